From an optimization exercise on the open Yosys and OpenROAD flow, aimed at small area, a short achievable clock period and few clock cycles per item; shortcuts taken in it are not production practice. In this exercise RTL edits were held to simulation tests only and were not proved equivalent to the original. Runs are listed by start time; runs that overlapped did not see each other's results, and the first one shown may already differ from the original design. Not every run is shown, and edits may drop behaviour that the tests do not exercise. Power and IR drop assume default switching activity.

==> flow/design.v <==
module fp32_round_pack (
    input  wire               sign,
    input  wire               nz,
    input  wire [25:0]        norm,
    input  wire               st0,
    input  wire signed [12:0] e_lead,
    output wire [31:0]        result,
    output wire               ovf
);
    wire        subn  = (e_lead < 13'sd1);
    wire [12:0] sh_w  = 13'sd1 - e_lead;
    wire [4:0]  shamt = (sh_w > 13'd26) ? 5'd26 : sh_w[4:0];
    wire        all   = (sh_w > 13'd26);
    wire [25:0] den   = subn ? (all ? 26'd0 : norm >> shamt) : norm;
    wire        lost  = subn & (all ? (|norm) : |(norm & ~({26{1'b1}} << shamt)));
    wire [23:0] mant   = den[25:2];
    wire        guard  = den[1];
    wire        sticky = den[0] | st0 | lost;
    wire [8:0]  efield = subn ? 9'd0 : e_lead[8:0];
    wire        big    = !subn && (e_lead > 13'sd254);
    wire        rnd    = guard & (sticky | mant[0]);
    wire [31:0] rounded = {efield, mant[22:0]} + {31'd0, rnd};
    assign ovf    = nz && (big || rounded[31:23] >= 9'd255);
    assign result = (!nz || rounded[30:0] == 31'd0) ? 32'd0 : {sign, rounded[30:0]};
endmodule
module fp32_mul (
    input  wire        clk,
    input  wire [31:0] a,
    input  wire [31:0] b,
    output wire [31:0] y,
    output wire        ovf
);
    wire [7:0]  ea = a[30:23];
    wire [7:0]  eb = b[30:23];
    wire [23:0] ma = {ea != 8'd0, a[22:0]};
    wire [23:0] mb = {eb != 8'd0, b[22:0]};
    wire [8:0]  xa = (ea == 8'd0) ? 9'd1 : {1'b0, ea};
    wire [8:0]  xb = (eb == 8'd0) ? 9'd1 : {1'b0, eb};
    reg  [35:0] s1_pl, s1_ph;
    reg  signed [12:0] s1_x;
    reg         s1_sign;
    always @(posedge clk) begin
        s1_pl   <= ma * mb[11:0];
        s1_ph   <= ma * mb[23:12];
        s1_x    <= $signed({4'd0, xa}) + $signed({4'd0, xb}) - 13'sd126;
        s1_sign <= a[31] ^ b[31];
    end
    wire [47:0] prod = {12'd0, s1_pl} + {s1_ph, 12'd0};
    reg  [5:0]  lz;
    integer i;
    always @* begin
        lz = 6'd0;
        for (i = 0; i < 48; i = i + 1)
            if (prod[i]) lz = 6'd47 - i[5:0];
    end
    wire [47:0] norm = prod << lz;
    reg  [25:0] s2_norm;
    reg         s2_st0, s2_nz, s2_sign;
    reg  signed [12:0] s2_e;
    always @(posedge clk) begin
        s2_norm <= norm[47:22];
        s2_st0  <= |norm[21:0];
        s2_nz   <= norm[47];
        s2_e    <= s1_x - $signed({7'd0, lz});
        s2_sign <= s1_sign;
    end
    fp32_round_pack u_rp (
        .sign(s2_sign), .nz(s2_nz), .norm(s2_norm), .st0(s2_st0),
        .e_lead(s2_e), .result(y), .ovf(ovf)
    );
endmodule
module fp32_add (
    input  wire        clk,
    input  wire [31:0] a,
    input  wire [31:0] b,
    input  wire        sub,
    output wire [31:0] y,
    output wire        ovf
);
    wire        sb = b[31] ^ sub;
    wire [7:0]  ea = a[30:23];
    wire [7:0]  eb = b[30:23];
    wire [23:0] ma = {ea != 8'd0, a[22:0]};
    wire [23:0] mb = {eb != 8'd0, b[22:0]};
    wire [7:0]  xa = (ea == 8'd0) ? 8'd1 : ea;
    wire [7:0]  xb = (eb == 8'd0) ? 8'd1 : eb;
    wire        swap  = a[30:0] < b[30:0];
    wire        s_big = swap ? sb : a[31];
    wire        s_sml = swap ? a[31] : sb;
    wire [7:0]  x_big = swap ? xb : xa;
    wire [7:0]  x_sml = swap ? xa : xb;
    wire [23:0] m_big = swap ? mb : ma;
    wire [23:0] m_sml = swap ? ma : mb;
    wire [7:0]  d     = x_big - x_sml;
    wire [4:0]  dsh   = (d > 8'd27) ? 5'd27 : d[4:0];
    wire [26:0] sml_e = {m_sml, 3'b000};
    wire [26:0] sml_s = sml_e >> dsh;
    wire        stk   = |(sml_e & ~({27{1'b1}} << dsh));
    reg  [23:0] s1_big;
    reg  [26:0] s1_sml;
    reg  [7:0]  s1_x;
    reg         s1_sign, s1_eff;
    always @(posedge clk) begin
        s1_big  <= m_big;
        s1_sml  <= {sml_s[26:1], sml_s[0] | stk};
        s1_x    <= x_big;
        s1_sign <= s_big;
        s1_eff  <= s_big ^ s_sml;
    end
    wire [27:0] sum = s1_eff ? ({1'b0, s1_big, 3'b000} - {1'b0, s1_sml})
                             : ({1'b0, s1_big, 3'b000} + {1'b0, s1_sml});
    reg  [4:0]  lz;
    integer i;
    always @* begin
        lz = 5'd0;
        for (i = 0; i < 28; i = i + 1)
            if (sum[i]) lz = 5'd27 - i[4:0];
    end
    wire [27:0] norm = sum << lz;
    reg  [25:0] s2_norm;
    reg         s2_st0, s2_nz, s2_sign;
    reg  signed [12:0] s2_e;
    always @(posedge clk) begin
        s2_norm <= norm[27:2];
        s2_st0  <= |norm[1:0];
        s2_nz   <= norm[27];
        s2_e    <= $signed({5'd0, s1_x}) + 13'sd1 - $signed({8'd0, lz});
        s2_sign <= s1_sign;
    end
    fp32_round_pack u_rp (
        .sign(s2_sign), .nz(s2_nz), .norm(s2_norm), .st0(s2_st0),
        .e_lead(s2_e), .result(y), .ovf(ovf)
    );
endmodule
module mae_bq #(
    parameter N_CH = 8
) (
    input  wire        clk,
    input  wire        rst,
    input  wire        cmd_valid,
    output wire        cmd_ready,
    input  wire [31:0] cmd_data,
    output wire        rsp_valid,
    input  wire        rsp_ready,
    output wire [31:0] rsp_data
);
    localparam [2:0] ST_OK      = 3'd0;
    localparam [2:0] ST_ILLEGAL = 3'd1;
    localparam [2:0] ST_BADOP   = 3'd2;
    localparam [2:0] ST_NOTCFG  = 3'd3;
    localparam [2:0] ST_INDEX   = 3'd4;
    localparam [2:0] ST_NUMERIC = 3'd7;
    localparam NK = 13;      
    reg        rdy;           
    reg        in_args;       
    reg  [2:0] argc;          
    reg  [2:0] nargs;
    reg        f_proc, f_setc, f_keep, f_chok;
    reg  [2:0] f_ch;
    reg        bad;
    reg [31:0] opw [0:4];     
    reg        iss, iss_a, iss_setc, iss_zero;
    reg  [2:0] iss_st, iss_ch;
    reg        cfg;
    reg [31:0] a0, a1, a2, b1, b2;
    reg [31:0] z1 [0:N_CH-1];
    reg [31:0] z2 [0:N_CH-1];
    reg  [NK-1:1]   act_r;
    reg  [3*NK-1:3] ach_r;
    reg  [2*NK-1:2] aidx_r;
    reg  [NK-1:1]   aflt_r;
    wire [NK-1:0]   act  = {act_r, iss_a};
    wire [3*NK-1:0] ach  = {ach_r, iss_ch};
    wire [2*NK-1:0] aidx = {aidx_r, tail};
    wire [NK-1:0]   aflt = {aflt_r, 1'b0};
    reg  [2:0]  rob_st  [0:3];
    reg  [31:0] rob_dat [0:3];
    reg  [3:0]  rob_done, rob_hd;
    reg  [1:0]  head, tail;
    reg  [2:0]  cnt;
    reg         ov, oph;
    reg  [31:0] odat;
    reg  [31:0] mr, ar, yreg, p2reg;
    reg         mr_ovf, ar_ovf;
    wire [31:0] x = opw[0];
    wire [31:0] mul_a = (act[6] | act[7]) ? yreg : x;
    wire [31:0] mul_b = act[3] ? a1 : act[4] ? a2 : act[6] ? b1 : act[7] ? b2 : a0;
    wire [31:0] mul_y, add_y;
    wire        mul_ovf, add_ovf;
    wire [31:0] add_a = act[9] ? ar : act[10] ? p2reg : mr;
    wire [31:0] add_b = act[3] ? z1[ach[9 +: 3]] : act[6] ? z2[ach[18 +: 3]] : mr;
    wire        add_sub = act[9] | act[10];
    fp32_mul u_mul (.clk(clk), .a(mul_a), .b(mul_b), .y(mul_y), .ovf(mul_ovf));
    fp32_add u_add (.clk(clk), .a(add_a), .b(add_b), .sub(add_sub), .y(add_y), .ovf(add_ovf));
    wire add_done = act[5] | act[8] | act[11];
    always @(posedge clk) begin
        mr     <= mul_y;
        mr_ovf <= mul_ovf;
        if (add_done) begin
            ar     <= add_y;
            ar_ovf <= add_ovf;
        end
        if (act[5]) yreg  <= add_y;
        if (act[7]) p2reg <= mr;
    end
    wire [NK-1:0] flt_in;
    assign flt_in[0]  = 1'b0;
    assign flt_in[1]  = aflt[0];
    assign flt_in[2]  = aflt[1];
    assign flt_in[3]  = aflt[2];
    assign flt_in[4]  = aflt[3] | mr_ovf;
    assign flt_in[5]  = aflt[4];
    assign flt_in[6]  = aflt[5];
    assign flt_in[7]  = aflt[6] | mr_ovf | ar_ovf;
    assign flt_in[8]  = aflt[7] | mr_ovf;
    assign flt_in[9]  = aflt[8];
    assign flt_in[10] = aflt[9] | mr_ovf | ar_ovf;
    assign flt_in[11] = aflt[10] | mr_ovf;
    assign flt_in[12] = aflt[11];
    wire fault12 = aflt[12] | ar_ovf | add_ovf;    
    wire commit  = act[12] & ~fault12;
    wire samp_ok  = ~act[0] & ~act[1] & ~act[2] & ~act[4] & ~act[5];
    reg  ch_busy;
    integer k;
    always @* begin
        ch_busy = 1'b0;
        for (k = 0; k <= 7; k = k + 1)
            if (act[k] && ach[3*k +: 3] == f_ch) ch_busy = 1'b1;
    end
    wire coef_ok  = ~|act[4:0];
    wire zero_ok  = ~|act[10:0];
    wire x_ok     = ~|act[2:0];
    wire        acc      = cmd_valid & rdy;
    wire [2:0]  hn       = cmd_data[23:21];
    wire        h_proc   = (cmd_data[31:16] == 16'h4620);
    wire        h_setc   = (cmd_data[31:17] == 15'h23D0) && (cmd_data[15:0] == 16'd0);
    wire        nonfin   = (cmd_data[30:23] == 8'hFF);
    wire        last_arg = in_args && (argc + 3'd1 == nargs);
    wire        last     = acc && (in_args ? (argc + 3'd1 == nargs) : (hn == 3'd0));
    wire        bad_n    = bad | nonfin;
    reg  [2:0] st_now;
    always @* begin
        if (f_proc) begin
            if (bad_n)        st_now = ST_BADOP;
            else if (!cfg)    st_now = ST_NOTCFG;
            else if (!f_chok) st_now = ST_INDEX;
            else              st_now = ST_OK;
        end else if (f_setc) begin
            if (bad_n)                st_now = ST_BADOP;
            else if (f_keep && !cfg)  st_now = ST_NOTCFG;
            else                      st_now = ST_OK;
        end else
            st_now = ST_ILLEGAL;
    end
    reg        rdy_next;
    reg        in_args_n;
    reg  [2:0] argc_n;
    always @* begin
        in_args_n = in_args;
        argc_n    = argc;
        if (acc) begin
            if (!in_args) begin
                in_args_n = (hn != 3'd0);
                argc_n    = 3'd0;
            end else begin
                argc_n = argc + 3'd1;
                if (argc + 3'd1 == nargs) in_args_n = 1'b0;
            end
        end
    end
    wire [3:0] held2 = {1'b0, cnt} + {3'd0, iss} + {3'd0, last};
    wire       room2 = held2 <= 4'd3;
    always @* begin
        if (acc && !in_args) begin
            rdy_next = 1'b0;
        end else if (!in_args_n) begin
            rdy_next = room2;
        end else begin
            if (argc_n + 3'd1 == nargs) begin
                if (f_proc)      rdy_next = room2 & samp_ok & ~ch_busy;
                else if (f_setc) rdy_next = room2 & (f_keep ? coef_ok : zero_ok);
                else             rdy_next = room2;
            end else if (argc_n == 3'd0 && (f_proc || f_setc)) begin
                rdy_next = x_ok;
            end else
                rdy_next = 1'b1;
        end
    end
    assign cmd_ready = rdy;
    integer j;
    always @(posedge clk) begin
        if (rst) begin
            rdy      <= 1'b1;
            in_args  <= 1'b0;
            iss      <= 1'b0;
            iss_a    <= 1'b0;
            iss_setc <= 1'b0;
            iss_zero <= 1'b0;
            cfg      <= 1'b0;
        end else begin
            rdy     <= rdy_next;
            in_args <= in_args_n;
            argc    <= argc_n;
            iss      <= last;
            iss_a    <= 1'b0;
            iss_setc <= 1'b0;
            iss_zero <= 1'b0;
            if (acc && !in_args) begin
                nargs  <= hn;
                f_proc <= h_proc;
                f_setc <= h_setc;
                f_keep <= cmd_data[16];
                f_chok <= (cmd_data[15:0] < N_CH);
                f_ch   <= cmd_data[2:0];
                bad    <= 1'b0;
                iss_st <= ST_ILLEGAL;
            end
            if (acc && in_args) begin
                bad <= bad_n;
                if ((f_proc || f_setc) && argc < 3'd5) opw[argc] <= cmd_data;
                if (last) begin
                    iss_st   <= st_now;
                    iss_a    <= f_proc && st_now == ST_OK;
                    iss_setc <= f_setc && st_now == ST_OK;
                    iss_zero <= f_setc && st_now == ST_OK && !f_keep;
                    iss_ch   <= f_ch;
                end
            end
            if (iss_setc) cfg <= 1'b1;
        end
    end
    always @(posedge clk) begin
        if (iss_setc) begin
            a0 <= opw[0];
            a1 <= opw[1];
            a2 <= opw[2];
            b1 <= opw[3];
            b2 <= opw[4];
        end
    end
    always @(posedge clk) begin
        for (j = 0; j < N_CH; j = j + 1) begin
            if (iss_zero) begin
                z1[j] <= 32'd0;
                z2[j] <= 32'd0;
            end else if (commit && ach[36 +: 3] == j) begin
                z1[j] <= ar;
                z2[j] <= add_y;
            end
        end
    end
    always @(posedge clk) begin
        if (rst)
            act_r <= {(NK-1){1'b0}};
        else
            act_r <= act[NK-2:0];
        ach_r  <= ach[3*NK-4:0];
        aidx_r <= aidx[2*NK-3:0];
        aflt_r <= flt_in[NK-1:1];
    end
    wire        can_load = ~ov | (oph & rsp_ready);
    wire        take_st  = ov & ~oph & rsp_ready;
    wire        load     = can_load & rob_done[head] & (cnt != 3'd0);
    wire        free     = take_st;
    always @(posedge clk) begin
        if (rst) begin
            head <= 2'd0;
            tail <= 2'd0;
            cnt  <= 3'd0;
            ov   <= 1'b0;
            oph  <= 1'b0;
            rob_done <= 4'd0;
        end else begin
            if (iss) begin
                rob_done[tail] <= ~iss_a;
                rob_st[tail]   <= iss_st;
                rob_hd[tail]   <= iss_a;
                tail <= tail + 2'd1;
            end
            if (act[12]) begin
                rob_done[aidx[24 +: 2]] <= 1'b1;
                rob_st[aidx[24 +: 2]]   <= fault12 ? ST_NUMERIC : ST_OK;
            end
            cnt <= cnt + {2'd0, iss} - {2'd0, free};
            if (load) begin
                ov   <= 1'b1;
                oph  <= 1'b0;
                odat <= {29'd0, rob_st[head]};
            end else if (take_st) begin
                oph  <= 1'b1;
                odat <= (rob_st[head] == ST_OK && rob_hd[head]) ? rob_dat[head] : 32'd0;
                rob_done[head] <= 1'b0;
                head <= head + 2'd1;
            end else if (ov & oph & rsp_ready) begin
                ov <= 1'b0;
            end
        end
        if (act[6]) rob_dat[aidx[12 +: 2]] <= yreg;
    end
    assign rsp_valid = ov;
    assign rsp_data  = odat;
endmodule
==> flow/run.sh <==
#!/bin/bash
# synth_recipe.tcl (not shown) runs the flow's synth.tcl, then flattens the netlist and writes it again
# the make line also repeats each setting of config.mk as NAME=value (left out here)
make -C /OpenROAD-flow-scripts/flow DESIGN_CONFIG=/design/flow/config.mk WORK_HOME=/design/flow/orfs CLKGATE_MAP_FILE= SYNTH_SCRIPT=/design/flow/synth_recipe.tcl finish
==> flow/config.mk <==
export PLATFORM = sky130hd
export DESIGN_NAME = mae_bq
export DESIGN_NICKNAME = mae_bq
export VERILOG_FILES = /design/flow/design.v
export SDC_FILE = /design/flow/constraint.sdc
export NUM_CORES = 4
export LEC_CHECK = 0
export CAP_MARGIN = 20
export CORE_MARGIN = 2
export CORE_UTILIZATION = 40
export PLACE_DENSITY = 0.6
export SLEW_MARGIN = 20
==> flow/constraint.sdc <==
create_clock -name core_clock -period 22.0 [get_ports {clk}]
set_input_delay 4.4000 -clock core_clock [delete_from_list [all_inputs] [get_ports {clk}]]
set_output_delay 4.4000 -clock core_clock [all_outputs]
set_load 0.01 [all_outputs]
==> results of run 1 <==
power breakdown:
part	switching [W]	internal [W]
clock network	0.00116	0.00151
registers	0.000274	0.00305
logic	0.00220	0.00116
area by class of cell:
| type | count | area [µm²] |
|---|---|---|
| tap | 3009 | 3760 |
| timing repair buffer | 227 | 1890 |
| fill | 21600 | 128000 |
| antenna | 3 | 7.51 |
| clock inverter | 67 | 887 |
| clock buffer | 211 | 4330 |
| inverter | 667 | 2500 |
| multi-input combinational | 6803 | 50500 |
| sequential | 1490 | 36000 |
through the flow:
step           hold WS [ps]  cells  worst slack, ps  utilization (%)
2_1_floorplan           310   9565            11120                -
3_3_place_gp            310  12200            11570             41.6
3_5_place_dp            312  12200            11620             41.6
4_1_cts                 321  12500            11590             43.9
5_1_grt                 330  12500            11030             43.9
6_report                321  12500            11480             43.9
cell families after synthesis:
kind of cell | after synthesis
adder cells (fa/ha/maj) | 749
AO/OA/AOI/OAI | 2068
AND/OR/NAND/NOR | 3118
multiplexers | 634
flip-flops | 1490
XOR/XNOR | 234
buffers and inverters | 1272
flip-flops by register name, indices dropped and copies added (netlist names), 24 cells and up, named ones only:
signal / flops
a2: 32
aidx_r: 24
ar: 32
u_mul.s1_pl: 36
odat: 32
ach_r: 36
b1: 32
u_add.s1_big: 24
u_add.s2_norm: 26
p2reg: 32
yreg: 32
a0: 32
mr: 32
z2: 256
u_mul.s2_norm: 26
a1: 32
u_mul.s1_ph: 36
u_add.s1_sml: 27
b2: 32
z1: 256
rob_dat: 128
opw: 160
synth_stat cells, types with 43 or more instances:
cell,instances
and2_1,88
xnor2_1,162
o2bb2ai_1,103
nand3_1,146
buf_2,60
a31oi_1,43
dfxtp_1,877
fa_1,447
ha_1,301
nor2b_1,95
mux4_2,90
inv_1,654
nand2_1,1346
mux2i_1,430
clkbuf_1,395
nor4_1,53
a211oi_1,59
o21a_1,45
nand3b_1,93
a21oi_1,693
o21ai_0,414
nor3_1,148
o211ai_1,68
edfxtp_1,613
xor2_1,69
mux2_2,113
a21o_1,67
and3_1,44
o21ai_1,54
o22ai_1,62
nand2b_1,51
nor2_1,776
a221oi_1,58
buf_1,90
a22oi_1,47
nand4_1,69
worst max-delay path by stage:
stage,end,cells past startpoint
2_1_floorplan,u_add.s1_sml[8],45
3_3_place_gp,u_add.s1_sml[8],32
3_5_place_dp,u_add.s1_sml[8],32
4_1_cts,u_add.s1_sml[8],32
5_1_grt,u_add.s1_sml[8],32
6_report,u_add.s1_sml[8],32
cells in the final DEF, fill, tap and decap left out, types with 59 or more instances in the layout:
master | synthesis | layout
a211oi_1 | 59 | 59
a21o_1 | 67 | 67
a21oi_1 | 693 | 685
and2_1 | 88 | 88
buf_4 | 18 | 156
clkbuf_16 | 0 | 156
clkdlybuf4s50_1 | 0 | 68
dfxtp_1 | 877 | 862
edfxtp_1 | 613 | 613
fa_1 | 447 | 447
ha_1 | 301 | 301
inv_1 | 654 | 654
mux2_2 | 113 | 113
mux2i_1 | 430 | 430
mux4_2 | 90 | 90
nand2_1 | 1346 | 1346
nand3_1 | 146 | 143
nand3b_1 | 93 | 93
nand4_1 | 69 | 69
nor2_1 | 776 | 767
nor2b_1 | 95 | 95
nor3_1 | 148 | 148
o211ai_1 | 68 | 68
o21ai_0 | 414 | 411
o22ai_1 | 62 | 62
o2bb2ai_1 | 103 | 103
xnor2_1 | 162 | 161
xor2_1 | 69 | 69
per-layer routing:
| metal | global-route usage (%) | up-vias | part of all wire [%] |
|---|---|---|---|
| met5 | 0 | - | 0.011 |
| met4 | 12.6 | 4 | 5.3 |
| met3 | 3.48 | 579 | 6.9 |
| met2 | 42.3 | 2863 | 47 |
| met1 | 33.4 | 36400 | 41 |
| li1 | - | 33000 | - |
worst max-delay path: cells and delay by family, from the launching register on:
family | cells | cell delay, ps
fa+ha+maj | 3 | 940
mux | 8 | 2840
compound gates | 14 | 2960
flops | 1 | 710
buf+inv | 2 | 670
simple gates | 4 | 1970
xor+xnor | 1 | 200
==> summary.md, run 1 <==
| Metric | Value |
|---|---|
| Post-synthesis adder-cell area fraction | `13.9%` |
| Sum Neg Setup Slack | `0 ps` |
| Drt drc | `0` |
| Hold path cells | `0` |
| Syn Nets | `10300` |
| Synth area leader | `edfxtp_1` |
| Layout cell share with drive strength beyond 1 | `8.47%` |
| PwrDens | `93.6 nW/µm²` |
| Worst setup startpoint | `ach_r[18]` |
| Power Total | `0.00935 W` |
| CP most frequent cell | `a21o_1` |
| VDD IR max | `0.0865 mV` |
| Run status | `timing/DRC/antenna clean` |
| Die span in y | `483 µm` |
| Worst reg-to-reg path cell count | `32` |
| XOR/XNOR Fraction of Synth Area | `2.26%` |
| Global-route wire length before repair | `458000 µm` |
| Synthesized area per cell | `9.58 µm²` |
| R2R Path End | `u_add.s1_sml[8]` |
| Post-CTS setup buffers | `0` |
| Largest net degree at the start of global routing | `200` |
| Ys Warns | `5` |
| Grt ovf | `0` |
| Worst Setup Start Kind | `register` |
| Crit path required time | `22640 ps` |
| Max H-tree Level | `4` |
| Max-slew violations | `0` |
| Fin nets | `10100` |
| Clock root buffer | `clkbuf_16` |
| Complex-gate fraction of the synthesized area | `14.6%` |
| Initial antenna violation count | `15` |
| Hold Buf Count CTS | `0` |
| Hold Fails Final Rpt | `0` |
| Worst Max-Slew Pin Slew | `1220 ps` |
| MaxCap Viol Count | `0` |
| Routed WL | `305000 µm` |
| Detailed Routing Iterations Pass 1 | `8` |
| CP max-delay cell | `or2_2` |
| Largest family of logic cells by synthesized area | `simple AND/OR/NAND/NOR gates` |
| Post-route ant nets | `0` |
| Placed instance area | `94600 µm²` |
| FFs w/ async S/R, synth | `0%` |
| Synthesized area | `91600 µm²` |
| RSZ-0062 raised after global routing | `false` |
| Top post-synthesis cells by area | `edfxtp_1 (20%), dfxtp_1 (19%), fa_1 (9.8%), nand2_1 (5.5%), mux2i_1 (4.7%)` |
| Chip width | `483 µm` |
| Post-CTS sizing | `0` |
| Worst hold endpoint | `aidx_r[19]` |
| Avg WL per Cell | `24.5 µm` |
| Syn Inst Count | `9565` |
| Critical Path Max Stage Delay | `780 ps` |
| Max clock buf depth | `3` |
| Worst hold path type | `register to register` |
| Vias in the first global route | `72400` |
| Die ar. | `233000 µm²` |
| CTS Buf Count | `154` |
| Top_reg_cell synth | `dfxtp_1` |
| EDFF count, synth | `613` |
| Post-route minimum period | `10520 ps` |
| Reg2Reg Setup Slack | `11480 ps` |
| Final HPWL DP | `217000 µm` |
| Core outline area | `227000 µm²` |
| # IOs | `70` |
| I/O Buffers | `69` |
| Skew final | `71.4 ps` |
| Critical path arrival | `11160 ps` |
| CP max FO | `47` |
| Core Rows | `175` |
| FMAX | `95.1 MHz` |
| Top cell type's share of synthesized area | `20.1%` |
| CTS tree | `built` |
| Leakage | `39.1 nW` |
| Critical path class | `register to register` |
| Via count | `72900` |
| #FFs+latches synth | `1490` |
| Gpl congestion | `0.919` |
| Worst-Skew Late Latency | `830 ps` |
| Critical Path End Type | `register` |
| Fin area | `99900 µm²` |
| Vias/cell | `5.84` |
| Register area share after synthesis | `39.3%` |
| Yosys cell types | `141` |
| First DRT Iteration DRCs | `7184` |
| Hold path start | `aidx_r[17]` |
| Clock Sinks | `1490` |
| Post-synthesis simple-gate area fraction | `15.8%` |
| Area delta synth->final | `9.05%` |
| Worst slew margin | `18.4%` |
| Multiplexer share of the synthesized area | `8.33%` |
| Reg2reg start | `ach_r[18]` |
| GRT Total Usage | `25.8%` |
| Final setup fails | `0` |
| Crit share post-route | `47.8%` |
| Clk pin slew, worst setup/hold paths | `70 ps` |
| Initial Utilization | `40.3%` |
Testbench counts, summed over its fixed seeds: cycles 18,406, items 3,200.
==> run 2: changes to the inputs <==
--- a/flow/design.v
+++ b/flow/design.v
@@ -21,5 +21,5 @@
     wire        rnd    = guard & (sticky | mant[0]);
     wire [31:0] rounded = {efield, mant[22:0]} + {31'd0, rnd};
-    assign ovf    = nz && (big || rounded[31:23] >= 9'd255);
+    assign ovf    = nz && (big || (!subn && e_lead[8:0] == 9'd254 && (&mant[22:0]) && rnd));
     assign result = (!nz || rounded[30:0] == 31'd0) ? 32'd0 : {sign, rounded[30:0]};
 endmodule
@@ -37,14 +37,16 @@
     wire [8:0]  xa = (ea == 8'd0) ? 9'd1 : {1'b0, ea};
     wire [8:0]  xb = (eb == 8'd0) ? 9'd1 : {1'b0, eb};
-    reg  [35:0] s1_pl, s1_ph;
+    wire [47:0] cs_s, cs_c;
+    mul24_csa u_csa (.a(ma), .b(mb), .s(cs_s), .c(cs_c));
+    reg  [46:0] s1_s, s1_c;
     reg  signed [12:0] s1_x;
     reg         s1_sign;
     always @(posedge clk) begin
-        s1_pl   <= ma * mb[11:0];
-        s1_ph   <= ma * mb[23:12];
+        s1_s    <= cs_s[46:0];
+        s1_c    <= cs_c[46:0];
         s1_x    <= $signed({4'd0, xa}) + $signed({4'd0, xb}) - 13'sd126;
         s1_sign <= a[31] ^ b[31];
     end
-    wire [47:0] prod = {12'd0, s1_pl} + {s1_ph, 12'd0};
+    wire [47:0] prod = {1'b0, s1_s} + {1'b0, s1_c};
     reg  [5:0]  lz;
     integer i;
@@ -70,4 +72,1125 @@
     );
 endmodule
+module mul24_csa (
+    input  wire [23:0] a,
+    input  wire [23:0] b,
+    output wire [47:0] s,
+    output wire [47:0] c
+);
+    wire [23:0] pp [0:23];
+    genvar gi;
+    generate for (gi = 0; gi < 24; gi = gi + 1) begin : g_pp
+        assign pp[gi] = a & {24{b[gi]}};
+    end endgenerate
+    wire w1, w2, w3, w4, w5, w6, w7, w8, w9, w10, w11, w12, w13, w14, w15, w16, w17, w18, w19, w20, w21, w22, w23, w24, w25, w26, w27, w28, w29, w30, w31, w32, w33, w34, w35, w36, w37, w38, w39, w40, w41, w42, w43, w44, w45, w46, w47, w48, w49, w50, w51, w52, w53, w54, w55, w56, w57, w58, w59, w60, w61, w62, w63, w64, w65, w66, w67, w68, w69, w70, w71, w72, w73, w74, w75, w76, w77, w78, w79, w80, w81, w82, w83, w84, w85, w86, w87, w88, w89, w90, w91, w92, w93, w94, w95, w96, w97, w98, w99, w100, w101, w102, w103, w104, w105, w106, w107, w108, w109, w110, w111, w112, w113, w114, w115, w116, w117, w118, w119, w120, w121, w122, w123, w124, w125, w126, w127, w128, w129, w130, w131, w132, w133, w134, w135, w136, w137, w138, w139, w140, w141, w142, w143, w144, w145, w146, w147, w148, w149, w150, w151, w152, w153, w154, w155, w156, w157, w158, w159, w160, w161, w162, w163, w164, w165, w166, w167, w168, w169, w170, w171, w172, w173, w174, w175, w176, w177, w178, w179, w180, w181, w182, w183, w184, w185, w186, w187, w188, w189, w190, w191, w192, w193, w194, w195, w196, w197, w198, w199, w200, w201, w202, w203, w204, w205, w206, w207, w208, w209, w210, w211, w212, w213, w214, w215, w216, w217, w218, w219, w220, w221, w222, w223, w224, w225, w226, w227, w228, w229, w230, w231, w232, w233, w234, w235, w236, w237, w238, w239, w240, w241, w242, w243, w244, w245, w246, w247, w248, w249, w250, w251, w252, w253, w254, w255, w256, w257, w258, w259, w260, w261, w262, w263, w264, w265, w266, w267, w268, w269, w270, w271, w272, w273, w274, w275, w276, w277, w278, w279, w280, w281, w282, w283, w284, w285, w286, w287, w288, w289, w290, w291, w292, w293, w294, w295, w296, w297, w298, w299, w300, w301, w302, w303, w304, w305, w306, w307, w308, w309, w310, w311, w312, w313, w314, w315, w316, w317, w318, w319, w320, w321, w322, w323, w324, w325, w326, w327, w328, w329, w330, w331, w332, w333, w334, w335, w336, w337, w338, w339, w340, w341, w342, w343, w344, w345, w346, w347, w348, w349, w350, w351, w352, w353, w354, w355, w356, w357, w358, w359, w360, w361, w362, w363, w364, w365, w366, w367, w368, w369, w370, w371, w372, w373, w374, w375, w376, w377, w378, w379, w380, w381, w382, w383, w384, w385, w386, w387, w388, w389, w390, w391, w392, w393, w394, w395, w396, w397, w398, w399, w400, w401, w402, w403, w404, w405, w406, w407, w408, w409, w410, w411, w412, w413, w414, w415, w416, w417, w418, w419, w420, w421, w422, w423, w424, w425, w426, w427, w428, w429, w430, w431, w432, w433, w434, w435, w436, w437, w438, w439, w440, w441, w442, w443, w444, w445, w446, w447, w448, w449, w450, w451, w452, w453, w454, w455, w456, w457, w458, w459, w460, w461, w462, w463, w464, w465, w466, w467, w468, w469, w470, w471, w472, w473, w474, w475, w476, w477, w478, w479, w480, w481, w482, w483, w484, w485, w486, w487, w488, w489, w490, w491, w492, w493, w494, w495, w496, w497, w498, w499, w500, w501, w502, w503, w504, w505, w506, w507, w508, w509, w510, w511, w512, w513, w514, w515, w516, w517, w518, w519, w520, w521, w522, w523, w524, w525, w526, w527, w528, w529, w530, w531, w532, w533, w534, w535, w536, w537, w538, w539, w540, w541, w542, w543, w544, w545, w546, w547, w548, w549, w550, w551, w552, w553, w554, w555, w556, w557, w558, w559, w560, w561, w562, w563, w564, w565, w566, w567, w568, w569, w570, w571, w572, w573, w574, w575, w576, w577, w578, w579, w580, w581, w582, w583, w584, w585, w586, w587, w588, w589, w590, w591, w592, w593, w594, w595, w596, w597, w598, w599, w600, w601, w602, w603, w604, w605, w606, w607, w608, w609, w610, w611, w612, w613, w614, w615, w616, w617, w618, w619, w620, w621, w622, w623, w624, w625, w626, w627, w628, w629, w630, w631, w632, w633, w634, w635, w636, w637, w638, w639, w640, w641, w642, w643, w644, w645, w646, w647, w648, w649, w650, w651, w652, w653, w654, w655, w656, w657, w658, w659, w660, w661, w662, w663, w664, w665, w666, w667, w668, w669, w670, w671, w672, w673, w674, w675, w676, w677, w678, w679, w680, w681, w682, w683, w684, w685, w686, w687, w688, w689, w690, w691, w692, w693, w694, w695, w696, w697, w698, w699, w700, w701, w702, w703, w704, w705, w706, w707, w708, w709, w710, w711, w712, w713, w714, w715, w716, w717, w718, w719, w720, w721, w722, w723, w724, w725, w726, w727, w728, w729, w730, w731, w732, w733, w734, w735, w736, w737, w738, w739, w740, w741, w742, w743, w744, w745, w746, w747, w748, w749, w750, w751, w752, w753, w754, w755, w756, w757, w758, w759, w760, w761, w762, w763, w764, w765, w766, w767, w768, w769, w770, w771, w772, w773, w774, w775, w776, w777, w778, w779, w780, w781, w782, w783, w784, w785, w786, w787, w788, w789, w790, w791, w792, w793, w794, w795, w796, w797, w798, w799, w800, w801, w802, w803, w804, w805, w806, w807, w808, w809, w810, w811, w812, w813, w814, w815, w816, w817, w818, w819, w820, w821, w822, w823, w824, w825, w826, w827, w828, w829, w830, w831, w832, w833, w834, w835, w836, w837, w838, w839, w840, w841, w842, w843, w844, w845, w846, w847, w848, w849, w850, w851, w852, w853, w854, w855, w856, w857, w858, w859, w860, w861, w862, w863, w864, w865, w866, w867, w868, w869, w870, w871, w872, w873, w874, w875, w876, w877, w878, w879, w880, w881, w882, w883, w884, w885, w886, w887, w888, w889, w890, w891, w892, w893, w894, w895, w896, w897, w898, w899, w900, w901, w902, w903, w904, w905, w906, w907, w908, w909, w910, w911, w912, w913, w914, w915, w916, w917, w918, w919, w920, w921, w922, w923, w924, w925, w926, w927, w928, w929, w930, w931, w932, w933, w934, w935, w936, w937, w938, w939, w940, w941, w942, w943, w944, w945, w946, w947, w948, w949, w950, w951, w952, w953, w954, w955, w956, w957, w958, w959, w960, w961, w962, w963, w964, w965, w966, w967, w968, w969, w970, w971, w972, w973, w974, w975, w976, w977, w978, w979, w980, w981, w982, w983, w984, w985, w986, w987, w988, w989, w990, w991, w992, w993, w994, w995, w996, w997, w998, w999, w1000, w1001, w1002, w1003, w1004, w1005, w1006, w1007, w1008, w1009, w1010, w1011, w1012;
+    assign w1 = pp[0][19] ^ pp[1][18];
+    assign w2 = pp[0][19] & pp[1][18];
+    assign w3 = pp[0][20] ^ pp[1][19] ^ pp[2][18];
+    assign w4 = (pp[0][20] & pp[1][19]) | (pp[0][20] & pp[2][18]) | (pp[1][19] & pp[2][18]);
+    assign w5 = pp[3][17] ^ pp[4][16];
+    assign w6 = pp[3][17] & pp[4][16];
+    assign w7 = pp[0][21] ^ pp[1][20] ^ pp[2][19];
+    assign w8 = (pp[0][21] & pp[1][20]) | (pp[0][21] & pp[2][19]) | (pp[1][20] & pp[2][19]);
+    assign w9 = pp[3][18] ^ pp[4][17] ^ pp[5][16];
+    assign w10 = (pp[3][18] & pp[4][17]) | (pp[3][18] & pp[5][16]) | (pp[4][17] & pp[5][16]);
+    assign w11 = pp[6][15] ^ pp[7][14];
+    assign w12 = pp[6][15] & pp[7][14];
+    assign w13 = pp[0][22] ^ pp[1][21] ^ pp[2][20];
+    assign w14 = (pp[0][22] & pp[1][21]) | (pp[0][22] & pp[2][20]) | (pp[1][21] & pp[2][20]);
+    assign w15 = pp[3][19] ^ pp[4][18] ^ pp[5][17];
+    assign w16 = (pp[3][19] & pp[4][18]) | (pp[3][19] & pp[5][17]) | (pp[4][18] & pp[5][17]);
+    assign w17 = pp[6][16] ^ pp[7][15] ^ pp[8][14];
+    assign w18 = (pp[6][16] & pp[7][15]) | (pp[6][16] & pp[8][14]) | (pp[7][15] & pp[8][14]);
+    assign w19 = pp[9][13] ^ pp[10][12];
+    assign w20 = pp[9][13] & pp[10][12];
+    assign w21 = pp[0][23] ^ pp[1][22] ^ pp[2][21];
+    assign w22 = (pp[0][23] & pp[1][22]) | (pp[0][23] & pp[2][21]) | (pp[1][22] & pp[2][21]);
+    assign w23 = pp[3][20] ^ pp[4][19] ^ pp[5][18];
+    assign w24 = (pp[3][20] & pp[4][19]) | (pp[3][20] & pp[5][18]) | (pp[4][19] & pp[5][18]);
+    assign w25 = pp[6][17] ^ pp[7][16] ^ pp[8][15];
+    assign w26 = (pp[6][17] & pp[7][16]) | (pp[6][17] & pp[8][15]) | (pp[7][16] & pp[8][15]);
+    assign w27 = pp[9][14] ^ pp[10][13] ^ pp[11][12];
+    assign w28 = (pp[9][14] & pp[10][13]) | (pp[9][14] & pp[11][12]) | (pp[10][13] & pp[11][12]);
+    assign w29 = pp[12][11] ^ pp[13][10];
+    assign w30 = pp[12][11] & pp[13][10];
+    assign w31 = pp[1][23] ^ pp[2][22] ^ pp[3][21];
+    assign w32 = (pp[1][23] & pp[2][22]) | (pp[1][23] & pp[3][21]) | (pp[2][22] & pp[3][21]);
+    assign w33 = pp[4][20] ^ pp[5][19] ^ pp[6][18];
+    assign w34 = (pp[4][20] & pp[5][19]) | (pp[4][20] & pp[6][18]) | (pp[5][19] & pp[6][18]);
+    assign w35 = pp[7][17] ^ pp[8][16] ^ pp[9][15];
+    assign w36 = (pp[7][17] & pp[8][16]) | (pp[7][17] & pp[9][15]) | (pp[8][16] & pp[9][15]);
+    assign w37 = pp[10][14] ^ pp[11][13] ^ pp[12][12];
+    assign w38 = (pp[10][14] & pp[11][13]) | (pp[10][14] & pp[12][12]) | (pp[11][13] & pp[12][12]);
+    assign w39 = pp[13][11] ^ pp[14][10];
+    assign w40 = pp[13][11] & pp[14][10];
+    assign w41 = pp[2][23] ^ pp[3][22] ^ pp[4][21];
+    assign w42 = (pp[2][23] & pp[3][22]) | (pp[2][23] & pp[4][21]) | (pp[3][22] & pp[4][21]);
+    assign w43 = pp[5][20] ^ pp[6][19] ^ pp[7][18];
+    assign w44 = (pp[5][20] & pp[6][19]) | (pp[5][20] & pp[7][18]) | (pp[6][19] & pp[7][18]);
+    assign w45 = pp[8][17] ^ pp[9][16] ^ pp[10][15];
+    assign w46 = (pp[8][17] & pp[9][16]) | (pp[8][17] & pp[10][15]) | (pp[9][16] & pp[10][15]);
+    assign w47 = pp[11][14] ^ pp[12][13] ^ pp[13][12];
+    assign w48 = (pp[11][14] & pp[12][13]) | (pp[11][14] & pp[13][12]) | (pp[12][13] & pp[13][12]);
+    assign w49 = pp[3][23] ^ pp[4][22] ^ pp[5][21];
+    assign w50 = (pp[3][23] & pp[4][22]) | (pp[3][23] & pp[5][21]) | (pp[4][22] & pp[5][21]);
+    assign w51 = pp[6][20] ^ pp[7][19] ^ pp[8][18];
+    assign w52 = (pp[6][20] & pp[7][19]) | (pp[6][20] & pp[8][18]) | (pp[7][19] & pp[8][18]);
+    assign w53 = pp[9][17] ^ pp[10][16] ^ pp[11][15];
+    assign w54 = (pp[9][17] & pp[10][16]) | (pp[9][17] & pp[11][15]) | (pp[10][16] & pp[11][15]);
+    assign w55 = pp[4][23] ^ pp[5][22] ^ pp[6][21];
+    assign w56 = (pp[4][23] & pp[5][22]) | (pp[4][23] & pp[6][21]) | (pp[5][22] & pp[6][21]);
+    assign w57 = pp[7][20] ^ pp[8][19] ^ pp[9][18];
+    assign w58 = (pp[7][20] & pp[8][19]) | (pp[7][20] & pp[9][18]) | (pp[8][19] & pp[9][18]);
+    assign w59 = pp[5][23] ^ pp[6][22] ^ pp[7][21];
+    assign w60 = (pp[5][23] & pp[6][22]) | (pp[5][23] & pp[7][21]) | (pp[6][22] & pp[7][21]);
+    assign w61 = pp[0][13] ^ pp[1][12];
+    assign w62 = pp[0][13] & pp[1][12];
+    assign w63 = pp[0][14] ^ pp[1][13] ^ pp[2][12];
+    assign w64 = (pp[0][14] & pp[1][13]) | (pp[0][14] & pp[2][12]) | (pp[1][13] & pp[2][12]);
+    assign w65 = pp[3][11] ^ pp[4][10];
+    assign w66 = pp[3][11] & pp[4][10];
+    assign w67 = pp[0][15] ^ pp[1][14] ^ pp[2][13];
+    assign w68 = (pp[0][15] & pp[1][14]) | (pp[0][15] & pp[2][13]) | (pp[1][14] & pp[2][13]);
+    assign w69 = pp[3][12] ^ pp[4][11] ^ pp[5][10];
+    assign w70 = (pp[3][12] & pp[4][11]) | (pp[3][12] & pp[5][10]) | (pp[4][11] & pp[5][10]);
+    assign w71 = pp[6][9] ^ pp[7][8];
+    assign w72 = pp[6][9] & pp[7][8];
+    assign w73 = pp[0][16] ^ pp[1][15] ^ pp[2][14];
+    assign w74 = (pp[0][16] & pp[1][15]) | (pp[0][16] & pp[2][14]) | (pp[1][15] & pp[2][14]);
+    assign w75 = pp[3][13] ^ pp[4][12] ^ pp[5][11];
+    assign w76 = (pp[3][13] & pp[4][12]) | (pp[3][13] & pp[5][11]) | (pp[4][12] & pp[5][11]);
+    assign w77 = pp[6][10] ^ pp[7][9] ^ pp[8][8];
+    assign w78 = (pp[6][10] & pp[7][9]) | (pp[6][10] & pp[8][8]) | (pp[7][9] & pp[8][8]);
+    assign w79 = pp[9][7] ^ pp[10][6];
+    assign w80 = pp[9][7] & pp[10][6];
+    assign w81 = pp[0][17] ^ pp[1][16] ^ pp[2][15];
+    assign w82 = (pp[0][17] & pp[1][16]) | (pp[0][17] & pp[2][15]) | (pp[1][16] & pp[2][15]);
+    assign w83 = pp[3][14] ^ pp[4][13] ^ pp[5][12];
+    assign w84 = (pp[3][14] & pp[4][13]) | (pp[3][14] & pp[5][12]) | (pp[4][13] & pp[5][12]);
+    assign w85 = pp[6][11] ^ pp[7][10] ^ pp[8][9];
+    assign w86 = (pp[6][11] & pp[7][10]) | (pp[6][11] & pp[8][9]) | (pp[7][10] & pp[8][9]);
+    assign w87 = pp[9][8] ^ pp[10][7] ^ pp[11][6];
+    assign w88 = (pp[9][8] & pp[10][7]) | (pp[9][8] & pp[11][6]) | (pp[10][7] & pp[11][6]);
+    assign w89 = pp[12][5] ^ pp[13][4];
+    assign w90 = pp[12][5] & pp[13][4];
+    assign w91 = pp[0][18] ^ pp[1][17] ^ pp[2][16];
+    assign w92 = (pp[0][18] & pp[1][17]) | (pp[0][18] & pp[2][16]) | (pp[1][17] & pp[2][16]);
+    assign w93 = pp[3][15] ^ pp[4][14] ^ pp[5][13];
+    assign w94 = (pp[3][15] & pp[4][14]) | (pp[3][15] & pp[5][13]) | (pp[4][14] & pp[5][13]);
+    assign w95 = pp[6][12] ^ pp[7][11] ^ pp[8][10];
+    assign w96 = (pp[6][12] & pp[7][11]) | (pp[6][12] & pp[8][10]) | (pp[7][11] & pp[8][10]);
+    assign w97 = pp[9][9] ^ pp[10][8] ^ pp[11][7];
+    assign w98 = (pp[9][9] & pp[10][8]) | (pp[9][9] & pp[11][7]) | (pp[10][8] & pp[11][7]);
+    assign w99 = pp[12][6] ^ pp[13][5] ^ pp[14][4];
+    assign w100 = (pp[12][6] & pp[13][5]) | (pp[12][6] & pp[14][4]) | (pp[13][5] & pp[14][4]);
+    assign w101 = pp[15][3] ^ pp[16][2];
+    assign w102 = pp[15][3] & pp[16][2];
+    assign w103 = pp[2][17] ^ pp[3][16] ^ pp[4][15];
+    assign w104 = (pp[2][17] & pp[3][16]) | (pp[2][17] & pp[4][15]) | (pp[3][16] & pp[4][15]);
+    assign w105 = pp[5][14] ^ pp[6][13] ^ pp[7][12];
+    assign w106 = (pp[5][14] & pp[6][13]) | (pp[5][14] & pp[7][12]) | (pp[6][13] & pp[7][12]);
+    assign w107 = pp[8][11] ^ pp[9][10] ^ pp[10][9];
+    assign w108 = (pp[8][11] & pp[9][10]) | (pp[8][11] & pp[10][9]) | (pp[9][10] & pp[10][9]);
+    assign w109 = pp[11][8] ^ pp[12][7] ^ pp[13][6];
+    assign w110 = (pp[11][8] & pp[12][7]) | (pp[11][8] & pp[13][6]) | (pp[12][7] & pp[13][6]);
+    assign w111 = pp[14][5] ^ pp[15][4] ^ pp[16][3];
+    assign w112 = (pp[14][5] & pp[15][4]) | (pp[14][5] & pp[16][3]) | (pp[15][4] & pp[16][3]);
+    assign w113 = pp[17][2] ^ pp[18][1] ^ pp[19][0];
+    assign w114 = (pp[17][2] & pp[18][1]) | (pp[17][2] & pp[19][0]) | (pp[18][1] & pp[19][0]);
+    assign w115 = pp[5][15] ^ pp[6][14] ^ pp[7][13];
+    assign w116 = (pp[5][15] & pp[6][14]) | (pp[5][15] & pp[7][13]) | (pp[6][14] & pp[7][13]);
+    assign w117 = pp[8][12] ^ pp[9][11] ^ pp[10][10];
+    assign w118 = (pp[8][12] & pp[9][11]) | (pp[8][12] & pp[10][10]) | (pp[9][11] & pp[10][10]);
+    assign w119 = pp[11][9] ^ pp[12][8] ^ pp[13][7];
+    assign w120 = (pp[11][9] & pp[12][8]) | (pp[11][9] & pp[13][7]) | (pp[12][8] & pp[13][7]);
+    assign w121 = pp[14][6] ^ pp[15][5] ^ pp[16][4];
+    assign w122 = (pp[14][6] & pp[15][5]) | (pp[14][6] & pp[16][4]) | (pp[15][5] & pp[16][4]);
+    assign w123 = pp[17][3] ^ pp[18][2] ^ pp[19][1];
+    assign w124 = (pp[17][3] & pp[18][2]) | (pp[17][3] & pp[19][1]) | (pp[18][2] & pp[19][1]);
+    assign w125 = pp[20][0] ^ w3 ^ w5;
+    assign w126 = (pp[20][0] & w3) | (pp[20][0] & w5) | (w3 & w5);
+    assign w127 = pp[8][13] ^ pp[9][12] ^ pp[10][11];
+    assign w128 = (pp[8][13] & pp[9][12]) | (pp[8][13] & pp[10][11]) | (pp[9][12] & pp[10][11]);
+    assign w129 = pp[11][10] ^ pp[12][9] ^ pp[13][8];
+    assign w130 = (pp[11][10] & pp[12][9]) | (pp[11][10] & pp[13][8]) | (pp[12][9] & pp[13][8]);
+    assign w131 = pp[14][7] ^ pp[15][6] ^ pp[16][5];
+    assign w132 = (pp[14][7] & pp[15][6]) | (pp[14][7] & pp[16][5]) | (pp[15][6] & pp[16][5]);
+    assign w133 = pp[17][4] ^ pp[18][3] ^ pp[19][2];
+    assign w134 = (pp[17][4] & pp[18][3]) | (pp[17][4] & pp[19][2]) | (pp[18][3] & pp[19][2]);
+    assign w135 = pp[20][1] ^ pp[21][0] ^ w7;
+    assign w136 = (pp[20][1] & pp[21][0]) | (pp[20][1] & w7) | (pp[21][0] & w7);
+    assign w137 = w9 ^ w11 ^ w4;
+    assign w138 = (w9 & w11) | (w9 & w4) | (w11 & w4);
+    assign w139 = pp[11][11] ^ pp[12][10] ^ pp[13][9];
+    assign w140 = (pp[11][11] & pp[12][10]) | (pp[11][11] & pp[13][9]) | (pp[12][10] & pp[13][9]);
+    assign w141 = pp[14][8] ^ pp[15][7] ^ pp[16][6];
+    assign w142 = (pp[14][8] & pp[15][7]) | (pp[14][8] & pp[16][6]) | (pp[15][7] & pp[16][6]);
+    assign w143 = pp[17][5] ^ pp[18][4] ^ pp[19][3];
+    assign w144 = (pp[17][5] & pp[18][4]) | (pp[17][5] & pp[19][3]) | (pp[18][4] & pp[19][3]);
+    assign w145 = pp[20][2] ^ pp[21][1] ^ pp[22][0];
+    assign w146 = (pp[20][2] & pp[21][1]) | (pp[20][2] & pp[22][0]) | (pp[21][1] & pp[22][0]);
+    assign w147 = w13 ^ w15 ^ w17;
+    assign w148 = (w13 & w15) | (w13 & w17) | (w15 & w17);
+    assign w149 = w19 ^ w8 ^ w10;
+    assign w150 = (w19 & w8) | (w19 & w10) | (w8 & w10);
+    assign w151 = pp[14][9] ^ pp[15][8] ^ pp[16][7];
+    assign w152 = (pp[14][9] & pp[15][8]) | (pp[14][9] & pp[16][7]) | (pp[15][8] & pp[16][7]);
+    assign w153 = pp[17][6] ^ pp[18][5] ^ pp[19][4];
+    assign w154 = (pp[17][6] & pp[18][5]) | (pp[17][6] & pp[19][4]) | (pp[18][5] & pp[19][4]);
+    assign w155 = pp[20][3] ^ pp[21][2] ^ pp[22][1];
+    assign w156 = (pp[20][3] & pp[21][2]) | (pp[20][3] & pp[22][1]) | (pp[21][2] & pp[22][1]);
+    assign w157 = pp[23][0] ^ w21 ^ w23;
+    assign w158 = (pp[23][0] & w21) | (pp[23][0] & w23) | (w21 & w23);
+    assign w159 = w25 ^ w27 ^ w29;
+    assign w160 = (w25 & w27) | (w25 & w29) | (w27 & w29);
+    assign w161 = w14 ^ w16 ^ w18;
+    assign w162 = (w14 & w16) | (w14 & w18) | (w16 & w18);
+    assign w163 = pp[15][9] ^ pp[16][8] ^ pp[17][7];
+    assign w164 = (pp[15][9] & pp[16][8]) | (pp[15][9] & pp[17][7]) | (pp[16][8] & pp[17][7]);
+    assign w165 = pp[18][6] ^ pp[19][5] ^ pp[20][4];
+    assign w166 = (pp[18][6] & pp[19][5]) | (pp[18][6] & pp[20][4]) | (pp[19][5] & pp[20][4]);
+    assign w167 = pp[21][3] ^ pp[22][2] ^ pp[23][1];
+    assign w168 = (pp[21][3] & pp[22][2]) | (pp[21][3] & pp[23][1]) | (pp[22][2] & pp[23][1]);
+    assign w169 = w31 ^ w33 ^ w35;
+    assign w170 = (w31 & w33) | (w31 & w35) | (w33 & w35);
+    assign w171 = w37 ^ w39 ^ w22;
+    assign w172 = (w37 & w39) | (w37 & w22) | (w39 & w22);
+    assign w173 = w24 ^ w26 ^ w28;
+    assign w174 = (w24 & w26) | (w24 & w28) | (w26 & w28);
+    assign w175 = pp[14][11] ^ pp[15][10] ^ pp[16][9];
+    assign w176 = (pp[14][11] & pp[15][10]) | (pp[14][11] & pp[16][9]) | (pp[15][10] & pp[16][9]);
+    assign w177 = pp[17][8] ^ pp[18][7] ^ pp[19][6];
+    assign w178 = (pp[17][8] & pp[18][7]) | (pp[17][8] & pp[19][6]) | (pp[18][7] & pp[19][6]);
+    assign w179 = pp[20][5] ^ pp[21][4] ^ pp[22][3];
+    assign w180 = (pp[20][5] & pp[21][4]) | (pp[20][5] & pp[22][3]) | (pp[21][4] & pp[22][3]);
+    assign w181 = pp[23][2] ^ w41 ^ w43;
+    assign w182 = (pp[23][2] & w41) | (pp[23][2] & w43) | (w41 & w43);
+    assign w183 = w45 ^ w47 ^ w32;
+    assign w184 = (w45 & w47) | (w45 & w32) | (w47 & w32);
+    assign w185 = w34 ^ w36 ^ w38;
+    assign w186 = (w34 & w36) | (w34 & w38) | (w36 & w38);
+    assign w187 = pp[12][14] ^ pp[13][13] ^ pp[14][12];
+    assign w188 = (pp[12][14] & pp[13][13]) | (pp[12][14] & pp[14][12]) | (pp[13][13] & pp[14][12]);
+    assign w189 = pp[15][11] ^ pp[16][10] ^ pp[17][9];
+    assign w190 = (pp[15][11] & pp[16][10]) | (pp[15][11] & pp[17][9]) | (pp[16][10] & pp[17][9]);
+    assign w191 = pp[18][8] ^ pp[19][7] ^ pp[20][6];
+    assign w192 = (pp[18][8] & pp[19][7]) | (pp[18][8] & pp[20][6]) | (pp[19][7] & pp[20][6]);
+    assign w193 = pp[21][5] ^ pp[22][4] ^ pp[23][3];
+    assign w194 = (pp[21][5] & pp[22][4]) | (pp[21][5] & pp[23][3]) | (pp[22][4] & pp[23][3]);
+    assign w195 = w49 ^ w51 ^ w53;
+    assign w196 = (w49 & w51) | (w49 & w53) | (w51 & w53);
+    assign w197 = w42 ^ w44 ^ w46;
+    assign w198 = (w42 & w44) | (w42 & w46) | (w44 & w46);
+    assign w199 = pp[10][17] ^ pp[11][16] ^ pp[12][15];
+    assign w200 = (pp[10][17] & pp[11][16]) | (pp[10][17] & pp[12][15]) | (pp[11][16] & pp[12][15]);
+    assign w201 = pp[13][14] ^ pp[14][13] ^ pp[15][12];
+    assign w202 = (pp[13][14] & pp[14][13]) | (pp[13][14] & pp[15][12]) | (pp[14][13] & pp[15][12]);
+    assign w203 = pp[16][11] ^ pp[17][10] ^ pp[18][9];
+    assign w204 = (pp[16][11] & pp[17][10]) | (pp[16][11] & pp[18][9]) | (pp[17][10] & pp[18][9]);
+    assign w205 = pp[19][8] ^ pp[20][7] ^ pp[21][6];
+    assign w206 = (pp[19][8] & pp[20][7]) | (pp[19][8] & pp[21][6]) | (pp[20][7] & pp[21][6]);
+    assign w207 = pp[22][5] ^ pp[23][4] ^ w55;
+    assign w208 = (pp[22][5] & pp[23][4]) | (pp[22][5] & w55) | (pp[23][4] & w55);
+    assign w209 = w57 ^ w50 ^ w52;
+    assign w210 = (w57 & w50) | (w57 & w52) | (w50 & w52);
+    assign w211 = pp[8][20] ^ pp[9][19] ^ pp[10][18];
+    assign w212 = (pp[8][20] & pp[9][19]) | (pp[8][20] & pp[10][18]) | (pp[9][19] & pp[10][18]);
+    assign w213 = pp[11][17] ^ pp[12][16] ^ pp[13][15];
+    assign w214 = (pp[11][17] & pp[12][16]) | (pp[11][17] & pp[13][15]) | (pp[12][16] & pp[13][15]);
+    assign w215 = pp[14][14] ^ pp[15][13] ^ pp[16][12];
+    assign w216 = (pp[14][14] & pp[15][13]) | (pp[14][14] & pp[16][12]) | (pp[15][13] & pp[16][12]);
+    assign w217 = pp[17][11] ^ pp[18][10] ^ pp[19][9];
+    assign w218 = (pp[17][11] & pp[18][10]) | (pp[17][11] & pp[19][9]) | (pp[18][10] & pp[19][9]);
+    assign w219 = pp[20][8] ^ pp[21][7] ^ pp[22][6];
+    assign w220 = (pp[20][8] & pp[21][7]) | (pp[20][8] & pp[22][6]) | (pp[21][7] & pp[22][6]);
+    assign w221 = pp[23][5] ^ w59 ^ w56;
+    assign w222 = (pp[23][5] & w59) | (pp[23][5] & w56) | (w59 & w56);
+    assign w223 = pp[6][23] ^ pp[7][22] ^ pp[8][21];
+    assign w224 = (pp[6][23] & pp[7][22]) | (pp[6][23] & pp[8][21]) | (pp[7][22] & pp[8][21]);
+    assign w225 = pp[9][20] ^ pp[10][19] ^ pp[11][18];
+    assign w226 = (pp[9][20] & pp[10][19]) | (pp[9][20] & pp[11][18]) | (pp[10][19] & pp[11][18]);
+    assign w227 = pp[12][17] ^ pp[13][16] ^ pp[14][15];
+    assign w228 = (pp[12][17] & pp[13][16]) | (pp[12][17] & pp[14][15]) | (pp[13][16] & pp[14][15]);
+    assign w229 = pp[15][14] ^ pp[16][13] ^ pp[17][12];
+    assign w230 = (pp[15][14] & pp[16][13]) | (pp[15][14] & pp[17][12]) | (pp[16][13] & pp[17][12]);
+    assign w231 = pp[18][11] ^ pp[19][10] ^ pp[20][9];
+    assign w232 = (pp[18][11] & pp[19][10]) | (pp[18][11] & pp[20][9]) | (pp[19][10] & pp[20][9]);
+    assign w233 = pp[21][8] ^ pp[22][7] ^ pp[23][6];
+    assign w234 = (pp[21][8] & pp[22][7]) | (pp[21][8] & pp[23][6]) | (pp[22][7] & pp[23][6]);
+    assign w235 = pp[7][23] ^ pp[8][22] ^ pp[9][21];
+    assign w236 = (pp[7][23] & pp[8][22]) | (pp[7][23] & pp[9][21]) | (pp[8][22] & pp[9][21]);
+    assign w237 = pp[10][20] ^ pp[11][19] ^ pp[12][18];
+    assign w238 = (pp[10][20] & pp[11][19]) | (pp[10][20] & pp[12][18]) | (pp[11][19] & pp[12][18]);
+    assign w239 = pp[13][17] ^ pp[14][16] ^ pp[15][15];
+    assign w240 = (pp[13][17] & pp[14][16]) | (pp[13][17] & pp[15][15]) | (pp[14][16] & pp[15][15]);
+    assign w241 = pp[16][14] ^ pp[17][13] ^ pp[18][12];
+    assign w242 = (pp[16][14] & pp[17][13]) | (pp[16][14] & pp[18][12]) | (pp[17][13] & pp[18][12]);
+    assign w243 = pp[19][11] ^ pp[20][10] ^ pp[21][9];
+    assign w244 = (pp[19][11] & pp[20][10]) | (pp[19][11] & pp[21][9]) | (pp[20][10] & pp[21][9]);
+    assign w245 = pp[8][23] ^ pp[9][22] ^ pp[10][21];
+    assign w246 = (pp[8][23] & pp[9][22]) | (pp[8][23] & pp[10][21]) | (pp[9][22] & pp[10][21]);
+    assign w247 = pp[11][20] ^ pp[12][19] ^ pp[13][18];
+    assign w248 = (pp[11][20] & pp[12][19]) | (pp[11][20] & pp[13][18]) | (pp[12][19] & pp[13][18]);
+    assign w249 = pp[14][17] ^ pp[15][16] ^ pp[16][15];
+    assign w250 = (pp[14][17] & pp[15][16]) | (pp[14][17] & pp[16][15]) | (pp[15][16] & pp[16][15]);
+    assign w251 = pp[17][14] ^ pp[18][13] ^ pp[19][12];
+    assign w252 = (pp[17][14] & pp[18][13]) | (pp[17][14] & pp[19][12]) | (pp[18][13] & pp[19][12]);
+    assign w253 = pp[9][23] ^ pp[10][22] ^ pp[11][21];
+    assign w254 = (pp[9][23] & pp[10][22]) | (pp[9][23] & pp[11][21]) | (pp[10][22] & pp[11][21]);
+    assign w255 = pp[12][20] ^ pp[13][19] ^ pp[14][18];
+    assign w256 = (pp[12][20] & pp[13][19]) | (pp[12][20] & pp[14][18]) | (pp[13][19] & pp[14][18]);
+    assign w257 = pp[15][17] ^ pp[16][16] ^ pp[17][15];
+    assign w258 = (pp[15][17] & pp[16][16]) | (pp[15][17] & pp[17][15]) | (pp[16][16] & pp[17][15]);
+    assign w259 = pp[10][23] ^ pp[11][22] ^ pp[12][21];
+    assign w260 = (pp[10][23] & pp[11][22]) | (pp[10][23] & pp[12][21]) | (pp[11][22] & pp[12][21]);
+    assign w261 = pp[13][20] ^ pp[14][19] ^ pp[15][18];
+    assign w262 = (pp[13][20] & pp[14][19]) | (pp[13][20] & pp[15][18]) | (pp[14][19] & pp[15][18]);
+    assign w263 = pp[11][23] ^ pp[12][22] ^ pp[13][21];
+    assign w264 = (pp[11][23] & pp[12][22]) | (pp[11][23] & pp[13][21]) | (pp[12][22] & pp[13][21]);
+    assign w265 = pp[0][9] ^ pp[1][8];
+    assign w266 = pp[0][9] & pp[1][8];
+    assign w267 = pp[0][10] ^ pp[1][9] ^ pp[2][8];
+    assign w268 = (pp[0][10] & pp[1][9]) | (pp[0][10] & pp[2][8]) | (pp[1][9] & pp[2][8]);
+    assign w269 = pp[3][7] ^ pp[4][6];
+    assign w270 = pp[3][7] & pp[4][6];
+    assign w271 = pp[0][11] ^ pp[1][10] ^ pp[2][9];
+    assign w272 = (pp[0][11] & pp[1][10]) | (pp[0][11] & pp[2][9]) | (pp[1][10] & pp[2][9]);
+    assign w273 = pp[3][8] ^ pp[4][7] ^ pp[5][6];
+    assign w274 = (pp[3][8] & pp[4][7]) | (pp[3][8] & pp[5][6]) | (pp[4][7] & pp[5][6]);
+    assign w275 = pp[6][5] ^ pp[7][4];
+    assign w276 = pp[6][5] & pp[7][4];
+    assign w277 = pp[0][12] ^ pp[1][11] ^ pp[2][10];
+    assign w278 = (pp[0][12] & pp[1][11]) | (pp[0][12] & pp[2][10]) | (pp[1][11] & pp[2][10]);
+    assign w279 = pp[3][9] ^ pp[4][8] ^ pp[5][7];
+    assign w280 = (pp[3][9] & pp[4][8]) | (pp[3][9] & pp[5][7]) | (pp[4][8] & pp[5][7]);
+    assign w281 = pp[6][6] ^ pp[7][5] ^ pp[8][4];
+    assign w282 = (pp[6][6] & pp[7][5]) | (pp[6][6] & pp[8][4]) | (pp[7][5] & pp[8][4]);
+    assign w283 = pp[9][3] ^ pp[10][2];
+    assign w284 = pp[9][3] & pp[10][2];
+    assign w285 = pp[2][11] ^ pp[3][10] ^ pp[4][9];
+    assign w286 = (pp[2][11] & pp[3][10]) | (pp[2][11] & pp[4][9]) | (pp[3][10] & pp[4][9]);
+    assign w287 = pp[5][8] ^ pp[6][7] ^ pp[7][6];
+    assign w288 = (pp[5][8] & pp[6][7]) | (pp[5][8] & pp[7][6]) | (pp[6][7] & pp[7][6]);
+    assign w289 = pp[8][5] ^ pp[9][4] ^ pp[10][3];
+    assign w290 = (pp[8][5] & pp[9][4]) | (pp[8][5] & pp[10][3]) | (pp[9][4] & pp[10][3]);
+    assign w291 = pp[11][2] ^ pp[12][1] ^ pp[13][0];
+    assign w292 = (pp[11][2] & pp[12][1]) | (pp[11][2] & pp[13][0]) | (pp[12][1] & pp[13][0]);
+    assign w293 = pp[5][9] ^ pp[6][8] ^ pp[7][7];
+    assign w294 = (pp[5][9] & pp[6][8]) | (pp[5][9] & pp[7][7]) | (pp[6][8] & pp[7][7]);
+    assign w295 = pp[8][6] ^ pp[9][5] ^ pp[10][4];
+    assign w296 = (pp[8][6] & pp[9][5]) | (pp[8][6] & pp[10][4]) | (pp[9][5] & pp[10][4]);
+    assign w297 = pp[11][3] ^ pp[12][2] ^ pp[13][1];
+    assign w298 = (pp[11][3] & pp[12][2]) | (pp[11][3] & pp[13][1]) | (pp[12][2] & pp[13][1]);
+    assign w299 = pp[14][0] ^ w63 ^ w65;
+    assign w300 = (pp[14][0] & w63) | (pp[14][0] & w65) | (w63 & w65);
+    assign w301 = pp[8][7] ^ pp[9][6] ^ pp[10][5];
+    assign w302 = (pp[8][7] & pp[9][6]) | (pp[8][7] & pp[10][5]) | (pp[9][6] & pp[10][5]);
+    assign w303 = pp[11][4] ^ pp[12][3] ^ pp[13][2];
+    assign w304 = (pp[11][4] & pp[12][3]) | (pp[11][4] & pp[13][2]) | (pp[12][3] & pp[13][2]);
+    assign w305 = pp[14][1] ^ pp[15][0] ^ w67;
+    assign w306 = (pp[14][1] & pp[15][0]) | (pp[14][1] & w67) | (pp[15][0] & w67);
+    assign w307 = w69 ^ w71 ^ w64;
+    assign w308 = (w69 & w71) | (w69 & w64) | (w71 & w64);
+    assign w309 = pp[11][5] ^ pp[12][4] ^ pp[13][3];
+    assign w310 = (pp[11][5] & pp[12][4]) | (pp[11][5] & pp[13][3]) | (pp[12][4] & pp[13][3]);
+    assign w311 = pp[14][2] ^ pp[15][1] ^ pp[16][0];
+    assign w312 = (pp[14][2] & pp[15][1]) | (pp[14][2] & pp[16][0]) | (pp[15][1] & pp[16][0]);
+    assign w313 = w73 ^ w75 ^ w77;
+    assign w314 = (w73 & w75) | (w73 & w77) | (w75 & w77);
+    assign w315 = w79 ^ w68 ^ w70;
+    assign w316 = (w79 & w68) | (w79 & w70) | (w68 & w70);
+    assign w317 = pp[14][3] ^ pp[15][2] ^ pp[16][1];
+    assign w318 = (pp[14][3] & pp[15][2]) | (pp[14][3] & pp[16][1]) | (pp[15][2] & pp[16][1]);
+    assign w319 = pp[17][0] ^ w81 ^ w83;
+    assign w320 = (pp[17][0] & w81) | (pp[17][0] & w83) | (w81 & w83);
+    assign w321 = w85 ^ w87 ^ w89;
+    assign w322 = (w85 & w87) | (w85 & w89) | (w87 & w89);
+    assign w323 = w74 ^ w76 ^ w78;
+    assign w324 = (w74 & w76) | (w74 & w78) | (w76 & w78);
+    assign w325 = pp[17][1] ^ pp[18][0] ^ w91;
+    assign w326 = (pp[17][1] & pp[18][0]) | (pp[17][1] & w91) | (pp[18][0] & w91);
+    assign w327 = w93 ^ w95 ^ w97;
+    assign w328 = (w93 & w95) | (w93 & w97) | (w95 & w97);
+    assign w329 = w99 ^ w101 ^ w82;
+    assign w330 = (w99 & w101) | (w99 & w82) | (w101 & w82);
+    assign w331 = w84 ^ w86 ^ w88;
+    assign w332 = (w84 & w86) | (w84 & w88) | (w86 & w88);
+    assign w333 = w1 ^ w103 ^ w105;
+    assign w334 = (w1 & w103) | (w1 & w105) | (w103 & w105);
+    assign w335 = w107 ^ w109 ^ w111;
+    assign w336 = (w107 & w109) | (w107 & w111) | (w109 & w111);
+    assign w337 = w113 ^ w92 ^ w94;
+    assign w338 = (w113 & w92) | (w113 & w94) | (w92 & w94);
+    assign w339 = w96 ^ w98 ^ w100;
+    assign w340 = (w96 & w98) | (w96 & w100) | (w98 & w100);
+    assign w341 = w2 ^ w115 ^ w117;
+    assign w342 = (w2 & w115) | (w2 & w117) | (w115 & w117);
+    assign w343 = w119 ^ w121 ^ w123;
+    assign w344 = (w119 & w121) | (w119 & w123) | (w121 & w123);
+    assign w345 = w125 ^ w104 ^ w106;
+    assign w346 = (w125 & w104) | (w125 & w106) | (w104 & w106);
+    assign w347 = w108 ^ w110 ^ w112;
+    assign w348 = (w108 & w110) | (w108 & w112) | (w110 & w112);
+    assign w349 = w6 ^ w127 ^ w129;
+    assign w350 = (w6 & w127) | (w6 & w129) | (w127 & w129);
+    assign w351 = w131 ^ w133 ^ w135;
+    assign w352 = (w131 & w133) | (w131 & w135) | (w133 & w135);
+    assign w353 = w137 ^ w116 ^ w118;
+    assign w354 = (w137 & w116) | (w137 & w118) | (w116 & w118);
+    assign w355 = w120 ^ w122 ^ w124;
+    assign w356 = (w120 & w122) | (w120 & w124) | (w122 & w124);
+    assign w357 = w12 ^ w139 ^ w141;
+    assign w358 = (w12 & w139) | (w12 & w141) | (w139 & w141);
+    assign w359 = w143 ^ w145 ^ w147;
+    assign w360 = (w143 & w145) | (w143 & w147) | (w145 & w147);
+    assign w361 = w149 ^ w128 ^ w130;
+    assign w362 = (w149 & w128) | (w149 & w130) | (w128 & w130);
+    assign w363 = w132 ^ w134 ^ w136;
+    assign w364 = (w132 & w134) | (w132 & w136) | (w134 & w136);
+    assign w365 = w20 ^ w151 ^ w153;
+    assign w366 = (w20 & w151) | (w20 & w153) | (w151 & w153);
+    assign w367 = w155 ^ w157 ^ w159;
+    assign w368 = (w155 & w157) | (w155 & w159) | (w157 & w159);
+    assign w369 = w161 ^ w140 ^ w142;
+    assign w370 = (w161 & w140) | (w161 & w142) | (w140 & w142);
+    assign w371 = w144 ^ w146 ^ w148;
+    assign w372 = (w144 & w146) | (w144 & w148) | (w146 & w148);
+    assign w373 = w30 ^ w163 ^ w165;
+    assign w374 = (w30 & w163) | (w30 & w165) | (w163 & w165);
+    assign w375 = w167 ^ w169 ^ w171;
+    assign w376 = (w167 & w169) | (w167 & w171) | (w169 & w171);
+    assign w377 = w173 ^ w152 ^ w154;
+    assign w378 = (w173 & w152) | (w173 & w154) | (w152 & w154);
+    assign w379 = w156 ^ w158 ^ w160;
+    assign w380 = (w156 & w158) | (w156 & w160) | (w158 & w160);
+    assign w381 = w40 ^ w175 ^ w177;
+    assign w382 = (w40 & w175) | (w40 & w177) | (w175 & w177);
+    assign w383 = w179 ^ w181 ^ w183;
+    assign w384 = (w179 & w181) | (w179 & w183) | (w181 & w183);
+    assign w385 = w185 ^ w164 ^ w166;
+    assign w386 = (w185 & w164) | (w185 & w166) | (w164 & w166);
+    assign w387 = w168 ^ w170 ^ w172;
+    assign w388 = (w168 & w170) | (w168 & w172) | (w170 & w172);
+    assign w389 = w48 ^ w187 ^ w189;
+    assign w390 = (w48 & w187) | (w48 & w189) | (w187 & w189);
+    assign w391 = w191 ^ w193 ^ w195;
+    assign w392 = (w191 & w193) | (w191 & w195) | (w193 & w195);
+    assign w393 = w197 ^ w176 ^ w178;
+    assign w394 = (w197 & w176) | (w197 & w178) | (w176 & w178);
+    assign w395 = w180 ^ w182 ^ w184;
+    assign w396 = (w180 & w182) | (w180 & w184) | (w182 & w184);
+    assign w397 = w54 ^ w199 ^ w201;
+    assign w398 = (w54 & w199) | (w54 & w201) | (w199 & w201);
+    assign w399 = w203 ^ w205 ^ w207;
+    assign w400 = (w203 & w205) | (w203 & w207) | (w205 & w207);
+    assign w401 = w209 ^ w188 ^ w190;
+    assign w402 = (w209 & w188) | (w209 & w190) | (w188 & w190);
+    assign w403 = w192 ^ w194 ^ w196;
+    assign w404 = (w192 & w194) | (w192 & w196) | (w194 & w196);
+    assign w405 = w58 ^ w211 ^ w213;
+    assign w406 = (w58 & w211) | (w58 & w213) | (w211 & w213);
+    assign w407 = w215 ^ w217 ^ w219;
+    assign w408 = (w215 & w217) | (w215 & w219) | (w217 & w219);
+    assign w409 = w221 ^ w200 ^ w202;
+    assign w410 = (w221 & w200) | (w221 & w202) | (w200 & w202);
+    assign w411 = w204 ^ w206 ^ w208;
+    assign w412 = (w204 & w206) | (w204 & w208) | (w206 & w208);
+    assign w413 = w60 ^ w223 ^ w225;
+    assign w414 = (w60 & w223) | (w60 & w225) | (w223 & w225);
+    assign w415 = w227 ^ w229 ^ w231;
+    assign w416 = (w227 & w229) | (w227 & w231) | (w229 & w231);
+    assign w417 = w233 ^ w212 ^ w214;
+    assign w418 = (w233 & w212) | (w233 & w214) | (w212 & w214);
+    assign w419 = w216 ^ w218 ^ w220;
+    assign w420 = (w216 & w218) | (w216 & w220) | (w218 & w220);
+    assign w421 = pp[22][8] ^ pp[23][7] ^ w235;
+    assign w422 = (pp[22][8] & pp[23][7]) | (pp[22][8] & w235) | (pp[23][7] & w235);
+    assign w423 = w237 ^ w239 ^ w241;
+    assign w424 = (w237 & w239) | (w237 & w241) | (w239 & w241);
+    assign w425 = w243 ^ w224 ^ w226;
+    assign w426 = (w243 & w224) | (w243 & w226) | (w224 & w226);
+    assign w427 = w228 ^ w230 ^ w232;
+    assign w428 = (w228 & w230) | (w228 & w232) | (w230 & w232);
+    assign w429 = pp[20][11] ^ pp[21][10] ^ pp[22][9];
+    assign w430 = (pp[20][11] & pp[21][10]) | (pp[20][11] & pp[22][9]) | (pp[21][10] & pp[22][9]);
+    assign w431 = pp[23][8] ^ w245 ^ w247;
+    assign w432 = (pp[23][8] & w245) | (pp[23][8] & w247) | (w245 & w247);
+    assign w433 = w249 ^ w251 ^ w236;
+    assign w434 = (w249 & w251) | (w249 & w236) | (w251 & w236);
+    assign w435 = w238 ^ w240 ^ w242;
+    assign w436 = (w238 & w240) | (w238 & w242) | (w240 & w242);
+    assign w437 = pp[18][14] ^ pp[19][13] ^ pp[20][12];
+    assign w438 = (pp[18][14] & pp[19][13]) | (pp[18][14] & pp[20][12]) | (pp[19][13] & pp[20][12]);
+    assign w439 = pp[21][11] ^ pp[22][10] ^ pp[23][9];
+    assign w440 = (pp[21][11] & pp[22][10]) | (pp[21][11] & pp[23][9]) | (pp[22][10] & pp[23][9]);
+    assign w441 = w253 ^ w255 ^ w257;
+    assign w442 = (w253 & w255) | (w253 & w257) | (w255 & w257);
+    assign w443 = w246 ^ w248 ^ w250;
+    assign w444 = (w246 & w248) | (w246 & w250) | (w248 & w250);
+    assign w445 = pp[16][17] ^ pp[17][16] ^ pp[18][15];
+    assign w446 = (pp[16][17] & pp[17][16]) | (pp[16][17] & pp[18][15]) | (pp[17][16] & pp[18][15]);
+    assign w447 = pp[19][14] ^ pp[20][13] ^ pp[21][12];
+    assign w448 = (pp[19][14] & pp[20][13]) | (pp[19][14] & pp[21][12]) | (pp[20][13] & pp[21][12]);
+    assign w449 = pp[22][11] ^ pp[23][10] ^ w259;
+    assign w450 = (pp[22][11] & pp[23][10]) | (pp[22][11] & w259) | (pp[23][10] & w259);
+    assign w451 = w261 ^ w254 ^ w256;
+    assign w452 = (w261 & w254) | (w261 & w256) | (w254 & w256);
+    assign w453 = pp[14][20] ^ pp[15][19] ^ pp[16][18];
+    assign w454 = (pp[14][20] & pp[15][19]) | (pp[14][20] & pp[16][18]) | (pp[15][19] & pp[16][18]);
+    assign w455 = pp[17][17] ^ pp[18][16] ^ pp[19][15];
+    assign w456 = (pp[17][17] & pp[18][16]) | (pp[17][17] & pp[19][15]) | (pp[18][16] & pp[19][15]);
+    assign w457 = pp[20][14] ^ pp[21][13] ^ pp[22][12];
+    assign w458 = (pp[20][14] & pp[21][13]) | (pp[20][14] & pp[22][12]) | (pp[21][13] & pp[22][12]);
+    assign w459 = pp[23][11] ^ w263 ^ w260;
+    assign w460 = (pp[23][11] & w263) | (pp[23][11] & w260) | (w263 & w260);
+    assign w461 = pp[12][23] ^ pp[13][22] ^ pp[14][21];
+    assign w462 = (pp[12][23] & pp[13][22]) | (pp[12][23] & pp[14][21]) | (pp[13][22] & pp[14][21]);
+    assign w463 = pp[15][20] ^ pp[16][19] ^ pp[17][18];
+    assign w464 = (pp[15][20] & pp[16][19]) | (pp[15][20] & pp[17][18]) | (pp[16][19] & pp[17][18]);
+    assign w465 = pp[18][17] ^ pp[19][16] ^ pp[20][15];
+    assign w466 = (pp[18][17] & pp[19][16]) | (pp[18][17] & pp[20][15]) | (pp[19][16] & pp[20][15]);
+    assign w467 = pp[21][14] ^ pp[22][13] ^ pp[23][12];
+    assign w468 = (pp[21][14] & pp[22][13]) | (pp[21][14] & pp[23][12]) | (pp[22][13] & pp[23][12]);
+    assign w469 = pp[13][23] ^ pp[14][22] ^ pp[15][21];
+    assign w470 = (pp[13][23] & pp[14][22]) | (pp[13][23] & pp[15][21]) | (pp[14][22] & pp[15][21]);
+    assign w471 = pp[16][20] ^ pp[17][19] ^ pp[18][18];
+    assign w472 = (pp[16][20] & pp[17][19]) | (pp[16][20] & pp[18][18]) | (pp[17][19] & pp[18][18]);
+    assign w473 = pp[19][17] ^ pp[20][16] ^ pp[21][15];
+    assign w474 = (pp[19][17] & pp[20][16]) | (pp[19][17] & pp[21][15]) | (pp[20][16] & pp[21][15]);
+    assign w475 = pp[14][23] ^ pp[15][22] ^ pp[16][21];
+    assign w476 = (pp[14][23] & pp[15][22]) | (pp[14][23] & pp[16][21]) | (pp[15][22] & pp[16][21]);
+    assign w477 = pp[17][20] ^ pp[18][19] ^ pp[19][18];
+    assign w478 = (pp[17][20] & pp[18][19]) | (pp[17][20] & pp[19][18]) | (pp[18][19] & pp[19][18]);
+    assign w479 = pp[15][23] ^ pp[16][22] ^ pp[17][21];
+    assign w480 = (pp[15][23] & pp[16][22]) | (pp[15][23] & pp[17][21]) | (pp[16][22] & pp[17][21]);
+    assign w481 = pp[0][6] ^ pp[1][5];
+    assign w482 = pp[0][6] & pp[1][5];
+    assign w483 = pp[0][7] ^ pp[1][6] ^ pp[2][5];
+    assign w484 = (pp[0][7] & pp[1][6]) | (pp[0][7] & pp[2][5]) | (pp[1][6] & pp[2][5]);
+    assign w485 = pp[3][4] ^ pp[4][3];
+    assign w486 = pp[3][4] & pp[4][3];
+    assign w487 = pp[0][8] ^ pp[1][7] ^ pp[2][6];
+    assign w488 = (pp[0][8] & pp[1][7]) | (pp[0][8] & pp[2][6]) | (pp[1][7] & pp[2][6]);
+    assign w489 = pp[3][5] ^ pp[4][4] ^ pp[5][3];
+    assign w490 = (pp[3][5] & pp[4][4]) | (pp[3][5] & pp[5][3]) | (pp[4][4] & pp[5][3]);
+    assign w491 = pp[6][2] ^ pp[7][1];
+    assign w492 = pp[6][2] & pp[7][1];
+    assign w493 = pp[2][7] ^ pp[3][6] ^ pp[4][5];
+    assign w494 = (pp[2][7] & pp[3][6]) | (pp[2][7] & pp[4][5]) | (pp[3][6] & pp[4][5]);
+    assign w495 = pp[5][4] ^ pp[6][3] ^ pp[7][2];
+    assign w496 = (pp[5][4] & pp[6][3]) | (pp[5][4] & pp[7][2]) | (pp[6][3] & pp[7][2]);
+    assign w497 = pp[8][1] ^ pp[9][0] ^ w265;
+    assign w498 = (pp[8][1] & pp[9][0]) | (pp[8][1] & w265) | (pp[9][0] & w265);
+    assign w499 = pp[5][5] ^ pp[6][4] ^ pp[7][3];
+    assign w500 = (pp[5][5] & pp[6][4]) | (pp[5][5] & pp[7][3]) | (pp[6][4] & pp[7][3]);
+    assign w501 = pp[8][2] ^ pp[9][1] ^ pp[10][0];
+    assign w502 = (pp[8][2] & pp[9][1]) | (pp[8][2] & pp[10][0]) | (pp[9][1] & pp[10][0]);
+    assign w503 = w267 ^ w269 ^ w266;
+    assign w504 = (w267 & w269) | (w267 & w266) | (w269 & w266);
+    assign w505 = pp[8][3] ^ pp[9][2] ^ pp[10][1];
+    assign w506 = (pp[8][3] & pp[9][2]) | (pp[8][3] & pp[10][1]) | (pp[9][2] & pp[10][1]);
+    assign w507 = pp[11][0] ^ w271 ^ w273;
+    assign w508 = (pp[11][0] & w271) | (pp[11][0] & w273) | (w271 & w273);
+    assign w509 = w275 ^ w268 ^ w270;
+    assign w510 = (w275 & w268) | (w275 & w270) | (w268 & w270);
+    assign w511 = pp[11][1] ^ pp[12][0] ^ w277;
+    assign w512 = (pp[11][1] & pp[12][0]) | (pp[11][1] & w277) | (pp[12][0] & w277);
+    assign w513 = w279 ^ w281 ^ w283;
+    assign w514 = (w279 & w281) | (w279 & w283) | (w281 & w283);
+    assign w515 = w272 ^ w274 ^ w276;
+    assign w516 = (w272 & w274) | (w272 & w276) | (w274 & w276);
+    assign w517 = w61 ^ w285 ^ w287;
+    assign w518 = (w61 & w285) | (w61 & w287) | (w285 & w287);
+    assign w519 = w289 ^ w291 ^ w278;
+    assign w520 = (w289 & w291) | (w289 & w278) | (w291 & w278);
+    assign w521 = w280 ^ w282 ^ w284;
+    assign w522 = (w280 & w282) | (w280 & w284) | (w282 & w284);
+    assign w523 = w62 ^ w293 ^ w295;
+    assign w524 = (w62 & w293) | (w62 & w295) | (w293 & w295);
+    assign w525 = w297 ^ w299 ^ w286;
+    assign w526 = (w297 & w299) | (w297 & w286) | (w299 & w286);
+    assign w527 = w288 ^ w290 ^ w292;
+    assign w528 = (w288 & w290) | (w288 & w292) | (w290 & w292);
+    assign w529 = w66 ^ w301 ^ w303;
+    assign w530 = (w66 & w301) | (w66 & w303) | (w301 & w303);
+    assign w531 = w305 ^ w307 ^ w294;
+    assign w532 = (w305 & w307) | (w305 & w294) | (w307 & w294);
+    assign w533 = w296 ^ w298 ^ w300;
+    assign w534 = (w296 & w298) | (w296 & w300) | (w298 & w300);
+    assign w535 = w72 ^ w309 ^ w311;
+    assign w536 = (w72 & w309) | (w72 & w311) | (w309 & w311);
+    assign w537 = w313 ^ w315 ^ w302;
+    assign w538 = (w313 & w315) | (w313 & w302) | (w315 & w302);
+    assign w539 = w304 ^ w306 ^ w308;
+    assign w540 = (w304 & w306) | (w304 & w308) | (w306 & w308);
+    assign w541 = w80 ^ w317 ^ w319;
+    assign w542 = (w80 & w317) | (w80 & w319) | (w317 & w319);
+    assign w543 = w321 ^ w323 ^ w310;
+    assign w544 = (w321 & w323) | (w321 & w310) | (w323 & w310);
+    assign w545 = w312 ^ w314 ^ w316;
+    assign w546 = (w312 & w314) | (w312 & w316) | (w314 & w316);
+    assign w547 = w90 ^ w325 ^ w327;
+    assign w548 = (w90 & w325) | (w90 & w327) | (w325 & w327);
+    assign w549 = w329 ^ w331 ^ w318;
+    assign w550 = (w329 & w331) | (w329 & w318) | (w331 & w318);
+    assign w551 = w320 ^ w322 ^ w324;
+    assign w552 = (w320 & w322) | (w320 & w324) | (w322 & w324);
+    assign w553 = w102 ^ w333 ^ w335;
+    assign w554 = (w102 & w333) | (w102 & w335) | (w333 & w335);
+    assign w555 = w337 ^ w339 ^ w326;
+    assign w556 = (w337 & w339) | (w337 & w326) | (w339 & w326);
+    assign w557 = w328 ^ w330 ^ w332;
+    assign w558 = (w328 & w330) | (w328 & w332) | (w330 & w332);
+    assign w559 = w114 ^ w341 ^ w343;
+    assign w560 = (w114 & w341) | (w114 & w343) | (w341 & w343);
+    assign w561 = w345 ^ w347 ^ w334;
+    assign w562 = (w345 & w347) | (w345 & w334) | (w347 & w334);
+    assign w563 = w336 ^ w338 ^ w340;
+    assign w564 = (w336 & w338) | (w336 & w340) | (w338 & w340);
+    assign w565 = w126 ^ w349 ^ w351;
+    assign w566 = (w126 & w349) | (w126 & w351) | (w349 & w351);
+    assign w567 = w353 ^ w355 ^ w342;
+    assign w568 = (w353 & w355) | (w353 & w342) | (w355 & w342);
+    assign w569 = w344 ^ w346 ^ w348;
+    assign w570 = (w344 & w346) | (w344 & w348) | (w346 & w348);
+    assign w571 = w138 ^ w357 ^ w359;
+    assign w572 = (w138 & w357) | (w138 & w359) | (w357 & w359);
+    assign w573 = w361 ^ w363 ^ w350;
+    assign w574 = (w361 & w363) | (w361 & w350) | (w363 & w350);
+    assign w575 = w352 ^ w354 ^ w356;
+    assign w576 = (w352 & w354) | (w352 & w356) | (w354 & w356);
+    assign w577 = w150 ^ w365 ^ w367;
+    assign w578 = (w150 & w365) | (w150 & w367) | (w365 & w367);
+    assign w579 = w369 ^ w371 ^ w358;
+    assign w580 = (w369 & w371) | (w369 & w358) | (w371 & w358);
+    assign w581 = w360 ^ w362 ^ w364;
+    assign w582 = (w360 & w362) | (w360 & w364) | (w362 & w364);
+    assign w583 = w162 ^ w373 ^ w375;
+    assign w584 = (w162 & w373) | (w162 & w375) | (w373 & w375);
+    assign w585 = w377 ^ w379 ^ w366;
+    assign w586 = (w377 & w379) | (w377 & w366) | (w379 & w366);
+    assign w587 = w368 ^ w370 ^ w372;
+    assign w588 = (w368 & w370) | (w368 & w372) | (w370 & w372);
+    assign w589 = w174 ^ w381 ^ w383;
+    assign w590 = (w174 & w381) | (w174 & w383) | (w381 & w383);
+    assign w591 = w385 ^ w387 ^ w374;
+    assign w592 = (w385 & w387) | (w385 & w374) | (w387 & w374);
+    assign w593 = w376 ^ w378 ^ w380;
+    assign w594 = (w376 & w378) | (w376 & w380) | (w378 & w380);
+    assign w595 = w186 ^ w389 ^ w391;
+    assign w596 = (w186 & w389) | (w186 & w391) | (w389 & w391);
+    assign w597 = w393 ^ w395 ^ w382;
+    assign w598 = (w393 & w395) | (w393 & w382) | (w395 & w382);
+    assign w599 = w384 ^ w386 ^ w388;
+    assign w600 = (w384 & w386) | (w384 & w388) | (w386 & w388);
+    assign w601 = w198 ^ w397 ^ w399;
+    assign w602 = (w198 & w397) | (w198 & w399) | (w397 & w399);
+    assign w603 = w401 ^ w403 ^ w390;
+    assign w604 = (w401 & w403) | (w401 & w390) | (w403 & w390);
+    assign w605 = w392 ^ w394 ^ w396;
+    assign w606 = (w392 & w394) | (w392 & w396) | (w394 & w396);
+    assign w607 = w210 ^ w405 ^ w407;
+    assign w608 = (w210 & w405) | (w210 & w407) | (w405 & w407);
+    assign w609 = w409 ^ w411 ^ w398;
+    assign w610 = (w409 & w411) | (w409 & w398) | (w411 & w398);
+    assign w611 = w400 ^ w402 ^ w404;
+    assign w612 = (w400 & w402) | (w400 & w404) | (w402 & w404);
+    assign w613 = w222 ^ w413 ^ w415;
+    assign w614 = (w222 & w413) | (w222 & w415) | (w413 & w415);
+    assign w615 = w417 ^ w419 ^ w406;
+    assign w616 = (w417 & w419) | (w417 & w406) | (w419 & w406);
+    assign w617 = w408 ^ w410 ^ w412;
+    assign w618 = (w408 & w410) | (w408 & w412) | (w410 & w412);
+    assign w619 = w234 ^ w421 ^ w423;
+    assign w620 = (w234 & w421) | (w234 & w423) | (w421 & w423);
+    assign w621 = w425 ^ w427 ^ w414;
+    assign w622 = (w425 & w427) | (w425 & w414) | (w427 & w414);
+    assign w623 = w416 ^ w418 ^ w420;
+    assign w624 = (w416 & w418) | (w416 & w420) | (w418 & w420);
+    assign w625 = w244 ^ w429 ^ w431;
+    assign w626 = (w244 & w429) | (w244 & w431) | (w429 & w431);
+    assign w627 = w433 ^ w435 ^ w422;
+    assign w628 = (w433 & w435) | (w433 & w422) | (w435 & w422);
+    assign w629 = w424 ^ w426 ^ w428;
+    assign w630 = (w424 & w426) | (w424 & w428) | (w426 & w428);
+    assign w631 = w252 ^ w437 ^ w439;
+    assign w632 = (w252 & w437) | (w252 & w439) | (w437 & w439);
+    assign w633 = w441 ^ w443 ^ w430;
+    assign w634 = (w441 & w443) | (w441 & w430) | (w443 & w430);
+    assign w635 = w432 ^ w434 ^ w436;
+    assign w636 = (w432 & w434) | (w432 & w436) | (w434 & w436);
+    assign w637 = w258 ^ w445 ^ w447;
+    assign w638 = (w258 & w445) | (w258 & w447) | (w445 & w447);
+    assign w639 = w449 ^ w451 ^ w438;
+    assign w640 = (w449 & w451) | (w449 & w438) | (w451 & w438);
+    assign w641 = w440 ^ w442 ^ w444;
+    assign w642 = (w440 & w442) | (w440 & w444) | (w442 & w444);
+    assign w643 = w262 ^ w453 ^ w455;
+    assign w644 = (w262 & w453) | (w262 & w455) | (w453 & w455);
+    assign w645 = w457 ^ w459 ^ w446;
+    assign w646 = (w457 & w459) | (w457 & w446) | (w459 & w446);
+    assign w647 = w448 ^ w450 ^ w452;
+    assign w648 = (w448 & w450) | (w448 & w452) | (w450 & w452);
+    assign w649 = w264 ^ w461 ^ w463;
+    assign w650 = (w264 & w461) | (w264 & w463) | (w461 & w463);
+    assign w651 = w465 ^ w467 ^ w454;
+    assign w652 = (w465 & w467) | (w465 & w454) | (w467 & w454);
+    assign w653 = w456 ^ w458 ^ w460;
+    assign w654 = (w456 & w458) | (w456 & w460) | (w458 & w460);
+    assign w655 = pp[22][14] ^ pp[23][13] ^ w469;
+    assign w656 = (pp[22][14] & pp[23][13]) | (pp[22][14] & w469) | (pp[23][13] & w469);
+    assign w657 = w471 ^ w473 ^ w462;
+    assign w658 = (w471 & w473) | (w471 & w462) | (w473 & w462);
+    assign w659 = w464 ^ w466 ^ w468;
+    assign w660 = (w464 & w466) | (w464 & w468) | (w466 & w468);
+    assign w661 = pp[20][17] ^ pp[21][16] ^ pp[22][15];
+    assign w662 = (pp[20][17] & pp[21][16]) | (pp[20][17] & pp[22][15]) | (pp[21][16] & pp[22][15]);
+    assign w663 = pp[23][14] ^ w475 ^ w477;
+    assign w664 = (pp[23][14] & w475) | (pp[23][14] & w477) | (w475 & w477);
+    assign w665 = w470 ^ w472 ^ w474;
+    assign w666 = (w470 & w472) | (w470 & w474) | (w472 & w474);
+    assign w667 = pp[18][20] ^ pp[19][19] ^ pp[20][18];
+    assign w668 = (pp[18][20] & pp[19][19]) | (pp[18][20] & pp[20][18]) | (pp[19][19] & pp[20][18]);
+    assign w669 = pp[21][17] ^ pp[22][16] ^ pp[23][15];
+    assign w670 = (pp[21][17] & pp[22][16]) | (pp[21][17] & pp[23][15]) | (pp[22][16] & pp[23][15]);
+    assign w671 = w479 ^ w476 ^ w478;
+    assign w672 = (w479 & w476) | (w479 & w478) | (w476 & w478);
+    assign w673 = pp[16][23] ^ pp[17][22] ^ pp[18][21];
+    assign w674 = (pp[16][23] & pp[17][22]) | (pp[16][23] & pp[18][21]) | (pp[17][22] & pp[18][21]);
+    assign w675 = pp[19][20] ^ pp[20][19] ^ pp[21][18];
+    assign w676 = (pp[19][20] & pp[20][19]) | (pp[19][20] & pp[21][18]) | (pp[20][19] & pp[21][18]);
+    assign w677 = pp[22][17] ^ pp[23][16] ^ w480;
+    assign w678 = (pp[22][17] & pp[23][16]) | (pp[22][17] & w480) | (pp[23][16] & w480);
+    assign w679 = pp[17][23] ^ pp[18][22] ^ pp[19][21];
+    assign w680 = (pp[17][23] & pp[18][22]) | (pp[17][23] & pp[19][21]) | (pp[18][22] & pp[19][21]);
+    assign w681 = pp[20][20] ^ pp[21][19] ^ pp[22][18];
+    assign w682 = (pp[20][20] & pp[21][19]) | (pp[20][20] & pp[22][18]) | (pp[21][19] & pp[22][18]);
+    assign w683 = pp[18][23] ^ pp[19][22] ^ pp[20][21];
+    assign w684 = (pp[18][23] & pp[19][22]) | (pp[18][23] & pp[20][21]) | (pp[19][22] & pp[20][21]);
+    assign w685 = pp[0][4] ^ pp[1][3];
+    assign w686 = pp[0][4] & pp[1][3];
+    assign w687 = pp[0][5] ^ pp[1][4] ^ pp[2][3];
+    assign w688 = (pp[0][5] & pp[1][4]) | (pp[0][5] & pp[2][3]) | (pp[1][4] & pp[2][3]);
+    assign w689 = pp[3][2] ^ pp[4][1];
+    assign w690 = pp[3][2] & pp[4][1];
+    assign w691 = pp[2][4] ^ pp[3][3] ^ pp[4][2];
+    assign w692 = (pp[2][4] & pp[3][3]) | (pp[2][4] & pp[4][2]) | (pp[3][3] & pp[4][2]);
+    assign w693 = pp[5][1] ^ pp[6][0] ^ w481;
+    assign w694 = (pp[5][1] & pp[6][0]) | (pp[5][1] & w481) | (pp[6][0] & w481);
+    assign w695 = pp[5][2] ^ pp[6][1] ^ pp[7][0];
+    assign w696 = (pp[5][2] & pp[6][1]) | (pp[5][2] & pp[7][0]) | (pp[6][1] & pp[7][0]);
+    assign w697 = w483 ^ w485 ^ w482;
+    assign w698 = (w483 & w485) | (w483 & w482) | (w485 & w482);
+    assign w699 = pp[8][0] ^ w487 ^ w489;
+    assign w700 = (pp[8][0] & w487) | (pp[8][0] & w489) | (w487 & w489);
+    assign w701 = w491 ^ w484 ^ w486;
+    assign w702 = (w491 & w484) | (w491 & w486) | (w484 & w486);
+    assign w703 = w493 ^ w495 ^ w497;
+    assign w704 = (w493 & w495) | (w493 & w497) | (w495 & w497);
+    assign w705 = w488 ^ w490 ^ w492;
+    assign w706 = (w488 & w490) | (w488 & w492) | (w490 & w492);
+    assign w707 = w499 ^ w501 ^ w503;
+    assign w708 = (w499 & w501) | (w499 & w503) | (w501 & w503);
+    assign w709 = w494 ^ w496 ^ w498;
+    assign w710 = (w494 & w496) | (w494 & w498) | (w496 & w498);
+    assign w711 = w505 ^ w507 ^ w509;
+    assign w712 = (w505 & w507) | (w505 & w509) | (w507 & w509);
+    assign w713 = w500 ^ w502 ^ w504;
+    assign w714 = (w500 & w502) | (w500 & w504) | (w502 & w504);
+    assign w715 = w511 ^ w513 ^ w515;
+    assign w716 = (w511 & w513) | (w511 & w515) | (w513 & w515);
+    assign w717 = w506 ^ w508 ^ w510;
+    assign w718 = (w506 & w508) | (w506 & w510) | (w508 & w510);
+    assign w719 = w517 ^ w519 ^ w521;
+    assign w720 = (w517 & w519) | (w517 & w521) | (w519 & w521);
+    assign w721 = w512 ^ w514 ^ w516;
+    assign w722 = (w512 & w514) | (w512 & w516) | (w514 & w516);
+    assign w723 = w523 ^ w525 ^ w527;
+    assign w724 = (w523 & w525) | (w523 & w527) | (w525 & w527);
+    assign w725 = w518 ^ w520 ^ w522;
+    assign w726 = (w518 & w520) | (w518 & w522) | (w520 & w522);
+    assign w727 = w529 ^ w531 ^ w533;
+    assign w728 = (w529 & w531) | (w529 & w533) | (w531 & w533);
+    assign w729 = w524 ^ w526 ^ w528;
+    assign w730 = (w524 & w526) | (w524 & w528) | (w526 & w528);
+    assign w731 = w535 ^ w537 ^ w539;
+    assign w732 = (w535 & w537) | (w535 & w539) | (w537 & w539);
+    assign w733 = w530 ^ w532 ^ w534;
+    assign w734 = (w530 & w532) | (w530 & w534) | (w532 & w534);
+    assign w735 = w541 ^ w543 ^ w545;
+    assign w736 = (w541 & w543) | (w541 & w545) | (w543 & w545);
+    assign w737 = w536 ^ w538 ^ w540;
+    assign w738 = (w536 & w538) | (w536 & w540) | (w538 & w540);
+    assign w739 = w547 ^ w549 ^ w551;
+    assign w740 = (w547 & w549) | (w547 & w551) | (w549 & w551);
+    assign w741 = w542 ^ w544 ^ w546;
+    assign w742 = (w542 & w544) | (w542 & w546) | (w544 & w546);
+    assign w743 = w553 ^ w555 ^ w557;
+    assign w744 = (w553 & w555) | (w553 & w557) | (w555 & w557);
+    assign w745 = w548 ^ w550 ^ w552;
+    assign w746 = (w548 & w550) | (w548 & w552) | (w550 & w552);
+    assign w747 = w559 ^ w561 ^ w563;
+    assign w748 = (w559 & w561) | (w559 & w563) | (w561 & w563);
+    assign w749 = w554 ^ w556 ^ w558;
+    assign w750 = (w554 & w556) | (w554 & w558) | (w556 & w558);
+    assign w751 = w565 ^ w567 ^ w569;
+    assign w752 = (w565 & w567) | (w565 & w569) | (w567 & w569);
+    assign w753 = w560 ^ w562 ^ w564;
+    assign w754 = (w560 & w562) | (w560 & w564) | (w562 & w564);
+    assign w755 = w571 ^ w573 ^ w575;
+    assign w756 = (w571 & w573) | (w571 & w575) | (w573 & w575);
+    assign w757 = w566 ^ w568 ^ w570;
+    assign w758 = (w566 & w568) | (w566 & w570) | (w568 & w570);
+    assign w759 = w577 ^ w579 ^ w581;
+    assign w760 = (w577 & w579) | (w577 & w581) | (w579 & w581);
+    assign w761 = w572 ^ w574 ^ w576;
+    assign w762 = (w572 & w574) | (w572 & w576) | (w574 & w576);
+    assign w763 = w583 ^ w585 ^ w587;
+    assign w764 = (w583 & w585) | (w583 & w587) | (w585 & w587);
+    assign w765 = w578 ^ w580 ^ w582;
+    assign w766 = (w578 & w580) | (w578 & w582) | (w580 & w582);
+    assign w767 = w589 ^ w591 ^ w593;
+    assign w768 = (w589 & w591) | (w589 & w593) | (w591 & w593);
+    assign w769 = w584 ^ w586 ^ w588;
+    assign w770 = (w584 & w586) | (w584 & w588) | (w586 & w588);
+    assign w771 = w595 ^ w597 ^ w599;
+    assign w772 = (w595 & w597) | (w595 & w599) | (w597 & w599);
+    assign w773 = w590 ^ w592 ^ w594;
+    assign w774 = (w590 & w592) | (w590 & w594) | (w592 & w594);
+    assign w775 = w601 ^ w603 ^ w605;
+    assign w776 = (w601 & w603) | (w601 & w605) | (w603 & w605);
+    assign w777 = w596 ^ w598 ^ w600;
+    assign w778 = (w596 & w598) | (w596 & w600) | (w598 & w600);
+    assign w779 = w607 ^ w609 ^ w611;
+    assign w780 = (w607 & w609) | (w607 & w611) | (w609 & w611);
+    assign w781 = w602 ^ w604 ^ w606;
+    assign w782 = (w602 & w604) | (w602 & w606) | (w604 & w606);
+    assign w783 = w613 ^ w615 ^ w617;
+    assign w784 = (w613 & w615) | (w613 & w617) | (w615 & w617);
+    assign w785 = w608 ^ w610 ^ w612;
+    assign w786 = (w608 & w610) | (w608 & w612) | (w610 & w612);
+    assign w787 = w619 ^ w621 ^ w623;
+    assign w788 = (w619 & w621) | (w619 & w623) | (w621 & w623);
+    assign w789 = w614 ^ w616 ^ w618;
+    assign w790 = (w614 & w616) | (w614 & w618) | (w616 & w618);
+    assign w791 = w625 ^ w627 ^ w629;
+    assign w792 = (w625 & w627) | (w625 & w629) | (w627 & w629);
+    assign w793 = w620 ^ w622 ^ w624;
+    assign w794 = (w620 & w622) | (w620 & w624) | (w622 & w624);
+    assign w795 = w631 ^ w633 ^ w635;
+    assign w796 = (w631 & w633) | (w631 & w635) | (w633 & w635);
+    assign w797 = w626 ^ w628 ^ w630;
+    assign w798 = (w626 & w628) | (w626 & w630) | (w628 & w630);
+    assign w799 = w637 ^ w639 ^ w641;
+    assign w800 = (w637 & w639) | (w637 & w641) | (w639 & w641);
+    assign w801 = w632 ^ w634 ^ w636;
+    assign w802 = (w632 & w634) | (w632 & w636) | (w634 & w636);
+    assign w803 = w643 ^ w645 ^ w647;
+    assign w804 = (w643 & w645) | (w643 & w647) | (w645 & w647);
+    assign w805 = w638 ^ w640 ^ w642;
+    assign w806 = (w638 & w640) | (w638 & w642) | (w640 & w642);
+    assign w807 = w649 ^ w651 ^ w653;
+    assign w808 = (w649 & w651) | (w649 & w653) | (w651 & w653);
+    assign w809 = w644 ^ w646 ^ w648;
+    assign w810 = (w644 & w646) | (w644 & w648) | (w646 & w648);
+    assign w811 = w655 ^ w657 ^ w659;
+    assign w812 = (w655 & w657) | (w655 & w659) | (w657 & w659);
+    assign w813 = w650 ^ w652 ^ w654;
+    assign w814 = (w650 & w652) | (w650 & w654) | (w652 & w654);
+    assign w815 = w661 ^ w663 ^ w665;
+    assign w816 = (w661 & w663) | (w661 & w665) | (w663 & w665);
+    assign w817 = w656 ^ w658 ^ w660;
+    assign w818 = (w656 & w658) | (w656 & w660) | (w658 & w660);
+    assign w819 = w667 ^ w669 ^ w671;
+    assign w820 = (w667 & w669) | (w667 & w671) | (w669 & w671);
+    assign w821 = w662 ^ w664 ^ w666;
+    assign w822 = (w662 & w664) | (w662 & w666) | (w664 & w666);
+    assign w823 = w673 ^ w675 ^ w677;
+    assign w824 = (w673 & w675) | (w673 & w677) | (w675 & w677);
+    assign w825 = w668 ^ w670 ^ w672;
+    assign w826 = (w668 & w670) | (w668 & w672) | (w670 & w672);
+    assign w827 = pp[23][17] ^ w679 ^ w681;
+    assign w828 = (pp[23][17] & w679) | (pp[23][17] & w681) | (w679 & w681);
+    assign w829 = w674 ^ w676 ^ w678;
+    assign w830 = (w674 & w676) | (w674 & w678) | (w676 & w678);
+    assign w831 = pp[21][20] ^ pp[22][19] ^ pp[23][18];
+    assign w832 = (pp[21][20] & pp[22][19]) | (pp[21][20] & pp[23][18]) | (pp[22][19] & pp[23][18]);
+    assign w833 = w683 ^ w680 ^ w682;
+    assign w834 = (w683 & w680) | (w683 & w682) | (w680 & w682);
+    assign w835 = pp[19][23] ^ pp[20][22] ^ pp[21][21];
+    assign w836 = (pp[19][23] & pp[20][22]) | (pp[19][23] & pp[21][21]) | (pp[20][22] & pp[21][21]);
+    assign w837 = pp[22][20] ^ pp[23][19] ^ w684;
+    assign w838 = (pp[22][20] & pp[23][19]) | (pp[22][20] & w684) | (pp[23][19] & w684);
+    assign w839 = pp[20][23] ^ pp[21][22] ^ pp[22][21];
+    assign w840 = (pp[20][23] & pp[21][22]) | (pp[20][23] & pp[22][21]) | (pp[21][22] & pp[22][21]);
+    assign w841 = pp[0][3] ^ pp[1][2];
+    assign w842 = pp[0][3] & pp[1][2];
+    assign w843 = pp[2][2] ^ pp[3][1] ^ pp[4][0];
+    assign w844 = (pp[2][2] & pp[3][1]) | (pp[2][2] & pp[4][0]) | (pp[3][1] & pp[4][0]);
+    assign w845 = pp[5][0] ^ w687 ^ w689;
+    assign w846 = (pp[5][0] & w687) | (pp[5][0] & w689) | (w687 & w689);
+    assign w847 = w691 ^ w693 ^ w688;
+    assign w848 = (w691 & w693) | (w691 & w688) | (w693 & w688);
+    assign w849 = w695 ^ w697 ^ w692;
+    assign w850 = (w695 & w697) | (w695 & w692) | (w697 & w692);
+    assign w851 = w699 ^ w701 ^ w696;
+    assign w852 = (w699 & w701) | (w699 & w696) | (w701 & w696);
+    assign w853 = w703 ^ w705 ^ w700;
+    assign w854 = (w703 & w705) | (w703 & w700) | (w705 & w700);
+    assign w855 = w707 ^ w709 ^ w704;
+    assign w856 = (w707 & w709) | (w707 & w704) | (w709 & w704);
+    assign w857 = w711 ^ w713 ^ w708;
+    assign w858 = (w711 & w713) | (w711 & w708) | (w713 & w708);
+    assign w859 = w715 ^ w717 ^ w712;
+    assign w860 = (w715 & w717) | (w715 & w712) | (w717 & w712);
+    assign w861 = w719 ^ w721 ^ w716;
+    assign w862 = (w719 & w721) | (w719 & w716) | (w721 & w716);
+    assign w863 = w723 ^ w725 ^ w720;
+    assign w864 = (w723 & w725) | (w723 & w720) | (w725 & w720);
+    assign w865 = w727 ^ w729 ^ w724;
+    assign w866 = (w727 & w729) | (w727 & w724) | (w729 & w724);
+    assign w867 = w731 ^ w733 ^ w728;
+    assign w868 = (w731 & w733) | (w731 & w728) | (w733 & w728);
+    assign w869 = w735 ^ w737 ^ w732;
+    assign w870 = (w735 & w737) | (w735 & w732) | (w737 & w732);
+    assign w871 = w739 ^ w741 ^ w736;
+    assign w872 = (w739 & w741) | (w739 & w736) | (w741 & w736);
+    assign w873 = w743 ^ w745 ^ w740;
+    assign w874 = (w743 & w745) | (w743 & w740) | (w745 & w740);
+    assign w875 = w747 ^ w749 ^ w744;
+    assign w876 = (w747 & w749) | (w747 & w744) | (w749 & w744);
+    assign w877 = w751 ^ w753 ^ w748;
+    assign w878 = (w751 & w753) | (w751 & w748) | (w753 & w748);
+    assign w879 = w755 ^ w757 ^ w752;
+    assign w880 = (w755 & w757) | (w755 & w752) | (w757 & w752);
+    assign w881 = w759 ^ w761 ^ w756;
+    assign w882 = (w759 & w761) | (w759 & w756) | (w761 & w756);
+    assign w883 = w763 ^ w765 ^ w760;
+    assign w884 = (w763 & w765) | (w763 & w760) | (w765 & w760);
+    assign w885 = w767 ^ w769 ^ w764;
+    assign w886 = (w767 & w769) | (w767 & w764) | (w769 & w764);
+    assign w887 = w771 ^ w773 ^ w768;
+    assign w888 = (w771 & w773) | (w771 & w768) | (w773 & w768);
+    assign w889 = w775 ^ w777 ^ w772;
+    assign w890 = (w775 & w777) | (w775 & w772) | (w777 & w772);
+    assign w891 = w779 ^ w781 ^ w776;
+    assign w892 = (w779 & w781) | (w779 & w776) | (w781 & w776);
+    assign w893 = w783 ^ w785 ^ w780;
+    assign w894 = (w783 & w785) | (w783 & w780) | (w785 & w780);
+    assign w895 = w787 ^ w789 ^ w784;
+    assign w896 = (w787 & w789) | (w787 & w784) | (w789 & w784);
+    assign w897 = w791 ^ w793 ^ w788;
+    assign w898 = (w791 & w793) | (w791 & w788) | (w793 & w788);
+    assign w899 = w795 ^ w797 ^ w792;
+    assign w900 = (w795 & w797) | (w795 & w792) | (w797 & w792);
+    assign w901 = w799 ^ w801 ^ w796;
+    assign w902 = (w799 & w801) | (w799 & w796) | (w801 & w796);
+    assign w903 = w803 ^ w805 ^ w800;
+    assign w904 = (w803 & w805) | (w803 & w800) | (w805 & w800);
+    assign w905 = w807 ^ w809 ^ w804;
+    assign w906 = (w807 & w809) | (w807 & w804) | (w809 & w804);
+    assign w907 = w811 ^ w813 ^ w808;
+    assign w908 = (w811 & w813) | (w811 & w808) | (w813 & w808);
+    assign w909 = w815 ^ w817 ^ w812;
+    assign w910 = (w815 & w817) | (w815 & w812) | (w817 & w812);
+    assign w911 = w819 ^ w821 ^ w816;
+    assign w912 = (w819 & w821) | (w819 & w816) | (w821 & w816);
+    assign w913 = w823 ^ w825 ^ w820;
+    assign w914 = (w823 & w825) | (w823 & w820) | (w825 & w820);
+    assign w915 = w827 ^ w829 ^ w824;
+    assign w916 = (w827 & w829) | (w827 & w824) | (w829 & w824);
+    assign w917 = w831 ^ w833 ^ w828;
+    assign w918 = (w831 & w833) | (w831 & w828) | (w833 & w828);
+    assign w919 = w835 ^ w837 ^ w832;
+    assign w920 = (w835 & w837) | (w835 & w832) | (w837 & w832);
+    assign w921 = pp[23][20] ^ w839 ^ w836;
+    assign w922 = (pp[23][20] & w839) | (pp[23][20] & w836) | (w839 & w836);
+    assign w923 = pp[21][23] ^ pp[22][22] ^ pp[23][21];
+    assign w924 = (pp[21][23] & pp[22][22]) | (pp[21][23] & pp[23][21]) | (pp[22][22] & pp[23][21]);
+    assign w925 = pp[0][2] ^ pp[1][1];
+    assign w926 = pp[0][2] & pp[1][1];
+    assign w927 = pp[2][1] ^ pp[3][0] ^ w841;
+    assign w928 = (pp[2][1] & pp[3][0]) | (pp[2][1] & w841) | (pp[3][0] & w841);
+    assign w929 = w685 ^ w843 ^ w842;
+    assign w930 = (w685 & w843) | (w685 & w842) | (w843 & w842);
+    assign w931 = w686 ^ w845 ^ w844;
+    assign w932 = (w686 & w845) | (w686 & w844) | (w845 & w844);
+    assign w933 = w690 ^ w847 ^ w846;
+    assign w934 = (w690 & w847) | (w690 & w846) | (w847 & w846);
+    assign w935 = w694 ^ w849 ^ w848;
+    assign w936 = (w694 & w849) | (w694 & w848) | (w849 & w848);
+    assign w937 = w698 ^ w851 ^ w850;
+    assign w938 = (w698 & w851) | (w698 & w850) | (w851 & w850);
+    assign w939 = w702 ^ w853 ^ w852;
+    assign w940 = (w702 & w853) | (w702 & w852) | (w853 & w852);
+    assign w941 = w706 ^ w855 ^ w854;
+    assign w942 = (w706 & w855) | (w706 & w854) | (w855 & w854);
+    assign w943 = w710 ^ w857 ^ w856;
+    assign w944 = (w710 & w857) | (w710 & w856) | (w857 & w856);
+    assign w945 = w714 ^ w859 ^ w858;
+    assign w946 = (w714 & w859) | (w714 & w858) | (w859 & w858);
+    assign w947 = w718 ^ w861 ^ w860;
+    assign w948 = (w718 & w861) | (w718 & w860) | (w861 & w860);
+    assign w949 = w722 ^ w863 ^ w862;
+    assign w950 = (w722 & w863) | (w722 & w862) | (w863 & w862);
+    assign w951 = w726 ^ w865 ^ w864;
+    assign w952 = (w726 & w865) | (w726 & w864) | (w865 & w864);
+    assign w953 = w730 ^ w867 ^ w866;
+    assign w954 = (w730 & w867) | (w730 & w866) | (w867 & w866);
+    assign w955 = w734 ^ w869 ^ w868;
+    assign w956 = (w734 & w869) | (w734 & w868) | (w869 & w868);
+    assign w957 = w738 ^ w871 ^ w870;
+    assign w958 = (w738 & w871) | (w738 & w870) | (w871 & w870);
+    assign w959 = w742 ^ w873 ^ w872;
+    assign w960 = (w742 & w873) | (w742 & w872) | (w873 & w872);
+    assign w961 = w746 ^ w875 ^ w874;
+    assign w962 = (w746 & w875) | (w746 & w874) | (w875 & w874);
+    assign w963 = w750 ^ w877 ^ w876;
+    assign w964 = (w750 & w877) | (w750 & w876) | (w877 & w876);
+    assign w965 = w754 ^ w879 ^ w878;
+    assign w966 = (w754 & w879) | (w754 & w878) | (w879 & w878);
+    assign w967 = w758 ^ w881 ^ w880;
+    assign w968 = (w758 & w881) | (w758 & w880) | (w881 & w880);
+    assign w969 = w762 ^ w883 ^ w882;
+    assign w970 = (w762 & w883) | (w762 & w882) | (w883 & w882);
+    assign w971 = w766 ^ w885 ^ w884;
+    assign w972 = (w766 & w885) | (w766 & w884) | (w885 & w884);
+    assign w973 = w770 ^ w887 ^ w886;
+    assign w974 = (w770 & w887) | (w770 & w886) | (w887 & w886);
+    assign w975 = w774 ^ w889 ^ w888;
+    assign w976 = (w774 & w889) | (w774 & w888) | (w889 & w888);
+    assign w977 = w778 ^ w891 ^ w890;
+    assign w978 = (w778 & w891) | (w778 & w890) | (w891 & w890);
+    assign w979 = w782 ^ w893 ^ w892;
+    assign w980 = (w782 & w893) | (w782 & w892) | (w893 & w892);
+    assign w981 = w786 ^ w895 ^ w894;
+    assign w982 = (w786 & w895) | (w786 & w894) | (w895 & w894);
+    assign w983 = w790 ^ w897 ^ w896;
+    assign w984 = (w790 & w897) | (w790 & w896) | (w897 & w896);
+    assign w985 = w794 ^ w899 ^ w898;
+    assign w986 = (w794 & w899) | (w794 & w898) | (w899 & w898);
+    assign w987 = w798 ^ w901 ^ w900;
+    assign w988 = (w798 & w901) | (w798 & w900) | (w901 & w900);
+    assign w989 = w802 ^ w903 ^ w902;
+    assign w990 = (w802 & w903) | (w802 & w902) | (w903 & w902);
+    assign w991 = w806 ^ w905 ^ w904;
+    assign w992 = (w806 & w905) | (w806 & w904) | (w905 & w904);
+    assign w993 = w810 ^ w907 ^ w906;
+    assign w994 = (w810 & w907) | (w810 & w906) | (w907 & w906);
+    assign w995 = w814 ^ w909 ^ w908;
+    assign w996 = (w814 & w909) | (w814 & w908) | (w909 & w908);
+    assign w997 = w818 ^ w911 ^ w910;
+    assign w998 = (w818 & w911) | (w818 & w910) | (w911 & w910);
+    assign w999 = w822 ^ w913 ^ w912;
+    assign w1000 = (w822 & w913) | (w822 & w912) | (w913 & w912);
+    assign w1001 = w826 ^ w915 ^ w914;
+    assign w1002 = (w826 & w915) | (w826 & w914) | (w915 & w914);
+    assign w1003 = w830 ^ w917 ^ w916;
+    assign w1004 = (w830 & w917) | (w830 & w916) | (w917 & w916);
+    assign w1005 = w834 ^ w919 ^ w918;
+    assign w1006 = (w834 & w919) | (w834 & w918) | (w919 & w918);
+    assign w1007 = w838 ^ w921 ^ w920;
+    assign w1008 = (w838 & w921) | (w838 & w920) | (w921 & w920);
+    assign w1009 = w840 ^ w923 ^ w922;
+    assign w1010 = (w840 & w923) | (w840 & w922) | (w923 & w922);
+    assign w1011 = pp[22][23] ^ pp[23][22] ^ w924;
+    assign w1012 = (pp[22][23] & pp[23][22]) | (pp[22][23] & w924) | (pp[23][22] & w924);
+    assign s[0] = pp[0][0];
+    assign c[0] = 1'b0;
+    assign s[1] = pp[0][1];
+    assign c[1] = pp[1][0];
+    assign s[2] = pp[2][0];
+    assign c[2] = w925;
+    assign s[3] = w927;
+    assign c[3] = w926;
+    assign s[4] = w929;
+    assign c[4] = w928;
+    assign s[5] = w931;
+    assign c[5] = w930;
+    assign s[6] = w933;
+    assign c[6] = w932;
+    assign s[7] = w935;
+    assign c[7] = w934;
+    assign s[8] = w937;
+    assign c[8] = w936;
+    assign s[9] = w939;
+    assign c[9] = w938;
+    assign s[10] = w941;
+    assign c[10] = w940;
+    assign s[11] = w943;
+    assign c[11] = w942;
+    assign s[12] = w945;
+    assign c[12] = w944;
+    assign s[13] = w947;
+    assign c[13] = w946;
+    assign s[14] = w949;
+    assign c[14] = w948;
+    assign s[15] = w951;
+    assign c[15] = w950;
+    assign s[16] = w953;
+    assign c[16] = w952;
+    assign s[17] = w955;
+    assign c[17] = w954;
+    assign s[18] = w957;
+    assign c[18] = w956;
+    assign s[19] = w959;
+    assign c[19] = w958;
+    assign s[20] = w961;
+    assign c[20] = w960;
+    assign s[21] = w963;
+    assign c[21] = w962;
+    assign s[22] = w965;
+    assign c[22] = w964;
+    assign s[23] = w967;
+    assign c[23] = w966;
+    assign s[24] = w969;
+    assign c[24] = w968;
+    assign s[25] = w971;
+    assign c[25] = w970;
+    assign s[26] = w973;
+    assign c[26] = w972;
+    assign s[27] = w975;
+    assign c[27] = w974;
+    assign s[28] = w977;
+    assign c[28] = w976;
+    assign s[29] = w979;
+    assign c[29] = w978;
+    assign s[30] = w981;
+    assign c[30] = w980;
+    assign s[31] = w983;
+    assign c[31] = w982;
+    assign s[32] = w985;
+    assign c[32] = w984;
+    assign s[33] = w987;
+    assign c[33] = w986;
+    assign s[34] = w989;
+    assign c[34] = w988;
+    assign s[35] = w991;
+    assign c[35] = w990;
+    assign s[36] = w993;
+    assign c[36] = w992;
+    assign s[37] = w995;
+    assign c[37] = w994;
+    assign s[38] = w997;
+    assign c[38] = w996;
+    assign s[39] = w999;
+    assign c[39] = w998;
+    assign s[40] = w1001;
+    assign c[40] = w1000;
+    assign s[41] = w1003;
+    assign c[41] = w1002;
+    assign s[42] = w1005;
+    assign c[42] = w1004;
+    assign s[43] = w1007;
+    assign c[43] = w1006;
+    assign s[44] = w1009;
+    assign c[44] = w1008;
+    assign s[45] = w1011;
+    assign c[45] = w1010;
+    assign s[46] = pp[23][23];
+    assign c[46] = w1012;
+    assign s[47] = 1'b0;
+    assign c[47] = 1'b0;
+endmodule
 module fp32_add (
     input  wire        clk,
@@ -92,9 +1215,22 @@
     wire [23:0] m_big = swap ? mb : ma;
     wire [23:0] m_sml = swap ? ma : mb;
-    wire [7:0]  d     = x_big - x_sml;
+    wire [7:0]  dab   = xa - xb;
+    wire [7:0]  dba   = xb - xa;
+    wire [7:0]  d     = swap ? dba : dab;
     wire [4:0]  dsh   = (d > 8'd27) ? 5'd27 : d[4:0];
     wire [26:0] sml_e = {m_sml, 3'b000};
     wire [26:0] sml_s = sml_e >> dsh;
-    wire        stk   = |(sml_e & ~({27{1'b1}} << dsh));
+    reg  [4:0]  tza, tzb;
+    integer n;
+    always @* begin
+        tza = 5'd24;
+        tzb = 5'd24;
+        for (n = 23; n >= 0; n = n - 1) begin
+            if (ma[n]) tza = n[4:0];
+            if (mb[n]) tzb = n[4:0];
+        end
+    end
+    wire [5:0]  tz3   = {1'b0, swap ? tza : tzb} + 6'd3;
+    wire        stk   = tz3 < {1'b0, dsh};
     reg  [23:0] s1_big;
     reg  [26:0] s1_sml;
@@ -166,4 +1302,5 @@
     reg [31:0] z1 [0:N_CH-1];
     reg [31:0] z2 [0:N_CH-1];
+    reg [N_CH-1:0] zv;        
     reg  [NK-1:1]   act_r;
     reg  [3*NK-1:3] ach_r;
@@ -181,5 +1318,5 @@
     reg         ov, oph;
     reg  [31:0] odat;
-    reg  [31:0] mr, ar, yreg, p2reg;
+    reg  [31:0] mr, ar, yreg, p2reg, zreg;
     reg         mr_ovf, ar_ovf;
     wire [31:0] x = opw[0];
@@ -189,5 +1326,5 @@
     wire        mul_ovf, add_ovf;
     wire [31:0] add_a = act[9] ? ar : act[10] ? p2reg : mr;
-    wire [31:0] add_b = act[3] ? z1[ach[9 +: 3]] : act[6] ? z2[ach[18 +: 3]] : mr;
+    wire [31:0] add_b = (act[3] | act[6]) ? zreg : mr;
     wire        add_sub = act[9] | act[10];
     fp32_mul u_mul (.clk(clk), .a(mul_a), .b(mul_b), .y(mul_y), .ovf(mul_ovf));
@@ -203,4 +1340,11 @@
         if (act[5]) yreg  <= add_y;
         if (act[7]) p2reg <= mr;
+        if (act[2]) begin
+            if (commit && ach[36 +: 3] == ach[6 +: 3])
+                zreg <= ar;
+            else
+                zreg <= zv[ach[6 +: 3]] ? z1[ach[6 +: 3]] : 32'd0;
+        end else if (act[5])
+            zreg <= zv[ach[15 +: 3]] ? z2[ach[15 +: 3]] : 32'd0;
     end
     wire [NK-1:0] flt_in;
@@ -269,22 +1413,16 @@
         end
     end
-    wire [3:0] held2 = {1'b0, cnt} + {3'd0, iss} + {3'd0, last};
-    wire       room2 = held2 <= 4'd3;
-    always @* begin
-        if (acc && !in_args) begin
-            rdy_next = 1'b0;
-        end else if (!in_args_n) begin
-            rdy_next = room2;
-        end else begin
-            if (argc_n + 3'd1 == nargs) begin
-                if (f_proc)      rdy_next = room2 & samp_ok & ~ch_busy;
-                else if (f_setc) rdy_next = room2 & (f_keep ? coef_ok : zero_ok);
-                else             rdy_next = room2;
-            end else if (argc_n == 3'd0 && (f_proc || f_setc)) begin
-                rdy_next = x_ok;
-            end else
-                rdy_next = 1'b1;
-        end
-    end
+    wire [3:0] held  = {1'b0, cnt} + {3'd0, iss};
+    wire       room_n = held <= 4'd3;
+    wire       room_l = held <= 4'd2;
+    wire       last_ok = room_n & (f_proc ? (samp_ok & ~ch_busy) :
+                                   f_setc ? (f_keep ? coef_ok : zero_ok) : 1'b1);
+    wire       rdy_idle = !in_args ? room_n :
+                          (argc + 3'd1 == nargs) ? last_ok :
+                          (argc == 3'd0 && (f_proc || f_setc)) ? x_ok : 1'b1;
+    wire       rdy_acc  = !in_args ? 1'b0 :
+                          (argc + 3'd1 == nargs) ? room_l :
+                          (argc + 3'd2 == nargs) ? last_ok : 1'b1;
+    always @* rdy_next = acc ? rdy_acc : rdy_idle;
     assign cmd_ready = rdy;
     integer j;
@@ -341,12 +1479,13 @@
     always @(posedge clk) begin
         for (j = 0; j < N_CH; j = j + 1) begin
-            if (iss_zero) begin
-                z1[j] <= 32'd0;
-                z2[j] <= 32'd0;
-            end else if (commit && ach[36 +: 3] == j) begin
+            if (commit && ach[36 +: 3] == j) begin
                 z1[j] <= ar;
                 z2[j] <= add_y;
             end
         end
+        if (iss_zero)
+            zv <= {N_CH{1'b0}};
+        else if (commit)
+            zv[ach[36 +: 3]] <= 1'b1;
     end
     always @(posedge clk) begin
==> run 2 against run 1 <==
- sequential share of layout area grew 6.1 points
- via count shrank 7.5%
- clock power grew 7.9%
- core utilization grew 0.72 points
- fmax grew 29%
- flip-flop and latch count grew 61
- critical endpoint is now u_add.s1_sml[2]
- largest cell class unchanged
- largest power group is now sequential cells
==> summary.md, run 2 <==
| Metric | Value |
|---|---|
| Synthesized area per cell | `10.8 µm² (was 9.58 µm²)` |
| Worst path cell trace | `nor2_4 > buf_4 > mux2i_1 > ha_1 > a21o_1 > a21o_1 > a211o_1 > a21oi_1 > o221a_2 > a21oi_1 > or4_1 > a221oi_1 > xnor2_1 > o2bb2ai_1 > nand2_2 > and3_1 > a311oi_1 > mux2i_1 > mux2i_1 > a21oi_1 > a221oi_1` |
| Comb pwr share | `25.2% (was 36.0%)` |
| Layout cell share with drive strength beyond 1 | `9.75% (was 8.47%)` |
| WP buf/inv | `1 (was 2)` |
| Worst hold endpoint | `ach_r[6] (was aidx_r[19])` |
| Crit share post-route | `37.0% (was 47.8%)` |
| Clock root buffer | `clkbuf_16 (unchanged)` |
| CTS tree | `built (unchanged)` |
| Worst slew margin | `18.4% (about the same)` |
| Fin nets | `9137 (was 10100)` |
| Area delta synth->final | `11.0% (was 9.05%)` |
| Register area share after synthesis | `46.7% (was 39.3%)` |
| Initial Utilization | `40.2% (was 40.3%)` |
| Vias/cell | `5.85 (was 5.84)` |
| Reg2Reg Setup Slack | `13850 ps (was 11480 ps)` |
| Post-route ant nets | `0 (unchanged)` |
| FMAX | `123 MHz (was 95.1 MHz)` |
| Synth area leader | `edfxtp_1 (unchanged)` |
| Run status | `timing/DRC/antenna clean (unchanged)` |
| Flop pwr share | `41.3% (was 35.5%)` |
| VDD IR max | `0.0791 mV (was 0.0865 mV)` |
| XOR/XNOR Fraction of Synth Area | `1.86% (was 2.26%)` |
| Post-CTS setup buffers | `0 (unchanged)` |
| Routed WL | `292000 µm (was 305000 µm)` |
| Largest net degree at the start of global routing | `79 (was 200)` |
| Drt drc | `0 (unchanged)` |
| NetSw | `0.00289 W (was 0.00363 W)` |
| Hold Buf Count CTS | `0 (unchanged)` |
| Post-route minimum period | `8150 ps (was 10520 ps)` |
| Levels on crit path | `21 (was 32)` |
| Leakage | `37.7 nW (was 39.1 nW)` |
| Leading cell types in the layout, fill and taps excluded | `edfxtp_1 (1157), nor2_1 (1095), inv_1 (649) (was nand2_1 (1346), dfxtp_1 (862), nor2_1 (767))` |
| Gpl congestion | `0.923 (was 0.919)` |
| Largest family of logic cells by synthesized area | `adder cells (was simple AND/OR/NAND/NOR gates)` |
| Top cell type's share of synthesized area | `38.1% (was 20.1%)` |
| Worst reg-to-reg path cell count | `21 (was 32)` |
| Ys Warns | `6 (was 5)` |
| CP max-delay cell | `nand2_2 (was or2_2)` |
| Worst-Skew Late Latency | `850 ps (was 830 ps)` |
| Post-synth top cells | `edfxtp_1 (1157), nor2_1 (1106), inv_1 (651) (was nand2_1 (1346), dfxtp_1 (877), nor2_1 (776))` |
| Yosys cell types | `117 (was 141)` |
| Worst Max-Slew Pin Slew | `1220 ps (about the same)` |
| Detailed Routing Iterations Pass 1 | `6 (was 8)` |
| Post-synthesis adder-cell area fraction | `13.8% (was 13.9%)` |
| Global-route wire length before repair | `436000 µm (was 458000 µm)` |
| Max-slew violations | `0 (unchanged)` |
| Die span in y | `482 µm (was 483 µm)` |
| Top_reg_cell synth | `edfxtp_1 (was dfxtp_1)` |
| Pint | `0.00569 W (was 0.00572 W)` |
| Post-CTS sizing | `0 (unchanged)` |
| Vias in the first global route | `67200 (was 72400)` |
| Avg WL per Cell | `25.3 µm (was 24.5 µm)` |
| Commonest non-fill, non-tap cell in the layout | `edfxtp_1 (was nand2_1)` |
| Critical Path End Type | `register (unchanged)` |
| Die ar. | `232000 µm² (was 233000 µm²)` |
| Multiplexer share of the synthesized area | `7.09% (was 8.33%)` |
| Final HPWL DP | `203000 µm (was 217000 µm)` |
| # IOs | `70 (unchanged)` |
| Critical path arrival | `8840 ps (was 11160 ps)` |
| Top post-synthesis cells by area | `edfxtp_1 (38%), fa_1 (11%), dfxtp_1 (8.6%), mux2i_1 (4.6%), nor2_1 (4.5%) (was edfxtp_1 (20%), dfxtp_1 (19%), fa_1 (9.8%), nand2_1 (5.5%), mux2i_1 (4.7%))` |
| Initial antenna violation count | `7 (was 15)` |
| Reg2reg start | `act_r[3] (was ach_r[18])` |
| Crit path required time | `22690 ps (was 22640 ps)` |
| GRT Total Usage | `24.9% (was 25.8%)` |
| Most common cell in the netlist | `edfxtp_1 (was nand2_1)` |
| Grt ovf | `0 (unchanged)` |
| Max H-tree Level | `4 (unchanged)` |
| Hold Fails Final Rpt | `0 (unchanged)` |
| Switching Share | `33.7% (was 38.9%)` |
| Max clock buf depth | `3 (unchanged)` |
| Clk pin slew, worst setup/hold paths | `60 ps (was 70 ps)` |
| Hold WS | `322 ps (was 321 ps)` |
| FFs w/ async S/R, synth | `0% (unchanged)` |
| Syn Nets | `9230 (was 10300)` |
| Core outline area | `227000 µm² (about the same)` |
| First DRT Iteration DRCs | `6663 (was 7184)` |
| Syn Inst Count | `8483 (was 9565)` |
| CP delay by family, top | `compound AO/OA/AOI/OAI gates (unchanged)` |
| Hold path start | `ach_r[3] (was aidx_r[17])` |
| R2R Path End | `u_add.s1_sml[2] (was u_add.s1_sml[8])` |
| Sum Neg Setup Slack | `0 ps (unchanged)` |
| CP max FO | `53 (was 47)` |
| Post-synthesis simple-gate area fraction | `13.0% (was 15.8%)` |
| Clock Sinks | `1551 (was 1490)` |
| Chip width | `482 µm (was 483 µm)` |
| Critical path class | `register to register (unchanged)` |
| EDFF count, synth | `1157 (was 613)` |
| RSZ-0062 raised after global routing | `false (unchanged)` |
| MaxCap Viol Count | `0 (unchanged)` |
| PwrDens | `84.7 nW/µm² (was 93.6 nW/µm²)` |
| Critical Path Max Stage Delay | `820 ps (was 780 ps)` |
| Clock power share | `33.6% (was 28.5%)` |
| Worst hold path type | `register to register (unchanged)` |
| Final setup fails | `0 (unchanged)` |
| CTS Buf Count | `162 (was 154)` |
| #FFs+latches synth | `1551 (was 1490)` |
| Skew final | `72.3 ps (was 71.4 ps)` |
| I/O Buffers | `69 (unchanged)` |
| Synthesized area | `91300 µm² (was 91600 µm²)` |
| Worst Setup Start Kind | `register (unchanged)` |
| Core Rows | `175 (unchanged)` |
| Power Total | `0.00858 W (was 0.00935 W)` |
| Complex-gate fraction of the synthesized area | `12.8% (was 14.6%)` |
| Hold path cells | `0 (unchanged)` |
| Largest registers | `z1 (256), z2 (256), opw (160) (unchanged)` |
| Via count | `67400 (was 72900)` |
run 2: changes by cell type after synthesis, sizes merged, moves of 100 or more:
| cell | previous run | this run |
|---|---|---|
| a21oi | 694 | 464 |
| o21ai | 472 | 320 |
| nor2 | 784 | 1109 |
| o2bb2ai | 118 | 11 |
| edfxtp | 613 | 1157 |
| nand2 | 1351 | 570 |
| dfxtp | 877 | 394 |
| buf | 200 | 100 |
run 2: kinds of logic (layout without fill, tap and decap cells):
group	after synthesis	count (layout)
AND/OR/NAND/NOR	2580	2580
AO/OA/AOI/OAI	1739	1739
flip-flops	1551	1551
buffers and inverters	1138	1178
adder cells (fa/ha/maj)	712	712
multiplexers	569	569
XOR/XNOR	194	194
other	0	4
run 2: worst max-delay path by stage:
stage             startpoint               to
2_1_floorplan       act_r[6]  u_add.s1_sml[0]
3_3_place_gp   u_add.s2_e[1]         z2[6][9]
3_5_place_dp        act_r[3]  u_add.s1_sml[6]
4_1_cts             act_r[3]  u_add.s1_sml[6]
5_1_grt             act_r[3]  u_add.s1_sml[6]
6_report            act_r[3]  u_add.s1_sml[2]
run 2: cell type report:
| class | count | area, µm² |
|---|---|---|
| antenna | 4 | 10.0 |
| multi-input combinational | 5794 | 44800 |
| tap | 3009 | 3760 |
| fill | 21100 | 126000 |
| inverter | 656 | 2460 |
| sequential | 1551 | 42700 |
| timing repair buffer | 225 | 1910 |
| clock buffer | 189 | 4270 |
| clock inverter | 108 | 1420 |
run 2: routing by layer:
layer / global-route usage [%] / vias up / wire length (µm)
li1: - / 30100 / -
met1: 34.4 / 34200 / 127000
met2: 39.8 / 2664 / 135000
met3: 4.16 / 528 / 20500
met4: 7.99 / 2 / 9300
met5: 0 / - / 13
run 2: per-stage QoR:
| stage | area (µm²) | cells | util, % | setup slack (ps) |
|---|---|---|---|---|
| floorplan | 91300 | 8483 | - | 14410 |
| global placement | 95500 | 11200 | 42.1 | 14130 |
| detailed placement | 95600 | 11200 | 42.1 | 14050 |
| CTS | 101000 | 11500 | 44.6 | 14010 |
| global route | 101000 | 11500 | 44.6 | 13250 |
| finish | 101000 | 11500 | 44.6 | 13850 |
run 2: power groups by stage:
stage	combinational, W	clock (W)	sequential [W]
after global placement	0.00211	0	0.00360
after floorplan	0.00144	0	0.00344
final	0.00216	0.00288	0.00354
after detailed placement	0.00211	0	0.00359
after global routing	0.00235	0.00303	0.00354
after CTS	0.00213	0.00292	0.00353
Testbench counts for the RTL of run 2, summed over its fixed seeds: cycles 18,406, items 3,200.
==> run 3: changes to the inputs <==
==> flow/flow/run.sh (new file) <==
#!/bin/bash
# The standard flow, with synthesis unchanged, but with timing repair after
# placement, clock tree and global routing aiming for a setup slack of
# MARGIN ns (a clock period of about 22 - MARGIN ns) instead of 0.
set -euo pipefail
MARGIN=15.5
bash standard.sh synth > synth.log 2>&1
bash standard.sh SETUP_SLACK_MARGIN=$MARGIN TNS_END_PERCENT=100 finish > layout.log 2>&1
==> flow/standard.sh (new file) <==
#!/bin/bash
# synth_recipe.tcl (not shown) runs the flow's synth.tcl, then flattens the netlist and writes it again
# the make line also repeats each setting of config.mk as NAME=value (left out here)
make -C /OpenROAD-flow-scripts/flow DESIGN_CONFIG=/design/flow/config.mk WORK_HOME=/design/flow/orfs CLKGATE_MAP_FILE= SYNTH_SCRIPT=/design/flow/synth_recipe.tcl "${@:-finish}"
--- a/flow/config.mk
+++ b/flow/config.mk
@@ -6,4 +6,5 @@
 export NUM_CORES = 4
 export LEC_CHECK = 0
+export ABC_CLOCK_PERIOD_IN_PS = 5000
 export CAP_MARGIN = 20
 export CORE_MARGIN = 2
removed: flow/run.sh
==> run 3 against run 2 <==
- sequential power is essentially flat
- register-to-register slack gained 1800 ps
- clock skew shrank 11 ps
- first-iteration DRC count grew 9.0%
- synthesized cell count is the same
- design area grew 1.8%
- routed wire length grew 1.8%
- clock-buffer cell count grew 21
- combinational power grew 4%
- via count grew 1.3%
==> summary.md, run 3 <==
| Metric | Value |
|---|---|
| Syn Nets | `9230 (unchanged)` |
| Max H-tree Level | `4 (unchanged)` |
| Post-route ant nets | `0 (unchanged)` |
| Levels on crit path | `1 (was 21)` |
| Synth area leader | `edfxtp_1 (unchanged)` |
| Core Rows | `175 (unchanged)` |
| Worst reg-to-reg path cell count | `20 (was 21)` |
| Vias/cell | `5.87 (was 5.85)` |
| FFs w/ async S/R, synth | `0% (unchanged)` |
| Critical path class | `register to output pin (was register to register)` |
| #FFs+latches synth | `1551 (unchanged)` |
| Syn Inst Count | `8483 (unchanged)` |
| Grt ovf | `0 (unchanged)` |
| FMAX | `155 MHz (was 123 MHz)` |
| MaxCap Viol Count | `0 (unchanged)` |
| Post-route minimum period | `6460 ps (was 8150 ps)` |
| Power Total | `0.00853 W (was 0.00858 W)` |
| Worst path cell trace | `clkdlybuf4s50_1 (was nor2_4 > buf_4 > mux2i_1 > ha_1 > a21o_1 > a21o_1 > a211o_1 > a21oi_1 > o221a_2 > a21oi_1 > or4_1 > a221oi_1 > xnor2_1 > o2bb2ai_1 > nand2_2 > and3_1 > a311oi_1 > mux2i_1 > mux2i_1 > a21oi_1 > a221oi_1)` |
| Core outline area | `227000 µm² (unchanged)` |
| Hold Fails Final Rpt | `0 (unchanged)` |
| Pre-CTS worst setup slack | `13960 ps (was 14050 ps)` |
| Final worst slack | `15540 ps (was 13850 ps)` |
| Max clock buf depth | `3 (unchanged)` |
| Vias in the first global route | `67200 (about the same)` |
| Worst hold path type | `register to register (unchanged)` |
| Ys Warns | `6 (unchanged)` |
| Commonest non-fill, non-tap cell in the layout | `edfxtp_1 (unchanged)` |
| Layout cell share with drive strength beyond 1 | `12.5% (was 9.75%)` |
| Clk pin slew, worst setup/hold paths | `60 ps (about the same)` |
| Sum Neg Setup Slack | `0 ps (unchanged)` |
| I/O Buffers | `69 (unchanged)` |
| Critical path arrival | `2060 ps (was 8840 ps)` |
| Clock root buffer | `clkbuf_16 (unchanged)` |
| Core Util, Final | `45.4% (was 44.6%)` |
| VDD IR max | `0.0819 mV (was 0.0791 mV)` |
| CTS tree | `built (unchanged)` |
| Reg area | `42700 µm² (about the same)` |
| Final HPWL DP | `201000 µm (was 203000 µm)` |
| Top cell type's share of synthesized area | `38.1% (unchanged)` |
| Critical Path Max Stage Delay | `640 ps (was 820 ps)` |
| Routed WL | `297000 µm (was 292000 µm)` |
| Die span in y | `482 µm (unchanged)` |
| Drt drc | `0 (unchanged)` |
| Hold path cells | `0 (unchanged)` |
| PwrDens | `82.8 nW/µm² (was 84.7 nW/µm²)` |
| GRT Total Usage | `25.1% (was 24.9%)` |
| Crit path required time | `17600 ps (was 22690 ps)` |
| Top post-synthesis cells by area | `edfxtp_1 (38%), fa_1 (11%), dfxtp_1 (8.6%), mux2i_1 (4.6%), nor2_1 (4.5%) (unchanged)` |
| CP delay by family, top | `buffers and inverters (was compound AO/OA/AOI/OAI gates)` |
| Worst slew margin | `20.5% (was 18.4%)` |
| CP max FO | `1 (was 53)` |
| Reg2reg start | `u_add.s2_e[3] (was act_r[3])` |
| Max-slew violations | `0 (unchanged)` |
| Largest net degree at the start of global routing | `72 (was 79)` |
| Leakage | `38.2 nW (was 37.7 nW)` |
| Leading cell types in the layout, fill and taps excluded | `edfxtp_1 (1157), nor2_1 (1088), inv_1 (641) (was edfxtp_1 (1157), nor2_1 (1095), inv_1 (649))` |
| Die ar. | `232000 µm² (unchanged)` |
| R2R Path End | `z2[5][31] (was u_add.s1_sml[2])` |
| Post-synth top cells | `edfxtp_1 (1157), nor2_1 (1106), inv_1 (651) (unchanged)` |
| Worst Setup Start Kind | `register (unchanged)` |
| Critical Path End Type | `output pin (was register)` |
| Top_reg_cell synth | `edfxtp_1 (unchanged)` |
| Via count | `68300 (was 67400)` |
| Final setup fails | `0 (unchanged)` |
| Area delta synth->final | `13.0% (was 11.0%)` |
| First DRT Iteration DRCs | `7261 (was 6663)` |
| Synthesized area per cell | `10.8 µm² (unchanged)` |
| CP max-delay cell | `clkdlybuf4s50_1 (was nand2_2)` |
| Crit share post-route | `29.4% (was 37.0%)` |
| Global-route wire length before repair | `440000 µm (was 436000 µm)` |
| Fill count | `20700 (was 21100)` |
| Hold Buf Count CTS | `0 (unchanged)` |
| Hold path start | `aidx_r[18] (was ach_r[3])` |
| Fin nets | `9240 (was 9137)` |
| Reg2Reg Setup Slack | `15630 ps (was 13850 ps)` |
| Largest registers | `z1 (256), z2 (256), opw (160) (unchanged)` |
| # IOs | `70 (unchanged)` |
| RSZ-0062 raised after global routing | `true (was false)` |
| Initial Utilization | `40.2% (unchanged)` |
| EDFF count, synth | `1157 (unchanged)` |
| Detailed Routing Iterations Pass 1 | `8 (was 6)` |
| Register area share after synthesis | `46.7% (unchanged)` |
| CTS Buf Count | `163 (was 162)` |
| Worst Max-Slew Pin Slew | `1190 ps (was 1220 ps)` |
| Avg WL per Cell | `25.5 µm (was 25.3 µm)` |
| Multi-input gate area | `45900 µm² (was 44800 µm²)` |
| Run status | `timing/DRC/antenna clean (unchanged)` |
| Most common cell in the netlist | `edfxtp_1 (unchanged)` |
| Gpl congestion | `0.899 (was 0.923)` |
| Yosys cell types | `117 (unchanged)` |
| Chip width | `482 µm (unchanged)` |
| Initial antenna violation count | `12 (was 7)` |
| Worst-Skew Late Latency | `830 ps (was 850 ps)` |
| Synthesized area | `91300 µm² (unchanged)` |
| Worst hold endpoint | `aidx_r[20] (was ach_r[6])` |
| Clock Sinks | `1551 (unchanged)` |
| Skew final | `61.3 ps (was 72.3 ps)` |
| WP buf/inv | `1 (unchanged)` |
[run 3: cell count changes in the layout (fill, tap and decap cells not counted), sizes merged, moves of 5 or more]
cell / before / now
buf: 157 / 247
bufinv: 21 / 7
clkbuf: 189 / 213
clkinv: 75 / 64
clkinvlp: 7 / 14
diode: 4 / 9
[run 3: routing by layer]
metal	part of all wire [%]	global-route usage, %	vias to the layer above
li1	-	-	30300
met1	43	35.5	34400
met2	45	39.3	3046
met3	8.1	4.33	532
met4	3.1	7.32	4
met5	0.011	0	-
[run 3: final cells by class]
type | count | area share (%)
Antenna cell | 9 | 0.0218
Clock buffer | 210 | 4.27
Clock inverter | 88 | 0.859
Inverter | 656 | 2.42
Multi-Input combinational cell | 5801 | 44.5
Sequential cell | 1551 | 41.4
Tap cell | 3009 | 3.65
Timing Repair Buffer | 319 | 2.90
Timing Repair inverter | 1 | 0.00485
[run 3: how the worst max path moves through the flow]
stage	start	end
2_1_floorplan	act_r[6]	u_add.s1_sml[0]
3_3_place_gp	u_add.s2_e[1]	z1[6][9]
3_5_place_dp	u_add.s2_e[3]	z2[3][1]
4_1_cts	u_add.s2_e[1]	zreg[10]
5_1_grt	u_add.s2_e[1]	zreg[10]
6_report	odat[31]	rsp_data[31]
[run 3: through the flow]
step	instance area [µm²]	instances	hold WS, ps
6_report	103000	11600	321
5_1_grt	103000	11600	325
4_1_cts	102000	11600	324
3_5_place_dp	95600	11200	312
3_3_place_gp	95600	11200	310
2_1_floorplan	91300	8483	310
[run 3: power breakdown]
| group | leakage [nW] | internal (W) | switching, W |
|---|---|---|---|
| registers | 13.8 | 0.00332 | 0.000235 |
| logic | 21.9 | 0.000766 | 0.00149 |
| clock network | 2.57 | 0.00152 | 0.00121 |
| total | 38.2 | 0.00560 | 0.00293 |
[run 3: worst reg2reg max path: stages, from the launching register on]
cell,delay (ps)
dfxtp_4,410
or4_4,580
and4bb_2,380
xnor2_4,130
or3_4,500
nor3_4,360
buf_6,160
a21oi_1,100
a22oi_1,230
nand2_1,160
o311ai_2,360
ha_2,260
nand3b_1,160
nor4_4,450
nand2_1,120
xor2_1,170
nand3b_1,180
nor4_2,270
or4b_4,520
nor4_4,340
a41oi_2,230
[run 3: repair_timing]
action	CTS	global route
pin swaps	12	43
setup buffers	14	69
hold endpoints to repair	0	0
gates resized for setup	137	181
setup endpoints to repair	942	689
cloned	4	7
[run 3: kinds of logic (layout without fill, tap and decap cells)]
family,count (synthesis),count (layout),share of synthesized area (%)
compound gates,1739,1744,12.8
xor+xnor,194,194,1.86
flops,1551,1551,46.7
fa+ha+maj,712,712,13.8
mux,569,569,7.09
buf+inv,1138,1274,4.75
simple gates,2580,2582,13.0
other cells,0,9,0
==> run 4: changes to the inputs <==
--- a/flow/flow/run.sh
+++ b/flow/flow/run.sh
@@ -4,5 +4,5 @@
 # MARGIN ns (a clock period of about 22 - MARGIN ns) instead of 0.
 set -euo pipefail
-MARGIN=15.5
+MARGIN=16.2
 bash standard.sh synth > synth.log 2>&1
 bash standard.sh SETUP_SLACK_MARGIN=$MARGIN TNS_END_PERCENT=100 finish > layout.log 2>&1
==> run 4 against run 3 <==
- routed wire length is 9.1% higher
- non-clock buffer count is 349 higher
- combinational power is 15% higher
- critical path type is now register to register
==> summary.md, run 4 <==
| Metric | Value |
|---|---|
| Clock Sinks | `1551 (unchanged)` |
| Via count | `71300 (was 68300)` |
| Fill count | `20200 (was 20700)` |
| Clk pin slew, worst setup/hold paths | `60 ps (about the same)` |
| First DRT Iteration DRCs | `8021 (was 7261)` |
| Worst hold path type | `register to register (unchanged)` |
| Final HPWL DP | `204000 µm (was 201000 µm)` |
| Largest net degree at the start of global routing | `84 (was 72)` |
| Syn Inst Count | `8483 (unchanged)` |
| Post-route ant nets | `0 (unchanged)` |
| Levels on crit path | `22 (was 1)` |
| R2R Path End | `z2[4][31] (was z2[5][31])` |
| Grt ovf | `0 (unchanged)` |
| Detailed Routing Iterations Pass 1 | `8 (unchanged)` |
| FFs w/ async S/R, synth | `0% (unchanged)` |
| Worst reg-to-reg path cell count | `22 (was 20)` |
| Global-route wire length before repair | `463000 µm (was 440000 µm)` |
| Power Total | `0.00898 W (was 0.00853 W)` |
| Clock root buffer | `clkbuf_16 (unchanged)` |
| CP max FO | `7 (was 1)` |
| Top cell type's share of synthesized area | `38.1% (unchanged)` |
| Max layer used | `met5 (unchanged)` |
| Crit path required time | `22500 ps (was 17600 ps)` |
| Routed wl met3 | `29200 µm (was 24200 µm)` |
| FMAX | `162 MHz (was 155 MHz)` |
| Die ar. | `232000 µm² (unchanged)` |
| Max clock buf depth | `3 (unchanged)` |
| Reg2reg start | `u_add.s2_e[1] (was u_add.s2_e[3])` |
| CP most frequent cell | `nor4_4` |
| Post-route minimum period | `6180 ps (was 6460 ps)` |
| Run status | `timing/DRC/antenna clean (unchanged)` |
| Worst Max-Slew Pin Slew | `1090 ps (was 1190 ps)` |
| Met2 Wirelength | `147000 µm (was 135000 µm)` |
| VDD IR max | `0.0905 mV (was 0.0819 mV)` |
| CTS tree | `built (unchanged)` |
| Vias/cell | `5.93 (was 5.87)` |
| Register area share after synthesis | `46.7% (unchanged)` |
| Post-synth top cells | `edfxtp_1 (1157), nor2_1 (1106), inv_1 (651) (unchanged)` |
| Top post-synthesis cells by area | `edfxtp_1 (38%), fa_1 (11%), dfxtp_1 (8.6%), mux2i_1 (4.6%), nor2_1 (4.5%) (unchanged)` |
| Worst-Skew Late Latency | `830 ps (about the same)` |
| Most common cell in the netlist | `edfxtp_1 (unchanged)` |
| Die span in y | `482 µm (unchanged)` |
| WP buf/inv | `4 (was 1)` |
| Worst slew margin | `27.3% (was 20.5%)` |
| Skew final | `78.8 ps (was 61.3 ps)` |
| Layout cell share with drive strength beyond 1 | `20.0% (was 12.5%)` |
| Largest registers | `z1 (256), z2 (256), opw (160) (unchanged)` |
| Critical path arrival | `6680 ps (was 2060 ps)` |
| Initial antenna violation count | `15 (was 12)` |
| Drt drc | `0 (unchanged)` |
| Critical Path Max Stage Delay | `650 ps (was 640 ps)` |
| Synthesized area | `91300 µm² (unchanged)` |
| CP delay by family, top | `simple AND/OR/NAND/NOR gates (was buffers and inverters)` |
| Critical Path End Type | `register (was output pin)` |
| Gpl congestion | `0.927 (was 0.899)` |
| Vias in the first global route | `69400 (was 67200)` |
| Chip width | `482 µm (unchanged)` |
| Worst Setup Start Kind | `register (unchanged)` |
| Yosys cell types | `117 (unchanged)` |
| GRT Total Usage | `26.6% (was 25.1%)` |
| Avg WL per Cell | `27.0 µm (was 25.5 µm)` |
| Fin nets | `9614 (was 9240)` |
| # IOs | `70 (unchanged)` |
| Leakage | `41.2 nW (was 38.2 nW)` |
| Core outline area | `227000 µm² (unchanged)` |
| PwrDens | `81.5 nW/µm² (was 82.8 nW/µm²)` |
| Reg2Reg Setup Slack | `15820 ps (was 15630 ps)` |
| Final setup fails | `0 (unchanged)` |
| Max-slew violations | `0 (unchanged)` |
| Core Rows | `175 (unchanged)` |
| Routed WL | `325000 µm (was 297000 µm)` |
| Sum Neg Setup Slack | `0 ps (unchanged)` |
| RSZ-0062 raised after global routing | `true (unchanged)` |
| Synthesized area per cell | `10.8 µm² (unchanged)` |
| Ys Warns | `6 (unchanged)` |
| Hold path start | `aflt_r[5] (was aidx_r[18])` |
| CTS Buf Count | `165 (was 163)` |
| Leading cell types in the layout, fill and taps excluded | `edfxtp_1 (1157), nor2_1 (1064), inv_1 (625) (was edfxtp_1 (1157), nor2_1 (1088), inv_1 (641))` |
| MaxCap Viol Count | `0 (unchanged)` |
| Max H-tree Level | `4 (unchanged)` |
| Syn Nets | `9230 (unchanged)` |
| Core Util, Final | `48.5% (was 45.4%)` |
| Hold Buf Count CTS | `0 (unchanged)` |
| Critical path class | `register to register (was register to output pin)` |
| Top_reg_cell synth | `edfxtp_1 (unchanged)` |
| Initial Utilization | `40.2% (unchanged)` |
| Area delta synth->final | `20.7% (was 13.0%)` |
| Synth area leader | `edfxtp_1 (unchanged)` |
| I/O Buffers | `69 (unchanged)` |
| Commonest non-fill, non-tap cell in the layout | `edfxtp_1 (unchanged)` |
| Hold path cells | `0 (unchanged)` |
| Hold Fails Final Rpt | `0 (unchanged)` |
| #FFs+latches synth | `1551 (unchanged)` |
| Crit share post-route | `28.1% (was 29.4%)` |
| EDFF count, synth | `1157 (unchanged)` |
| Worst path cell trace | `buf_12 > or4_4 > and4bb_2 > xnor2_4 > or4_4 > buf_4 > buf_4 > o21ai_0 > nand3_1 > a21oi_1 > o32a_1 > o311ai_4 > ha_2 > nand3b_1 > nor4_4 > buf_6 > xor2_2 > or3_4 > nor4_4 > or4b_4 > nor4_4 > a41oi_2 (was clkdlybuf4s50_1)` |
| DRT met1 WL | `133000 µm (was 129000 µm)` |
| Worst hold endpoint | `aflt_r[6] (was aidx_r[20])` |
| CP max-delay cell | `or4_4 (was clkdlybuf4s50_1)` |
-- run 4: cell counts after synthesis --
Identical to the previous run, type by type.
-- run 4: worst register-to-register path, cell delays in order, from the launching register on --
cell	delay, ps
dfxtp_4	350
buf_12	130
or4_4	420
and4bb_2	380
xnor2_4	130
or4_4	650
buf_4	180
buf_4	130
o21ai_0	290
nand3_1	230
a21oi_1	270
o32a_1	230
o311ai_4	120
ha_2	200
nand3b_1	160
nor4_4	50
buf_6	160
xor2_2	180
or3_4	390
nor4_4	120
or4b_4	530
nor4_4	390
a41oi_2	240
-- run 4: logic make-up (layout without fill, tap and decap cells) --
logic type	count (synthesis)	after routing	share of synthesized area, %
compound gates	1739	1752	12.8
xor+xnor	194	194	1.86
fa+ha+maj	712	712	13.8
buf+inv	1138	1633	4.75
flops	1551	1551	46.7
mux	569	569	7.09
other cells	0	4	0
simple gates	2580	2596	13.0
-- run 4: layout make-up --
class | count | area, µm² | area share, %
Clock inverter | 105 | 1120 | 1.02
Timing Repair inverter | 2 | 10.0 | 0.00909
Tap cell | 3009 | 3760 | 3.42
Clock buffer | 202 | 4440 | 4.03
Inverter | 656 | 2520 | 2.28
Antenna cell | 4 | 10.0 | 0.00909
Timing Repair Buffer | 668 | 7290 | 6.62
Multi-Input combinational cell | 5823 | 48300 | 43.8
Sequential cell | 1551 | 42700 | 38.8
-- run 4: worst max-delay path by stage --
stage / start / endpoint
after floorplan: act_r[6] / u_add.s1_sml[0]
after global placement: u_add.s2_e[1] / z2[0][27]
after detailed placement: u_add.s2_e[1] / z2[2][27]
after CTS: u_add.s2_e[1] / z2[4][31]
after global routing: u_add.s2_e[1] / z2[4][31]
final: u_add.s2_e[1] / z2[4][31]
-- run 4: metrics by stage --
stage / hold slack, ps / instances / area [µm²] / worst slack [ps]
CTS: 322 / 11800 / 106000 / 15800
global placement: 310 / 11200 / 95700 / 14100
floorplan: 310 / 8483 / 91800 / 16030
global route: 325 / 12000 / 110000 / 15660
detailed placement: 312 / 11200 / 95700 / 14030
finish: 320 / 12000 / 110000 / 15820
-- run 4: metal layers --
metal / up-vias / GRT usage [%]
li1: 31100 / -
met1: 35800 / 36.7
met2: 3676 / 41.9
met3: 696 / 4.65
met4: 6 / 9.99
met5: - / 0
-- run 4: power breakdown --
| group | internal [W] | switching, W | leakage [nW] |
|---|---|---|---|
| Sequential | 0.00332 | 0.000242 | 13.8 |
| Combinational | 0.000948 | 0.00164 | 24.6 |
| Clock | 0.00160 | 0.00123 | 2.73 |
-- run 4: what timing repair did --
item / CTS / global route
pin swaps: 125 / 192
gates cloned: 44 / 32
setup endpoints to repair: 1287 / 882
setup buffers: 198 / 210
gates resized for setup: 624 / 431
==> run 5: changes to the inputs <==
--- a/flow/design.v
+++ b/flow/design.v
@@ -24,4 +24,24 @@
     assign result = (!nz || rounded[30:0] == 31'd0) ? 32'd0 : {sign, rounded[30:0]};
 endmodule
+module fp32_round_pack_al (
+    input  wire               sign,
+    input  wire               nz,
+    input  wire               subn,
+    input  wire [25:0]        norm,
+    input  wire               st0,
+    input  wire signed [12:0] e_lead,
+    output wire [31:0]        result,
+    output wire               ovf
+);
+    wire [23:0] mant   = norm[25:2];
+    wire        guard  = norm[1];
+    wire        sticky = norm[0] | st0;
+    wire [8:0]  efield = subn ? 9'd0 : e_lead[8:0];
+    wire        big    = !subn && (e_lead > 13'sd254);
+    wire        rnd    = guard & (sticky | mant[0]);
+    wire [31:0] rounded = {efield, mant[22:0]} + {31'd0, rnd};
+    assign ovf    = nz && (big || (!subn && e_lead[8:0] == 9'd254 && (&mant[22:0]) && rnd));
+    assign result = (!nz || rounded[30:0] == 31'd0) ? 32'd0 : {sign, rounded[30:0]};
+endmodule
 module fp32_mul (
     input  wire        clk,
@@ -1246,4 +1266,6 @@
     wire [27:0] sum = s1_eff ? ({1'b0, s1_big, 3'b000} - {1'b0, s1_sml})
                              : ({1'b0, s1_big, 3'b000} + {1'b0, s1_sml});
+    wire [27:0] stop = (s1_x > 8'd27) ? 28'd0 : (28'h8000000 >> s1_x);
+    wire [27:0] sgl  = sum | stop;
     reg  [4:0]  lz;
     integer i;
@@ -1251,19 +1273,20 @@
         lz = 5'd0;
         for (i = 0; i < 28; i = i + 1)
-            if (sum[i]) lz = 5'd27 - i[4:0];
+            if (sgl[i]) lz = 5'd27 - i[4:0];
     end
     wire [27:0] norm = sum << lz;
     reg  [25:0] s2_norm;
-    reg         s2_st0, s2_nz, s2_sign;
+    reg         s2_st0, s2_nz, s2_sign, s2_subn;
     reg  signed [12:0] s2_e;
     always @(posedge clk) begin
         s2_norm <= norm[27:2];
         s2_st0  <= |norm[1:0];
-        s2_nz   <= norm[27];
+        s2_nz   <= |sum;
+        s2_subn <= !norm[27];
         s2_e    <= $signed({5'd0, s1_x}) + 13'sd1 - $signed({8'd0, lz});
         s2_sign <= s1_sign;
     end
-    fp32_round_pack u_rp (
-        .sign(s2_sign), .nz(s2_nz), .norm(s2_norm), .st0(s2_st0),
+    fp32_round_pack_al u_rp (
+        .sign(s2_sign), .nz(s2_nz), .subn(s2_subn), .norm(s2_norm), .st0(s2_st0),
         .e_lead(s2_e), .result(y), .ovf(ovf)
     );
@@ -1288,4 +1311,6 @@
     localparam [2:0] ST_NUMERIC = 3'd7;
     localparam NK = 13;      
+    localparam NR = 5;       
+    localparam IW = 3;       
     reg        rdy;           
     reg        in_args;       
@@ -1296,6 +1321,11 @@
     reg        bad;
     reg [31:0] opw [0:4];     
-    reg        iss, iss_a, iss_setc, iss_zero;
+    reg        pk_v;
+    reg  [2:0] pk_ch;
+    reg  [IW-1:0] pk_idx;
+    reg [31:0] pk_x;
+    reg        iss, iss_s, iss_pk, iss_a, iss_fire, iss_setc, iss_zero;
     reg  [2:0] iss_st, iss_ch;
+    reg        rdy_dir;       
     reg        cfg;
     reg [31:0] a0, a1, a2, b1, b2;
@@ -1305,15 +1335,15 @@
     reg  [NK-1:1]   act_r;
     reg  [3*NK-1:3] ach_r;
-    reg  [2*NK-1:2] aidx_r;
+    reg  [IW*NK-1:IW] aidx_r;
     reg  [NK-1:1]   aflt_r;
     wire [NK-1:0]   act  = {act_r, iss_a};
     wire [3*NK-1:0] ach  = {ach_r, iss_ch};
-    wire [2*NK-1:0] aidx = {aidx_r, tail};
+    wire [IW*NK-1:0] aidx = {aidx_r, iss_fire ? pk_idx : tail};
     wire [NK-1:0]   aflt = {aflt_r, 1'b0};
-    reg  [2:0]  rob_st  [0:3];
-    reg  [31:0] rob_dat [0:3];
-    reg  [3:0]  rob_done, rob_hd;
-    reg  [1:0]  head, tail;
-    reg  [2:0]  cnt;
+    reg  [2:0]    rob_st  [0:NR-1];
+    reg  [31:0]   rob_dat [0:NR-1];
+    reg  [NR-1:0] rob_done, rob_hd;
+    reg  [IW-1:0] head, tail;
+    reg  [3:0]    cnt;
     reg         ov, oph;
     reg  [31:0] odat;
@@ -1364,15 +1394,28 @@
     wire fault12 = aflt[12] | ar_ovf | add_ovf;    
     wire commit  = act[12] & ~fault12;
-    wire samp_ok  = ~act[0] & ~act[1] & ~act[2] & ~act[4] & ~act[5];
-    reg  ch_busy;
-    integer k;
+    wire samp_ok = ~act[0] & ~act[1] & ~act[2] & ~act[3] & ~act[5] & ~act[6];
+    reg  [N_CH-1:0] busy;      
+    reg  [N_CH-1:0] busy1;     
+    integer k, c;
     always @* begin
-        ch_busy = 1'b0;
-        for (k = 0; k <= 7; k = k + 1)
-            if (act[k] && ach[3*k +: 3] == f_ch) ch_busy = 1'b1;
+        busy  = {N_CH{1'b0}};
+        busy1 = {N_CH{1'b0}};
+        for (k = 0; k <= 8; k = k + 1)
+            for (c = 0; c < N_CH; c = c + 1)
+                if (act[k] && ach[3*k +: 3] == c) begin
+                    busy[c] = 1'b1;
+                    if (k <= 7) busy1[c] = 1'b1;
+                end
     end
-    wire coef_ok  = ~|act[4:0];
-    wire zero_ok  = ~|act[10:0];
-    wire x_ok     = ~|act[2:0];
+    wire x_state = in_args && f_proc && (argc + 3'd1 == nargs);
+    wire fire = pk_v && samp_ok && !busy[pk_ch];
+    wire samp_ok1 = ~act[0] & ~act[1] & ~act[2] & ~act[4] & ~act[5] & ~fire;
+    function chan_blk(input [2:0] ch);
+        chan_blk = busy1[ch] || (pk_v && pk_ch == ch);
+    endfunction
+    wire park_ok1 = !pk_v || fire;
+    wire coef_ok  = ~|act[4:0] & ~pk_v;
+    wire zero_ok  = ~|act[10:0] & ~pk_v;
+    wire x_ok     = ~|act[2:0] & ~pk_v;
     wire        acc      = cmd_valid & rdy;
     wire [2:0]  hn       = cmd_data[23:21];
@@ -1380,5 +1423,4 @@
     wire        h_setc   = (cmd_data[31:17] == 15'h23D0) && (cmd_data[15:0] == 16'd0);
     wire        nonfin   = (cmd_data[30:23] == 8'hFF);
-    wire        last_arg = in_args && (argc + 3'd1 == nargs);
     wire        last     = acc && (in_args ? (argc + 3'd1 == nargs) : (hn == 3'd0));
     wire        bad_n    = bad | nonfin;
@@ -1397,5 +1439,11 @@
             st_now = ST_ILLEGAL;
     end
-    reg        rdy_next;
+    wire samp_now = acc && x_state && st_now == ST_OK;    
+    wire go_now   = samp_now && rdy_dir;                   
+    wire park_now = samp_now && !rdy_dir;                  
+    wire fire1    = pk_v && samp_ok1 && !busy1[pk_ch] && !go_now;
+    function dir_ok(input [2:0] ch);
+        dir_ok = samp_ok1 && !chan_blk(ch) && !fire1;
+    endfunction
     reg        in_args_n;
     reg  [2:0] argc_n;
@@ -1413,16 +1461,24 @@
         end
     end
-    wire [3:0] held  = {1'b0, cnt} + {3'd0, iss};
-    wire       room_n = held <= 4'd3;
-    wire       room_l = held <= 4'd2;
-    wire       last_ok = room_n & (f_proc ? (samp_ok & ~ch_busy) :
-                                   f_setc ? (f_keep ? coef_ok : zero_ok) : 1'b1);
+    wire [3:0] held  = cnt + {3'd0, iss};
+    wire       room_n = held <= NR - 1;
+    wire       room_l = held <= NR - 2;
+    wire       dir_f    = dir_ok(f_ch);
     wire       rdy_idle = !in_args ? room_n :
-                          (argc + 3'd1 == nargs) ? last_ok :
-                          (argc == 3'd0 && (f_proc || f_setc)) ? x_ok : 1'b1;
-    wire       rdy_acc  = !in_args ? 1'b0 :
+                          (argc + 3'd1 == nargs) ?
+                              room_n & (f_proc ? (dir_f | (park_ok1 & chan_blk(f_ch))) :
+                                        f_setc ? (f_keep ? coef_ok : zero_ok) : 1'b1) :
+                          (argc == 3'd0 && f_setc) ? x_ok : 1'b1;
+    wire       dir_h    = dir_ok(cmd_data[2:0]);
+    wire       rdy_acc  = !in_args ?
+                              ((hn == 3'd0) ? room_l :
+                               h_proc ? room_n & (dir_h | (park_ok1 & chan_blk(cmd_data[2:0]))) :
+                               h_setc ? x_ok : 1'b1) :
                           (argc + 3'd1 == nargs) ? room_l :
-                          (argc + 3'd2 == nargs) ? last_ok : 1'b1;
-    always @* rdy_next = acc ? rdy_acc : rdy_idle;
+                          (argc + 3'd2 == nargs) ?
+                              room_n & (f_setc ? (f_keep ? coef_ok : zero_ok) : 1'b1) :
+                          1'b1;
+    wire       rdy_next = acc ? rdy_acc : rdy_idle;
+    wire       rdy_dir_next = acc ? (!in_args && dir_h) : (in_args && dir_f);
     assign cmd_ready = rdy;
     integer j;
@@ -1430,18 +1486,28 @@
         if (rst) begin
             rdy      <= 1'b1;
+            rdy_dir  <= 1'b0;
             in_args  <= 1'b0;
             iss      <= 1'b0;
+            iss_s    <= 1'b0;
+            iss_pk   <= 1'b0;
             iss_a    <= 1'b0;
+            iss_fire <= 1'b0;
             iss_setc <= 1'b0;
             iss_zero <= 1'b0;
             cfg      <= 1'b0;
+            pk_v     <= 1'b0;
         end else begin
             rdy     <= rdy_next;
+            rdy_dir <= rdy_dir_next;
             in_args <= in_args_n;
             argc    <= argc_n;
             iss      <= last;
-            iss_a    <= 1'b0;
+            iss_s    <= 1'b0;
+            iss_pk   <= park_now;
+            iss_a    <= go_now | fire;
+            iss_fire <= fire;
             iss_setc <= 1'b0;
             iss_zero <= 1'b0;
+            iss_ch   <= fire ? pk_ch : f_ch;
             if (acc && !in_args) begin
                 nargs  <= hn;
@@ -1456,15 +1522,26 @@
             if (acc && in_args) begin
                 bad <= bad_n;
-                if ((f_proc || f_setc) && argc < 3'd5) opw[argc] <= cmd_data;
                 if (last) begin
                     iss_st   <= st_now;
-                    iss_a    <= f_proc && st_now == ST_OK;
+                    iss_s    <= samp_now;
                     iss_setc <= f_setc && st_now == ST_OK;
                     iss_zero <= f_setc && st_now == ST_OK && !f_keep;
-                    iss_ch   <= f_ch;
                 end
             end
+            if (fire) pk_v <= 1'b0;
+            if (park_now) pk_v <= 1'b1;
+            if (iss_pk) pk_idx <= tail;
             if (iss_setc) cfg <= 1'b1;
         end
+        if (fire)
+            opw[0] <= pk_x;
+        else if (acc && in_args && (f_setc || (x_state && rdy_dir)) && argc == 3'd0)
+            opw[0] <= cmd_data;
+        if (acc && in_args && f_setc && argc != 3'd0 && argc < 3'd5)
+            opw[argc] <= cmd_data;
+        if (acc && x_state && !rdy_dir) begin
+            pk_x  <= cmd_data;
+            pk_ch <= f_ch;
+        end
     end
     always @(posedge clk) begin
@@ -1495,45 +1572,48 @@
             act_r <= act[NK-2:0];
         ach_r  <= ach[3*NK-4:0];
-        aidx_r <= aidx[2*NK-3:0];
+        aidx_r <= aidx[IW*NK-IW-1:0];
         aflt_r <= flt_in[NK-1:1];
     end
-    wire        can_load = ~ov | (oph & rsp_ready);
-    wire        take_st  = ov & ~oph & rsp_ready;
-    wire        load     = can_load & rob_done[head] & (cnt != 3'd0);
-    wire        free     = take_st;
+    wire        take_dat = ov & oph & rsp_ready;
+    wire        free     = take_dat;
+    wire [IW-1:0] head1  = (head == NR - 1) ? {IW{1'b0}} : head + 1'b1;
+    wire [31:0] dat_h    = (rob_st[head] == ST_OK && rob_hd[head]) ? rob_dat[head] : 32'd0;
+    wire [31:0] w_rdy    = !ov  ? {29'd0, rob_st[head]} :
+                           !oph ? dat_h : {29'd0, rob_st[head1]};
+    wire [31:0] w_idle   = (ov & oph) ? dat_h : {29'd0, rob_st[head]};
     always @(posedge clk) begin
         if (rst) begin
-            head <= 2'd0;
-            tail <= 2'd0;
-            cnt  <= 3'd0;
+            head <= {IW{1'b0}};
+            tail <= {IW{1'b0}};
+            cnt  <= 4'd0;
             ov   <= 1'b0;
             oph  <= 1'b0;
-            rob_done <= 4'd0;
+            rob_done <= {NR{1'b0}};
         end else begin
             if (iss) begin
-                rob_done[tail] <= ~iss_a;
+                rob_done[tail] <= ~iss_s;
                 rob_st[tail]   <= iss_st;
-                rob_hd[tail]   <= iss_a;
-                tail <= tail + 2'd1;
+                rob_hd[tail]   <= iss_s;
+                tail <= (tail == NR - 1) ? {IW{1'b0}} : tail + 1'b1;
             end
             if (act[12]) begin
-                rob_done[aidx[24 +: 2]] <= 1'b1;
-                rob_st[aidx[24 +: 2]]   <= fault12 ? ST_NUMERIC : ST_OK;
+                rob_done[aidx[12*IW +: IW]] <= 1'b1;
+                rob_st[aidx[12*IW +: IW]]   <= fault12 ? ST_NUMERIC : ST_OK;
             end
-            cnt <= cnt + {2'd0, iss} - {2'd0, free};
-            if (load) begin
-                ov   <= 1'b1;
-                oph  <= 1'b0;
-                odat <= {29'd0, rob_st[head]};
-            end else if (take_st) begin
-                oph  <= 1'b1;
-                odat <= (rob_st[head] == ST_OK && rob_hd[head]) ? rob_dat[head] : 32'd0;
+            cnt <= cnt + {3'd0, iss} - {3'd0, free};
+            if (!ov) begin
+                ov  <= rob_done[head];
+                oph <= 1'b0;
+            end else if (!oph) begin
+                if (rsp_ready) oph <= 1'b1;
+            end else if (rsp_ready) begin
                 rob_done[head] <= 1'b0;
-                head <= head + 2'd1;
-            end else if (ov & oph & rsp_ready) begin
-                ov <= 1'b0;
+                head <= head1;
+                ov   <= rob_done[head1];
+                oph  <= 1'b0;
             end
         end
-        if (act[6]) rob_dat[aidx[12 +: 2]] <= yreg;
+        odat <= rsp_ready ? w_rdy : w_idle;
+        if (act[6]) rob_dat[aidx[6*IW +: IW]] <= yreg;
     end
     assign rsp_valid = ov;
--- a/flow/flow/run.sh
+++ b/flow/flow/run.sh
@@ -4,5 +4,5 @@
 # MARGIN ns (a clock period of about 22 - MARGIN ns) instead of 0.
 set -euo pipefail
-MARGIN=16.2
+MARGIN=15.5
 bash standard.sh synth > synth.log 2>&1
 bash standard.sh SETUP_SLACK_MARGIN=$MARGIN TNS_END_PERCENT=100 finish > layout.log 2>&1
==> run 5 against run 4 <==
- largest cell class is now registers
- critical path type is now register to output pin
- sequential power is 7.6% higher
- non-clock buffer count down 423
- combinational power rose by 25%
- critical path depth decreased by 21
- cell count shrank 4.7%
- worst hold slack barely moved
- clock-buffer cell count up 35
- core utilization is 3.1 points lower
- register-to-register slack worse by 130 ps
- clock skew shrank 13 ps
==> summary.md, run 5 <==
| Metric | Value |
|---|---|
| Post-synth top cells | `edfxtp_1 (1199), nor2_1 (1062), inv_1 (640) (was edfxtp_1 (1157), nor2_1 (1106), inv_1 (651))` |
| Clock root buffer | `clkbuf_16 (unchanged)` |
| Die span in y | `485 µm (was 482 µm)` |
| Synthesized area per cell | `11.2 µm² (was 10.8 µm²)` |
| Area delta synth->final | `12.8% (was 20.7%)` |
| Synthesized area | `92500 µm² (was 91300 µm²)` |
| Run status | `timing/DRC/antenna clean (unchanged)` |
| Worst-Skew Late Latency | `840 ps (was 830 ps)` |
| CP max-delay cell | `clkdlybuf4s50_1 (was or4_4)` |
| CP max FO | `9 (was 7)` |
| # IOs | `70 (unchanged)` |
| Via count | `66200 (was 71300)` |
| Worst path cell trace | `clkdlybuf4s50_1 (was buf_12 > or4_4 > and4bb_2 > xnor2_4 > or4_4 > buf_4 > buf_4 > o21ai_0 > nand3_1 > a21oi_1 > o32a_1 > o311ai_4 > ha_2 > nand3b_1 > nor4_4 > buf_6 > xor2_2 > or3_4 > nor4_4 > or4b_4 > nor4_4 > a41oi_2)` |
| Levels on crit path | `1 (was 22)` |
| Grt ovf | `0 (unchanged)` |
| I/O Buffers | `69 (unchanged)` |
| Top_reg_cell synth | `edfxtp_1 (unchanged)` |
| Ys Warns | `6 (unchanged)` |
| Vias in the first global route | `66000 (was 69400)` |
| Hold path cells | `0 (unchanged)` |
| Die ar. | `235000 µm² (was 232000 µm²)` |
| Sum Neg Setup Slack | `0 ps (unchanged)` |
| Register area share after synthesis | `48.6% (was 46.7%)` |
| Post-route ant nets | `0 (unchanged)` |
| Worst slew margin | `18.8% (was 27.3%)` |
| Worst Setup Start Kind | `register (unchanged)` |
| Final worst slack | `15650 ps (was 15820 ps)` |
| Pre-CTS worst setup slack | `13910 ps (was 14030 ps)` |
| FFs w/ async S/R, synth | `0% (unchanged)` |
| Initial Utilization | `40.2% (about the same)` |
| Max-slew violations | `0 (unchanged)` |
| Yosys cell types | `99 (was 117)` |
| Max H-tree Level | `4 (unchanged)` |
| Largest registers | `z1 (256), z2 (256) (was z1 (256), z2 (256), opw (160))` |
| Worst hold path type | `register to register (unchanged)` |
| Final Non-Filler Cells | `11500 (was 12000)` |
| CP delay by family, top | `buffers and inverters (was simple AND/OR/NAND/NOR gates)` |
| Top cell type's share of synthesized area | `38.9% (was 38.1%)` |
| Fin nets | `9018 (was 9614)` |
| Vias/cell | `5.78 (was 5.93)` |
| Fill count | `21000 (was 20200)` |
| Synth area leader | `edfxtp_1 (unchanged)` |
| Final setup fails | `0 (unchanged)` |
| #FFs+latches synth | `1648 (was 1551)` |
| Critical Path Max Stage Delay | `620 ps (was 650 ps)` |
| Worst Max-Slew Pin Slew | `1220 ps (was 1090 ps)` |
| FMAX | `157 MHz (was 162 MHz)` |
| Most common cell in the netlist | `edfxtp_1 (unchanged)` |
| Drt drc | `0 (unchanged)` |
| MaxCap Viol Count | `0 (unchanged)` |
| Hold Fails Final Rpt | `0 (unchanged)` |
| Leading cell types in the layout, fill and taps excluded | `edfxtp_1 (1199), nor2_1 (1036), inv_1 (636) (was edfxtp_1 (1157), nor2_1 (1064), inv_1 (625))` |
| Critical path arrival | `1950 ps (was 6680 ps)` |
| Power Total | `0.0101 W (was 0.00898 W)` |
| Core Rows | `176 (was 175)` |
| Critical path class | `register to output pin (was register to register)` |
| Dpl cells | `11100 (was 11200)` |
| Initial antenna violation count | `13 (was 15)` |
| Critical Path End Type | `output pin (was register)` |
| Layout cell share with drive strength beyond 1 | `12.2% (was 20.0%)` |
| CTS tree | `built (unchanged)` |
| Core Util, Final | `45.4% (was 48.5%)` |
| CTS Buf Count | `171 (was 165)` |
| PwrDens | `96.9 nW/µm² (was 81.5 nW/µm²)` |
| Avg WL per Cell | `25.2 µm (was 27.0 µm)` |
| Global-route wire length before repair | `427000 µm (was 463000 µm)` |
| RSZ-0062 raised after global routing | `true (unchanged)` |
| Hold Buf Count CTS | `0 (unchanged)` |
| Commonest non-fill, non-tap cell in the layout | `edfxtp_1 (unchanged)` |
| Clk pin slew, worst setup/hold paths | `60 ps (about the same)` |
| Crit share post-route | `28.9% (was 28.1%)` |
| Syn Inst Count | `8272 (was 8483)` |
| Post-route minimum period | `6350 ps (was 6180 ps)` |
| EDFF count, synth | `1199 (was 1157)` |
| Largest net degree at the start of global routing | `78 (was 84)` |
| Chip width | `485 µm (was 482 µm)` |
| VDD IR max | `0.0721 mV (was 0.0905 mV)` |
| Gpl congestion | `0.913 (was 0.927)` |
| Leakage | `38.6 nW (was 41.2 nW)` |
| Syn Nets | `9018 (was 9230)` |
| Top post-synthesis cells by area | `edfxtp_1 (39%), fa_1 (11%), dfxtp_1 (9.7%), mux2i_1 (4.5%), nor2_1 (4.3%) (was edfxtp_1 (38%), fa_1 (11%), dfxtp_1 (8.6%), mux2i_1 (4.6%), nor2_1 (4.5%))` |
| Skew final | `66.2 ps (was 78.8 ps)` |
| Detailed Routing Iterations Pass 1 | `8 (unchanged)` |
| WP buf/inv | `1 (was 4)` |
| GRT Total Usage | `24.0% (was 26.6%)` |
| Routed WL | `289000 µm (was 325000 µm)` |
| Final HPWL DP | `197000 µm (was 204000 µm)` |
| Crit path required time | `17600 ps (was 22500 ps)` |
| First DRT Iteration DRCs | `6285 (was 8021)` |
| Max clock buf depth | `3 (unchanged)` |
| Worst reg-to-reg path cell count | `17 (was 22)` |
| Core outline area | `230000 µm² (was 227000 µm²)` |
| Clock Sinks | `1648 (was 1551)` |
==> run 5: cell types whose count changed after synthesis, moves of 28 or more <==
cell / before / now
a221oi_1: 65 / 15
a21boi_0: 41 / 11
o21ai_0: 311 / 403
clkbuf_1: 381 / 350
nor2b_1: 85 / 57
nor2_1: 1106 / 1062
dfxtp_1: 394 / 449
edfxtp_1: 1157 / 1199
mux4_2: 52 / 105
nor3_1: 160 / 121
mux2_2: 96 / 129
nand2_1: 569 / 516
a21oi_1: 464 / 374
==> run 5: cell type report <==
cell class / instances / area (µm²) / area share, %
Sequential cell: 1648 / 45000 / 43.2
Multi-Input combinational cell: 5556 / 44700 / 42.9
Clock buffer: 237 / 4760 / 4.56
Tap cell: 3026 / 3790 / 3.63
Inverter: 648 / 2460 / 2.36
Timing Repair Buffer: 245 / 2350 / 2.26
Clock inverter: 80 / 1190 / 1.14
Antenna cell: 8 / 20.0 / 0.0192
Timing Repair inverter: 2 / 12.5 / 0.0120
==> run 5: power by group <==
| group | internal [W] | switching (W) |
|---|---|---|
| Combinational | 0.00114 | 0.00211 |
| Clock | 0.00176 | 0.00127 |
| Sequential | 0.00358 | 0.000243 |
==> run 5: kinds of logic after synthesis <==
| logic type | after synthesis | synth area share, % |
|---|---|---|
| xor gates and xnor gates | 187 | 1.77 |
| adders and majority gates | 710 | 13.6 |
| buffers and inverters | 1075 | 4.40 |
| muxes | 647 | 8.60 |
| AOI/OAI and AO/OA | 1573 | 10.9 |
| and+or+nand+nor | 2432 | 12.1 |
| DFF | 1648 | 48.6 |
==> run 5: worst reg2reg max path, delay by kind of cell, from the launching register on <==
kind / cells / cell delay (ps)
flip-flops: 1 / 560
AND/OR/NAND/NOR: 4 / 560
adder cells (fa/ha/maj): 6 / 3080
AO/OA/AOI/OAI: 3 / 1250
buffers and inverters: 3 / 440
multiplexers: 1 / 260
==> run 5: worst paths after layout <==
check | from | end | slack [ps]
setup / recovery | ov | rsp_valid | 15650
setup reg to reg | act_r[7] | u_mul.s1_s[31] | 15690
hold / removal | ach_r[27] | ach_r[30] | 320
hold reg to reg | ach_r[27] | ach_r[30] | 320
==> run 5: routing by layer <==
metal	GRT usage, %	part of all wire [%]	up-vias
met5	0	0.0045	-
met4	9.56	4.3	2
li1	-	-	29500
met2	38.3	46	2637
met1	33.0	43	33500
met3	3.46	6.6	512
==> run 5: repair_timing <==
item	CTS	global route
resized for setup	92	105
setup buffers	14	24
cloned	8	4
pin swaps	1	12
endpoints found under the setup margin	197	252
==> run 5: stage by stage <==
stage | hold WS, ps | area (µm²)
2_1_floorplan | 310 | 92600
3_3_place_gp | 311 | 96900
3_5_place_dp | 312 | 96900
4_1_cts | 320 | 103000
5_1_grt | 324 | 104000
6_report | 321 | 104000
Testbench counts for the RTL of run 5, summed over its fixed seeds: cycles 16,867, items 3,200.
==> run 6: changes to the inputs <==
--- a/flow/flow/run.sh
+++ b/flow/flow/run.sh
@@ -4,5 +4,5 @@
 # MARGIN ns (a clock period of about 22 - MARGIN ns) instead of 0.
 set -euo pipefail
-MARGIN=15.5
+MARGIN=15.8
 bash standard.sh synth > synth.log 2>&1
 bash standard.sh SETUP_SLACK_MARGIN=$MARGIN TNS_END_PERCENT=100 finish > layout.log 2>&1
==> run 6 against run 5 <==
- core utilization up 0.72 points
- clock power about the same
- total power up 0.64%
- design area up 1.6%
- highest routed layer unchanged
- combinational power up 3%
- cell count up 0.81%
- largest cell class is now multi-input combinational cells
- die area unchanged
- non-clock buffer count up 79
- worst setup slack better by 220 ps
- global-route usage up 0.20 points
- clock skew down 7.4 ps
==> summary.md, run 6 <==
| Metric | Value |
|---|---|
| Die span in y | `485 µm (unchanged)` |
| Top_reg_cell synth | `edfxtp_1 (unchanged)` |
| Clock Sinks | `1648 (unchanged)` |
| Initial antenna violation count | `16 (was 13)` |
| Ys Warns | `6 (unchanged)` |
| Synthesized area per cell | `11.2 µm² (unchanged)` |
| Most common cell in the netlist | `edfxtp_1 (unchanged)` |
| Syn Inst Count | `8272 (unchanged)` |
| Reg2reg start | `u_mul.s2_e[1] (was act_r[7])` |
| Comb pwr share | `33.0% (was 32.1%)` |
| PwrDens | `96.0 nW/µm² (was 96.9 nW/µm²)` |
| CTS Buf Count | `171 (unchanged)` |
| R2R Path End | `mr[31] (was u_mul.s1_s[31])` |
| Critical path class | `input port to register (was register to output pin)` |
| Post-route ant nets | `0 (unchanged)` |
| Syn Nets | `9018 (unchanged)` |
| Skew final | `58.8 ps (was 66.2 ps)` |
| Core Rows | `176 (unchanged)` |
| Fin nets | `9106 (was 9018)` |
| Synth area leader | `edfxtp_1 (unchanged)` |
| Hold WS | `316 ps (was 321 ps)` |
| Die ar. | `235000 µm² (unchanged)` |
| Flop pwr share | `37.6% (was 37.8%)` |
| MaxCap Viol Count | `0 (unchanged)` |
| CP max FO | `16 (was 9)` |
| Area delta synth->final | `14.6% (was 12.8%)` |
| GRT Total Usage | `24.2% (was 24.0%)` |
| FFs w/ async S/R, synth | `0% (unchanged)` |
| Reg2Reg Setup Slack | `15960 ps (was 15690 ps)` |
| Switching Share | `35.8% (about the same)` |
| Global-route wire length before repair | `432000 µm (was 427000 µm)` |
| Clk pin slew, worst setup/hold paths | `60 ps (about the same)` |
| Worst Max-Slew Pin Slew | `1200 ps (was 1220 ps)` |
| Critical path capture point | `opw[3][10] (was rsp_valid)` |
| Top cell type's share of synthesized area | `38.9% (unchanged)` |
| Worst-Skew Late Latency | `850 ps (was 840 ps)` |
| Max clock buf depth | `3 (unchanged)` |
| EDFF count, synth | `1199 (unchanged)` |
| Gpl congestion | `0.904 (was 0.913)` |
| VDD IR max | `0.0813 mV (was 0.0721 mV)` |
| Vias/cell | `5.81 (was 5.78)` |
| Clock root buffer | `clkbuf_16 (unchanged)` |
| Via count | `67100 (was 66200)` |
| Core outline area | `230000 µm² (unchanged)` |
| #FFs+latches synth | `1648 (unchanged)` |
| Yosys cell types | `99 (unchanged)` |
| Largest net degree at the start of global routing | `77 (was 78)` |
| Crit path required time | `22460 ps (was 17600 ps)` |
| Worst setup startpoint | `cmd_valid (was ov)` |
| Crit share post-route | `27.9% (was 28.9%)` |
| Synthesized area | `92500 µm² (unchanged)` |
| Grt ovf | `0 (unchanged)` |
| Final HPWL DP | `194000 µm (was 197000 µm)` |
| Post-route minimum period | `6130 ps (was 6350 ps)` |
| Worst hold path type | `register to register (unchanged)` |
| # IOs | `70 (unchanged)` |
| NetSw | `0.00364 W (was 0.00362 W)` |
| Hold Buf Count CTS | `0 (unchanged)` |
| Max-slew violations | `0 (unchanged)` |
| Core Util, Final | `46.1% (was 45.4%)` |
| Routed WL | `293000 µm (was 289000 µm)` |
| Vias in the first global route | `66200 (was 66000)` |
| Detailed Routing Iterations Pass 1 | `8 (unchanged)` |
| Fin area | `106000 µm² (was 104000 µm²)` |
| Critical Path End Type | `register (was output pin)` |
| Top post-synthesis cells by area | `edfxtp_1 (39%), fa_1 (11%), dfxtp_1 (9.7%), mux2i_1 (4.5%), nor2_1 (4.3%) (unchanged)` |
| Placed instance area | `96900 µm² (about the same)` |
| Post-synth top cells | `edfxtp_1 (1199), nor2_1 (1062), inv_1 (640) (unchanged)` |
| First DRT Iteration DRCs | `7026 (was 6285)` |
| Avg WL per Cell | `25.4 µm (was 25.2 µm)` |
| Sum Neg Setup Slack | `0 ps (unchanged)` |
| Leakage | `39.2 nW (was 38.6 nW)` |
| Worst Setup Start Kind | `input port (was register)` |
| Drt drc | `0 (unchanged)` |
| CTS tree | `built (unchanged)` |
| Register area share after synthesis | `48.6% (unchanged)` |
| Layout cell share with drive strength beyond 1 | `14.2% (was 12.2%)` |
| Hold Fails Final Rpt | `0 (unchanged)` |
| Worst reg-to-reg path cell count | `24 (was 17)` |
| Commonest non-fill, non-tap cell in the layout | `edfxtp_1 (unchanged)` |
| FMAX | `163 MHz (was 157 MHz)` |
| Max H-tree Level | `4 (unchanged)` |
| Leading cell types in the layout, fill and taps excluded | `edfxtp_1 (1199), nor2_1 (1031), inv_1 (636) (was edfxtp_1 (1199), nor2_1 (1036), inv_1 (636))` |
| RSZ-0062 raised after global routing | `true (unchanged)` |
| Pint | `0.00653 W (was 0.00648 W)` |
| I/O Buffers | `69 (unchanged)` |
| Worst slew margin | `20.0% (was 18.8%)` |
| Final setup fails | `0 (unchanged)` |
| Largest registers | `z1 (256), z2 (256) (unchanged)` |
| Chip width | `485 µm (unchanged)` |
| Critical path arrival | `6600 ps (was 1950 ps)` |
| Run status | `timing/DRC/antenna clean (unchanged)` |
| Initial Utilization | `40.2% (unchanged)` |
| Clock power share | `29.4% (was 30.0%)` |
run 6: cell counts after synthesis:
Identical to the previous run, type by type.
run 6: timing repair:
item,4_1_cts,5_1_grt
pin swaps,15,31
resized for setup,180,209
cloned,17,11
setup buffers,48,68
endpoints found under the hold margin,0,0
setup endpoints to repair,245,193
run 6: cells by family after synthesis:
group	count (synthesis)	share of synthesized area, %
AO/OA/AOI/OAI	1573	10.9
XOR/XNOR	187	1.77
adder cells (fa/ha/maj)	710	13.6
buffers and inverters	1075	4.40
flip-flops	1648	48.6
multiplexers	647	8.60
AND/OR/NAND/NOR	2432	12.1
run 6: metal layers:
metal	global-route usage [%]	up-vias	share of wire (%)
li1	-	29700	-
met1	33.3	33900	42
met2	38.4	2934	46
met3	3.65	584	7.7
met4	9.80	2	4.6
met5	0	-	0.0044
run 6: worst min path at each step:
stage	from	end	slack (ps)	cells after the start
2_1_floorplan	ach_r[27]	ach_r[30]	310	0
3_3_place_gp	aflt_r[8]	aflt_r[9]	310	0
3_5_place_dp	aidx_r[28]	aidx_r[31]	310	0
4_1_cts	ach_r[34]	ach_r[37]	320	0
5_1_grt	ach_r[29]	ach_r[32]	330	0
6_report	ach_r[34]	ach_r[37]	320	0
run 6: power groups by stage:
stage	clock [W]	combinational [W]	sequential (W)
floorplan	0	0.00214	0.00373
global placement	0	0.00305	0.00387
detailed placement	0	0.00306	0.00386
CTS	0.00304	0.00317	0.00381
global route	0.00316	0.00365	0.00383
finish	0.00300	0.00336	0.00382
run 6: final cells by class:
type | instances | area (µm²)
antenna | 10 | 25.0
clock buffer | 235 | 4680
clock inverter | 85 | 1200
fill | 20900 | 124000
inverter | 648 | 2460
multi-input combinational | 5565 | 45400
sequential | 1648 | 45000
tap | 3026 | 3790
timing repair buffer | 324 | 3340
timing repair inverter | 2 | 12.5
run 6: worst max-delay path, cell delays in order:
cell	delay, ps
clkdlybuf4s50_1	510
and2_2	240
nand2_1	130
nor4b_4	390
nor3b_2	470
and2_4	440
run 6: stage by stage:
step | setup slack, ps | power, W | std cells
3_3_place_gp | 14530 | 0.00692 | 11100
6_report | 15870 | 0.0102 | 11500
5_1_grt | 15690 | 0.0106 | 11500
3_5_place_dp | 14440 | 0.00693 | 11100
2_1_floorplan | 15560 | 0.00587 | 8272
4_1_cts | 15790 | 0.0100 | 11500
==> run 7: changes to the inputs <==
--- a/flow/flow/run.sh
+++ b/flow/flow/run.sh
@@ -4,5 +4,5 @@
 # MARGIN ns (a clock period of about 22 - MARGIN ns) instead of 0.
 set -euo pipefail
-MARGIN=15.8
+MARGIN=16.0
 bash standard.sh synth > synth.log 2>&1
 bash standard.sh SETUP_SLACK_MARGIN=$MARGIN TNS_END_PERCENT=100 finish > layout.log 2>&1
--- a/flow/config.mk
+++ b/flow/config.mk
@@ -9,5 +9,5 @@
 export CAP_MARGIN = 20
 export CORE_MARGIN = 2
-export CORE_UTILIZATION = 40
-export PLACE_DENSITY = 0.6
+export CORE_UTILIZATION = 55
+export PLACE_DENSITY = 0.7
 export SLEW_MARGIN = 20
==> run 7 against run 6 <==
- largest cell class unchanged
- flip-flop and latch count is the same
- combinational power grew 4%
- critical path type unchanged
- worst setup slack gained 130 ps
- global-route usage grew 7.7 points
- clock skew shrank 9.2 ps
==> summary.md, run 7 <==
| Metric | Value |
|---|---|
| Run status | `timing/DRC/antenna clean (unchanged)` |
| Grt met3 use | `5.67% (was 3.65%)` |
| Synthesized area per cell | `11.2 µm² (unchanged)` |
| Max clock buf depth | `3 (unchanged)` |
| Core outline area | `167000 µm² (was 230000 µm²)` |
| Top cell type's share of synthesized area | `38.9% (unchanged)` |
| Hold Fails Final Rpt | `0 (unchanged)` |
| Multi-input gate area | `45900 µm² (was 45400 µm²)` |
| Commonest non-fill, non-tap cell in the layout | `edfxtp_1 (unchanged)` |
| Chip width | `414 µm (was 485 µm)` |
| Max H-tree Level | `4 (unchanged)` |
| Vias in the first global route | `66700 (was 66200)` |
| Post-synth top cells | `edfxtp_1 (1199), nor2_1 (1062), inv_1 (640) (unchanged)` |
| Largest registers | `z1 (256), z2 (256) (unchanged)` |
| RSZ-0062 raised after global routing | `true (unchanged)` |
| First DRT Iteration DRCs | `7514 (was 7026)` |
| Crit share post-route | `27.3% (was 27.9%)` |
| CP max-delay cell | `or4_1 (was clkdlybuf4s50_1)` |
| Yosys cell types | `99 (unchanged)` |
| Worst hold path type | `register to register (unchanged)` |
| Initial Utilization | `55.4% (was 40.2%)` |
| Fin nets | `9162 (was 9106)` |
| PwrDens | `96.0 nW/µm² (about the same)` |
| Post-route minimum period | `6000 ps (was 6130 ps)` |
| Initial antenna violation count | `8 (was 16)` |
| Critical Path Max Stage Delay | `630 ps (was 510 ps)` |
| Hold path cells | `0 (unchanged)` |
| Clk pin slew, worst setup/hold paths | `60 ps (about the same)` |
| Worst-Skew Late Latency | `840 ps (was 850 ps)` |
| Fill count | `12900 (was 20900)` |
| GR met2 Demand/Resource | `50.1% (was 38.4%)` |
| Area delta synth->final | `14.5% (was 14.6%)` |
| Synth area leader | `edfxtp_1 (unchanged)` |
| Sum Neg Setup Slack | `0 ps (unchanged)` |
| Top_reg_cell synth | `edfxtp_1 (unchanged)` |
| Detailed Routing Iterations Pass 1 | `5 (was 8)` |
| Max-slew violations | `0 (unchanged)` |
| VDD IR max | `0.0828 mV (was 0.0813 mV)` |
| GR peak layer | `met2 (unchanged)` |
| Worst Max-Slew Pin Slew | `1140 ps (was 1200 ps)` |
| Worst reg-to-reg path cell count | `17 (was 24)` |
| MaxCap Viol Count | `0 (unchanged)` |
| Syn Nets | `9018 (unchanged)` |
| Reg area | `45100 µm² (was 45000 µm²)` |
| #FFs+latches synth | `1648 (unchanged)` |
| Critical path arrival | `6670 ps (was 6600 ps)` |
| Skew final | `49.6 ps (was 58.8 ps)` |
| Final HPWL DP | `185000 µm (was 194000 µm)` |
| Leakage | `39.8 nW (was 39.2 nW)` |
| Post-route ant nets | `0 (unchanged)` |
| Layout cell share with drive strength beyond 1 | `15.6% (was 14.2%)` |
| Ys Warns | `6 (unchanged)` |
| Critical Path End Type | `register (unchanged)` |
| Hold Buf Count CTS | `0 (unchanged)` |
| Worst path cell trace | `clkdlybuf4s50_1 > or4_1 > nor4_4 > buf_4 > nor4bb_4 > a2111oi_0 > nand2_1 > nand4_1 (was clkdlybuf4s50_1 > and2_2 > nand2_1 > nor4b_4 > nor3b_2 > and2_4)` |
| Largest net degree at the start of global routing | `78 (was 77)` |
| Via count | `67900 (was 67100)` |
| I/O Buffers | `69 (unchanged)` |
| Leading cell types in the layout, fill and taps excluded | `edfxtp_1 (1199), nor2_1 (1033), inv_1 (635) (was edfxtp_1 (1199), nor2_1 (1031), inv_1 (636))` |
| Vias/cell | `6.31 (was 5.81)` |
| Clock root buffer | `clkbuf_16 (unchanged)` |
| Core Rows | `150 (was 176)` |
| Most common cell in the netlist | `edfxtp_1 (unchanged)` |
| Drt drc | `0 (unchanged)` |
| GRT Total Usage | `32.0% (was 24.2%)` |
| FMAX | `167 MHz (was 163 MHz)` |
| CP max FO | `7 (was 16)` |
| Worst slew margin | `23.4% (was 20.0%)` |
| Register area share after synthesis | `48.6% (unchanged)` |
| Avg WL per Cell | `26.4 µm (was 25.4 µm)` |
| FFs w/ async S/R, synth | `0% (unchanged)` |
| Grt ovf | `0 (unchanged)` |
| Global-route wire length before repair | `417000 µm (was 432000 µm)` |
| Gpl congestion | `0.941 (was 0.904)` |
| Routing usage on met1 | `43.5% (was 33.3%)` |
| Worst Setup Start Kind | `input port (unchanged)` |
| CTS Buf Count | `162 (was 171)` |
| Final setup fails | `0 (unchanged)` |
| Critical path class | `input port to register (unchanged)` |
| Routed WL | `284000 µm (was 293000 µm)` |
| Die span in y | `414 µm (was 485 µm)` |
| Syn Inst Count | `8272 (unchanged)` |
| Synthesized area | `92500 µm² (unchanged)` |
| Top post-synthesis cells by area | `edfxtp_1 (39%), fa_1 (11%), dfxtp_1 (9.7%), mux2i_1 (4.5%), nor2_1 (4.3%) (unchanged)` |
| Clock Sinks | `1648 (unchanged)` |
| CTS tree | `built (unchanged)` |
| Die ar. | `171000 µm² (was 235000 µm²)` |
| EDFF count, synth | `1199 (unchanged)` |
| # IOs | `70 (unchanged)` |
| Crit path required time | `22670 ps (was 22460 ps)` |
| Power Total | `0.0102 W (about the same)` |
==> run 7: cell families after synthesis <==
group	Yosys count	share of synthesized area, %
compound gates	1573	10.9
buf+inv	1075	4.40
flops	1648	48.6
xor+xnor	187	1.77
mux	647	8.60
simple gates	2432	12.1
fa+ha+maj	710	13.6
==> run 7: what timing repair did <==
| item | in CTS | in global routing |
|---|---|---|
| pin swaps | 43 | 93 |
| setup buffers | 70 | 100 |
| hold endpoints to repair | 0 | 0 |
| setup endpoints to repair | 434 | 193 |
| resized for setup | 309 | 258 |
| gates cloned | 18 | 21 |
==> run 7: power breakdown <==
part / leakage [nW] / switching [W] / total (W) / internal (W)
Sequential: 14.6 / 0.000230 / 0.00381 / 0.00358
Combinational: 22.5 / 0.00221 / 0.00349 / 0.00127
Clock: 2.70 / 0.00124 / 0.00287 / 0.00163
==> run 7: path summary, 6_finish.rpt <==
| kind | from | endpoint | slack, ps |
|---|---|---|---|
| hold / removal | aidx_r[23] | aidx_r[26] | 320 |
| hold reg to reg | aidx_r[23] | aidx_r[26] | 320 |
| setup / recovery | cmd_data[15] | rdy | 16000 |
| setup reg to reg | act_r[7] | u_mul.s1_s[27] | 16070 |
==> run 7: layout make-up <==
cell class | instances | area share (%)
diodes | 3 | 0.00709
clock buffers | 218 | 4.23
clock inverters | 87 | 1.04
inverters | 648 | 2.33
multi-input cells | 5562 | 43.3
flip-flops and latches | 1648 | 42.5
well taps | 2204 | 2.60
repair buffers | 390 | 3.93
repair inverters | 4 | 0.0248
==> run 7: stage by stage <==
| stage | hold slack (ps) | area, µm² | utilization, % | instances | worst slack (ps) |
|---|---|---|---|---|---|
| 4_1_cts | 321 | 103000 | 61.9 | 10600 | 15890 |
| 6_report | 315 | 106000 | 63.4 | 10800 | 16000 |
| 5_1_grt | 324 | 106000 | 63.4 | 10800 | 15910 |
| 3_5_place_dp | 312 | 95900 | 57.4 | 10200 | 14080 |
| 2_1_floorplan | 310 | 92800 | - | 8272 | 15560 |
| 3_3_place_gp | 310 | 95900 | 57.4 | 10200 | 14120 |
==> run 7: critical path: cells and delay by family <==
family	cells	cell delay (ps)
AOI/OAI and AO/OA	1	150
and+or+nand+nor	5	1410
buffers and inverters	2	700
==> run 7: routing by layer <==
layer | vias to the layer above | routed length [µm]
li1 | 29800 | -
met1 | 33800 | 112000
met2 | 3592 | 130000
met3 | 730 | 26000
met4 | 2 | 15600
met5 | - | 10
==> run 8: changes to the inputs <==
==> flow/flow/run.sh (replaced) <==
#!/bin/bash
# The standard flow, with synthesis unchanged, but with timing repair after
# floorplan, clock tree and global routing aiming for a setup slack of
# MARGIN ns (a clock period of about 22 - MARGIN ns) instead of 0, and the
# port buffers made plain buffers (buf_4) instead of the default choice.
set -euo pipefail
MARGIN=16.0
bash standard.sh synth > synth.log 2>&1
bash standard.sh SETUP_SLACK_MARGIN=$MARGIN TNS_END_PERCENT=100 \
    "BUFFER_PORTS_ARGS=-buffer_cell sky130_fd_sc_hd__buf_4" finish > layout.log 2>&1
==> run 8 against run 7 <==
- highest routed layer unchanged
- via count grew 0.21%
- combinational power shrank 2%
- worst hold slack gained 5.5 ps
- critical path type unchanged
==> summary.md, run 8 <==
| Metric | Value |
|---|---|
| Run status | `timing/DRC/antenna clean (unchanged)` |
| Global-route wire length before repair | `414000 µm (was 417000 µm)` |
| Critical path arrival | `6770 ps (was 6670 ps)` |
| CP max FO | `3 (was 7)` |
| Vias in the first global route | `66600 (was 66700)` |
| # diodes | `0 (was 3)` |
| Crit share post-route | `27.4% (was 27.3%)` |
| Worst-Skew Late Latency | `830 ps (was 840 ps)` |
| Chip width | `414 µm (unchanged)` |
| Syn Inst Count | `8272 (unchanged)` |
| Ys Warns | `6 (unchanged)` |
| Max H-tree Level | `4 (unchanged)` |
| Critical path capture point | `rdy (unchanged)` |
| Max clock buf depth | `3 (unchanged)` |
| Worst setup startpoint | `cmd_data[30] (was cmd_data[15])` |
| Post-synthesis simple-gate area fraction | `12.1% (unchanged)` |
| Leading cell types in the layout, fill and taps excluded | `edfxtp_1 (1199), nor2_1 (1024), inv_1 (635) (was edfxtp_1 (1199), nor2_1 (1033), inv_1 (635))` |
| Commonest non-fill, non-tap cell in the layout | `edfxtp_1 (unchanged)` |
| Crit path required time | `22740 ps (was 22670 ps)` |
| Worst Max-Slew Pin Slew | `1150 ps (was 1140 ps)` |
| #FFs+latches synth | `1648 (unchanged)` |
| Grt ovf | `0 (unchanged)` |
| FFs w/ async S/R, synth | `0% (unchanged)` |
| EDFF count, synth | `1199 (unchanged)` |
| Top_reg_cell synth | `edfxtp_1 (unchanged)` |
| Via count | `68000 (was 67900)` |
| Fill count | `12700 (was 12900)` |
| Initial Utilization | `55.4% (unchanged)` |
| Clock Sinks | `1648 (unchanged)` |
| GR met2 Demand/Resource | `50.5% (was 50.1%)` |
| Synthesized area per cell | `11.2 µm² (unchanged)` |
| Largest registers | `z1 (256), z2 (256) (unchanged)` |
| Critical path class | `input port to register (unchanged)` |
| Reg2Reg Setup Slack | `16030 ps (was 16070 ps)` |
| Synth area leader | `edfxtp_1 (unchanged)` |
| MaxCap Viol Count | `0 (unchanged)` |
| Routing usage on met1 | `42.5% (was 43.5%)` |
| Max-slew violations | `0 (unchanged)` |
| Die span in y | `414 µm (unchanged)` |
| Skew final | `58.3 ps (was 49.6 ps)` |
| Largest family of logic cells by synthesized area | `adder cells (unchanged)` |
| Most common cell in the netlist | `edfxtp_1 (unchanged)` |
| Clk pin slew, worst setup/hold paths | `60 ps (about the same)` |
| VDD IR max | `0.104 mV (was 0.0828 mV)` |
| Post-route minimum period | `6030 ps (was 6000 ps)` |
| GR peak layer | `met2 (unchanged)` |
| Worst hold path type | `register to register (unchanged)` |
| XOR/XNOR Fraction of Synth Area | `1.77% (unchanged)` |
| Synthesized area | `92500 µm² (unchanged)` |
| Syn Nets | `9018 (unchanged)` |
| Worst slew margin | `23.0% (was 23.4%)` |
| Sum Neg Setup Slack | `0 ps (unchanged)` |
| Largest net degree at the start of global routing | `74 (was 78)` |
| Initial antenna violation count | `4 (was 8)` |
| Post-synth top cells | `edfxtp_1 (1199), nor2_1 (1062), inv_1 (640) (unchanged)` |
| Detailed Routing Iterations Pass 1 | `10 (was 5)` |
| GRT Total Usage | `31.8% (was 32.0%)` |
| Routed WL | `280000 µm (was 284000 µm)` |
| First DRT Iteration DRCs | `7947 (was 7514)` |
| Complex-gate fraction of the synthesized area | `10.9% (unchanged)` |
| FMAX | `166 MHz (was 167 MHz)` |
| CTS Buf Count | `164 (was 162)` |
| # IOs | `70 (unchanged)` |
| Clock root buffer | `clkbuf_16 (unchanged)` |
| Layout cell share with drive strength beyond 1 | `15.8% (was 15.6%)` |
| Top post-synthesis cells by area | `edfxtp_1 (39%), fa_1 (11%), dfxtp_1 (9.7%), mux2i_1 (4.5%), nor2_1 (4.3%) (unchanged)` |
| Drt drc | `0 (unchanged)` |
| R2R Path End | `u_mul.s1_s[26] (was u_mul.s1_s[27])` |
| Die ar. | `171000 µm² (unchanged)` |
| Avg WL per Cell | `26.1 µm (was 26.4 µm)` |
| Worst Setup Start Kind | `input port (unchanged)` |
| Multiplexer share of the synthesized area | `8.60% (unchanged)` |
| Post-synthesis adder-cell area fraction | `13.6% (unchanged)` |
| Worst reg-to-reg path cell count | `17 (unchanged)` |
| Grt met3 use | `5.48% (was 5.67%)` |
| CTS tree | `built (unchanged)` |
| Vias/cell | `6.34 (was 6.31)` |
| Register area share after synthesis | `48.6% (unchanged)` |
| Core outline area | `167000 µm² (unchanged)` |
| PwrDens | `95.5 nW/µm² (was 96.0 nW/µm²)` |
| Final setup fails | `0 (unchanged)` |
| Yosys cell types | `99 (unchanged)` |
| Core Rows | `150 (unchanged)` |
| Critical Path End Type | `register (unchanged)` |
| Top cell type's share of synthesized area | `38.9% (unchanged)` |
| I/O Buffers | `69 (unchanged)` |
| Gpl congestion | `0.954 (was 0.941)` |
| Reg2reg start | `act_r[6] (was act_r[7])` |
| Post-route ant nets | `0 (unchanged)` |
| Leakage | `39.3 nW (was 39.8 nW)` |
| Final HPWL DP | `183000 µm (was 185000 µm)` |
| Core Util, Final | `62.8% (was 63.4%)` |
| Area delta synth->final | `13.4% (was 14.5%)` |
| RSZ-0062 raised after global routing | `true (unchanged)` |
| Fin nets | `9127 (was 9162)` |
| Hold Fails Final Rpt | `0 (unchanged)` |
run 8: cell count changes in the layout (fill, tap and decap cells not counted), sizes merged, moves of 3 or more:
cell,delta
bufinv,-10
a21oi,+3
diode,-3
buf,+31
clkdlybuf4s50,-22
clkinv,-5
dlygate4sd2,-36
run 8: layout make-up:
type,instances,area (µm²),area share [%]
multi-input cells,5565,45700,43.5
flip-flops and latches,1648,45000,43.0
clock buffers,231,4660,4.44
repair buffers,350,3490,3.33
well taps,2204,2760,2.63
inverters,648,2470,2.35
clock inverters,74,757,0.722
repair inverters,4,26.3,0.0251
run 8: logic make-up (layout without fill, tap and decap cells):
| group | after synthesis | count (layout) |
|---|---|---|
| flops | 1648 | 1648 |
| xor+xnor | 187 | 187 |
| simple gates | 2432 | 2436 |
| mux | 647 | 647 |
| buf+inv | 1075 | 1307 |
| fa+ha+maj | 710 | 710 |
| compound gates | 1573 | 1585 |
run 8: worst min-delay path by stage:
stage,slack (ps),depth (start not counted),from,end
floorplan,310,0,ach_r[27],ach_r[30]
global placement,310,0,aidx_r[33],aidx_r[36]
detailed placement,310,0,ach_r[35],ach_r[38]
CTS,320,0,aidx_r[25],aidx_r[28]
global route,330,0,aidx_r[29],aidx_r[32]
finish,320,0,aidx_r[25],aidx_r[28]
run 8: per-stage QoR:
stage	std cells	cell area (µm²)	total power [W]	hold WS, ps	setup WS, ps
after floorplan	8272	92800	0.00587	310	15560
after global placement	10200	95700	0.00686	310	14150
after detailed placement	10200	95700	0.00688	312	13900
after CTS	10600	103000	0.00978	321	15990
after global routing	10700	105000	0.0104	328	15850
final	10700	105000	0.0100	321	15970
run 8: what timing repair did:
| item | 4_1_cts | 5_1_grt |
|---|---|---|
| setup buffers | 70 | 77 |
| setup endpoints to repair | 197 | 177 |
| cloned | 23 | 9 |
| pin swaps | 29 | 80 |
| resized for setup | 192 | 214 |
| hold buffers | 0 | 0 |
run 8: where the power goes:
part | leakage (nW) | switching [W] | internal, W | total, W
Sequential | 14.6 | 0.000219 | 0.00358 | 0.00380
Clock | 2.65 | 0.00122 | 0.00156 | 0.00278
Combinational | 22.1 | 0.00218 | 0.00125 | 0.00343
Total | 39.3 | 0.00362 | 0.00639 | 0.0100
run 8: critical path, stage by stage:
cell	delay [ps]
buf_8	100
and3_4	190
a31oi_4	210
nand2b_1	100
a21oi_2	130
a21o_1	130
nand3_2	70
o21ai_2	160
a21oi_1	90
or3b_4	430
nand2b_4	150
o211ai_1	110
o211ai_1	110
a211o_1	300
nand4_1	100
run 8: routing by layer:
metal  share of wire (%)  wire length, µm
met3                 9.2            25900
met5              0.0043               12
met2                  46           128000
met4                 5.7            15900
met1                  39           110000
==> run 9: changes to the inputs <==
--- a/flow/flow/run.sh
+++ b/flow/flow/run.sh
@@ -5,5 +5,5 @@
 # port buffers made plain buffers (buf_4) instead of the default choice.
 set -euo pipefail
-MARGIN=16.0
+MARGIN=16.3
 bash standard.sh synth > synth.log 2>&1
 bash standard.sh SETUP_SLACK_MARGIN=$MARGIN TNS_END_PERCENT=100 \
==> run 9 against run 8 <==
- sequential share of layout area decreased by 1.6 points
- worst hold slack got worse by 44 ps
- clock skew increased by 47 ps
- largest cell class unchanged
- sequential power about the same
==> summary.md, run 9 <==
| Metric | Value |
|---|---|
| Fin nets | `9345 (was 9127)` |
| Initial Utilization | `55.4% (unchanged)` |
| I/O Buffers | `69 (unchanged)` |
| Area delta synth->final | `17.9% (was 13.4%)` |
| Flop pwr share | `36.4% (was 38.0%)` |
| Worst Setup Start Kind | `input port (unchanged)` |
| Via count | `69700 (was 68000)` |
| #FFs+latches synth | `1648 (unchanged)` |
| Ys Warns | `6 (unchanged)` |
| Max H-tree Level | `4 (unchanged)` |
| Fin area | `109000 µm² (was 105000 µm²)` |
| Routed WL | `293000 µm (was 280000 µm)` |
| Initial antenna violation count | `8 (was 4)` |
| CP max-delay cell | `or3b_4 (unchanged)` |
| Final Non-Filler Cells | `10900 (was 10700)` |
| CTS tree | `built (unchanged)` |
| Synth area leader | `edfxtp_1 (unchanged)` |
| Top post-synthesis cells by area | `edfxtp_1 (39%), fa_1 (11%), dfxtp_1 (9.7%), mux2i_1 (4.5%), nor2_1 (4.3%) (unchanged)` |
| Syn Inst Count | `8272 (unchanged)` |
| Final setup fails | `0 (unchanged)` |
| Worst slew margin | `27.3% (was 23.0%)` |
| Layout cell share with drive strength beyond 1 | `20.5% (was 15.8%)` |
| Syn Nets | `9018 (unchanged)` |
| Yosys cell types | `99 (unchanged)` |
| Final HPWL DP | `185000 µm (was 183000 µm)` |
| NetSw | `0.00380 W (was 0.00362 W)` |
| Worst-Skew Late Latency | `850 ps (was 830 ps)` |
| Synthesized area per cell | `11.2 µm² (unchanged)` |
| Critical Path End Type | `register (unchanged)` |
| Vias in the first global route | `68200 (was 66600)` |
| # IOs | `70 (unchanged)` |
| Post-route minimum period | `6000 ps (was 6030 ps)` |
| Largest registers | `z1 (256), z2 (256) (unchanged)` |
| Drt drc | `0 (unchanged)` |
| RSZ-0062 raised after global routing | `true (unchanged)` |
| Chip width | `414 µm (unchanged)` |
| Max-slew violations | `0 (unchanged)` |
| Critical Path Max Stage Delay | `410 ps (was 430 ps)` |
| Post-route ant nets | `0 (unchanged)` |
| Hold Fails Final Rpt | `0 (unchanged)` |
| Post-synth top cells | `edfxtp_1 (1199), nor2_1 (1062), inv_1 (640) (unchanged)` |
| FFs w/ async S/R, synth | `0% (unchanged)` |
| Top cell type's share of synthesized area | `38.9% (unchanged)` |
| CTS Buf Count | `166 (was 164)` |
| Gpl congestion | `0.959 (was 0.954)` |
| Critical path arrival | `6760 ps (was 6770 ps)` |
| First DRT Iteration DRCs | `8241 (was 7947)` |
| Clock root buffer | `clkbuf_16 (unchanged)` |
| Grt ovf | `0 (unchanged)` |
| GRT Total Usage | `32.9% (was 31.8%)` |
| Worst Max-Slew Pin Slew | `1090 ps (was 1150 ps)` |
| Die ar. | `171000 µm² (unchanged)` |
| Worst path cell trace | `buf_12 > and3_4 > a31oi_4 > nand2b_1 > a21oi_2 > a21o_1 > nand3_2 > o21ai_2 > a21oi_1 > or3b_4 > nand2b_4 > o211ai_1 > o211ai_1 > a211o_1 > nand4_1 (was buf_8 > and3_4 > a31oi_4 > nand2b_1 > a21oi_2 > a21o_1 > nand3_2 > o21ai_2 > a21oi_1 > or3b_4 > nand2b_4 > o211ai_1 > o211ai_1 > a211o_1 > nand4_1)` |
| Clk pin slew, worst setup/hold paths | `60 ps (about the same)` |
| Leading cell types in the layout, fill and taps excluded | `edfxtp_1 (1199), nor2_1 (1004), inv_1 (628) (was edfxtp_1 (1199), nor2_1 (1024), inv_1 (635))` |
| Switching Share | `36.3% (was 36.2%)` |
| Die span in y | `414 µm (unchanged)` |
| Dpl cells | `10200 (about the same)` |
| CP most frequent cell | `o211ai_1 (unchanged)` |
| Core Rows | `150 (unchanged)` |
| FMAX | `167 MHz (was 166 MHz)` |
| PwrDens | `96.1 nW/µm² (was 95.5 nW/µm²)` |
| Detailed Routing Iterations Pass 1 | `9 (was 10)` |
| Largest net degree at the start of global routing | `90 (was 74)` |
| CP max FO | `3 (unchanged)` |
| Most common cell in the netlist | `edfxtp_1 (unchanged)` |
| Placed instance area | `95800 µm² (was 95700 µm²)` |
| Pint | `0.00668 W (was 0.00639 W)` |
| Run status | `timing/DRC/antenna clean (unchanged)` |
| Critical path class | `input port to register (unchanged)` |
| Clock power share | `28.3% (was 27.8%)` |
| Skew final | `105 ps (was 58.3 ps)` |
| Worst hold path type | `register to register (unchanged)` |
| Core outline area | `167000 µm² (unchanged)` |
| MaxCap Viol Count | `0 (unchanged)` |
| VDD IR max | `0.0928 mV (was 0.104 mV)` |
| Crit share post-route | `27.3% (was 27.4%)` |
| Sum Neg Setup Slack | `0 ps (unchanged)` |
| Crit path required time | `22770 ps (was 22740 ps)` |
| Avg WL per Cell | `26.8 µm (was 26.1 µm)` |
| Synthesized area | `92500 µm² (unchanged)` |
| Top_reg_cell synth | `edfxtp_1 (unchanged)` |
| Global-route wire length before repair | `428000 µm (was 414000 µm)` |
| Register area share after synthesis | `48.6% (unchanged)` |
| Commonest non-fill, non-tap cell in the layout | `edfxtp_1 (unchanged)` |
| Leakage | `41.1 nW (was 39.3 nW)` |
| EDFF count, synth | `1199 (unchanged)` |
| Vias/cell | `6.37 (was 6.34)` |
| Clock Sinks | `1648 (unchanged)` |
| Comb pwr share | `35.3% (was 34.3%)` |
| Max clock buf depth | `3 (unchanged)` |
run 9: cell counts after synthesis:
Identical to the previous run, type by type.
run 9: worst max-delay path: cells and delay by family:
family	cells	cell delay [ps]
AO/OA/AOI/OAI	8	1250
buffers and inverters	1	100
AND/OR/NAND/NOR	6	1010
run 9: kinds of logic (layout without fill, tap and decap cells):
group | after synthesis | in the layout | share of synthesized area (%)
compound gates | 1573 | 1587 | 10.9
xor+xnor | 187 | 187 | 1.77
fa+ha+maj | 710 | 710 | 13.6
buf+inv | 1075 | 1524 | 4.40
flops | 1648 | 1648 | 48.6
mux | 647 | 647 | 8.60
other cells | 0 | 4 | 0
simple gates | 2432 | 2437 | 12.1
run 9: what timing repair did:
| item | in CTS | in global routing |
|---|---|---|
| hold buffers | 0 | 0 |
| gates resized for setup | 403 | 367 |
| setup buffers | 143 | 196 |
| setup endpoints to repair | 287 | 225 |
| pin swaps | 84 | 153 |
| cloned | 36 | 20 |
run 9: layout make-up:
cell class,count,area [µm²]
repair buffers,562,5840
clock inverters,89,1220
flip-flops and latches,1648,45100
multi-input cells,5568,47100
clock buffers,220,4570
diodes,4,10.0
repair inverters,5,31.3
well taps,2204,2760
inverters,648,2460
fillers,12400,58000
run 9: path summary, 6_finish.rpt:
kind | start | cells after the start | endpoint | slack, ps
max | cmd_data[27] | 15 | rdy | 16000
min | aflt_r[8] | 0 | aflt_r[9] | 280
max reg2reg | act_r[4] | 17 | u_mul.s1_s[23] | 16170
min reg2reg | aflt_r[8] | 0 | aflt_r[9] | 280
run 9: metal layers:
metal  GRT usage, %  wire (µm)  up-vias
met2           52.3     136000     4070
li1               -          -    30200
met3           5.92      28100      895
met1           43.4     111000    34500
met4           17.4      18100        4
met5              0         27        -
run 9: power groups by stage:
stage	combinational, W	sequential (W)	clock, W
3_3_place_gp	0.00302	0.00386	0
4_1_cts	0.00328	0.00380	0.00298
6_report	0.00370	0.00381	0.00296
5_1_grt	0.00396	0.00382	0.00310
2_1_floorplan	0.00215	0.00373	0
3_5_place_dp	0.00304	0.00386	0
run 9: stage by stage:
stage          setup slack, ps  total power, W  hold slack, ps  util [%]
4_1_cts                  16050          0.0101             274      63.1
3_5_place_dp             14440         0.00689             312      57.4
5_1_grt                  15940          0.0109             288      65.3
2_1_floorplan            15560         0.00588             310         -
3_3_place_gp             14610         0.00688             310      57.4
6_report                 16000          0.0105             277      65.3
==> run 10: changes to the inputs <==
--- a/flow/flow/run.sh
+++ b/flow/flow/run.sh
@@ -5,5 +5,5 @@
 # port buffers made plain buffers (buf_4) instead of the default choice.
 set -euo pipefail
-MARGIN=16.3
+MARGIN=16.0
 bash standard.sh synth > synth.log 2>&1
 bash standard.sh SETUP_SLACK_MARGIN=$MARGIN TNS_END_PERCENT=100 \
--- a/flow/config.mk
+++ b/flow/config.mk
@@ -9,5 +9,5 @@
 export CAP_MARGIN = 20
 export CORE_MARGIN = 2
-export CORE_UTILIZATION = 55
-export PLACE_DENSITY = 0.7
+export CORE_UTILIZATION = 40
+export PLACE_DENSITY = 0.6
 export SLEW_MARGIN = 20
==> run 10 against run 9 <==
- still clean
- sequential share of layout area grew 0.73 points
- combinational power is 5.9% lower
- core utilization is 19 points lower
- die area rose by 37%
- total power shrank 2.9%
- flip-flop and latch count unchanged
- synthesized cell count unchanged
- critical path depth unchanged
- register-to-register slack worse by 90 ps
- global-route usage fell by 8.3 points
- sequential power is essentially flat
==> summary.md, run 10 <==
| Metric | Value |
|---|---|
| # IOs | `70 (unchanged)` |
| Max-slew violations | `0 (unchanged)` |
| WP buf/inv | `1 (unchanged)` |
| Worst slew margin | `18.2% (was 27.3%)` |
| Global-route wire length before repair | `437000 µm (was 428000 µm)` |
| Critical Path End Type | `register (unchanged)` |
| Chip width | `485 µm (was 414 µm)` |
| Reg2Reg Setup Slack | `16080 ps (was 16170 ps)` |
| Max clock buf depth | `3 (unchanged)` |
| Initial antenna violation count | `13 (was 8)` |
| Synthesized area | `92500 µm² (unchanged)` |
| Leakage | `39.8 nW (was 41.1 nW)` |
| Syn Nets | `9018 (unchanged)` |
| Vias/cell | `5.83 (was 6.37)` |
| Worst Max-Slew Pin Slew | `1230 ps (was 1090 ps)` |
| RSZ-0062 raised after global routing | `true (unchanged)` |
| EDFF count, synth | `1199 (unchanged)` |
| Largest family of logic cells by synthesized area | `adder cells (unchanged)` |
| Hold path cells | `0 (unchanged)` |
| Synthesized area per cell | `11.2 µm² (unchanged)` |
| Worst reg-to-reg path cell count | `23 (was 17)` |
| PwrDens | `95.0 nW/µm² (was 96.1 nW/µm²)` |
| Avg WL per Cell | `25.9 µm (was 26.8 µm)` |
| CTS Buf Count | `171 (was 166)` |
| Fin nets | `9202 (was 9345)` |
| I/O Buffers | `69 (unchanged)` |
| Max H-tree Level | `4 (unchanged)` |
| Critical path arrival | `6690 ps (was 6760 ps)` |
| Hold Buf Count CTS | `0 (unchanged)` |
| First DRT Iteration DRCs | `6903 (was 8241)` |
| Worst hold path type | `register to register (unchanged)` |
| Post-route minimum period | `5930 ps (was 6000 ps)` |
| Top post-synthesis cells by area | `edfxtp_1 (39%), fa_1 (11%), dfxtp_1 (9.7%), mux2i_1 (4.5%), nor2_1 (4.3%) (unchanged)` |
| Worst path cell trace | `buf_12 > and3_4 > a31oi_4 > nand2b_1 > a21oi_1 > a21o_1 > nand3_2 > o21ai_2 > a21oi_1 > or3b_4 > nand2b_4 > o211ai_1 > o211ai_1 > a211o_1 > nand4_1 (was buf_12 > and3_4 > a31oi_4 > nand2b_1 > a21oi_2 > a21o_1 > nand3_2 > o21ai_2 > a21oi_1 > or3b_4 > nand2b_4 > o211ai_1 > o211ai_1 > a211o_1 > nand4_1)` |
| CP max FO | `3 (unchanged)` |
| Final Non-Filler Cells | `11600 (was 10900)` |
| Critical path class | `input port to register (unchanged)` |
| MaxCap Viol Count | `0 (unchanged)` |
| Largest registers | `z1 (256), z2 (256) (unchanged)` |
| Sum Neg Setup Slack | `0 ps (unchanged)` |
| Reg2reg start | `u_mul.s2_e[1] (was act_r[4])` |
| Worst hold endpoint | `aidx_r[9] (was aflt_r[9])` |
| Drt drc | `0 (unchanged)` |
| Multiplexer share of the synthesized area | `8.60% (unchanged)` |
| Clk pin slew, worst setup/hold paths | `60 ps (about the same)` |
| Final setup fails | `0 (unchanged)` |
| FFs w/ async S/R, synth | `0% (unchanged)` |
| Area delta synth->final | `15.8% (was 17.9%)` |
| Clock root buffer | `clkbuf_16 (unchanged)` |
| Yosys cell types | `99 (unchanged)` |
| Grt ovf | `0 (unchanged)` |
| Post-synth top cells | `edfxtp_1 (1199), nor2_1 (1062), inv_1 (640) (unchanged)` |
| Complex-gate fraction of the synthesized area | `10.9% (unchanged)` |
| Gpl congestion | `0.904 (was 0.959)` |
| Critical Path Max Stage Delay | `400 ps (was 410 ps)` |
| Post-route ant nets | `0 (unchanged)` |
| #FFs+latches synth | `1648 (unchanged)` |
| Core Rows | `176 (was 150)` |
| VDD IR max | `0.0849 mV (was 0.0928 mV)` |
| Power Total | `0.0102 W (was 0.0105 W)` |
| Vias in the first global route | `66500 (was 68200)` |
| CP max-delay cell | `or3b_4 (unchanged)` |
| Register area share after synthesis | `48.6% (unchanged)` |
| Dpl cells | `11100 (was 10200)` |
| Synth area leader | `edfxtp_1 (unchanged)` |
| Hold Fails Final Rpt | `0 (unchanged)` |
| GRT Total Usage | `24.6% (was 32.9%)` |
| Crit share post-route | `26.9% (was 27.3%)` |
| Die span in y | `485 µm (was 414 µm)` |
| Ys Warns | `6 (unchanged)` |
| Clock Sinks | `1648 (unchanged)` |
| Top cell type's share of synthesized area | `38.9% (unchanged)` |
| Run status | `timing/DRC/antenna clean (unchanged)` |
| Largest net degree at the start of global routing | `87 (was 90)` |
| Skew final | `57.6 ps (was 105 ps)` |
| Most common cell in the netlist | `edfxtp_1 (unchanged)` |
| Worst Setup Start Kind | `input port (unchanged)` |
| XOR/XNOR Fraction of Synth Area | `1.77% (unchanged)` |
| Leading cell types in the layout, fill and taps excluded | `edfxtp_1 (1199), nor2_1 (1019), inv_1 (635) (was edfxtp_1 (1199), nor2_1 (1004), inv_1 (628))` |
| Core outline area | `230000 µm² (was 167000 µm²)` |
| Crit path required time | `22760 ps (was 22770 ps)` |
| CTS tree | `built (unchanged)` |
| Post-synthesis simple-gate area fraction | `12.1% (unchanged)` |
| Detailed Routing Iterations Pass 1 | `5 (was 9)` |
| Routed WL | `302000 µm (was 293000 µm)` |
| R2R Path End | `mr[31] (was u_mul.s1_s[23])` |
| Hold path start | `aidx_r[6] (was aflt_r[8])` |
| CP delay by family, top | `compound AO/OA/AOI/OAI gates (unchanged)` |
| Syn Inst Count | `8272 (unchanged)` |
| Via count | `67800 (was 69700)` |
| FMAX | `169 MHz (was 167 MHz)` |
| Die ar. | `235000 µm² (was 171000 µm²)` |
| Layout cell share with drive strength beyond 1 | `16.8% (was 20.5%)` |
| Top_reg_cell synth | `edfxtp_1 (unchanged)` |
| Commonest non-fill, non-tap cell in the layout | `edfxtp_1 (unchanged)` |
| Final HPWL DP | `196000 µm (was 185000 µm)` |
| Post-synthesis adder-cell area fraction | `13.6% (unchanged)` |
| Worst-Skew Late Latency | `830 ps (was 850 ps)` |
| Initial Utilization | `40.2% (was 55.4%)` |
## run 10: kinds of logic (layout without fill, tap and decap cells)
family | count (synthesis) | in the layout
AOI/OAI and AO/OA | 1573 | 1592
xor gates and xnor gates | 187 | 187
other | 0 | 11
muxes | 647 | 647
and+or+nand+nor | 2432 | 2435
buffers and inverters | 1075 | 1376
adders and majority gates | 710 | 710
DFF | 1648 | 1648
## run 10: layer usage
| layer | global-route usage [%] | routed length [µm] |
|---|---|---|
| met5 | 0 | 8 |
| met4 | 10.3 | 14200 |
| met3 | 3.81 | 22400 |
| met2 | 39.1 | 139000 |
| met1 | 33.5 | 126000 |
## run 10: worst reg2reg max path, stage by stage, from the launching register on
cell        delay, ps
dfxtp_4           370
buf_12            160
clkinvlp_4         80
ha_2              220
nor3b_4           300
nor3b_4           290
a22oi_2           130
or4b_1            560
buf_6             200
nor3_4            280
buf_12            160
buf_4             150
nor2_1             70
a22o_1            250
o21a_1            200
nand4bb_2         380
nor2_4            200
ha_2              270
xor2_1            100
a211o_1           260
or4_1             550
nor4_2            210
nand4_1           160
o311a_1           300
## run 10: final cells by class
cell class,count,area [µm²]
repair buffers,413,4120
multi-input cells,5571,46000
well taps,3026,3790
inverters,648,2480
repair inverters,3,17.5
clock buffers,223,4680
fillers,20900,123000
diodes,11,27.5
flip-flops and latches,1648,45000
clock inverters,89,903
## run 10: where the power goes
part / leakage, nW / switching (W) / internal, W
combinational: 22.5 / 0.00221 / 0.00127
clock: 2.73 / 0.00126 / 0.00161
sequential: 14.6 / 0.000235 / 0.00358
total: 39.8 / 0.00371 / 0.00646
## run 10: stage by stage
step / worst slack, ps / util [%] / area [µm²] / hold WS [ps]
floorplan: 15560 / - / 92800 / 310
global placement: 14080 / 42.0 / 96700 / 311
detailed placement: 13930 / 42.1 / 96700 / 312
CTS: 16000 / 45.5 / 105000 / 322
global route: 15880 / 46.6 / 107000 / 322
finish: 16070 / 46.6 / 107000 / 314
## run 10: timing repair
| item | in CTS | in global routing |
|---|---|---|
| resized for setup | 228 | 241 |
| pin swaps | 30 | 92 |
| setup buffers | 92 | 116 |
| cloned | 26 | 18 |
| setup endpoints to repair | 208 | 136 |
## run 10: worst max path at each step
stage          slack [ps]  depth (start not counted)       startpoint               to
2_1_floorplan       15560                         14     cmd_data[25]              rdy
3_3_place_gp        14080                         22         act_r[3]  u_add.s1_sml[0]
3_5_place_dp        13930                         23        act_r[10]  u_add.s1_sml[0]
4_1_cts             16000                         26  u_add.s1_sml[3]    u_add.s2_e[8]
5_1_grt             15880                         28  u_add.s1_sml[3]    u_add.s2_e[8]
6_report            16070                         15     cmd_data[25]              rdy
==> run 11: changes to the inputs <==
--- a/flow/design.v
+++ b/flow/design.v
@@ -1579,7 +1579,13 @@
     wire [IW-1:0] head1  = (head == NR - 1) ? {IW{1'b0}} : head + 1'b1;
     wire [31:0] dat_h    = (rob_st[head] == ST_OK && rob_hd[head]) ? rob_dat[head] : 32'd0;
-    wire [31:0] w_rdy    = !ov  ? {29'd0, rob_st[head]} :
-                           !oph ? dat_h : {29'd0, rob_st[head1]};
-    wire [31:0] w_idle   = (ov & oph) ? dat_h : {29'd0, rob_st[head]};
+    wire [IW-1:0] fin_i  = aidx[12*IW +: IW];
+    wire [2:0]  st_fin   = fault12 ? ST_NUMERIC : ST_OK;
+    wire        fin_h    = act[12] && fin_i == head;
+    wire        fin_h1   = act[12] && fin_i == head1;
+    wire [2:0]  st_h     = fin_h  ? st_fin : rob_st[head];
+    wire [2:0]  st_h1    = fin_h1 ? st_fin : rob_st[head1];
+    wire [31:0] w_rdy    = !ov  ? {29'd0, st_h} :
+                           !oph ? dat_h : {29'd0, st_h1};
+    wire [31:0] w_idle   = (ov & oph) ? dat_h : {29'd0, st_h};
     always @(posedge clk) begin
         if (rst) begin
@@ -1603,5 +1609,5 @@
             cnt <= cnt + {3'd0, iss} - {3'd0, free};
             if (!ov) begin
-                ov  <= rob_done[head];
+                ov  <= rob_done[head] | fin_h;
                 oph <= 1'b0;
             end else if (!oph) begin
@@ -1610,5 +1616,5 @@
                 rob_done[head] <= 1'b0;
                 head <= head1;
-                ov   <= rob_done[head1];
+                ov   <= rob_done[head1] | fin_h1;
                 oph  <= 1'b0;
             end
==> run 11 against run 10 <==
- sequential power about the same
- still clean on timing, DRC and antenna
- sequential share of layout area shrank 0.79 points
- core utilization is 0.33 points higher
- flip-flop and latch count did not move
- clock skew up 31 ps
- fmax fell by 1.2%
- die area is 1.2% higher
- worst hold slack gained 6.2 ps
- register-to-register slack got worse by 30 ps
- non-clock buffer count grew 52
- largest cell class unchanged
- combinational power grew 6.6%
==> summary.md, run 11 <==
| Metric | Value |
|---|---|
| Pint | `0.00672 W (was 0.00646 W)` |
| Grt ovf | `0 (unchanged)` |
| Vias in the first global route | `69600 (was 66500)` |
| Reg2reg start | `u_mul.s2_e[1] (unchanged)` |
| Worst path cell trace | `buf_12 > and2_4 > a41o_1 > o21a_1 > o21ai_2 > nand3b_1 > or2_4 > inv_2 > nand2_2 > a21oi_2 > o21ai_2 > nand2b_1 > o211ai_1 > o211ai_1 > a21boi_1 > a21oi_1 > o21ai_1 (was buf_12 > and3_4 > a31oi_4 > nand2b_1 > a21oi_1 > a21o_1 > nand3_2 > o21ai_2 > a21oi_1 > or3b_4 > nand2b_4 > o211ai_1 > o211ai_1 > a211o_1 > nand4_1)` |
| NetSw | `0.00389 W (was 0.00371 W)` |
| R2R Path End | `mr[31] (unchanged)` |
| Multi-input gate area | `46700 µm² (was 46000 µm²)` |
| FMAX | `167 MHz (was 169 MHz)` |
| PwrDens | `97.2 nW/µm² (was 95.0 nW/µm²)` |
| Crit path required time | `22780 ps (was 22760 ps)` |
| Largest family of logic cells by synthesized area | `adder cells (unchanged)` |
| Register area share after synthesis | `48.1% (was 48.6%)` |
| # IOs | `70 (unchanged)` |
| Synthesized area per cell | `11.0 µm² (was 11.2 µm²)` |
| Ys Warns | `6 (unchanged)` |
| Leakage | `40.8 nW (was 39.8 nW)` |
| Worst reg-to-reg path cell count | `22 (was 23)` |
| Core outline area | `233000 µm² (was 230000 µm²)` |
| Worst slew margin | `21.2% (was 18.2%)` |
| CP max FO | `3 (unchanged)` |
| Hold path cells | `0 (unchanged)` |
| Critical Path End Type | `register (unchanged)` |
| Hold Buf Count CTS | `0 (unchanged)` |
| Sum Neg Setup Slack | `0 ps (unchanged)` |
| Global-route wire length before repair | `454000 µm (was 437000 µm)` |
| Hold Fails Final Rpt | `0 (unchanged)` |
| Critical Path Max Stage Delay | `290 ps (was 400 ps)` |
| WP buf/inv | `2 (was 1)` |
| Largest net degree at the start of global routing | `69 (was 87)` |
| Max H-tree Level | `4 (unchanged)` |
| Clk pin slew, worst setup/hold paths | `70 ps (was 60 ps)` |
| Clock power share | `28.9% (was 28.3%)` |
| Leading cell types in the layout, fill and taps excluded | `edfxtp_1 (1199), nor2_1 (1013), inv_1 (668) (was edfxtp_1 (1199), nor2_1 (1019), inv_1 (635))` |
| Final setup fails | `0 (unchanged)` |
| Clock Sinks | `1648 (unchanged)` |
| Detailed Routing Iterations Pass 1 | `8 (was 5)` |
| Post-synthesis adder-cell area fraction | `13.4% (was 13.6%)` |
| Reg area | `45100 µm² (was 45000 µm²)` |
| CTS tree | `built (unchanged)` |
| Area delta synth->final | `16.6% (was 15.8%)` |
| Layout cell share with drive strength beyond 1 | `17.4% (was 16.8%)` |
| Final worst slack | `16000 ps (was 16070 ps)` |
| Via count | `70300 (was 67800)` |
| Worst hold endpoint | `aflt_r[5] (was aidx_r[9])` |
| Commonest non-fill, non-tap cell in the layout | `edfxtp_1 (unchanged)` |
| Comb pwr share | `34.9% (was 34.2%)` |
| Power Total | `0.0106 W (was 0.0102 W)` |
| Largest registers | `z1 (256), z2 (256) (unchanged)` |
| Vias/cell | `5.87 (was 5.83)` |
| Max clock buf depth | `3 (unchanged)` |
| Chip width | `488 µm (was 485 µm)` |
| Worst Max-Slew Pin Slew | `1180 ps (was 1230 ps)` |
| Synth area leader | `edfxtp_1 (unchanged)` |
| Fill count | `21000 (was 20900)` |
| Top_reg_cell synth | `edfxtp_1 (unchanged)` |
| Complex-gate fraction of the synthesized area | `12.1% (was 10.9%)` |
| RSZ-0062 raised after global routing | `true (unchanged)` |
| Core Rows | `177 (was 176)` |
| Die span in y | `488 µm (was 485 µm)` |
| Die ar. | `238000 µm² (was 235000 µm²)` |
| Pre-CTS worst setup slack | `14420 ps (was 13930 ps)` |
| Hold path start | `aflt_r[4] (was aidx_r[6])` |
| Worst-Skew Late Latency | `860 ps (was 830 ps)` |
| CTS Buf Count | `174 (was 171)` |
| Fin nets | `9412 (was 9202)` |
| Most common cell in the netlist | `edfxtp_1 (unchanged)` |
| EDFF count, synth | `1199 (unchanged)` |
| Routed WL | `310000 µm (was 302000 µm)` |
| CP delay by family, top | `compound AO/OA/AOI/OAI gates (unchanged)` |
| Placed instance area | `98000 µm² (was 96700 µm²)` |
| Flop pwr share | `36.1% (was 37.5%)` |
| Final HPWL DP | `203000 µm (was 196000 µm)` |
| GRT Total Usage | `25.3% (was 24.6%)` |
| Multiplexer share of the synthesized area | `7.69% (was 8.60%)` |
| FFs w/ async S/R, synth | `0% (unchanged)` |
| Clock root buffer | `clkbuf_16 (unchanged)` |
| Post-synthesis simple-gate area fraction | `12.0% (was 12.1%)` |
| Syn Nets | `9230 (was 9018)` |
| Max-slew violations | `0 (unchanged)` |
| CP max-delay cell | `a41o_1 (was or3b_4)` |
| #FFs+latches synth | `1648 (unchanged)` |
| Initial Utilization | `40.2% (about the same)` |
| Switching Share | `36.6% (was 36.5%)` |
| Critical path class | `input port to register (unchanged)` |
| Top post-synthesis cells by area | `edfxtp_1 (38%), fa_1 (10%), dfxtp_1 (9.6%), nor2_1 (4.2%), mux2i_1 (4.0%) (was edfxtp_1 (39%), fa_1 (11%), dfxtp_1 (9.7%), mux2i_1 (4.5%), nor2_1 (4.3%))` |
| Fin area | `109000 µm² (was 107000 µm²)` |
| MaxCap Viol Count | `0 (unchanged)` |
| Avg WL per Cell | `25.9 µm (about the same)` |
| Crit share post-route | `27.3% (was 26.9%)` |
| Skew final | `88.4 ps (was 57.6 ps)` |
| Top cell type's share of synthesized area | `38.5% (was 38.9%)` |
| XOR/XNOR Fraction of Synth Area | `1.99% (was 1.77%)` |
| Post-route ant nets | `0 (unchanged)` |
| Hold WS | `320 ps (was 314 ps)` |
| Post-route minimum period | `6000 ps (was 5930 ps)` |
| Synthesized area | `93600 µm² (was 92500 µm²)` |
| First DRT Iteration DRCs | `6680 (was 6903)` |
| Yosys cell types | `106 (was 99)` |
| Worst Setup Start Kind | `input port (unchanged)` |
| Syn Inst Count | `8484 (was 8272)` |
| I/O Buffers | `69 (unchanged)` |
| Drt drc | `0 (unchanged)` |
| Post-synth top cells | `edfxtp_1 (1199), nor2_1 (1038), inv_1 (678) (was edfxtp_1 (1199), nor2_1 (1062), inv_1 (640))` |
| Initial antenna violation count | `19 (was 13)` |
| VDD IR max | `0.0757 mV (was 0.0849 mV)` |
| Critical path arrival | `6780 ps (was 6690 ps)` |
| Run status | `timing/DRC/antenna clean (unchanged)` |
| Reg2Reg Setup Slack | `16050 ps (was 16080 ps)` |
| Worst hold path type | `register to register (unchanged)` |
| Gpl congestion | `0.912 (was 0.904)` |
[run 11: worst register-to-register path, cell delays in order (launching register included)]
cell	delay (ps)
dfxtp_4	350
buf_12	150
inv_4	60
ha_4	140
or3b_4	420
or2_4	260
or3_4	410
a211oi_4	370
buf_4	230
nand3_1	140
a2111oi_2	610
a221oi_2	130
buf_4	200
or2_1	210
a32oi_1	580
nor4_2	100
nor4b_4	180
and3b_2	290
nor4b_1	310
a21oi_1	120
a22oi_1	180
and4_4	270
a41oi_2	110
[run 11: area by class of cell]
class,count,area share (%)
diodes,33,0.0757
clock buffers,233,4.38
clock inverters,94,1.16
inverters,685,2.38
multi-input cells,5690,42.8
flip-flops and latches,1648,41.3
well taps,3132,3.59
repair buffers,465,4.33
repair inverters,2,0.00917
[run 11: cells by family (layout without fill, tap and decap cells)]
kind of cell,count (synthesis),in the layout
AO/OA/AOI/OAI,1756,1761
buffers and inverters,1153,1479
flip-flops,1648,1648
AND/OR/NAND/NOR,2392,2394
multiplexers,610,610
XOR/XNOR,213,213
other,0,33
adder cells (fa/ha/maj),712,712
[run 11: power by group through the flow]
stage / registers, W / clock network, W / logic (W)
final: 0.00383 / 0.00307 / 0.00371
after CTS: 0.00381 / 0.00311 / 0.00343
after global placement: 0.00388 / 0 / 0.00325
after global routing: 0.00384 / 0.00323 / 0.00400
after floorplan: 0.00373 / 0 / 0.00227
after detailed placement: 0.00388 / 0 / 0.00325
[run 11: worst max-delay path by stage]
stage                      endpoint  cells after the start    startpoint
floorplan                       rdy                     16  cmd_data[28]
global placement    u_add.s1_sml[1]                     22      act_r[3]
detailed placement  u_add.s1_sml[1]                     21      act_r[3]
CTS                 u_add.s1_sml[1]                     25     act_r[10]
global route        u_add.s1_sml[6]                     23      act_r[6]
finish                          rdy                     17  cmd_data[29]
[run 11: metal layers]
layer / track usage (%) / routed length [µm] / vias to the layer above
met5: 0 / 13 / -
met4: 10.2 / 14900 / 2
met3: 4.20 / 24700 / 738
met2: 41.2 / 144000 / 3194
met1: 33.5 / 127000 / 35600
li1: - / - / 30800
[run 11: through the flow]
step / instances / utilization, %
floorplan: 8484 / -
global placement: 11400 / 42.1
detailed placement: 11400 / 42.1
CTS: 11800 / 45.7
global route: 12000 / 46.9
finish: 12000 / 46.9
[run 11: repair_timing]
item	in CTS	in global routing
endpoints found under the setup margin	220	144
pin swaps	45	106
cloned	21	16
setup buffers	85	122
gates resized for setup	250	302
Testbench counts for the RTL of run 11, summed over its fixed seeds: cycles 16,745, items 3,200.
==> run 12: changes to the inputs <==
--- a/flow/config.mk
+++ b/flow/config.mk
@@ -9,5 +9,5 @@
 export CAP_MARGIN = 20
 export CORE_MARGIN = 2
-export CORE_UTILIZATION = 40
-export PLACE_DENSITY = 0.6
+export CORE_UTILIZATION = 50
+export PLACE_DENSITY = 0.65
 export SLEW_MARGIN = 20
==> run 12 against run 11 <==
- clock skew down 33 ps
- synthesized cell count did not move
- register-to-register slack lost 30 ps
- combinational power shrank 2%
- global-route usage is 5.3 points higher
- first-iteration DRC count rose by 12%
- worst hold slack gained 5.8 ps
- clock-buffer cell count decreased by 21
- worst setup slack got worse by 100 ps
- total power fell by 2.2%
- flip-flop and latch count did not move
==> summary.md, run 12 <==
| Metric | Value |
|---|---|
| Avg WL per Cell | `26.6 µm (was 25.9 µm)` |
| Worst hold path type | `register to register (unchanged)` |
| Worst Max-Slew Pin Slew | `1200 ps (was 1180 ps)` |
| Crit share post-route | `27.8% (was 27.3%)` |
| CTS tree | `built (unchanged)` |
| First DRT Iteration DRCs | `7514 (was 6680)` |
| NetSw | `0.00379 W (was 0.00389 W)` |
| I/O Buffers | `69 (unchanged)` |
| Largest net degree at the start of global routing | `77 (was 69)` |
| GRT Total Usage | `30.6% (was 25.3%)` |
| Flop pwr share | `37.0% (was 36.1%)` |
| Core Rows | `158 (was 177)` |
| Initial antenna violation count | `5 (was 19)` |
| Post-route ant nets | `0 (unchanged)` |
| Grt ovf | `0 (unchanged)` |
| EDFF count, synth | `1199 (unchanged)` |
| CP most frequent cell | `o21ai_2` |
| Critical Path Max Stage Delay | `280 ps (was 290 ps)` |
| Synth area leader | `edfxtp_1 (unchanged)` |
| Core outline area | `186000 µm² (was 233000 µm²)` |
| Drt drc | `0 (unchanged)` |
| Post-route minimum period | `6110 ps (was 6000 ps)` |
| RSZ-0062 raised after global routing | `true (unchanged)` |
| Top_reg_cell synth | `edfxtp_1 (unchanged)` |
| Layout cell share with drive strength beyond 1 | `17.1% (was 17.4%)` |
| Global-route wire length before repair | `442000 µm (was 454000 µm)` |
| Die ar. | `191000 µm² (was 238000 µm²)` |
| Comb pwr share | `35.2% (was 34.9%)` |
| Pint | `0.00658 W (was 0.00672 W)` |
| Multi-input gate area | `46700 µm² (about the same)` |
| Fin area | `108000 µm² (was 109000 µm²)` |
| Worst Setup Start Kind | `input port (unchanged)` |
| FFs w/ async S/R, synth | `0% (unchanged)` |
| Core Util, Final | `58.0% (was 46.9%)` |
| Switching Share | `36.6% (about the same)` |
| Worst path cell trace | `buf_8 > and3_4 > a41o_1 > o21a_1 > o21ai_2 > nand3b_1 > or2_4 > inv_2 > nand2_2 > a21oi_2 > o21ai_2 > buf_4 > mux2i_1 > nand2_1 > a22oi_1 > a211oi_1 > o21ai_1 (was buf_12 > and2_4 > a41o_1 > o21a_1 > o21ai_2 > nand3b_1 > or2_4 > inv_2 > nand2_2 > a21oi_2 > o21ai_2 > nand2b_1 > o211ai_1 > o211ai_1 > a21boi_1 > a21oi_1 > o21ai_1)` |
| Routed WL | `300000 µm (was 310000 µm)` |
| Critical path arrival | `6860 ps (was 6780 ps)` |
| Largest registers | `z1 (256), z2 (256) (unchanged)` |
| MaxCap Viol Count | `0 (unchanged)` |
| Leakage | `40.5 nW (was 40.8 nW)` |
| Syn Inst Count | `8484 (unchanged)` |
| Skew final | `55.2 ps (was 88.4 ps)` |
| FMAX | `164 MHz (was 167 MHz)` |
| Max H-tree Level | `4 (unchanged)` |
| Detailed Routing Iterations Pass 1 | `6 (was 8)` |
| Die span in y | `437 µm (was 488 µm)` |
| Critical path class | `input port to register (unchanged)` |
| Final HPWL DP | `191000 µm (was 203000 µm)` |
| Vias/cell | `6.22 (was 5.87)` |
| Synthesized area per cell | `11.0 µm² (unchanged)` |
| # IOs | `70 (unchanged)` |
| VDD IR max | `0.0649 mV (was 0.0757 mV)` |
| Top post-synthesis cells by area | `edfxtp_1 (38%), fa_1 (10%), dfxtp_1 (9.6%), nor2_1 (4.2%), mux2i_1 (4.0%) (unchanged)` |
| Clk pin slew, worst setup/hold paths | `60 ps (was 70 ps)` |
| Worst slew margin | `19.5% (was 21.2%)` |
| Run status | `timing/DRC/antenna clean (unchanged)` |
| CP delay by family, top | `compound AO/OA/AOI/OAI gates (unchanged)` |
| Ys Warns | `6 (unchanged)` |
| Max clock buf depth | `3 (unchanged)` |
| Worst-Skew Late Latency | `840 ps (was 860 ps)` |
| CTS Buf Count | `169 (was 174)` |
| Fill count | `15300 (was 21000)` |
| Chip width | `437 µm (was 488 µm)` |
| Reg area | `45100 µm² (about the same)` |
| Clock root buffer | `clkbuf_16 (unchanged)` |
| Top cell type's share of synthesized area | `38.5% (unchanged)` |
| Commonest non-fill, non-tap cell in the layout | `edfxtp_1 (unchanged)` |
| Critical Path End Type | `register (unchanged)` |
| Leading cell types in the layout, fill and taps excluded | `edfxtp_1 (1199), nor2_1 (1002), inv_1 (669) (was edfxtp_1 (1199), nor2_1 (1013), inv_1 (668))` |
| WP buf/inv | `3 (was 2)` |
| Most common cell in the netlist | `edfxtp_1 (unchanged)` |
| Max-slew violations | `0 (unchanged)` |
| Yosys cell types | `106 (unchanged)` |
| Fin nets | `9413 (was 9412)` |
| Crit path required time | `22760 ps (was 22780 ps)` |
| PwrDens | `96.2 nW/µm² (was 97.2 nW/µm²)` |
| Final setup fails | `0 (unchanged)` |
| Initial Utilization | `50.4% (was 40.2%)` |
| CP max-delay cell | `or2_4 (was a41o_1)` |
| Hold Fails Final Rpt | `0 (unchanged)` |
| Synthesized area | `93600 µm² (unchanged)` |
| Via count | `70200 (was 70300)` |
| Sum Neg Setup Slack | `0 ps (unchanged)` |
| #FFs+latches synth | `1648 (unchanged)` |
| Post-synth top cells | `edfxtp_1 (1199), nor2_1 (1038), inv_1 (678) (unchanged)` |
| Syn Nets | `9230 (unchanged)` |
| Placed instance area | `97100 µm² (was 98000 µm²)` |
| Register area share after synthesis | `48.1% (unchanged)` |
| Clock Sinks | `1648 (unchanged)` |
| CP max FO | `4 (was 3)` |
| Gpl congestion | `0.935 (was 0.912)` |
| Clock power share | `27.9% (was 28.9%)` |
| Area delta synth->final | `15.2% (was 16.6%)` |
| Vias in the first global route | `69200 (was 69600)` |
-- run 12: worst paths after layout --
kind / from / end / slack, ps / cells past startpoint
setup reg to reg: act_r[7] / u_mul.s1_s[26] / 16020 / 17
hold reg to reg: aidx_r[15] / aidx_r[18] / 330 / 0
setup / recovery: cmd_data[30] / rdy / 15890 / 17
hold / removal: aidx_r[15] / aidx_r[18] / 330 / 0
-- run 12: final cells by class --
cell class	instances	share of cell area (%)
Multi-Input combinational cell	5699	43.3
Clock inverter	98	0.934
Timing Repair Buffer	462	4.33
Antenna cell	2	0.00464
Inverter	685	2.43
Clock buffer	212	4.28
Timing Repair inverter	2	0.00928
Sequential cell	1648	41.8
Tap cell	2480	2.88
-- run 12: kinds of logic (layout without fill, tap and decap cells) --
group / after synthesis / in the layout / share of synthesized area (%)
and+or+nand+nor: 2392 / 2395 / 12.0
xor gates and xnor gates: 213 / 213 / 1.99
adders and majority gates: 712 / 712 / 13.4
buffers and inverters: 1153 / 1459 / 4.71
muxes: 610 / 610 / 7.69
DFF: 1648 / 1648 / 48.1
AOI/OAI and AO/OA: 1756 / 1769 / 12.1
other: 0 / 2 / 0
-- run 12: metal layers --
layer	global-route usage [%]	wire length (µm)	up-vias
met5	0	0	-
met4	11.6	13300	0
li1	-	-	30800
met3	5.27	27800	707
met1	41.3	119000	35100
met2	49.4	140000	3696
-- run 12: power by group through the flow --
| stage | Clock (W) | Combinational [W] | Sequential [W] |
|---|---|---|---|
| 3_3_place_gp | 0 | 0.00321 | 0.00388 |
| 6_report | 0.00289 | 0.00365 | 0.00384 |
| 3_5_place_dp | 0 | 0.00322 | 0.00388 |
| 5_1_grt | 0.00304 | 0.00394 | 0.00385 |
| 4_1_cts | 0.00292 | 0.00338 | 0.00382 |
| 2_1_floorplan | 0 | 0.00227 | 0.00373 |
-- run 12: repair_timing --
action,CTS,global route
endpoints found under the setup margin,202,135
setup buffers,93,138
pin swaps,43,128
hold buffers,0,0
resized for setup,222,306
gates cloned,28,14
-- run 12: metrics by stage --
| step | hold WS, ps | total power [W] | cells | worst slack (ps) |
|---|---|---|---|---|
| floorplan | 310 | 0.00600 | 8484 | 15560 |
| global placement | 310 | 0.00709 | 10700 | 14110 |
| detailed placement | 312 | 0.00710 | 10700 | 13990 |
| CTS | 326 | 0.0101 | 11100 | 15950 |
| global route | 328 | 0.0108 | 11300 | 15790 |
| finish | 326 | 0.0104 | 11300 | 15890 |
==> run 13: changes to the inputs <==
--- a/flow/design.v
+++ b/flow/design.v
@@ -1579,13 +1579,7 @@
     wire [IW-1:0] head1  = (head == NR - 1) ? {IW{1'b0}} : head + 1'b1;
     wire [31:0] dat_h    = (rob_st[head] == ST_OK && rob_hd[head]) ? rob_dat[head] : 32'd0;
-    wire [IW-1:0] fin_i  = aidx[12*IW +: IW];
-    wire [2:0]  st_fin   = fault12 ? ST_NUMERIC : ST_OK;
-    wire        fin_h    = act[12] && fin_i == head;
-    wire        fin_h1   = act[12] && fin_i == head1;
-    wire [2:0]  st_h     = fin_h  ? st_fin : rob_st[head];
-    wire [2:0]  st_h1    = fin_h1 ? st_fin : rob_st[head1];
-    wire [31:0] w_rdy    = !ov  ? {29'd0, st_h} :
-                           !oph ? dat_h : {29'd0, st_h1};
-    wire [31:0] w_idle   = (ov & oph) ? dat_h : {29'd0, st_h};
+    wire [31:0] w_rdy    = !ov  ? {29'd0, rob_st[head]} :
+                           !oph ? dat_h : {29'd0, rob_st[head1]};
+    wire [31:0] w_idle   = (ov & oph) ? dat_h : {29'd0, rob_st[head]};
     always @(posedge clk) begin
         if (rst) begin
@@ -1609,5 +1603,5 @@
             cnt <= cnt + {3'd0, iss} - {3'd0, free};
             if (!ov) begin
-                ov  <= rob_done[head] | fin_h;
+                ov  <= rob_done[head];
                 oph <= 1'b0;
             end else if (!oph) begin
@@ -1616,5 +1610,5 @@
                 rob_done[head] <= 1'b0;
                 head <= head1;
-                ov   <= rob_done[head1] | fin_h1;
+                ov   <= rob_done[head1];
                 oph  <= 1'b0;
             end
--- a/flow/config.mk
+++ b/flow/config.mk
@@ -6,8 +6,8 @@
 export NUM_CORES = 4
 export LEC_CHECK = 0
-export ABC_CLOCK_PERIOD_IN_PS = 5000
+export ABC_CLOCK_PERIOD_IN_PS = 4500
 export CAP_MARGIN = 20
 export CORE_MARGIN = 2
-export CORE_UTILIZATION = 50
-export PLACE_DENSITY = 0.65
+export CORE_UTILIZATION = 40
+export PLACE_DENSITY = 0.6
 export SLEW_MARGIN = 20
==> run 13 against run 12 <==
- clock power barely moved
- still clean
- routed wire length grew 0.37%
- non-clock buffer count down 49
==> summary.md, run 13 <==
| Metric | Value |
|---|---|
| Run status | `timing/DRC/antenna clean (unchanged)` |
| Critical Path End Type | `register (unchanged)` |
| Reg2Reg Setup Slack | `16080 ps (was 16020 ps)` |
| Crit share post-route | `26.9% (was 27.8%)` |
| Hold Buf Count CTS | `0 (unchanged)` |
| Register area share after synthesis | `48.6% (was 48.1%)` |
| R2R Path End | `mr[31] (was u_mul.s1_s[26])` |
| First DRT Iteration DRCs | `6903 (was 7514)` |
| Chip width | `485 µm (was 437 µm)` |
| Largest registers | `z1 (256), z2 (256) (unchanged)` |
| Worst reg-to-reg path cell count | `23 (was 17)` |
| # IOs | `70 (unchanged)` |
| Critical path class | `input port to register (unchanged)` |
| Routed WL | `302000 µm (was 300000 µm)` |
| Initial antenna violation count | `13 (was 5)` |
| Critical path capture point | `rdy (unchanged)` |
| I/O Buffers | `69 (unchanged)` |
| Leading cell types in the layout, fill and taps excluded | `edfxtp_1 (1199), nor2_1 (1019), inv_1 (635) (was edfxtp_1 (1199), nor2_1 (1002), inv_1 (669))` |
| Core outline area | `230000 µm² (was 186000 µm²)` |
| Avg WL per Cell | `25.9 µm (was 26.6 µm)` |
| Commonest non-fill, non-tap cell in the layout | `edfxtp_1 (unchanged)` |
| FMAX | `169 MHz (was 164 MHz)` |
| CTS Buf Count | `171 (was 169)` |
| Die span in y | `485 µm (was 437 µm)` |
| GRT Total Usage | `24.6% (was 30.6%)` |
| CTS tree | `built (unchanged)` |
| Worst Setup Start Kind | `input port (unchanged)` |
| Hold Fails Final Rpt | `0 (unchanged)` |
| Max H-tree Level | `4 (unchanged)` |
| Worst Max-Slew Pin Slew | `1230 ps (was 1200 ps)` |
| Clock root buffer | `clkbuf_16 (unchanged)` |
| Fill count | `20900 (was 15300)` |
| Crit path required time | `22760 ps (about the same)` |
| Top post-synthesis cells by area | `edfxtp_1 (39%), fa_1 (11%), dfxtp_1 (9.7%), mux2i_1 (4.5%), nor2_1 (4.3%) (was edfxtp_1 (38%), fa_1 (10%), dfxtp_1 (9.6%), nor2_1 (4.2%), mux2i_1 (4.0%))` |
| Max clock buf depth | `3 (unchanged)` |
| Syn Nets | `9018 (was 9230)` |
| Critical path arrival | `6690 ps (was 6860 ps)` |
| Clock Sinks | `1648 (unchanged)` |
| Final HPWL DP | `196000 µm (was 191000 µm)` |
| Top_reg_cell synth | `edfxtp_1 (unchanged)` |
| Initial Utilization | `40.2% (was 50.4%)` |
| Via count | `67800 (was 70200)` |
| VDD IR max | `0.0849 mV (was 0.0649 mV)` |
| Synthesized area | `92500 µm² (was 93600 µm²)` |
| Most common cell in the netlist | `edfxtp_1 (unchanged)` |
| Worst setup startpoint | `cmd_data[25] (was cmd_data[30])` |
| Post-route minimum period | `5930 ps (was 6110 ps)` |
| Grt ovf | `0 (unchanged)` |
| Vias/cell | `5.83 (was 6.22)` |
| Post-synth top cells | `edfxtp_1 (1199), nor2_1 (1062), inv_1 (640) (was edfxtp_1 (1199), nor2_1 (1038), inv_1 (678))` |
| Clk pin slew, worst setup/hold paths | `60 ps (about the same)` |
| RSZ-0062 raised after global routing | `true (unchanged)` |
| Drt drc | `0 (unchanged)` |
| FFs w/ async S/R, synth | `0% (unchanged)` |
| Max-slew violations | `0 (unchanged)` |
| Vias in the first global route | `66500 (was 69200)` |
| Top cell type's share of synthesized area | `38.9% (was 38.5%)` |
| Reg2reg start | `u_mul.s2_e[1] (was act_r[7])` |
| Final setup fails | `0 (unchanged)` |
| Leakage | `39.8 nW (was 40.5 nW)` |
| Synthesized area per cell | `11.2 µm² (was 11.0 µm²)` |
| EDFF count, synth | `1199 (unchanged)` |
| Die ar. | `235000 µm² (was 191000 µm²)` |
| Power Total | `0.0102 W (was 0.0104 W)` |
| Global-route wire length before repair | `437000 µm (was 442000 µm)` |
| Area delta synth->final | `15.8% (was 15.2%)` |
| Worst slew margin | `18.2% (was 19.5%)` |
| Detailed Routing Iterations Pass 1 | `5 (was 6)` |
| CP max FO | `3 (was 4)` |
| Synth area leader | `edfxtp_1 (unchanged)` |
| Layout cell share with drive strength beyond 1 | `16.8% (was 17.1%)` |
| Skew final | `57.6 ps (was 55.2 ps)` |
| Worst hold path type | `register to register (unchanged)` |
| Reg area | `45000 µm² (was 45100 µm²)` |
| Sum Neg Setup Slack | `0 ps (unchanged)` |
| Fin nets | `9202 (was 9413)` |
| Gpl congestion | `0.904 (was 0.935)` |
| Yosys cell types | `99 (was 106)` |
| PwrDens | `95.0 nW/µm² (was 96.2 nW/µm²)` |
| Multi-input gate area | `46000 µm² (was 46700 µm²)` |
| Post-route ant nets | `0 (unchanged)` |
| Worst-Skew Late Latency | `830 ps (was 840 ps)` |
| Ys Warns | `6 (unchanged)` |
| MaxCap Viol Count | `0 (unchanged)` |
| #FFs+latches synth | `1648 (unchanged)` |
| Core Rows | `176 (was 158)` |
| Syn Inst Count | `8272 (was 8484)` |
| Largest net degree at the start of global routing | `87 (was 77)` |
run 13: cell types whose count changed after synthesis, sizes merged, moves of 33 or more:
| cell | before | now |
|---|---|---|
| a21oi | 480 | 374 |
| nand2 | 440 | 517 |
| o211ai | 91 | 132 |
| and2 | 96 | 56 |
| inv | 681 | 643 |
| mux2i | 377 | 413 |
| mux4 | 71 | 105 |
| mux2 | 162 | 129 |
run 13: how the worst min path moves through the flow:
stage / from / end / slack [ps] / cells past startpoint
after floorplan: ach_r[27] / ach_r[30] / 310 / 0
after global placement: aidx_r[15] / aidx_r[18] / 310 / 0
after detailed placement: ach_r[30] / ach_r[33] / 310 / 0
after CTS: aidx_r[23] / aidx_r[26] / 320 / 0
after global routing: aidx_r[23] / aidx_r[26] / 320 / 0
final: aidx_r[6] / aidx_r[9] / 310 / 0
run 13: logic make-up (layout without fill, tap and decap cells):
| logic type | Yosys count | count (layout) | synth area share (%) |
|---|---|---|---|
| compound gates | 1573 | 1592 | 10.9 |
| xor+xnor | 187 | 187 | 1.77 |
| flops | 1648 | 1648 | 48.6 |
| fa+ha+maj | 710 | 710 | 13.6 |
| buf+inv | 1075 | 1376 | 4.40 |
| other cells | 0 | 11 | 0 |
| simple gates | 2432 | 2435 | 12.1 |
| mux | 647 | 647 | 8.60 |
run 13: report_power, final:
group	internal, W	switching, W	leakage, nW	total, W
clock network	0.00161	0.00126	2.73	0.00288
registers	0.00358	0.000235	14.6	0.00382
logic	0.00127	0.00221	22.5	0.00348
run 13: worst max-delay path: stages:
cell and delay, ps:
buf_12 100, and3_4 190, a31oi_4 210, nand2b_1 70
a21oi_1 130, a21o_1 140, nand3_2 70, o21ai_2 140
a21oi_1 80, or3b_4 400, nand2b_4 150, o211ai_1 110
o211ai_1 110, a211o_1 280, nand4_1 100
run 13: layer usage:
layer	wire length (µm)	GRT usage, %
met1	126000	33.5
met2	139000	39.1
met3	22400	3.81
met4	14200	10.3
met5	8	0
run 13: final cells by class:
| class | instances | share of cell area [%] |
|---|---|---|
| Antenna cell | 11 | 0.0257 |
| Clock buffer | 223 | 4.37 |
| Clock inverter | 89 | 0.844 |
| Inverter | 648 | 2.32 |
| Multi-Input combinational cell | 5571 | 43.0 |
| Sequential cell | 1648 | 42.1 |
| Tap cell | 3026 | 3.54 |
| Timing Repair Buffer | 413 | 3.84 |
| Timing Repair inverter | 3 | 0.0164 |
run 13: metrics by stage:
stage / instances / hold WS, ps / area (µm²) / utilization [%] / setup WS [ps]
2_1_floorplan: 8272 / 310 / 92800 / - / 15560
3_3_place_gp: 11100 / 311 / 96700 / 42.0 / 14080
3_5_place_dp: 11100 / 312 / 96700 / 42.1 / 13930
4_1_cts: 11500 / 322 / 105000 / 45.5 / 16000
5_1_grt: 11600 / 322 / 107000 / 46.6 / 15880
6_report: 11600 / 314 / 107000 / 46.6 / 16070
run 13: repair_timing:
action	4_1_cts	5_1_grt
gates cloned	26	18
pin swaps	30	92
gates resized for setup	228	241
hold endpoints to repair	0	0
setup endpoints to repair	208	136
setup buffers	92	116
Testbench counts for the RTL of run 13, summed over its fixed seeds: cycles 16,867, items 3,200.
==> run 14: changes to the inputs <==
--- a/flow/design.v
+++ b/flow/design.v
@@ -1579,7 +1579,13 @@
     wire [IW-1:0] head1  = (head == NR - 1) ? {IW{1'b0}} : head + 1'b1;
     wire [31:0] dat_h    = (rob_st[head] == ST_OK && rob_hd[head]) ? rob_dat[head] : 32'd0;
-    wire [31:0] w_rdy    = !ov  ? {29'd0, rob_st[head]} :
-                           !oph ? dat_h : {29'd0, rob_st[head1]};
-    wire [31:0] w_idle   = (ov & oph) ? dat_h : {29'd0, rob_st[head]};
+    wire [IW-1:0] fin_i  = aidx[12*IW +: IW];
+    wire [2:0]  st_fin   = fault12 ? ST_NUMERIC : ST_OK;
+    wire        fin_h    = act[12] && fin_i == head;
+    wire        fin_h1   = act[12] && fin_i == head1;
+    wire [2:0]  st_h     = fin_h  ? st_fin : rob_st[head];
+    wire [2:0]  st_h1    = fin_h1 ? st_fin : rob_st[head1];
+    wire [31:0] w_rdy    = !ov  ? {29'd0, st_h} :
+                           !oph ? dat_h : {29'd0, st_h1};
+    wire [31:0] w_idle   = (ov & oph) ? dat_h : {29'd0, st_h};
     always @(posedge clk) begin
         if (rst) begin
@@ -1603,5 +1609,5 @@
             cnt <= cnt + {3'd0, iss} - {3'd0, free};
             if (!ov) begin
-                ov  <= rob_done[head];
+                ov  <= rob_done[head] | fin_h;
                 oph <= 1'b0;
             end else if (!oph) begin
@@ -1610,5 +1616,5 @@
                 rob_done[head] <= 1'b0;
                 head <= head1;
-                ov   <= rob_done[head1];
+                ov   <= rob_done[head1] | fin_h1;
                 oph  <= 1'b0;
             end
--- a/flow/flow/run.sh
+++ b/flow/flow/run.sh
@@ -5,5 +5,5 @@
 # port buffers made plain buffers (buf_4) instead of the default choice.
 set -euo pipefail
-MARGIN=16.0
+MARGIN=15.8
 bash standard.sh synth > synth.log 2>&1
 bash standard.sh SETUP_SLACK_MARGIN=$MARGIN TNS_END_PERCENT=100 \
--- a/flow/config.mk
+++ b/flow/config.mk
@@ -6,5 +6,5 @@
 export NUM_CORES = 4
 export LEC_CHECK = 0
-export ABC_CLOCK_PERIOD_IN_PS = 4500
+export ABC_CLOCK_PERIOD_IN_PS = 5000
 export CAP_MARGIN = 20
 export CORE_MARGIN = 2
==> run 14 against run 13 <==
- total power grew 2.6%
- fmax fell by 3.1%
- register-to-register slack worse by 140 ps
- sequential power is essentially flat
- cell count up 2.2%
- worst setup slack worse by 190 ps
- routed wire length up 0.92%
- clock-buffer cell count increased by 11
- first-iteration DRC count fell by 5.3%
- synthesized cell count increased by 2.6%
- critical path depth decreased by 7
- critical endpoint is now opw[0][8]
- highest routed layer unchanged
==> summary.md, run 14 <==
| Metric | Value |
|---|---|
| Run status | `timing/DRC/antenna clean (unchanged)` |
| Synthesized area per cell | `11.0 µm² (was 11.2 µm²)` |
| Final setup fails | `0 (unchanged)` |
| Leakage | `40.2 nW (was 39.8 nW)` |
| Max-slew violations | `0 (unchanged)` |
| Comb pwr share | `35.1% (was 34.2%)` |
| Die span in y | `488 µm (was 485 µm)` |
| PwrDens | `97.0 nW/µm² (was 95.0 nW/µm²)` |
| First DRT Iteration DRCs | `6537 (was 6903)` |
| Syn Nets | `9230 (was 9018)` |
| Core Util, Final | `46.2% (was 46.6%)` |
| Multiplexer share of the synthesized area | `7.69% (was 8.60%)` |
| CP max FO | `32 (was 3)` |
| Critical Path End Type | `register (unchanged)` |
| Post-synth top cells | `edfxtp_1 (1199), nor2_1 (1038), inv_1 (678) (was edfxtp_1 (1199), nor2_1 (1062), inv_1 (640))` |
| Hold Fails Final Rpt | `0 (unchanged)` |
| Critical path capture point | `opw[0][8] (was rdy)` |
| Most common cell in the netlist | `edfxtp_1 (unchanged)` |
| Placed instance area | `98100 µm² (was 96700 µm²)` |
| Initial Utilization | `40.2% (about the same)` |
| Critical path arrival | `6670 ps (was 6690 ps)` |
| Post-synthesis adder-cell area fraction | `13.4% (was 13.6%)` |
| Area delta synth->final | `14.9% (was 15.8%)` |
| Worst slew margin | `24.6% (was 18.2%)` |
| CP max-delay cell | `buf_4 (was or3b_4)` |
| Grt ovf | `0 (unchanged)` |
| Top_reg_cell synth | `edfxtp_1 (unchanged)` |
| Synth area leader | `edfxtp_1 (unchanged)` |
| Register area share after synthesis | `48.1% (was 48.6%)` |
| Crit path required time | `22560 ps (was 22760 ps)` |
| Detailed Routing Iterations Pass 1 | `8 (was 5)` |
| Post-synthesis simple-gate area fraction | `12.0% (was 12.1%)` |
| Post-route ant nets | `0 (unchanged)` |
| # IOs | `70 (unchanged)` |
| Critical Path Max Stage Delay | `510 ps (was 400 ps)` |
| Max H-tree Level | `4 (unchanged)` |
| Worst Max-Slew Pin Slew | `1130 ps (was 1230 ps)` |
| Syn Inst Count | `8484 (was 8272)` |
| Reg2reg start | `act_r[3] (was u_mul.s2_e[1])` |
| NetSw | `0.00387 W (was 0.00371 W)` |
| Initial antenna violation count | `25 (was 13)` |
| Flop pwr share | `36.7% (was 37.5%)` |
| Core outline area | `233000 µm² (was 230000 µm²)` |
| Worst-Skew Late Latency | `870 ps (was 830 ps)` |
| EDFF count, synth | `1199 (unchanged)` |
| Hold Buf Count CTS | `0 (unchanged)` |
| Fill count | `21200 (was 20900)` |
| Vias/cell | `5.79 (was 5.83)` |
| Clock Sinks | `1648 (unchanged)` |
| Worst path cell trace | `buf_4 > and2_1 > nand2_1 > nor4b_4 > nand3_1 > o21ai_4 > buf_4 > mux2_2 (was buf_12 > and3_4 > a31oi_4 > nand2b_1 > a21oi_1 > a21o_1 > nand3_2 > o21ai_2 > a21oi_1 > or3b_4 > nand2b_4 > o211ai_1 > o211ai_1 > a211o_1 > nand4_1)` |
| Synthesized area | `93600 µm² (was 92500 µm²)` |
| Gpl congestion | `0.934 (was 0.904)` |
| Die ar. | `238000 µm² (was 235000 µm²)` |
| Fin area | `108000 µm² (was 107000 µm²)` |
| Max clock buf depth | `3 (unchanged)` |
| Sum Neg Setup Slack | `0 ps (unchanged)` |
| Switching Share | `37.1% (was 36.5%)` |
| Reg2Reg Setup Slack | `15940 ps (was 16080 ps)` |
| Chip width | `488 µm (was 485 µm)` |
| CP most frequent cell | `buf_4` |
| Max layer used | `met5 (unchanged)` |
| RSZ-0062 raised after global routing | `false (was true)` |
| Worst reg-to-reg path cell count | `26 (was 23)` |
| I/O Buffers | `69 (unchanged)` |
| Largest net degree at the start of global routing | `69 (was 87)` |
| VDD IR max | `0.0752 mV (was 0.0849 mV)` |
| Fin nets | `9353 (was 9202)` |
| Routed wl met3 | `23100 µm (was 22400 µm)` |
| Avg WL per Cell | `25.6 µm (was 25.9 µm)` |
| GRT Total Usage | `25.1% (was 24.6%)` |
| Clock power share | `28.2% (was 28.3%)` |
| Final HPWL DP | `202000 µm (was 196000 µm)` |
| Ys Warns | `6 (unchanged)` |
| Top post-synthesis cells by area | `edfxtp_1 (38%), fa_1 (10%), dfxtp_1 (9.6%), nor2_1 (4.2%), mux2i_1 (4.0%) (was edfxtp_1 (39%), fa_1 (11%), dfxtp_1 (9.7%), mux2i_1 (4.5%), nor2_1 (4.3%))` |
| WP buf/inv | `2 (was 1)` |
| Hold WS | `286 ps (was 314 ps)` |
| #FFs+latches synth | `1648 (unchanged)` |
| Largest family of logic cells by synthesized area | `adder cells (unchanged)` |
| FFs w/ async S/R, synth | `0% (unchanged)` |
| R2R Path End | `u_add.s1_sml[7] (was mr[31])` |
| Levels on crit path | `8 (was 15)` |
| Leading cell types in the layout, fill and taps excluded | `edfxtp_1 (1199), nor2_1 (1007), inv_1 (671) (was edfxtp_1 (1199), nor2_1 (1019), inv_1 (635))` |
| Drt drc | `0 (unchanged)` |
| CP delay by family, top | `simple AND/OR/NAND/NOR gates (was compound AO/OA/AOI/OAI gates)` |
| CTS Buf Count | `174 (was 171)` |
| Skew final | `78.2 ps (was 57.6 ps)` |
| Crit share post-route | `27.8% (was 26.9%)` |
| Global-route wire length before repair | `451000 µm (was 437000 µm)` |
| Commonest non-fill, non-tap cell in the layout | `edfxtp_1 (unchanged)` |
| Layout cell share with drive strength beyond 1 | `15.8% (was 16.8%)` |
| MaxCap Viol Count | `0 (unchanged)` |
| Core Rows | `177 (was 176)` |
| Clk pin slew, worst setup/hold paths | `60 ps (about the same)` |
| Clock root buffer | `clkbuf_16 (unchanged)` |
| Worst Setup Start Kind | `input port (unchanged)` |
| Via count | `68900 (was 67800)` |
| Largest registers | `z1 (256), z2 (256) (unchanged)` |
| Post-route minimum period | `6120 ps (was 5930 ps)` |
| FMAX | `163 MHz (was 169 MHz)` |
| Worst hold path type | `register to register (unchanged)` |
| Complex-gate fraction of the synthesized area | `12.1% (was 10.9%)` |
| Top cell type's share of synthesized area | `38.5% (was 38.9%)` |
| Pint | `0.00657 W (was 0.00646 W)` |
| XOR/XNOR Fraction of Synth Area | `1.99% (was 1.77%)` |
| CTS tree | `built (unchanged)` |
| Routed WL | `304000 µm (was 302000 µm)` |
| Yosys cell types | `106 (was 99)` |
| Met2 Wirelength | `143000 µm (was 139000 µm)` |
| Vias in the first global route | `69200 (was 66500)` |
| Critical path class | `input port to register (unchanged)` |
| DRT met1 WL | `126000 µm (about the same)` |
| Worst setup startpoint | `cmd_valid (was cmd_data[25])` |
-- run 14: worst reg2reg max path, delay by kind of cell (launching register included) --
family,cells,cell delay (ps)
muxes,5,1360
DFF,1,410
and+or+nand+nor,3,390
AOI/OAI and AO/OA,11,2480
adders and majority gates,1,260
buffers and inverters,6,1000
-- run 14: cell families after synthesis --
family | count (synthesis)
xor+xnor | 213
simple gates | 2392
flops | 1648
mux | 610
compound gates | 1756
fa+ha+maj | 712
buf+inv | 1153
-- run 14: timing repair --
action | CTS | global route
endpoints found under the setup margin | 165 | 101
gates resized for setup | 177 | 221
endpoints found under the hold margin | 0 | 0
gates cloned | 21 | 3
pin swaps | 20 | 52
setup buffers | 46 | 107
-- run 14: final cells by class --
cell class	count	area, µm²	area share, %
flip-flops and latches	1648	45000	41.9
well taps	3132	3920	3.64
clock buffers	234	4780	4.45
clock inverters	87	980	0.910
repair inverters	1	5.00	0.00465
inverters	685	2630	2.44
diodes	8	20.0	0.0186
multi-input cells	5691	46400	43.2
repair buffers	406	3800	3.53
-- run 14: worst min-delay path by stage --
stage               start         end  slack [ps]  cells after the start
6_report       aidx_r[15]  aidx_r[18]         290                      0
2_1_floorplan   ach_r[27]   ach_r[30]         310                      0
3_5_place_dp    ach_r[34]   ach_r[37]         310                      0
3_3_place_gp   aidx_r[26]  aidx_r[29]         310                      0
5_1_grt        aidx_r[15]  aidx_r[18]         290                      0
4_1_cts        aidx_r[15]  aidx_r[18]         300                      0
-- run 14: stage by stage --
stage	setup WS, ps	total power [W]	std cells
3_5_place_dp	13820	0.00716	11400
3_3_place_gp	13960	0.00716	11400
6_report	15880	0.0104	11900
5_1_grt	15730	0.0109	11900
2_1_floorplan	15390	0.00600	8484
4_1_cts	15750	0.0102	11800
-- run 14: power groups by stage --
| stage | clock (W) | sequential [W] | combinational (W) |
|---|---|---|---|
| after detailed placement | 0 | 0.00388 | 0.00328 |
| after floorplan | 0 | 0.00373 | 0.00226 |
| after global placement | 0 | 0.00388 | 0.00328 |
| final | 0.00294 | 0.00383 | 0.00367 |
| after global routing | 0.00311 | 0.00384 | 0.00396 |
| after CTS | 0.00299 | 0.00382 | 0.00341 |
-- run 14: metal layers --
| layer | GRT usage (%) | up-vias |
|---|---|---|
| li1 | - | 30600 |
| met1 | 33.6 | 34800 |
| met2 | 41.2 | 2866 |
| met3 | 3.92 | 601 |
| met4 | 9.19 | 18 |
| met5 | 0 | - |
Testbench counts for the RTL of run 14, summed over its fixed seeds: cycles 16,745, items 3,200.
==> run 15: changes to the inputs <==
--- a/flow/design.v
+++ b/flow/design.v
@@ -1579,13 +1579,7 @@
     wire [IW-1:0] head1  = (head == NR - 1) ? {IW{1'b0}} : head + 1'b1;
     wire [31:0] dat_h    = (rob_st[head] == ST_OK && rob_hd[head]) ? rob_dat[head] : 32'd0;
-    wire [IW-1:0] fin_i  = aidx[12*IW +: IW];
-    wire [2:0]  st_fin   = fault12 ? ST_NUMERIC : ST_OK;
-    wire        fin_h    = act[12] && fin_i == head;
-    wire        fin_h1   = act[12] && fin_i == head1;
-    wire [2:0]  st_h     = fin_h  ? st_fin : rob_st[head];
-    wire [2:0]  st_h1    = fin_h1 ? st_fin : rob_st[head1];
-    wire [31:0] w_rdy    = !ov  ? {29'd0, st_h} :
-                           !oph ? dat_h : {29'd0, st_h1};
-    wire [31:0] w_idle   = (ov & oph) ? dat_h : {29'd0, st_h};
+    wire [31:0] w_rdy    = !ov  ? {29'd0, rob_st[head]} :
+                           !oph ? dat_h : {29'd0, rob_st[head1]};
+    wire [31:0] w_idle   = (ov & oph) ? dat_h : {29'd0, rob_st[head]};
     always @(posedge clk) begin
         if (rst) begin
@@ -1609,5 +1603,5 @@
             cnt <= cnt + {3'd0, iss} - {3'd0, free};
             if (!ov) begin
-                ov  <= rob_done[head] | fin_h;
+                ov  <= rob_done[head];
                 oph <= 1'b0;
             end else if (!oph) begin
@@ -1616,5 +1610,5 @@
                 rob_done[head] <= 1'b0;
                 head <= head1;
-                ov   <= rob_done[head1] | fin_h1;
+                ov   <= rob_done[head1];
                 oph  <= 1'b0;
             end
--- a/flow/flow/run.sh
+++ b/flow/flow/run.sh
@@ -5,5 +5,5 @@
 # port buffers made plain buffers (buf_4) instead of the default choice.
 set -euo pipefail
-MARGIN=15.8
+MARGIN=15.9
 bash standard.sh synth > synth.log 2>&1
 bash standard.sh SETUP_SLACK_MARGIN=$MARGIN TNS_END_PERCENT=100 \
==> run 15 against run 14 <==
- highest routed layer unchanged
- via count is 2.3% lower
- flip-flop and latch count unchanged
- clock skew grew 25 ps
- synthesized cell count shrank 2.5%
- die area fell by 1.2%
- critical path type unchanged
- core utilization is 0.17 points lower
- critical endpoint is now rdy
- combinational power is 6.8% lower
- global-route usage shrank 0.91 points
- first-iteration DRC count shrank 0.66%
- still clean
- largest cell class unchanged
==> summary.md, run 15 <==
| Metric | Value |
|---|---|
| Run status | `timing/DRC/antenna clean (unchanged)` |
| Core Util, Final | `46.1% (was 46.2%)` |
| Worst Max-Slew Pin Slew | `1180 ps (was 1130 ps)` |
| Syn Nets | `9018 (was 9230)` |
| Synthesized area | `92500 µm² (was 93600 µm²)` |
| Top_reg_cell synth | `edfxtp_1 (unchanged)` |
| Post-route minimum period | `6120 ps (about the same)` |
| Clk pin slew, worst setup/hold paths | `60 ps (about the same)` |
| RSZ-0062 raised after global routing | `true (was false)` |
| Max-slew violations | `0 (unchanged)` |
| Synth area leader | `edfxtp_1 (unchanged)` |
| Placed instance area | `96800 µm² (was 98100 µm²)` |
| Worst slew margin | `21.1% (was 24.6%)` |
| Global-route wire length before repair | `432000 µm (was 451000 µm)` |
| Hold Fails Final Rpt | `0 (unchanged)` |
| Critical path arrival | `6860 ps (was 6670 ps)` |
| First DRT Iteration DRCs | `6494 (was 6537)` |
| Critical Path Max Stage Delay | `430 ps (was 510 ps)` |
| Gpl congestion | `0.936 (was 0.934)` |
| EDFF count, synth | `1199 (unchanged)` |
| Initial antenna violation count | `14 (was 25)` |
| Max layer used | `met5 (unchanged)` |
| Final setup fails | `0 (unchanged)` |
| Routed wl met3 | `21300 µm (was 23100 µm)` |
| PwrDens | `96.6 nW/µm² (was 97.0 nW/µm²)` |
| FMAX | `163 MHz (about the same)` |
| Detailed Routing Iterations Pass 1 | `6 (was 8)` |
| Ys Warns | `6 (unchanged)` |
| Chip width | `485 µm (was 488 µm)` |
| Core outline area | `230000 µm² (was 233000 µm²)` |
| Grt ovf | `0 (unchanged)` |
| CP max FO | `5 (was 32)` |
| Crit share post-route | `27.8% (about the same)` |
| Sum Neg Setup Slack | `0 ps (unchanged)` |
| #FFs+latches synth | `1648 (unchanged)` |
| Vias/cell | `5.81 (was 5.79)` |
| Largest net degree at the start of global routing | `80 (was 69)` |
| Multi-input gate area | `45300 µm² (was 46400 µm²)` |
| Crit path required time | `22740 ps (was 22560 ps)` |
| Top cell type's share of synthesized area | `38.9% (was 38.5%)` |
| Most common cell in the netlist | `edfxtp_1 (unchanged)` |
| Post-route ant nets | `0 (unchanged)` |
| Vias in the first global route | `67200 (was 69200)` |
| Critical path class | `input port to register (unchanged)` |
| CP max-delay cell | `or3b_4 (was buf_4)` |
| Largest registers | `z1 (256), z2 (256) (unchanged)` |
| VDD IR max | `0.0722 mV (was 0.0752 mV)` |
| Worst hold path type | `register to register (unchanged)` |
| Register area share after synthesis | `48.6% (was 48.1%)` |
| FFs w/ async S/R, synth | `0% (unchanged)` |
| I/O Buffers | `69 (unchanged)` |
| Synthesized area per cell | `11.2 µm² (was 11.0 µm²)` |
| Die span in y | `485 µm (was 488 µm)` |
| Layout cell share with drive strength beyond 1 | `15.6% (was 15.8%)` |
| Leading cell types in the layout, fill and taps excluded | `edfxtp_1 (1199), nor2_1 (1018), inv_1 (633) (was edfxtp_1 (1199), nor2_1 (1007), inv_1 (671))` |
| Core Rows | `176 (was 177)` |
| Clock Sinks | `1648 (unchanged)` |
| Area delta synth->final | `14.5% (was 14.9%)` |
| Critical Path End Type | `register (unchanged)` |
| Post-synth top cells | `edfxtp_1 (1199), nor2_1 (1062), inv_1 (640) (was edfxtp_1 (1199), nor2_1 (1038), inv_1 (678))` |
| Worst Setup Start Kind | `input port (unchanged)` |
| Commonest non-fill, non-tap cell in the layout | `edfxtp_1 (unchanged)` |
| Fill count | `20900 (was 21200)` |
| CTS Buf Count | `172 (was 174)` |
| Drt drc | `0 (unchanged)` |
| Die ar. | `235000 µm² (was 238000 µm²)` |
| # IOs | `70 (unchanged)` |
| CTS tree | `built (unchanged)` |
| Syn Inst Count | `8272 (was 8484)` |
| Final HPWL DP | `196000 µm (was 202000 µm)` |
| GRT Total Usage | `24.2% (was 25.1%)` |
| Avg WL per Cell | `25.3 µm (was 25.6 µm)` |
| Skew final | `104 ps (was 78.2 ps)` |
| Reg area | `45000 µm² (about the same)` |
| MaxCap Viol Count | `0 (unchanged)` |
| Routed WL | `293000 µm (was 304000 µm)` |
| Yosys cell types | `99 (was 106)` |
| Top post-synthesis cells by area | `edfxtp_1 (39%), fa_1 (11%), dfxtp_1 (9.7%), mux2i_1 (4.5%), nor2_1 (4.3%) (was edfxtp_1 (38%), fa_1 (10%), dfxtp_1 (9.6%), nor2_1 (4.2%), mux2i_1 (4.0%))` |
| Leakage | `39.5 nW (was 40.2 nW)` |
| Hold Buf Count CTS | `0 (unchanged)` |
| Fin area | `106000 µm² (was 108000 µm²)` |
| Worst-Skew Late Latency | `850 ps (was 870 ps)` |
| Via count | `67200 (was 68900)` |
| Worst path cell trace | `buf_12 > and3_4 > a31oi_4 > nand2b_1 > a21oi_2 > a21o_1 > nand3_2 > o21ai_2 > a21oi_2 > or3b_4 > nand2b_4 > o211ai_1 > o211ai_1 > a211o_1 > nand4_1 (was buf_4 > and2_1 > nand2_1 > nor4b_4 > nand3_1 > o21ai_4 > buf_4 > mux2_2)` |
| Max H-tree Level | `4 (unchanged)` |
| DRT met1 WL | `121000 µm (was 126000 µm)` |
| Initial Utilization | `40.2% (about the same)` |
| Clock root buffer | `clkbuf_16 (unchanged)` |
| Met2 Wirelength | `138000 µm (was 143000 µm)` |
| Max clock buf depth | `3 (unchanged)` |
| Fin nets | `9134 (was 9353)` |
## run 15: changes by cell type after synthesis, moves of 24 or more
cell      change
mux2i_1      +36
inv_1        -38
and2_1       -36
a21oi_1     -105
nor2_1       +24
nand2_1      +76
mux4_2       +34
xnor2_1      -27
mux2_2       -33
o211ai_1     +40
## run 15: final timing paths
kind / from / endpoint / slack (ps) / cells past startpoint
setup / recovery: cmd_data[30] / rdy / 15880 / 15
hold reg to reg: aidx_r[10] / aidx_r[13] / 310 / 0
setup reg to reg: act_r[6] / u_add.s1_sml[4] / 16020 / 24
hold / removal: aidx_r[10] / aidx_r[13] / 310 / 0
## run 15: layer usage
metal | GRT usage, % | vias up
met4 | 10.2 | 8
li1 | - | 29800
met3 | 3.59 | 592
met2 | 39.4 | 2877
met5 | 0 | -
met1 | 32.3 | 34000
## run 15: metrics by stage
stage | power (W) | hold WS, ps | setup WS (ps) | std cells
after floorplan | 0.00587 | 310 | 15560 | 8272
after CTS | 0.0101 | 319 | 15890 | 11500
after detailed placement | 0.00698 | 312 | 14020 | 11100
after global placement | 0.00696 | 310 | 14070 | 11100
final | 0.0102 | 310 | 15880 | 11600
after global routing | 0.0107 | 311 | 15810 | 11600
## run 15: what timing repair did
item / 4_1_cts / 5_1_grt
resized for setup: 169 / 187
cloned: 15 / 11
endpoints found under the setup margin: 184 / 107
setup buffers: 60 / 73
pin swaps: 21 / 60
## run 15: area by class of cell
type | count | share of cell area (%)
clock buffers | 241 | 4.56
repair inverters | 3 | 0.0165
well taps | 3026 | 3.58
inverters | 648 | 2.34
flip-flops and latches | 1648 | 42.5
diodes | 11 | 0.0260
multi-input cells | 5560 | 42.8
repair buffers | 355 | 3.13
clock inverters | 82 | 1.02
## run 15: where the power goes
group / switching, W / internal, W
clock: 0.00128 / 0.00171
combinational: 0.00219 / 0.00123
sequential: 0.000242 / 0.00358
total: 0.00371 / 0.00652
## run 15: critical path, delay by kind of cell
family / cells / cell delay, ps
buffers and inverters: 1 / 110
AOI/OAI and AO/OA: 8 / 1310
and+or+nand+nor: 6 / 1040
## run 15: cell families after synthesis
family	synth area share, %
and+or+nand+nor	12.1
DFF	48.6
AOI/OAI and AO/OA	10.9
buffers and inverters	4.40
adders and majority gates	13.6
muxes	8.60
xor gates and xnor gates	1.77
Testbench counts for the RTL of run 15, summed over its fixed seeds: cycles 16,867, items 3,200.

## re-timing with driven ports
Ports are ideal in the flow. The routed layouts listed here were re-timed in OpenROAD.
Step 1, drivers: a clkbuf_16 drives clk and a buf_2 each remaining input, both assumed.
Step 2 moves the port delays by t, midway between the first and last clock arrival at a register: inputs arrive t later, outputs are due t later. That takes back most of the time a late clock gives input paths.
Slacks: ideal / step 1 / step 2; pairs: ideal / step 1.
| run | t (ns) | setup slack, ns | slew at the worst register clock pin (ns) |
|---|---|---|---|
| run 1 | 0.869 | 11.481 / 11.481 / 11.481 | 0.08 / 0.08 |
| run 2 | 0.896 | 13.849 / 13.849 / 13.849 | 0.08 / 0.08 |
| run 3 | 0.892 | 15.539 / 15.442 / 14.841 | 0.08 / 0.08 |
| run 4 | 0.879 | 15.819 / 15.819 / 15.442 | 0.07 / 0.07 |
| run 5 | 0.909 | 15.646 / 15.543 / 14.826 | 0.07 / 0.07 |
| run 6 | 0.916 | 15.869 / 15.778 / 15.024 | 0.07 / 0.07 |
| run 7 | 0.899 | 15.996 / 15.988 / 15.150 | 0.07 / 0.07 |
| run 8 | 0.885 | 15.975 / 16.005 / 15.120 | 0.07 / 0.07 |
| run 9 | 0.882 | 16.005 / 16.034 / 15.152 | 0.08 / 0.08 |
| run 10 | 0.905 | 16.071 / 15.979 / 15.222 | 0.07 / 0.07 |
| run 11 | 0.902 | 15.999 / 16.035 / 15.133 | 0.07 / 0.07 |
| run 12 | 0.891 | 15.895 / 15.923 / 15.033 | 0.08 / 0.08 |
| run 13 | 0.905 | 16.071 / 15.979 / 15.222 | 0.07 / 0.07 |
| run 14 | 0.918 | 15.883 / 15.889 / 15.011 | 0.07 / 0.07 |
| run 15 | 0.887 | 15.879 / 15.916 / 15.029 | 0.07 / 0.07 |
After both steps setup and hold are still met in every run listed. For run 14, which loses most, drivers alone change the setup slack by +0.006 ns; drivers and shift together by -0.872 ns.
